What follows belongs to an exercise in optimizing a design on an open flow for small area, a short achievable clock period and few clock cycles per item; a production flow would make more cautious choices.
At most, simulation tests tie the RTL to the original design; equivalence was not proved.
The runs stand in the order in which they began. Some may have run side by side, so a run need not build on the results above it, and the first need not be the original design.
Not every run is shown, and edits may drop behaviour that the tests do not exercise.
No functional check of the RTL was part of runs 1, 4 to 6 and 10 to 12.
Power and IR drop assume default switching activity.

==> run.sh <==
#!/bin/bash
# synth_recipe.tcl (not shown) runs the flow's synth.tcl, then flattens the netlist and writes it again
# the make line also repeats each setting of config.mk as NAME=value (left out here)
make -C /OpenROAD-flow-scripts/flow DESIGN_CONFIG=/design/flow/config.mk WORK_HOME=/design/flow/orfs CLKGATE_MAP_FILE= SYNTH_SCRIPT=/design/flow/synth_recipe.tcl finish
==> config.mk <==
export PLATFORM = sky130hd
export DESIGN_NAME = p286_line_dec
export DESIGN_NICKNAME = p286_line_dec
export VERILOG_FILES = /design/flow/design.v
export SDC_FILE = /design/flow/constraint.sdc
export NUM_CORES = 4
export LEC_CHECK = 0
export CAP_MARGIN = 20
export CORE_MARGIN = 2
export CORE_UTILIZATION = 40
export SLEW_MARGIN = 20
==> constraint.sdc <==
create_clock -name core_clock -period 12.0 [get_ports {clk}]
set_input_delay 2.4000 -clock core_clock [delete_from_list [all_inputs] [get_ports {clk}]]
set_output_delay 2.4000 -clock core_clock [all_outputs]
set_load 0.01 [all_outputs]
==> design.v <==
module p286_line_dec (
    input  wire        clk,
    input  wire        rst,           
    input  wire        start,
    output wire        idle,
    output wire        done,
    input  wire [9:0]  line,          
    input  wire [2:0]  mode,
    input  wire [31:0] fb_ptr,
    input  wire [11:0] fb_w,
    input  wire [11:0] fb_h,
    input  wire [11:0] off_x,
    input  wire [11:0] off_y,
    input  wire [31:0] text_ptr,
    input  wire [31:0] font_ptr,
    input  wire        blink_en,
    input  wire        blink_phase,
    input  wire [4:0]  cur_row,
    input  wire [6:0]  cur_col,
    output wire        mem_req,
    output wire [31:0] mem_addr,
    input  wire        mem_gnt,
    input  wire        mem_rvalid,
    input  wire [7:0]  mem_rdata,
    output wire        lb_we,
    output wire [9:0]  lb_addr,
    output wire [7:0]  lb_data
);
    localparam [7:0] BG_INDEX = 8'd250;
    localparam [3:0] CURSOR_FIRST_LINE = 4'd14;
    localparam [2:0] S_IDLE = 3'd0, S_SETUP = 3'd1, S_PIX = 3'd2,
                     S_REQ  = 3'd3, S_WAIT  = 3'd4, S_DONE = 3'd5;
    reg [2:0] state;
    reg [9:0]  c_line;
    reg [2:0]  c_mode;
    reg [31:0] c_fb_ptr, c_text_ptr, c_font_ptr;
    reg [11:0] c_w, c_h, c_ox, c_oy;
    reg        c_blink_en, c_blink_phase;
    reg [4:0]  c_cur_row;
    reg [6:0]  c_cur_col;
    wire is_text   = (c_mode == 3'd0) || (c_mode == 3'd1);
    wire is_planar = (c_mode == 3'd6);
    wire is_lin8   = (c_mode == 3'd7);
    wire hs4       = (c_mode == 3'd5);
    wire [3:0] bpp = (c_mode == 3'd2) ? 4'd1 :
                     (c_mode == 3'd3) ? 4'd2 : 4'd4;
    reg        blank_line;        
    reg [31:0] row_base;          
    reg [3:0]  gl;                
    reg [4:0]  text_row;          
    wire [11:0] ly       = {3'd0, c_line[9:1]};           
    wire        y_inside = (ly >= c_oy) && ((ly - c_oy) < c_h);
    wire [11:0] y_row    = ly - c_oy;
    wire [12:0] gpr = ({1'b0, c_w} + 13'd7) >> 3;                
    reg  [13:0] stride;
    always @(*) begin
        if (is_lin8)
            stride = {2'd0, c_w};
        else if (is_planar)
            stride = {gpr[11:0], 2'b00};                               
        else if (bpp == 4'd1)
            stride = {1'b0, ({1'b0, c_w} + 13'd7) >> 3};
        else if (bpp == 4'd2)
            stride = {1'b0, ({1'b0, c_w} + 13'd3) >> 2};
        else
            stride = {1'b0, ({1'b0, c_w} + 13'd1) >> 1};
    end
    wire [25:0] row_offset  = y_row * stride;
    wire [31:0] text_offset = c_line[9:4] * 32'd160;
    reg [9:0]  x;                 
    wire [11:0] lx       = hs4 ? {4'd0, x[9:2]} : {3'd0, x[9:1]};
    wire        x_inside = (lx >= c_ox) && ((lx - c_ox) < c_w);
    wire [11:0] col      = lx - c_ox;
    reg  [31:0] gfx_addr;         
    always @(*) begin
        if (is_lin8)
            gfx_addr = row_base + {20'd0, col};
        else if (is_planar)
            gfx_addr = row_base + {21'd0, col[11:3], 2'b00};
        else if (bpp == 4'd1)
            gfx_addr = row_base + {23'd0, col[11:3]};
        else if (bpp == 4'd2)
            gfx_addr = row_base + {22'd0, col[11:2]};
        else
            gfx_addr = row_base + {21'd0, col[11:1]};
    end
    wire [6:0]  cell_col      = x[9:3];
    wire [2:0]  cell_px   = x[2:0];
    wire [31:0] cell_addr = row_base + {24'd0, cell_col, 1'b0};
    reg [7:0]  b0, b1, b2, b3;    
    reg [1:0]  fcnt;              
    reg        memo_valid;
    reg [31:0] memo_key;
    wire [31:0] key    = is_text ? cell_addr : gfx_addr;
    wire [1:0]  nbytes = is_text ? 2'd2 : (is_planar ? 2'd3 : 2'd0);    
    wire        active = !blank_line && (is_text || x_inside);
    wire        have   = memo_valid && (memo_key == key);
    reg [31:0] fetch_addr;
    always @(*) begin
        if (is_text) begin
            case (fcnt)
                2'd0:    fetch_addr = cell_addr;
                2'd1:    fetch_addr = cell_addr + 32'd1;
                default: fetch_addr = c_font_ptr + {20'd0, b0, gl};
            endcase
        end else if (is_planar) begin
            fetch_addr = gfx_addr + {30'd0, fcnt};
        end else begin
            fetch_addr = gfx_addr;
        end
    end
    reg [7:0] pix;
    reg [7:0] bits;
    reg [2:0] k;
    reg [2:0] n;
    always @(*) begin
        pix  = BG_INDEX;
        bits = 8'd0;
        k    = 3'd0;
        n    = 3'd0;
        if (blank_line || (!is_text && !x_inside)) begin
            pix = BG_INDEX;
        end else if (is_text) begin
            if (c_blink_en && b1[7] && c_blink_phase)
                bits = 8'h00;
            else if (c_blink_phase && (text_row == c_cur_row) && (cell_col == c_cur_col) &&
                     (gl >= CURSOR_FIRST_LINE))     
                bits = 8'hFF;
            else
                bits = b2;
            if (bits[3'd7 - cell_px])
                pix = {4'd0, b1[3:0]};
            else if (c_blink_en)
                pix = {5'd0, b1[6:4]};
            else
                pix = {4'd0, b1[7:4]};
        end else if (is_planar) begin
            n   = 3'd7 - col[2:0];
            pix = {4'd0, b3[n], b2[n], b1[n], b0[n]};
        end else if (is_lin8) begin
            pix = (b0 >= 8'd251) ? 8'd0 : b0;
        end else if (bpp == 4'd1) begin
            k   = col[2:0];
            pix = {7'd0, b0[3'd7 - k]};
        end else if (bpp == 4'd2) begin
            k   = {1'b0, col[1:0]};
            case (k[1:0])
                2'd0:    pix = {6'd0, b0[7:6]};
                2'd1:    pix = {6'd0, b0[5:4]};
                2'd2:    pix = {6'd0, b0[3:2]};
                default: pix = {6'd0, b0[1:0]};
            endcase
        end else begin
            pix = col[0] ? {4'd0, b0[3:0]} : {4'd0, b0[7:4]};
        end
    end
    wire write_now = (state == S_PIX) && (!active || have);
    always @(posedge clk) begin
        if (rst) begin
            state      <= S_IDLE;
            memo_valid <= 1'b0;
        end else begin
            case (state)
                S_IDLE: begin
                    if (start) begin
                        c_line        <= line;
                        c_mode        <= mode;
                        c_fb_ptr      <= fb_ptr;
                        c_w           <= fb_w;
                        c_h           <= fb_h;
                        c_ox          <= off_x;
                        c_oy          <= off_y;
                        c_text_ptr    <= text_ptr;
                        c_font_ptr    <= font_ptr;
                        c_blink_en    <= blink_en;
                        c_blink_phase <= blink_phase;
                        c_cur_row     <= cur_row;
                        c_cur_col     <= cur_col;
                        state         <= S_SETUP;
                    end
                end
                S_SETUP: begin
                    memo_valid <= 1'b0;
                    x          <= 10'd0;
                    gl         <= c_line[3:0];
                    text_row   <= c_line[8:4];
                    if (is_text) begin
                        blank_line <= (c_line >= 10'd400);
                        row_base   <= c_text_ptr + text_offset;
                    end else begin
                        blank_line <= !y_inside;
                        row_base   <= c_fb_ptr + {6'd0, row_offset};
                    end
                    state <= S_PIX;
                end
                S_PIX: begin
                    if (write_now) begin
                        x <= x + 10'd1;
                        if (x == 10'd639)
                            state <= S_DONE;
                    end else begin
                        fcnt  <= 2'd0;
                        state <= S_REQ;
                    end
                end
                S_REQ: begin
                    if (mem_gnt)
                        state <= S_WAIT;
                end
                S_WAIT: begin
                    if (mem_rvalid) begin
                        case (fcnt)
                            2'd0:    b0 <= mem_rdata;
                            2'd1:    b1 <= mem_rdata;
                            2'd2:    b2 <= mem_rdata;
                            default: b3 <= mem_rdata;
                        endcase
                        if (fcnt == nbytes) begin
                            memo_valid <= 1'b1;
                            memo_key   <= key;
                            state      <= S_PIX;
                        end else begin
                            fcnt  <= fcnt + 2'd1;
                            state <= S_REQ;
                        end
                    end
                end
                default: begin        
                    state <= S_IDLE;
                end
            endcase
        end
    end
    assign idle     = (state == S_IDLE);
    assign done     = (state == S_DONE);
    assign mem_req  = (state == S_REQ);
    assign mem_addr = fetch_addr;
    assign lb_we    = write_now;
    assign lb_addr  = x;
    assign lb_data  = pix;
endmodule
==> summary.md, run 1 <==
| Metric | Value |
|---|---|
| Outcome | `no timing/DRC/antenna violations` |
| Max Cap Viol | `0` |
| #FFs+latches synth | `293` |
| YS warnings | `1` |
| Hold crit path type | `flip-flop to flip-flop` |
| Clock transition at path regs | `0.06 ns` |
| Worst-path maximum fanout | `15` |
| Fin. Hold Viols | `0` |
| Die area | `0.0712 sq mm` |
| Synth area leaders | `edfxtp_1, fa_1, ha_1, xnor2_1, xor2_1` |
| Gr ovfl total | `0` |
| Seq/Total Area, Yosys | `31.7%` |
| Top_reg_cell synth | `edfxtp_1` |
| Global Route Usage Sum | `27.5%` |
| Most used cell, CP | `o21ai_0` |
| Cell Rows | `96` |
| Clock latency on the worst-skew pair | `0.57 ns` |
| Max stage delay on crit path | `0.64 ns` |
| Req. time, crit path | `9.60 ns` |
| RR Startpoint | `c_line[1]` |
| Top-count cell post-synth | `inv_1` |
| Vias in the first global route | `23700` |
| DR vias/cell | `5.80` |
| Wirelength per Cell | `24.0 um` |
| Postcts setup bufs | `0` |
| Worst hold start | `c_line[0]` |
| Pin count of the biggest net entering global routing | `76` |
| Vias | `23600` |
| Kind of end point of the critical path | `output pin` |
| Max Buffers Root-to-Sink | `3` |
| Mapped cell area | `0.0276 sq mm` |
| Count of final setup violators | `0` |
| Clock sink count | `293` |
| Nature of the critical path startpoint | `flip-flop` |
| Setup Skew | `0.0217 ns` |
| Fin cells | `4071` |
| Yosys top cell area share | `31.4%` |
| Area of the core | `0.0685 sq mm` |
| Total Wirelength | `97.8 mm` |
| Fin nets | `3665` |
| Final ANT Viol Nets | `0` |
| Worst Tran Pin Value | `1.13 ns` |
| Core Util, Final | `47.1%` |
| # IOs | `238` |
| Post-synth top cells | `inv_1, edfxtp_1, nand2_1, nor2_1, ha_1` |
| Slew HR | `22.9%` |
| Unrepaired setup endpoints after global routing | `no` |
| Iteration-0 DRC Markers | `2499` |
| Gpl congestion | `0.985` |
| Slew Limit Fails | `0` |
| Post-CTS sizing | `0` |
| Syn Inst Count | `2959` |
| Drc violations | `0` |
| Placed Instances | `4004` |
| DPL Wire Length | `77.8 mm` |
| Area Growth Syn to Fin | `16.7%` |
| Worst Path Arrival | `8.71 ns` |
| Root Driver | `clkbuf_16` |
| Final period util | `92.6%` |
| Antenna cells | `0` |
| Crit. Startpoint | `c_mode[0]` |
| PortBufs | `237` |
| Crit path buf inv count | `2` |
| Avg Cell Area, Syn | `9.34 sq um` |
| Fmax | `0.0900 GHz` |
| Post-synth EDFFs | `289` |
| CTS buffer count | `38` |
| Share of layout cells above drive strength 1 | `6.46%` |
| Critical path class | `flip-flop to output pin` |
| First-pass GRT wire length | `147 mm` |
| Slowest cell on crit path | `or4_1` |
| Die H | `267 um` |
| CTS tree | `built` |
| Setup TNS | `0 ns` |
| Asr flop ratio synth | `0%` |
| Syn Nets | `3462` |
| Initial Utilization | `40.4%` |
| Initial antenna violation count | `2` |
| Hold-fix buffers at CTS | `0` |
| Die W | `267 um` |
| Top delay family on crit path | `compound AO/OA/AOI/OAI gates` |
| Pre-antenna DRT Iters | `6` |
| # H-tree levels | `2` |
| Synth cell types | `115` |
| Largest area contributor in the netlist | `edfxtp_1` |
| Post-layout min period | `11.11 ns` |
[flip-flops by register name, summed over array words and instances, names as in the netlist, 7 cells and up]
register / cells
b0: 8
b1: 8
b2: 8
b3: 8
c_cur_col: 7
c_fb_ptr: 32
c_font_ptr: 32
c_h: 12
c_line: 10
c_ox: 12
c_oy: 12
c_text_ptr: 32
c_w: 12
memo_key: 32
row_base: 32
x: 10
[layer usage]
layer  track usage (%)  vias to the layer above  routed length (um)
li1                  -                    10900                   -
met2              45.5                      932               45700
met3              3.60                      172                6190
met5                 0                        -                   0
met1              37.6                    11700               43000
met4              8.05                        0                2930
[worst reg2reg max path: cells and delay by family, from the launching register on]
family | cells | cell delay (ns)
AOI/OAI and AO/OA | 15 | 2.81
DFF | 1 | 0.41
buffers and inverters | 5 | 0.77
xor gates and xnor gates | 2 | 0.68
adders and majority gates | 8 | 3.50
and+or+nand+nor | 5 | 1.41
[cell families after synthesis]
| logic type | Yosys count | synth area share (%) |
|---|---|---|
| adder cells (fa/ha/maj) | 319 | 18.0 |
| AND/OR/NAND/NOR | 974 | 17.8 |
| AO/OA/AOI/OAI | 598 | 14.7 |
| buffers and inverters | 435 | 6.15 |
| multiplexers | 41 | 2.06 |
| XOR/XNOR | 299 | 9.58 |
| flip-flops | 293 | 31.7 |
[metrics by stage]
stage | cell area, sq um | setup slack [ns] | hold WS [ns]
after detailed placement | 31000 | 1.63 | 0.415
after CTS | 32300 | 1.00 | 0.429
final | 32300 | 0.893 | 0.427
after global routing | 32300 | 0.329 | 0.444
after global placement | 31000 | 1.74 | 0.409
after floorplan | 27600 | 2.78 | 0.400
[final cells by class]
class | instances | area (sq um)
sequential | 293 | 8760
multi-input combinational | 2231 | 17200
clock buffer | 44 | 995
timing repair buffer | 290 | 2770
clock inverter | 23 | 253
fill | 6487 | 36200
tap | 882 | 1100
inverter | 308 | 1160
[final timing paths]
check | endpoint | slack, ns | depth (start not counted)
setup / recovery | mem_addr[29] | 0.89 | 28
hold / removal | gl[0] | 0.43 | 0
setup reg to reg | row_base[28] | 2.11 | 35
hold reg to reg | gl[0] | 0.43 | 0
[cell usage in the layout (no fill, tap or decap), types with 70 or more instances in the layout]
cell,count
edfxtp_1,289
nand2_1,272
o21ai_0,102
ha_1,185
a21oi_1,155
xor2_1,129
nand3_1,78
nor3_1,70
clkdlybuf4s50_1,237
nor2_1,231
fa_1,133
inv_1,300
xnor2_1,166
Power of run 1 is not shown: default switching activity piles up to over one toggle a cycle in this logic, so the estimate is an artifact.
==> run 2: changes to the inputs <==
==> design.v (replaced) <==
module p286_line_dec (
    input  wire        clk,
    input  wire        rst,           
    input  wire        start,
    output wire        idle,
    output wire        done,
    input  wire [9:0]  line,          
    input  wire [2:0]  mode,
    input  wire [31:0] fb_ptr,
    input  wire [11:0] fb_w,
    input  wire [11:0] fb_h,
    input  wire [11:0] off_x,
    input  wire [11:0] off_y,
    input  wire [31:0] text_ptr,
    input  wire [31:0] font_ptr,
    input  wire        blink_en,
    input  wire        blink_phase,
    input  wire [4:0]  cur_row,
    input  wire [6:0]  cur_col,
    output wire        mem_req,
    output wire [31:0] mem_addr,
    input  wire        mem_gnt,
    input  wire        mem_rvalid,
    input  wire [7:0]  mem_rdata,
    output wire        lb_we,
    output wire [9:0]  lb_addr,
    output wire [7:0]  lb_data
);
    localparam [7:0] BG_INDEX = 8'd250;
    localparam [1:0] ST_IDLE = 2'd0, ST_G1 = 2'd1, ST_MUL = 2'd2, ST_RUN = 2'd3;
    reg  [1:0]  st;
    reg         idle_r, done_r;
    reg  [2:0]  md;
    reg         blank;        
    reg  [31:0] P;            
    reg  [31:0] F;            
    reg         c0;           
    reg         C;            
    reg  [8:0]  R;            
    reg  [9:0]  xr;           
    reg         we_r;
    reg  [7:0]  q;
    reg  [15:0] D, S;
    reg         dv;           
    reg  [3:0]  dcnt;         
    reg         hf;           
    reg         sf;           
    reg         ua;           
    reg  [2:0]  rcnt, acnt;   
    reg         pp;           
    reg         ph;           
    reg         req;
    reg         fin;          
    wire txt = (md[2:1] == 2'b00);
    wire pl  = (md == 3'd6);
    wire m7  = (md == 3'd7);
    wire m2  = (md == 3'd2);
    wire m3  = (md == 3'd3);
    wire m4  = (md == 3'd4);
    wire m5  = (md == 3'd5);
    wire [2:0] nb    = txt ? 3'd3 : (pl ? 3'd4 : 3'd1);
    wire [3:0] elast = (txt | pl | m3 | m5) ? 4'd7 : (m7 ? 4'd1 : (m4 ? 4'd3 : 4'd15));
    wire [20:0] M = {S[4:0], D};    
    wire [9:0]  n      = xr + 10'd1;
    wire [8:0]  lxn    = m5 ? {1'b0, n[9:2]} : n[9:1];
    wire        xbef = !txt && ({3'd0, lxn} < F[24:13]);
    wire        xaft  = !txt && ({4'd0, lxn} >= F[12:0]);
    wire        run    = (st == ST_RUN);
    wire        pend   = run && !fin;
    wire        isbg   = blank || xbef || xaft;
    wire        win    = pend && !isbg;
    wire        produce = pend && (isbg || dv);
    wire        adv    = win && dv;
    wire        dlast  = (dcnt == elast);
    wire        dfree  = !dv || (adv && dlast) || xaft;
    wire        xfer   = run && sf && dfree;
    wire        curs   = (n[9:3] == R[6:0]);
    wire        tbit   = !hf && (curs || D[15]);
    reg  [7:0]  pix;
    always @(*) begin
        if (txt)            pix = tbit ? {4'd0, D[7:4]} : {4'd0, D[3:0]};
        else if (pl)        pix = {4'd0, D[15], D[11], D[7], D[3]};
        else if (m7)        pix = D[15:8];
        else if (m2)        pix = {7'd0, D[15]};
        else if (m3)        pix = {6'd0, D[15:14]};
        else                pix = {4'd0, D[15:12]};
    end
    wire shift_now = txt ? 1'b1 : m7 ? 1'b0 : m5 ? (dcnt[1:0] == 2'd3) : dcnt[0];
    reg [15:0] dsh;
    always @(*) begin
        if (txt)            dsh = {D[14:8], 1'b0, D[7:0]};
        else if (pl | m2)   dsh = {D[14:0], 1'b0};
        else if (m3)        dsh = {D[13:0], 2'b0};
        else                dsh = {D[11:0], 4'b0};
    end
    wire        taken  = req && mem_gnt;
    wire [2:0]  rcnt_n = rcnt + {2'd0, taken};
    wire [2:0]  acnt_n = acnt + {2'd0, mem_rvalid};
    wire        ucomp  = ua && (acnt_n == nb);
    wire        sf_n   = (sf && !xfer) || ucomp;
    wire        dv_n   = xfer || (dv && !(adv && dlast));
    wire [3:0]  dcnt_n = dcnt + {3'd0, adv};
    wire        room   = !sf_n || !dv_n ||
                         (win && (xfer ? (elast == 4'd1) : (dcnt_n >= elast - 4'd1)));
    wire        fetch_en = pend && !blank && !xaft;
    wire        prep   = ua && txt && !pp && (acnt != 3'd0);
    wire        pp_n   = pp || prep;
    wire        udone_n = !ua || ucomp;
    wire        newu   = fetch_en && udone_n && room;
    wire        more   = ua && (rcnt_n < nb) && (!(txt && rcnt_n == 3'd2) || pp_n);
    wire        req_n  = fetch_en && (more || newu);
    wire        fin_n  = fin || (produce && n == 10'd639);
    wire        done_c = run && fin_n && !req_n && (rcnt_n == acnt_n);
    wire        gsel   = txt && (rcnt == 3'd2);
    wire [19:0] fhi    = F[31:12] + {19'd0, C};
    assign mem_addr = gsel ? {fhi, S[15:8], F[3:0]} : P;
    wire        txt_in = (mode[2:1] == 2'b00);
    wire [4:0]  flo    = {1'b0, font_ptr[3:0]} + {1'b0, line[3:0]};
    wire        cline  = blink_phase && (line[8:4] == cur_row) && (line[3:1] == 3'b111);
    wire [11:0] row    = {3'd0, R} - S[11:0];
    wire        ylo    = ({3'd0, R} < S[11:0]);
    wire        yin    = !ylo && (row < D[11:0]);
    wire [2:0]  radd   = (m2 | pl) ? 3'd7 : (m3 ? 3'd3 : ((m4 | m5) ? 3'd1 : 3'd0));
    wire [12:0] wt     = {1'b0, F[11:0]} + {10'd0, radd};
    reg  [15:0] stride;
    always @(*) begin
        if (m7)       stride = {4'd0, F[11:0]};
        else if (pl)  stride = {4'd0, wt[12:3], 2'b00};
        else if (m2)  stride = {6'd0, wt[12:3]};
        else if (m3)  stride = {5'd0, wt[12:2]};
        else          stride = {4'd0, wt[12:1]};
    end
    wire [12:0] xe_v   = {1'b0, F[24:13]} + {1'b0, F[11:0]};
    wire [31:0] addb   = (st == ST_MUL) ? (R[0] ? {11'd0, M} : 32'd0) :
                         ((pl && rcnt == 3'd3 && !ph) ? 32'hFFFF_FFFD : 32'd1);
    wire [31:0] psum   = P + addb;
    wire [3:0]  nib    = ph ? mem_rdata[3:0] : mem_rdata[7:4];
    always @(posedge clk) begin
        we_r   <= 1'b0;
        done_r <= 1'b0;
        case (st)
            ST_IDLE: begin
                md    <= mode;
                P     <= txt_in ? text_ptr : fb_ptr;
                F     <= txt_in ? {font_ptr[31:4], flo[3:0]} : {7'd0, off_x, 1'b0, fb_w};
                c0    <= flo[4];
                R     <= txt_in ? {4'd0, line[8:4]} : line[9:1];
                blank <= txt_in && (line >= 10'd400);
                D     <= txt_in ? 16'd160 : {4'd0, fb_h};
                S     <= txt_in ? 16'd0 : {4'd0, off_y};
                xr    <= {1'b0, blink_en & blink_phase, blink_en, cline ? cur_col : 7'h7F};
                dv    <= 1'b0;
                sf    <= 1'b0;
                ua    <= 1'b0;
                rcnt  <= 3'd0;
                acnt  <= 3'd0;
                fin   <= 1'b0;
                req   <= 1'b0;
                if (start && idle_r) begin
                    st     <= txt_in ? ST_MUL : ST_G1;
                    idle_r <= 1'b0;
                end
            end
            ST_G1: begin
                R     <= row[8:0];
                D     <= stride;
                S[4:0] <= 5'd0;
                F[12:0] <= xe_v;
                blank <= !yin;
                if (!yin) begin
                    st  <= ST_RUN;
                    xr  <= 10'h3FF;
                end else begin
                    st  <= ST_MUL;
                end
            end
            ST_MUL: begin
                P <= psum;
                R <= {1'b0, R[8:1]};
                {S[4:0], D} <= {M[19:0], 1'b0};
                if (R[8:1] == 8'd0) begin
                    st  <= ST_RUN;
                    R   <= xr[8:0];
                    xr  <= 10'h3FF;
                    req  <= !blank;
                    ua   <= !blank;
                    rcnt <= 3'd0;
                    acnt <= 3'd0;
                    pp   <= 1'b0;
                    ph   <= 1'b0;
                end
            end
            default: begin    
                req <= req_n;
                if (taken && !gsel)
                    P <= psum;
                if (newu) begin
                    ua   <= 1'b1;
                    rcnt <= 3'd0;
                    acnt <= 3'd0;
                    pp   <= 1'b0;
                    ph   <= ~ph;
                end else begin
                    rcnt <= rcnt_n;
                    acnt <= acnt_n;
                    if (ucomp) ua <= 1'b0;
                    if (prep)  pp <= 1'b1;
                end
                if (prep)
                    {C, S[15:8]} <= {1'b0, S[15:8]} + {1'b0, F[11:4]} + {8'd0, c0};
                if (mem_rvalid) begin
                    if (txt) begin
                        if (acnt == 3'd1) S[7:0]  <= mem_rdata;
                        else              S[15:8] <= mem_rdata;
                    end else if (pl) begin
                        case (acnt[1:0])
                            2'd0:    S[3:0]   <= nib;
                            2'd1:    S[7:4]   <= nib;
                            2'd2:    S[11:8]  <= nib;
                            default: S[15:12] <= nib;
                        endcase
                    end else begin
                        S[15:8] <= mem_rdata;
                    end
                end
                sf <= sf_n;
                if (xfer) begin
                    dv   <= 1'b1;
                    dcnt <= 4'd0;
                    hf   <= R[8] && S[7];
                    if (txt) begin
                        D[15:8] <= S[15:8];
                        D[7:4]  <= S[3:0];
                        D[3:0]  <= R[7] ? {1'b0, S[6:4]} : S[7:4];
                    end else if (m7) begin
                        D[15:8] <= (S[15:8] >= 8'd251) ? 8'd0 : S[15:8];
                    end else begin
                        D <= S;
                    end
                end else if (adv) begin
                    dcnt <= dcnt_n;
                    if (dlast) dv <= 1'b0;
                    if (shift_now) D <= dsh;
                end
                if (produce) begin
                    we_r <= 1'b1;
                    xr   <= n;
                    q    <= isbg ? BG_INDEX : pix;
                end
                fin <= fin_n;
                if (done_c) begin
                    st     <= ST_IDLE;
                    done_r <= 1'b1;
                    idle_r <= 1'b1;
                    req    <= 1'b0;
                end
            end
        endcase
        if (rst) begin
            st     <= ST_IDLE;
            idle_r <= 1'b1;
            done_r <= 1'b0;
            we_r   <= 1'b0;
            req    <= 1'b0;
        end
    end
    assign idle    = idle_r;
    assign done    = done_r;
    assign mem_req = req;
    assign lb_we   = we_r;
    assign lb_addr = xr;
    assign lb_data = q;
endmodule
==> run 2 against run 1 <==
  * Sequential cell count fell by 141
  * Synthesized area fell by 48%
  * Worst setup slack improved by 5.1 ns
  * Highest routed layer is now met5
  * Sequential share of layout area fell by 1.7 points
  * Synthesized cell count fell by 42%
  * First-iteration DRC count fell by 47%
==> summary.md, run 2 <==
| Metric | Value |
|---|---|
| Outcome | `no timing/DRC/antenna violations (unchanged)` |
| Fin area | `0.0177 sq mm (was 0.0323 sq mm)` |
| Post-synth top cells | `nand2_1, edfxtp_1, o21ai_0, nor2_1, a21oi_1 (was inv_1, edfxtp_1, nand2_1, nor2_1, ha_1)` |
| Mapped cell area | `0.0143 sq mm (was 0.0276 sq mm)` |
| Setup Skew | `0.0131 ns (was 0.0217 ns)` |
| Pre-CTS setup slack | `5.81 ns (was 1.63 ns)` |
| Top_reg_cell synth | `edfxtp_1 (unchanged)` |
| Seq/Total Area, Yosys | `31.6% (was 31.7%)` |
| Pleak | `7.39 nW` |
| PortBufs | `237 (unchanged)` |
| Area of the core | `0.0353 sq mm (was 0.0685 sq mm)` |
| #FFs+latches synth | `152 (was 293)` |
| Placed inst area | `0.0171 sq mm (was 0.0310 sq mm)` |
| First-pass GRT wire length | `81.6 mm (was 147 mm)` |
| Largest registers | `F: 32 flops, P: 32 flops` |
| Final ANT Viol Nets | `0 (unchanged)` |
| Slew HR | `40.8% (was 22.9%)` |
| Synth area leaders | `edfxtp_1, ha_1, nand2_1, o21ai_0, a21oi_1 (was edfxtp_1, fa_1, ha_1, xnor2_1, xor2_1)` |
| Final period util | `50.3% (was 92.6%)` |
| Worst Tran Pin Value | `0.886 ns (was 1.13 ns)` |
| # H-tree levels | `4 (was 2)` |
| Vias | `14100 (was 23600)` |
| Fin. Hold Viols | `0 (unchanged)` |
| Hold-fix buffers at CTS | `0 (unchanged)` |
| Synth cell types | `80 (was 115)` |
| Drc violations | `0 (unchanged)` |
| Worst-path maximum fanout | `45 (was 15)` |
| Hold crit path type | `flip-flop to flip-flop (unchanged)` |
| Nature of the critical path startpoint | `flip-flop (unchanged)` |
| Req. time, crit path | `12.18 ns (was 9.60 ns)` |
| Global Route Usage Sum | `29.5% (was 27.5%)` |
| YS warnings | `1 (unchanged)` |
| Most frequent cells in the layout | `clkdlybuf4s50_1, nand2_1, edfxtp_1 (was inv_1, edfxtp_1, nand2_1)` |
| Post-layout min period | `6.03 ns (was 11.11 ns)` |
| Pre-antenna DRT Iters | `6 (unchanged)` |
| Clock latency on the worst-skew pair | `0.46 ns (was 0.57 ns)` |
| Iteration-0 DRC Markers | `1317 (was 2499)` |
| Postcts setup bufs | `0 (unchanged)` |
| Max Cap Viol | `0 (unchanged)` |
| Yosys top cell area share | `30.7% (was 31.4%)` |
| Post-synth EDFFs | `146 (was 289)` |
| Die W | `193 um (was 267 um)` |
| Wirelength per Cell | `23.0 um (was 24.0 um)` |
| VDD IR-drop max | `0.192 mV` |
| Avg Cell Area, Syn | `8.30 sq um (was 9.34 sq um)` |
| CTS tree | `built (unchanged)` |
| Initial Utilization | `40.4% (about the same)` |
| Commonest non-fill, non-tap cell in the layout | `clkdlybuf4s50_1 (was inv_1)` |
| DPL Wire Length | `41.7 mm (was 77.8 mm)` |
| PwrDens | `274 mW/mm^2` |
| CTS buffer count | `17 (was 38)` |
| Die H | `193 um (was 267 um)` |
| Clock sink count | `152 (was 293)` |
| Kind of end point of the critical path | `flip-flop (was output pin)` |
| Vias in the first global route | `13600 (was 23700)` |
| Share of layout cells above drive strength 1 | `4.63% (was 6.46%)` |
| Area Growth Syn to Fin | `24.2% (was 16.7%)` |
| Count of final setup violators | `0 (unchanged)` |
| Top-count cell post-synth | `nand2_1 (was inv_1)` |
| Slew Limit Fails | `0 (unchanged)` |
| # IOs | `238 (unchanged)` |
| DR vias/cell | `5.93 (was 5.80)` |
| Clock transition at path regs | `0.06 ns (about the same)` |
| Cell Rows | `69 (was 96)` |
| Pin count of the biggest net entering global routing | `63 (was 76)` |
| Die area | `0.0372 sq mm (was 0.0712 sq mm)` |
| Critical path class | `flip-flop to flip-flop (was flip-flop to output pin)` |
| Gr ovfl total | `0 (unchanged)` |
| Largest area contributor in the netlist | `edfxtp_1 (unchanged)` |
| Worst Path Arrival | `6.21 ns (was 8.71 ns)` |
| Max Buffers Root-to-Sink | `2 (was 3)` |
| Post-CTS sizing | `0 (unchanged)` |
| Initial antenna violation count | `1 (was 2)` |
| Gpl congestion | `0.962 (was 0.985)` |
| Total Wirelength | `54.8 mm (was 97.8 mm)` |
| Syn Nets | `2024 (was 3462)` |
| Root Driver | `clkbuf_16 (unchanged)` |
| Unrepaired setup endpoints after global routing | `no (unchanged)` |
| Fmax | `0.166 GHz (was 0.0900 GHz)` |
| PnR worst setup slack | `5.97 ns (was 0.893 ns)` |
| Worst hold slack | `0.556 ns (was 0.427 ns)` |
| Asr flop ratio synth | `0% (unchanged)` |
| Syn Inst Count | `1718 (was 2959)` |
| Setup TNS | `0 ns (unchanged)` |
| Fin nets | `2216 (was 3665)` |
==> run 2: cell types whose count changed in the layout (fill, tap and decap cells not counted), sizes merged, moves of 27 or more <==
cell    before  now
nand2      276  234
a211oi      48   19
edfxtp     289  146
a21o        33   60
xnor2      167   60
fa         133    7
nor3        74   36
buf         53   24
nor2       233  139
nand4       49   13
nand3       80   37
xor2       132   39
ha         186  115
inv        307   95
==> run 2: area by class of cell <==
| cell class | count | area, sq um |
|---|---|---|
| fillers | 3495 | 17600 |
| multi-input cells | 1382 | 9080 |
| flip-flops and latches | 152 | 4500 |
| repair buffers | 261 | 2550 |
| clock buffers | 29 | 596 |
| well taps | 461 | 577 |
| inverters | 96 | 360 |
| clock inverters | 3 | 43.8 |
| diodes | 1 | 2.50 |
==> run 2: worst paths after layout <==
| check | cells after the start | start | slack [ns] | to |
|---|---|---|---|---|
| max reg2reg | 22 | md[1] | 5.97 | ua |
| min reg2reg | 2 | idle_r | 0.56 | idle_r |
| max | 22 | md[1] | 5.97 | ua |
| min | 2 | idle_r | 0.56 | idle_r |
==> run 2: cells by family after synthesis <==
kind of cell | Yosys count | share of synthesized area (%)
simple gates | 575 | 18.3
flops | 152 | 31.6
mux | 61 | 4.45
compound gates | 525 | 23.4
xor+xnor | 99 | 6.08
buf+inv | 184 | 5.07
fa+ha+maj | 122 | 11.1
==> run 2: worst max-delay path, cell delays in order (launching register included) <==
cell and delay [ns]:
edfxtp_1 0.35, buf_4 0.28, and3b_1 0.60, mux2i_2 0.31, ha_1 0.26, nand2b_1 0.14
a21o_1 0.19, a21oi_1 0.16, o21a_1 0.14, a21oi_1 0.23, nor4_1 0.71, ha_1 0.30
ha_1 0.24, inv_1 0.08, ha_1 0.23, inv_1 0.05, o21ai_0 0.08, a21o_1 0.19
a21o_1 0.17, mux2i_1 0.19, a31oi_2 0.22, nor3_1 0.47, a21oi_1 0.16
==> run 2: routing by layer <==
metal / part of all wire [%] / GRT usage, %
met5: 0.020 / 0
met4: 3.5 / 11.9
met2: 46 / 48.0
met1: 43 / 39.1
met3: 7.7 / 4.55
==> run 2: power breakdown <==
group,switching [mW],internal (mW),leakage [nW]
Combinational,1.75,1.17,5.53
Sequential,0.375,0.958,1.55
Clock,0.238,0.358,0.314
==> run 2: stage by stage <==
stage	power, mW	std cells	util (%)
2_1_floorplan	3.09	1718	-
3_3_place_gp	4.17	2352	48.4
3_5_place_dp	4.19	2352	48.4
4_1_cts	4.81	2384	50.2
5_1_grt	5.19	2384	50.2
6_report	4.85	2385	50.2
Testbench counts for the RTL of run 2, summed over its fixed seeds: cycles 125,027, lines 192.
==> run 3: changes to the inputs <==
==> flow/run.sh (new file) <==
#!/bin/bash
cp standard.sh standard_sh_copy.txt
cp synth_recipe.tcl synth_recipe_copy.txt
export BUFFER_PORTS_ARGS="-buffer_cell sky130_fd_sc_hd__buf_1"
bash standard.sh > standard.log 2>&1
==> standard.sh (new file) <==
#!/bin/bash
# synth_recipe.tcl (not shown) runs the flow's synth.tcl, then flattens the netlist and writes it again
# the make line also repeats each setting of config.mk as NAME=value (left out here)
make -C /OpenROAD-flow-scripts/flow DESIGN_CONFIG=/design/flow/config.mk WORK_HOME=/design/flow/orfs CLKGATE_MAP_FILE= SYNTH_SCRIPT=/design/flow/synth_recipe.tcl "${@:-finish}"
removed: run.sh
==> run 3 against run 2 <==
  * Utilization fell by 4.4 points
  * Worst setup slack got worse by 0.23 ns
  * Clock power down 5.4%
  * Maximum frequency shrank 3.6%
  * Clock-buffer cell count decreased by 10
  * Total power down 3.5%
  * Largest cell class unchanged
==> summary.md, run 3 <==
| Metric | Value |
|---|---|
| Post-synth top cells | `nand2_1, edfxtp_1, o21ai_0, nor2_1, a21oi_1 (unchanged)` |
| Worst Tran Pin Value | `1.06 ns (was 0.886 ns)` |
| Total Wirelength | `53.2 mm (was 54.8 mm)` |
| Die area | `0.0372 sq mm (unchanged)` |
| Pleak | `6.70 nW (was 7.39 nW)` |
| Final period util | `52.2% (was 50.3%)` |
| Sw Ratio | `50.5% (was 48.7%)` |
| Slew HR | `29.2% (was 40.8%)` |
| Clock latency on the worst-skew pair | `0.46 ns (about the same)` |
| DPL Wire Length | `40.8 mm (was 41.7 mm)` |
| Cell Rows | `69 (unchanged)` |
| Top-count cell post-synth | `nand2_1 (unchanged)` |
| Top_reg_cell synth | `edfxtp_1 (unchanged)` |
| Post-synth EDFFs | `146 (unchanged)` |
| Antenna cells | `0 (was 1)` |
| Area of the multi-input gates | `0.00909 sq mm (was 0.00908 sq mm)` |
| Max Buffers Root-to-Sink | `2 (unchanged)` |
| Setup TNS | `0 ns (unchanged)` |
| Die W | `193 um (unchanged)` |
| YS warnings | `1 (unchanged)` |
| Initial Utilization | `40.4% (unchanged)` |
| Clock transition at path regs | `0.06 ns (about the same)` |
| # H-tree levels | `4 (unchanged)` |
| Comb power frac | `59.5% (was 60.2%)` |
| Fin nets | `2213 (was 2216)` |
| Mapped cell area | `0.0143 sq mm (unchanged)` |
| Iteration-0 DRC Markers | `1404 (was 1317)` |
| Most frequent cells in the layout | `buf_1, nand2_1, edfxtp_1 (was clkdlybuf4s50_1, nand2_1, edfxtp_1)` |
| Vias in the first global route | `13600 (about the same)` |
| Nature of the critical path startpoint | `flip-flop (unchanged)` |
| Post-CTS sizing | `0 (unchanged)` |
| Internal cell power | `2.32 mW (was 2.49 mW)` |
| Outcome | `no timing/DRC/antenna violations (unchanged)` |
| Hold crit path type | `flip-flop to flip-flop (unchanged)` |
| Max Cap Viol | `0 (unchanged)` |
| Area of the core | `0.0353 sq mm (unchanged)` |
| Worst Path Arrival | `3.86 ns (was 6.21 ns)` |
| Commonest non-fill, non-tap cell in the layout | `buf_1 (was clkdlybuf4s50_1)` |
| Filler cell count | `3532 (was 3495)` |
| Initial antenna violation count | `1 (unchanged)` |
| Fmax | `0.160 GHz (was 0.166 GHz)` |
| PwrDens | `290 mW/mm^2 (was 274 mW/mm^2)` |
| Vias | `14200 (was 14100)` |
| Psw | `2.36 mW (about the same)` |
| Die H | `193 um (unchanged)` |
| Critical path class | `flip-flop to output pin (was flip-flop to flip-flop)` |
| Asr flop ratio synth | `0% (unchanged)` |
| Kind of end point of the critical path | `output pin (was flip-flop)` |
| DR vias/cell | `5.98 (was 5.93)` |
| Seq. cell area | `0.00450 sq mm (unchanged)` |
| Post-layout min period | `6.26 ns (was 6.03 ns)` |
| Yosys top cell area share | `30.7% (unchanged)` |
| Slew Limit Fails | `0 (unchanged)` |
| Synth cell types | `80 (unchanged)` |
| Req. time, crit path | `9.60 ns (was 12.18 ns)` |
| Overall Power | `4.68 mW (was 4.85 mW)` |
| Final ANT Viol Nets | `0 (unchanged)` |
| Root Driver | `clkbuf_16 (unchanged)` |
| Largest registers | `F: 32 flops, P: 32 flops (unchanged)` |
| Gr ovfl total | `0 (unchanged)` |
| CTS buffer count | `17 (unchanged)` |
| Seq/Total Area, Yosys | `31.6% (unchanged)` |
| PortBufs | `237 (unchanged)` |
| Global Route Usage Sum | `28.8% (was 29.5%)` |
| Avg Cell Area, Syn | `8.30 sq um (unchanged)` |
| Area Growth Syn to Fin | `13.3% (was 24.2%)` |
| Pre-antenna DRT Iters | `6 (unchanged)` |
| Syn Inst Count | `1718 (unchanged)` |
| Setup Skew | `0.0131 ns (about the same)` |
| # IOs | `238 (unchanged)` |
| Clock sink count | `152 (unchanged)` |
| Syn Nets | `2024 (unchanged)` |
| Clk pwr share | `12.1% (was 12.3%)` |
| CTS tree | `built (unchanged)` |
| Fin. Hold Viols | `0 (unchanged)` |
| VDD IR-drop max | `0.121 mV (was 0.192 mV)` |
| Drc violations | `0 (unchanged)` |
| Share of layout cells above drive strength 1 | `4.58% (was 4.63%)` |
| First-pass GRT wire length | `79.7 mm (was 81.6 mm)` |
| Share of power burned in registers | `28.4% (was 27.5%)` |
| Count of final setup violators | `0 (unchanged)` |
| Postcts setup bufs | `0 (unchanged)` |
| Hold-fix buffers at CTS | `0 (unchanged)` |
| Largest area contributor in the netlist | `edfxtp_1 (unchanged)` |
| Synth area leaders | `edfxtp_1, ha_1, nand2_1, o21ai_0, a21oi_1 (unchanged)` |
| Pin count of the biggest net entering global routing | `54 (was 63)` |
| #FFs+latches synth | `152 (unchanged)` |
| Gpl congestion | `0.952 (was 0.962)` |
| Wirelength per Cell | `22.3 um (was 23.0 um)` |
| Unrepaired setup endpoints after global routing | `no (unchanged)` |
| Worst-path maximum fanout | `52 (was 45)` |
run 3: changes by cell type in the layout (fill, tap and decap cells not counted), moves of 2 or more:
cell             change
buf_1              +237
clkinv_2             +3
clkinv_4             +2
clkinvlp_4           +2
clkdlybuf4s50_1    -237
clkbuf_8             -4
clkbuf_1             -2
bufinv_16            +2
buf_4                -3
clkbuf_16            -4
run 3: kinds of logic (layout without fill, tap and decap cells):
family / count (synthesis) / count (layout) / synth area share, %
muxes: 61 / 61 / 4.45
adders and majority gates: 122 / 122 / 11.1
buffers and inverters: 184 / 386 / 5.07
xor gates and xnor gates: 99 / 99 / 6.08
and+or+nand+nor: 575 / 575 / 18.3
AOI/OAI and AO/OA: 525 / 525 / 23.4
DFF: 152 / 152 / 31.6
run 3: worst paths after layout:
check	start	endpoint	slack [ns]	cells after the start
max reg2reg	xr[0]	ua	5.99	24
min reg2reg	idle_r	idle_r	0.56	2
min	idle_r	idle_r	0.56	2
max	md[1]	mem_addr[20]	5.74	8
run 3: power by group through the flow:
stage / Combinational [mW] / Clock, mW / Sequential, mW
after global placement: 2.68 / 0 / 1.34
after global routing: 3.07 / 0.585 / 1.35
after CTS: 2.74 / 0.570 / 1.32
after floorplan: 1.95 / 0 / 1.14
after detailed placement: 2.72 / 0 / 1.33
final: 2.79 / 0.564 / 1.33
run 3: final cells by class:
| class | instances | share of cell area (%) |
|---|---|---|
| Timing Repair Buffer | 258 | 6.48 |
| Inverter | 96 | 2.23 |
| Clock inverter | 13 | 0.960 |
| Tap cell | 461 | 3.57 |
| Sequential cell | 152 | 27.9 |
| Multi-Input combinational cell | 1382 | 56.2 |
| Clock buffer | 19 | 2.68 |
run 3: worst max-delay path: stages (launching register included):
cell and delay [ns]:
edfxtp_1 0.36, buf_4 0.28, nor2_1 0.87, inv_1 0.51, nor3_2 0.22, buf_4 0.50, nor2_1 0.11, a21oi_1 0.29
buf_1 0.19
run 3: per-stage QoR:
step                hold slack [ns]  setup WS, ns  cells  utilization (%)  cell area (sq um)
finish                        0.560          5.74   2381             45.8              16200
global route                  0.601          5.50   2381             45.8              16200
CTS                           0.563          5.78   2381             45.8              16200
detailed placement            0.542          6.06   2349             44.1              15600
global placement              0.531          6.27   2349             44.1              15600
floorplan                     0.511          7.09   1718                -              14300
run 3: routing by layer:
metal  global-route usage, %  share of wire [%]  vias up
met5                       0              0.030        -
met4                    17.2                6.1        2
met3                    4.69                8.1      155
met2                    44.1                 43      738
met1                    38.0                 42     6675
li1                        -                  -     6666
==> run 4: changes to the inputs <==
==> design.v (replaced) <==
module p286_line_dec (
    input  wire        clk,
    input  wire        rst,           
    input  wire        start,
    output wire        idle,
    output wire        done,
    input  wire [9:0]  line,          
    input  wire [2:0]  mode,
    input  wire [31:0] fb_ptr,
    input  wire [11:0] fb_w,
    input  wire [11:0] fb_h,
    input  wire [11:0] off_x,
    input  wire [11:0] off_y,
    input  wire [31:0] text_ptr,
    input  wire [31:0] font_ptr,
    input  wire        blink_en,
    input  wire        blink_phase,
    input  wire [4:0]  cur_row,
    input  wire [6:0]  cur_col,
    output wire        mem_req,
    output wire [31:0] mem_addr,
    input  wire        mem_gnt,
    input  wire        mem_rvalid,
    input  wire [7:0]  mem_rdata,
    output wire        lb_we,
    output wire [9:0]  lb_addr,
    output wire [7:0]  lb_data
);
    localparam [7:0] BG_INDEX = 8'd250;
    localparam [1:0] ST_IDLE = 2'd0, ST_G1 = 2'd1, ST_MUL = 2'd2, ST_RUN = 2'd3;
    reg  [1:0]  st;
    reg         idle_r, done_r;
    reg         ftxt, fpl, fm7, fb1, fb2, fb4, fhs4;
    reg         blank;        
    reg  [31:0] P;            
    reg  [31:0] F;            
    reg         c0;           
    reg         C;            
    reg         A;            
    reg  [8:0]  R;            
    reg  [9:0]  xr;           
    reg         we_r;
    reg  [7:0]  q;
    reg         W, E;         
    reg  [15:0] D, S;
    reg         dv;           
    reg  [3:0]  dcnt;         
    reg         hf;           
    reg         sf;           
    reg         ua;           
    reg  [2:0]  rcnt, acnt;   
    reg         pp;           
    reg         ph;           
    reg         req;
    reg         fin;          
    wire [20:0] M = {S[4:0], D};    
    wire [9:0]  n      = xr + 10'd1;
    wire        eqs    = (n == F[9:0]);         
    wire        eqe    = (n == F[19:10]);       
    wire        inwin  = ftxt || ((W || eqs) && !(E || eqe));
    wire        run    = (st == ST_RUN);
    wire        pend   = run && !fin;
    wire        isbg   = blank || !inwin;
    wire        produce = pend && (isbg || dv);
    wire        adv    = pend && !isbg && dv;
    wire [3:0]  elast  = fb1 ? 4'd15 : ((fm7 || (fb4 && !fhs4)) ? 4'd3 : 4'd7);
    wire        dlast  = (dcnt == elast);
    wire        xfer   = sf && (!dv || (adv && dlast));
    wire        at639  = (xr == 10'd638);
    wire        curs   = (n[9:3] == R[6:0]);
    wire        tbit   = !hf && (curs || D[15]);
    wire        big    = (D[15:11] == 5'b11111) && (D[10] || (D[9] && D[8]));    
    reg  [7:0]  pix;
    always @(*) begin
        if (ftxt)           pix = tbit ? {4'd0, D[7:4]} : {4'd0, D[3:0]};
        else if (fpl)       pix = {4'd0, D[15], D[11], D[7], D[3]};
        else if (fm7)       pix = big ? 8'd0 : D[15:8];
        else if (fb1)       pix = {7'd0, D[15]};
        else if (fb2)       pix = {6'd0, D[15:14]};
        else                pix = {4'd0, D[15:12]};
    end
    wire shift_now = ftxt || (fhs4 ? (dcnt[1:0] == 2'd3) : dcnt[0]);
    reg [15:0] dsh;
    always @(*) begin
        if (ftxt)           dsh = {D[14:8], 1'b0, D[7:0]};
        else if (fm7)       dsh = {D[7:0], 8'd0};
        else if (fb2)       dsh = {D[13:0], 2'b0};
        else if (fb4)       dsh = {D[11:0], 4'b0};
        else                dsh = {D[14:0], 1'b0};
    end
    wire [2:0]  nbm1   = ftxt ? 3'd2 : (fpl ? 3'd3 : (fm7 ? 3'd1 : 3'd0));   
    wire        taken  = req && mem_gnt;
    wire        alast  = (acnt == nbm1);
    wire        ucomp  = ua && mem_rvalid && alast;
    wire        fetch_en = pend && !blank && !E && !at639;
    wire        prep   = ua && ftxt && !pp && (acnt != 3'd0);
    wire        gready = pp && (!C || A);
    wire        adj    = ftxt && pp && C && !A;
    wire        newu   = fetch_en && !ua && (!sf || xfer);
    wire        more_t = ua && (rcnt != nbm1) && !(ftxt && rcnt == 3'd1 && !gready);
    wire        more_n = ua && (rcnt != nbm1 + 3'd1) && !(ftxt && rcnt == 3'd2 && !gready);
    wire        more   = taken ? more_t : more_n;
    wire        req_n  = fetch_en && (more || newu);
    wire        fin_n  = fin || (produce && at639);
    wire        done_c = run && fin_n && !req && (rcnt == acnt);
    wire        gsel   = ftxt && rcnt[1];
    assign mem_addr = gsel ? {F[31:12], S[15:8], F[3:0]} : P;
    wire [20:0] fc;
    assign fc[0] = 1'b1;
    genvar gi;
    generate
        for (gi = 0; gi < 20; gi = gi + 1) begin : g_fadj
            assign fc[gi+1] = fc[gi] & (F[12+gi] ^ A);
        end
    endgenerate
    wire [19:0] fadj = F[31:12] ^ fc[19:0];
    wire        txt_in = (mode[2:1] == 2'b00);
    wire [4:0]  flo    = {1'b0, font_ptr[3:0]} + {1'b0, line[3:0]};
    wire        cline  = blink_phase && (line[8:4] == cur_row) && (line[3:1] == 3'b111);
    wire [9:0]  dy     = {1'b0, R} - {1'b0, S[8:0]};           
    wire [9:0]  dh     = {1'b0, dy[8:0]} - {1'b0, D[8:0]};     
    wire        yin    = !(|S[11:9]) && !dy[9] && ((|D[11:9]) || dh[9]);
    wire [11:0] w      = F[11:0];
    reg  [11:0] sq;
    reg         sr;
    always @(*) begin
        if (fm7)             begin sq = w;                 sr = 1'b0;         end
        else if (fb1 || fpl) begin sq = {3'd0, w[11:3]};   sr = |w[2:0];      end
        else if (fb2)        begin sq = {2'd0, w[11:2]};   sr = |w[1:0];      end
        else                 begin sq = {1'd0, w[11:1]};   sr = w[0];         end
    end
    wire [12:0] scc;
    assign scc[0] = sr;
    generate
        for (gi = 0; gi < 12; gi = gi + 1) begin : g_sinc
            assign scc[gi+1] = scc[gi] & sq[gi];
        end
    endgenerate
    wire [11:0] sc     = sq ^ scc[11:0];
    wire [15:0] stride = fpl ? {2'd0, sc, 2'b00} : {4'd0, sc};
    wire [11:0] xs     = F[23:12];
    wire [9:0]  xe     = {1'b0, xs[8:0]} + {1'b0, w[8:0]};
    wire        xsbig  = fhs4 ? ((|xs[11:8]) || (xs[7] && (xs[6] || xs[5])))
                              : ((|xs[11:9]) || (xs[8] && (xs[7] || xs[6])));
    wire        xebig  = (|xs[11:9]) || (|w[11:9]) ||
                         (fhs4 ? ((|xe[9:8]) || (xe[7] && (xe[6] || xe[5])))
                               : (xe[9] || (xe[8] && (xe[7] || xe[6]))));
    wire [9:0]  as_e   = xsbig ? 10'h3FF : (fhs4 ? {xs[7:0], 2'b00} : {xs[8:0], 1'b0});
    wire [9:0]  ae_e   = xebig ? 10'h3FF : (fhs4 ? {xe[7:0], 2'b00} : {xe[8:0], 1'b0});
    wire [31:0] addb   = (st == ST_MUL) ? (R[0] ? {11'd0, M} : 32'd0) :
                         ((fpl && rcnt == 3'd3 && !ph) ? 32'hFFFF_FFFD : 32'd1);
    wire [31:0] psum;
    wire [31:0] bg0 = P & addb;
    wire [31:0] bp0 = P ^ addb;
    wire [31:0] BG [0:9];
    wire [31:0] BP [0:9];
    assign BG[0] = bg0;
    assign BP[0] = bp0;
    genvar bl, bi;
    generate
        for (bl = 0; bl < 5; bl = bl + 1) begin : g_up
            for (bi = 0; bi < 32; bi = bi + 1) begin : g_b
                if (((bi + 1) % (1 << (bl + 1))) == 0) begin : g_n
                    assign BG[bl+1][bi] = BG[bl][bi] | (BP[bl][bi] & BG[bl][bi - (1 << bl)]);
                    assign BP[bl+1][bi] = BP[bl][bi] & BP[bl][bi - (1 << bl)];
                end else begin : g_t
                    assign BG[bl+1][bi] = BG[bl][bi];
                    assign BP[bl+1][bi] = BP[bl][bi];
                end
            end
        end
        for (bl = 3; bl >= 0; bl = bl - 1) begin : g_dn
            for (bi = 0; bi < 32; bi = bi + 1) begin : g_b
                if (((bi + 1) % (1 << (bl + 1))) == (1 << bl) && bi >= (1 << (bl + 1))) begin : g_n
                    assign BG[9-bl][bi] = BG[8-bl][bi] | (BP[8-bl][bi] & BG[8-bl][bi - (1 << bl)]);
                    assign BP[9-bl][bi] = BP[8-bl][bi] & BP[8-bl][bi - (1 << bl)];
                end else begin : g_t
                    assign BG[9-bl][bi] = BG[8-bl][bi];
                    assign BP[9-bl][bi] = BP[8-bl][bi];
                end
            end
        end
    endgenerate
    assign psum = bp0 ^ {BG[9][30:0], 1'b0};
    wire [3:0]  nib    = ph ? mem_rdata[3:0] : mem_rdata[7:4];
    always @(posedge clk) begin
        we_r   <= 1'b0;
        done_r <= 1'b0;
        case (st)
            ST_IDLE: begin
                ftxt  <= txt_in;
                fpl   <= (mode == 3'd6);
                fm7   <= (mode == 3'd7);
                fb1   <= (mode == 3'd2);
                fb2   <= (mode == 3'd3);
                fb4   <= (mode == 3'd4) || (mode == 3'd5);
                fhs4  <= (mode == 3'd5);
                P     <= txt_in ? text_ptr : fb_ptr;
                F     <= txt_in ? {font_ptr[31:4], flo[3:0]} : {8'd0, off_x, fb_w};
                c0    <= flo[4];
                R     <= txt_in ? {4'd0, line[8:4]} : line[9:1];
                blank <= txt_in && (line >= 10'd400);
                D     <= txt_in ? 16'd160 : {4'd0, fb_h};
                S     <= txt_in ? 16'd0 : {4'd0, off_y};
                xr    <= {1'b0, blink_en & blink_phase, blink_en, cline ? cur_col : 7'h7F};
                if (start && idle_r) begin
                    st     <= txt_in ? ST_MUL : ST_G1;
                    idle_r <= 1'b0;
                end
            end
            ST_G1: begin
                R       <= dy[8:0];
                D       <= stride;
                S[4:0]  <= 5'd0;
                F[19:0] <= {ae_e, as_e};
                blank   <= !yin;
                st      <= ST_MUL;
            end
            ST_MUL: begin
                P <= psum;
                R <= {1'b0, R[8:1]};
                {S[4:0], D} <= {M[19:0], 1'b0};
                if (R[8:1] == 8'd0 || blank) begin
                    st   <= ST_RUN;
                    R    <= xr[8:0];
                    xr   <= 10'h3FF;
                    req  <= !blank;
                    ua   <= !blank;
                    rcnt <= 3'd0;
                    acnt <= 3'd0;
                    pp   <= 1'b0;
                    C    <= 1'b0;
                    A    <= 1'b0;
                    ph   <= 1'b0;
                    dv   <= 1'b0;
                    sf   <= 1'b0;
                    fin  <= 1'b0;
                    W    <= 1'b0;
                    E    <= 1'b0;
                end
            end
            default: begin    
                req <= req_n;
                if (taken && !gsel)
                    P <= psum;
                if (newu) begin
                    ua   <= 1'b1;
                    rcnt <= 3'd0;
                    acnt <= 3'd0;
                    pp   <= 1'b0;
                    ph   <= ~ph;
                end else begin
                    if (taken)      rcnt <= rcnt + 3'd1;
                    if (mem_rvalid) acnt <= acnt + 3'd1;
                    if (ucomp) ua <= 1'b0;
                    if (prep)  pp <= 1'b1;
                end
                if (prep)
                    {C, S[15:8]} <= {1'b0, S[15:8]} + {1'b0, F[11:4]} + {8'd0, c0};
                if (adj) begin
                    F[31:12] <= fadj;
                    A        <= 1'b1;
                end else if (taken && gsel) begin
                    if (A) F[31:12] <= fadj;
                    A <= 1'b0;
                    C <= 1'b0;
                end
                if (mem_rvalid) begin
                    if (fpl) begin
                        case (acnt[1:0])
                            2'd0:    S[3:0]   <= nib;
                            2'd1:    S[7:4]   <= nib;
                            2'd2:    S[11:8]  <= nib;
                            default: S[15:12] <= nib;
                        endcase
                    end else if (acnt[0]) begin
                        S[7:0]  <= mem_rdata;
                    end else begin
                        S[15:8] <= mem_rdata;
                    end
                end
                if (ucomp)     sf <= 1'b1;
                else if (xfer) sf <= 1'b0;
                if (xfer) begin
                    dv   <= 1'b1;
                    dcnt <= 4'd0;
                    hf   <= R[8] && S[7];
                    if (ftxt) begin
                        D[15:8] <= S[15:8];
                        D[7:4]  <= S[3:0];
                        D[3:0]  <= R[7] ? {1'b0, S[6:4]} : S[7:4];
                    end else begin
                        D <= S;
                    end
                end else if (adv) begin
                    dcnt <= dcnt + 4'd1;
                    if (dlast) dv <= 1'b0;
                    if (shift_now) D <= dsh;
                end
                if (produce) begin
                    we_r <= 1'b1;
                    xr   <= n;
                    q    <= isbg ? BG_INDEX : pix;
                    if (eqs) W <= 1'b1;
                    if (eqe && !ftxt) E <= 1'b1;
                end
                fin <= fin_n;
                if (done_c) begin
                    st     <= ST_IDLE;
                    done_r <= 1'b1;
                    idle_r <= 1'b1;
                end
            end
        endcase
        if (rst) begin
            st     <= ST_IDLE;
            idle_r <= 1'b1;
            done_r <= 1'b0;
            we_r   <= 1'b0;
            req    <= 1'b0;
        end
    end
    assign idle    = idle_r;
    assign done    = done_r;
    assign mem_req = req;
    assign lb_we   = we_r;
    assign lb_addr = xr;
    assign lb_data = q;
endmodule
==> flow/run.sh (replaced) <==
#!/bin/bash
export BUFFER_PORTS_ARGS="-buffer_cell sky130_fd_sc_hd__buf_1"
bash standard.sh > standard.log 2>&1
--- a/config.mk
+++ b/config.mk
@@ -9,3 +9,3 @@
 export CORE_MARGIN = 2
-export CORE_UTILIZATION = 40
+export CORE_UTILIZATION = 60
 export SLEW_MARGIN = 20
==> run 4 against run 3 <==
  * Highest routed layer is now met4
  * Critical endpoint is now P[31]
  * Design area increased by 2.7%
  * Largest cell class unchanged
  * Non-clock buffer count unchanged
  * Clock skew increased by 0.00099 ns
  * Synthesized area increased by 5.5%
  * Die area decreased by 29%
  * Hold slack improved by 0.024 ns
  * Combinational power increased by 4%
  * Register-to-register slack improved by 0.42 ns
  * Largest power group unchanged
  * Sequential cell count increased by 7
==> summary.md, run 4 <==
| Metric | Value |
|---|---|
| #FFs+latches synth | `159 (was 152)` |
| Slowest cell on crit path | `dfxtp_1 (was nor2_1)` |
| Pre-antenna DRT Iters | `6 (unchanged)` |
| Post-CTS sizing | `0 (unchanged)` |
| Max stage delay on crit path | `0.45 ns (was 0.87 ns)` |
| Unrepaired setup endpoints after global routing | `no (unchanged)` |
| Worst hold start | `idle_r (unchanged)` |
| Crit-path cells | `inv_1 > ha_1 > buf_4 > nor3b_2 > buf_4 > a21o_1 > ha_1 > a2111oi_0 > o21ai_1 > a31oi_1 > o211ai_1 > a31o_2 > a21oi_1 > nor2b_1 > nor4_1 > o31ai_1 > fa_1 > xnor2_1 > xnor2_1 > nand2_1 > o21ai_0 (was buf_4 > nor2_1 > inv_1 > nor3_2 > buf_4 > nor2_1 > a21oi_1 > buf_1)` |
| Clock latency on the worst-skew pair | `0.45 ns (was 0.46 ns)` |
| Critical path class | `flip-flop to flip-flop (was flip-flop to output pin)` |
| YS warnings | `1 (unchanged)` |
| Outcome | `no timing/DRC/antenna violations (unchanged)` |
| Die W | `162 um (was 193 um)` |
| Root Driver | `clkbuf_16 (unchanged)` |
| Comb power frac | `59.7% (was 59.5%)` |
| Clk pwr share | `11.3% (was 12.1%)` |
| Largest area contributor in the netlist | `edfxtp_1 (unchanged)` |
| Most frequent cells in the layout | `nand2_1, buf_1, edfxtp_1 (was buf_1, nand2_1, edfxtp_1)` |
| Vias in the first global route | `13800 (was 13600)` |
| Psw | `2.49 mW (was 2.36 mW)` |
| Global Route Usage Sum | `39.0% (was 28.8%)` |
| Crit. Startpoint | `st[0] (was md[1])` |
| Die area | `0.0264 sq mm (was 0.0372 sq mm)` |
| Mapped cell area | `0.0150 sq mm (was 0.0143 sq mm)` |
| Initial Utilization | `61.5% (was 40.4%)` |
| Max Buffers Root-to-Sink | `2 (unchanged)` |
| # H-tree levels | `4 (unchanged)` |
| Antenna cells | `0 (unchanged)` |
| Worst-path maximum fanout | `38 (was 52)` |
| Kind of end point of the critical path | `flip-flop (was output pin)` |
| Nature of the critical path startpoint | `flip-flop (unchanged)` |
| Synth area leaders | `edfxtp_1, ha_1, nand2_1, a21oi_1, o21ai_0 (was edfxtp_1, ha_1, nand2_1, o21ai_0, a21oi_1)` |
| Fin. Hold Viols | `0 (unchanged)` |
| Drc violations | `0 (unchanged)` |
| Worst Tran Pin Value | `1.11 ns (was 1.06 ns)` |
| CTS tree | `built (unchanged)` |
| Final ANT Viol Nets | `0 (unchanged)` |
| CTS buffer count | `17 (unchanged)` |
| Synth cell types | `99 (was 80)` |
| Setup Skew | `0.0141 ns (was 0.0131 ns)` |
| Internal cell power | `2.37 mW (was 2.32 mW)` |
| Postcts setup bufs | `0 (unchanged)` |
| PwrDens | `292 mW/mm^2 (was 290 mW/mm^2)` |
| Final period util | `46.6% (was 52.2%)` |
| Crit path buf inv count | `3 (was 4)` |
| Gr ovfl total | `0 (unchanged)` |
| Largest registers | `F: 32 flops, P: 32 flops (unchanged)` |
| Worst Path Arrival | `5.75 ns (was 3.86 ns)` |
| Core Util, Final | `67.9% (was 45.8%)` |
| Count of final setup violators | `0 (unchanged)` |
| Initial antenna violation count | `0 (was 1)` |
| Area Growth Syn to Fin | `10.4% (was 13.3%)` |
| Yosys top cell area share | `30.5% (was 30.7%)` |
| RR Startpoint | `st[0] (was xr[0])` |
| Syn Inst Count | `1732 (was 1718)` |
| Post-synth EDFFs | `153 (was 146)` |
| Commonest non-fill, non-tap cell in the layout | `nand2_1 (was buf_1)` |
| Die H | `162 um (was 193 um)` |
| Post-layout min period | `5.59 ns (was 6.26 ns)` |
| Cell Rows | `57 (was 69)` |
| # IOs | `238 (unchanged)` |
| Top_reg_cell synth | `edfxtp_1 (unchanged)` |
| Vias | `14600 (was 14200)` |
| Clock transition at path regs | `0.08 ns (was 0.06 ns)` |
| Top delay family on crit path | `compound AO/OA/AOI/OAI gates (was buffers and inverters)` |
| Share of power burned in registers | `28.9% (was 28.4%)` |
| Top-count cell post-synth | `nand2_1 (unchanged)` |
| Setup TNS | `0 ns (unchanged)` |
| PortBufs | `237 (unchanged)` |
| Req. time, crit path | `12.16 ns (was 9.60 ns)` |
| Sw Ratio | `51.2% (was 50.5%)` |
| DPL Wire Length | `38.0 mm (was 40.8 mm)` |
| Gpl congestion | `0.949 (was 0.952)` |
| Pleak | `6.56 nW (was 6.70 nW)` |
| First-pass GRT wire length | `78.7 mm (was 79.7 mm)` |
| Slew HR | `25.7% (was 29.2%)` |
| Total Wirelength | `51.6 mm (was 53.2 mm)` |
| Syn Nets | `2032 (was 2024)` |
| VDD IR-drop max | `0.193 mV (was 0.121 mV)` |
| Slew Limit Fails | `0 (unchanged)` |
| Area of the core | `0.0245 sq mm (was 0.0353 sq mm)` |
| Avg Cell Area, Syn | `8.69 sq um (was 8.30 sq um)` |
| Wirelength per Cell | `23.1 um (was 22.3 um)` |
| Share of layout cells above drive strength 1 | `7.56% (was 4.58%)` |
| Fmax | `0.179 GHz (was 0.160 GHz)` |
| Clock sink count | `159 (was 152)` |
| Fin nets | `2192 (was 2213)` |
| Asr flop ratio synth | `0% (unchanged)` |
| Seq/Total Area, Yosys | `31.3% (was 31.6%)` |
| Hold crit path type | `flip-flop to flip-flop (unchanged)` |
| Hold-fix buffers at CTS | `0 (unchanged)` |
| Pin count of the biggest net entering global routing | `64 (was 54)` |
| Post-synth top cells | `nand2_1, edfxtp_1, nor2_1, a21oi_1, o21ai_0 (was nand2_1, edfxtp_1, o21ai_0, nor2_1, a21oi_1)` |
| Iteration-0 DRC Markers | `1933 (was 1404)` |
| DR vias/cell | `6.56 (was 5.98)` |
| Flop-to-flop setup slack | `6.41 ns (was 5.99 ns)` |
| Max Cap Viol | `0 (unchanged)` |
run 4: layer usage:
layer  vias up  part of all wire (%)  GRT usage (%)
li1       6647                     -              -
met1      6828                    41           53.4
met2       997                    44           59.3
met3       158                    11           9.01
met4         0                   4.4           16.7
met5         -                     0              0
run 4: kinds of logic (layout without fill, tap and decap cells):
group	count (synthesis)	count (layout)	share of synthesized area (%)
flops	159	159	31.3
buf+inv	192	365	5.14
fa+ha+maj	116	116	10.7
simple gates	559	559	17.0
mux	83	83	5.88
compound gates	516	516	23.2
xor+xnor	107	107	6.79
run 4: final timing paths:
check,cells after the start,endpoint
worst max-delay path,21,P[31]
worst max register to register,21,P[31]
worst min register to register,2,idle_r
worst min-delay path,2,idle_r
run 4: worst min-delay path: stages (launching register included):
cell	delay, ns
dfxtp_1	0.38
a21oi_1	0.08
o311ai_1	0.08
run 4: layout make-up:
class | count | area, sq um
Clock buffer | 18 | 439
Inverter | 75 | 282
Tap cell | 324 | 405
Clock inverter | 14 | 129
Sequential cell | 159 | 4710
Multi-Input combinational cell | 1381 | 9590
Fill cell | 2067 | 7860
Timing Repair Buffer | 258 | 1050
run 4: power by group through the flow:
stage	registers, mW	clock network, mW	logic, mW
finish	1.41	0.551	2.90
global route	1.42	0.568	3.17
CTS	1.38	0.547	2.83
detailed placement	1.39	0	2.80
global placement	1.39	0	2.77
floorplan	1.12	0	2.20
run 4: metrics by stage:
| step | setup slack (ns) | cells | hold WS (ns) | area (sq um) | total power, mW |
|---|---|---|---|---|---|
| global placement | 6.66 | 2197 | 0.512 | 16000 | 4.15 |
| detailed placement | 6.55 | 2197 | 0.567 | 16000 | 4.19 |
| CTS | 6.50 | 2229 | 0.586 | 16600 | 4.76 |
| finish | 6.41 | 2229 | 0.583 | 16600 | 4.85 |
| global route | 6.11 | 2229 | 0.616 | 16600 | 5.16 |
| floorplan | 6.92 | 1732 | 0.554 | 15000 | 3.32 |
==> run 5: changes to the inputs <==
==> flow/run.sh (replaced) <==
#!/bin/bash
export BUFFER_PORTS_ARGS="-buffer_cell sky130_fd_sc_hd__buf_1"
export SETUP_SLACK_MARGIN=7
bash standard.sh > standard.log 2>&1
==> run 5 against run 4 <==
  * Largest cell class unchanged
  * Die area is the same
  * First-iteration DRC count grew 10%
  * Still clean on timing, DRC and antenna
  * Sequential share of layout area shrank 0.22 points
  * Clock power grew 2%
  * Utilization grew 0.53 points
  * Critical path type unchanged
==> summary.md, run 5 <==
| Metric | Value |
|---|---|
| Wirelength per Cell | `23.3 um (was 23.1 um)` |
| Area Growth Syn to Fin | `11.2% (was 10.4%)` |
| Die W | `162 um (unchanged)` |
| Setup Skew | `0.0159 ns (was 0.0141 ns)` |
| Vias | `14700 (was 14600)` |
| CTS buffer count | `17 (unchanged)` |
| Share of power burned in registers | `28.7% (was 28.9%)` |
| Initial Utilization | `61.5% (unchanged)` |
| Filler cell count | `2060 (was 2067)` |
| Syn Nets | `2032 (unchanged)` |
| Vias in the first global route | `13900 (was 13800)` |
| Max Buffers Root-to-Sink | `2 (unchanged)` |
| Slew HR | `27.3% (was 25.7%)` |
| Pleak | `6.63 nW (was 6.56 nW)` |
| Unrepaired setup endpoints after global routing | `yes (was no)` |
| Syn Inst Count | `1732 (unchanged)` |
| Root Driver | `clkbuf_16 (unchanged)` |
| Cells on worst reg2reg path | `20 (was 21)` |
| YS warnings | `1 (unchanged)` |
| Worst Hold End | `idle_r (unchanged)` |
| Worst Tran Pin Value | `1.09 ns (was 1.11 ns)` |
| Fin nets | `2195 (was 2192)` |
| Kind of end point of the critical path | `flip-flop (unchanged)` |
| # H-tree levels | `4 (unchanged)` |
| PortBufs | `237 (unchanged)` |
| Post-layout min period | `4.85 ns (was 5.59 ns)` |
| #FFs+latches synth | `159 (unchanged)` |
| Comb power frac | `59.8% (was 59.7%)` |
| Total Wirelength | `52.0 mm (was 51.6 mm)` |
| Synth cell types | `99 (unchanged)` |
| Psw | `2.50 mW (was 2.49 mW)` |
| Pre-CTS setup slack | `6.03 ns (was 6.55 ns)` |
| Pin count of the biggest net entering global routing | `79 (was 64)` |
| Fmax | `0.206 GHz (was 0.179 GHz)` |
| Iteration-0 DRC Markers | `2133 (was 1933)` |
| Yosys top cell area share | `30.5% (unchanged)` |
| Fin area | `0.0167 sq mm (was 0.0166 sq mm)` |
| Die area | `0.0264 sq mm (unchanged)` |
| Top-count cell post-synth | `nand2_1 (unchanged)` |
| Placed inst area | `0.0160 sq mm (about the same)` |
| CTS tree | `built (unchanged)` |
| Count of final setup violators | `0 (unchanged)` |
| Core Util, Final | `68.4% (was 67.9%)` |
| Worst-path maximum fanout | `37 (was 38)` |
| Internal cell power | `2.39 mW (was 2.37 mW)` |
| Die H | `162 um (unchanged)` |
| Share of layout cells above drive strength 1 | `8.02% (was 7.56%)` |
| Global Route Usage Sum | `39.3% (was 39.0%)` |
| Largest area contributor in the netlist | `edfxtp_1 (unchanged)` |
| Slew Limit Fails | `0 (unchanged)` |
| Post-synth top cells | `nand2_1, edfxtp_1, nor2_1, a21oi_1, o21ai_0 (unchanged)` |
| Final period util | `40.4% (was 46.6%)` |
| Sw Ratio | `51.2% (about the same)` |
| VDD IR-drop max | `0.237 mV (was 0.193 mV)` |
| Clock sink count | `159 (unchanged)` |
| RR Startpoint | `st[0] (unchanged)` |
| Crit Reg-Reg Endpoint | `P[31] (unchanged)` |
| Drc violations | `0 (unchanged)` |
| PnR worst setup slack | `7.15 ns (was 6.41 ns)` |
| Critical path class | `flip-flop to flip-flop (unchanged)` |
| PwrDens | `292 mW/mm^2 (about the same)` |
| Cell Rows | `57 (unchanged)` |
| Nature of the critical path startpoint | `flip-flop (unchanged)` |
| Gpl congestion | `0.979 (was 0.949)` |
| Max Cap Viol | `0 (unchanged)` |
| Seq/Total Area, Yosys | `31.3% (unchanged)` |
| Fin. Hold Viols | `0 (unchanged)` |
| Setup TNS | `0 ns (unchanged)` |
| Largest registers | `F: 32 flops, P: 32 flops (unchanged)` |
| Post-synth EDFFs | `153 (unchanged)` |
| Outcome | `no timing/DRC/antenna violations (unchanged)` |
| Area of the core | `0.0245 sq mm (unchanged)` |
| Gr ovfl total | `0 (unchanged)` |
| Final ANT Viol Nets | `0 (unchanged)` |
| Initial antenna violation count | `0 (unchanged)` |
| Mapped cell area | `0.0150 sq mm (unchanged)` |
| DPL Wire Length | `38.3 mm (was 38.0 mm)` |
| Clock transition at path regs | `0.08 ns (about the same)` |
| Worst hold start | `idle_r (unchanged)` |
| Most frequent cells in the layout | `nand2_1, buf_1, edfxtp_1 (unchanged)` |
| Flop-to-flop setup slack | `7.15 ns (was 6.41 ns)` |
| Req. time, crit path | `12.16 ns (about the same)` |
| Top_reg_cell synth | `edfxtp_1 (unchanged)` |
| Hold depth | `2 (unchanged)` |
| First-pass GRT wire length | `79.3 mm (was 78.7 mm)` |
| DR vias/cell | `6.58 (was 6.56)` |
| Clock latency on the worst-skew pair | `0.45 ns (about the same)` |
| Commonest non-fill, non-tap cell in the layout | `nand2_1 (unchanged)` |
| # IOs | `238 (unchanged)` |
| Asr flop ratio synth | `0% (unchanged)` |
| Hold crit path type | `flip-flop to flip-flop (unchanged)` |
| Synth area leaders | `edfxtp_1, ha_1, nand2_1, a21oi_1, o21ai_0 (unchanged)` |
| Clk pwr share | `11.5% (was 11.3%)` |
| Pre-antenna DRT Iters | `7 (was 6)` |
| Worst Path Arrival | `5.01 ns (was 5.75 ns)` |
| Avg Cell Area, Syn | `8.69 sq um (unchanged)` |
==> run 5: cell types whose count changed in the layout (fill, tap and decap cells not counted), moves of 2 or more <==
cell        before  now
clkinvlp_4       4    0
buf_12           0    2
clkinv_4         3    0
inv_6            2    6
nor2_1         143  141
inv_4            0    2
==> run 5: worst max path at each step <==
| stage | start | end | cells past startpoint | slack, ns |
|---|---|---|---|---|
| 3_3_place_gp | st[0] | P[31] | 20 | 6.16 |
| 3_5_place_dp | st[0] | P[31] | 20 | 6.03 |
| 6_report | st[0] | P[31] | 20 | 7.15 |
| 4_1_cts | rcnt[1] | P[31] | 20 | 7.00 |
| 2_1_floorplan | st[0] | P[31] | 22 | 7.02 |
| 5_1_grt | fpl | P[31] | 20 | 6.83 |
==> run 5: what timing repair did <==
item                                    in CTS  in global routing
setup buffers                                3                  2
gates cloned                                 0                  0
hold buffers                                 0                  0
resized for setup                           10                  9
pin swaps                                    1                  0
endpoints found under the setup margin      17                  9
==> run 5: cell type report <==
type	count	area (sq um)	share of cell area (%)
multi-input cells	1381	9630	57.5
flip-flops and latches	159	4710	28.2
repair buffers	261	1120	6.70
clock buffers	18	439	2.62
well taps	324	405	2.42
inverters	75	287	1.71
clock inverters	14	139	0.830
diodes	1	2.50	0.0150
==> run 5: metrics by stage <==
stage / cells / hold WS (ns) / power [mW]
floorplan: 1732 / 0.554 / 3.32
global placement: 2194 / 0.516 / 4.13
detailed placement: 2195 / 0.545 / 4.18
CTS: 2230 / 0.561 / 4.78
global route: 2232 / 0.588 / 5.18
finish: 2233 / 0.552 / 4.89
==> run 5: worst max-delay path: stages (launching register included) <==
cell and delay (ns):
dfxtp_1 0.36, inv_1 0.19, ha_2 0.32, buf_12 0.26
nand2_1 0.13, ha_1 0.21, fa_1 0.43, a211oi_1 0.33
o21ai_1 0.19, a31oi_4 0.24, o211ai_1 0.15, a31o_2 0.28
a21oi_1 0.15, nor2b_1 0.09, nor4_2 0.21, o31ai_1 0.16
fa_1 0.42, xnor2_1 0.19, xnor2_1 0.08, nand2_1 0.06
o21ai_0 0.08
==> run 5: logic make-up (layout without fill, tap and decap cells) <==
family                     after synthesis  count (layout)  share of synthesized area [%]
DFF                                    159             159                           31.3
muxes                                   83              83                           5.88
and+or+nand+nor                        559             559                           17.0
buffers and inverters                  192             368                           5.14
AOI/OAI and AO/OA                      516             516                           23.2
xor gates and xnor gates               107             107                           6.79
adders and majority gates              116             116                           10.7
other                                    0               1                              0
==> run 5: routing by layer <==
metal / global-route usage [%] / wire length [um] / vias to the layer above
met5: 0 / 0 / -
met4: 16.3 / 2240 / 0
met3: 8.73 / 5830 / 151
met2: 61.5 / 23200 / 971
met1: 53.1 / 20700 / 6897
li1: - / - / 6672
==> run 5: power groups by stage <==
stage / registers, mW / logic, mW / clock network (mW)
after global routing: 1.42 / 3.18 / 0.573
final: 1.40 / 2.93 / 0.562
after global placement: 1.39 / 2.75 / 0
after detailed placement: 1.39 / 2.80 / 0
after floorplan: 1.12 / 2.20 / 0
after CTS: 1.38 / 2.84 / 0.555
==> run 6: changes to the inputs <==
==> flow/run.sh (replaced) <==
#!/bin/bash
export BUFFER_PORTS_ARGS="-buffer_cell sky130_fd_sc_hd__buf_1"
export SETUP_SLACK_MARGIN=8
bash standard.sh > standard.log 2>&1
==> run 6 against run 5 <==
  * Maximum frequency is 5.3% higher
  * Non-clock buffer count is 42 higher
  * Global-route usage is 3.0 points higher
  * Combinational power is 14% higher
==> summary.md, run 6 <==
| Metric | Value |
|---|---|
| Outcome | `no timing/DRC/antenna violations (unchanged)` |
| Cell Rows | `57 (unchanged)` |
| Filler cell count | `1833 (was 2060)` |
| Largest registers | `F: 32 flops, P: 32 flops (unchanged)` |
| Syn Nets | `2032 (unchanged)` |
| Max Cap Viol | `0 (unchanged)` |
| YS warnings | `1 (unchanged)` |
| Antenna cells | `0 (was 1)` |
| Largest area contributor in the netlist | `edfxtp_1 (unchanged)` |
| Iteration-0 DRC Markers | `2168 (was 2133)` |
| Fin. Hold Viols | `0 (unchanged)` |
| Gr ovfl total | `0 (unchanged)` |
| Clock transition at path regs | `0.08 ns (about the same)` |
| # IOs | `238 (unchanged)` |
| Initial Utilization | `61.5% (unchanged)` |
| Setup Skew | `0.0161 ns (was 0.0159 ns)` |
| Req. time, crit path | `12.18 ns (was 12.16 ns)` |
| Slew Limit Fails | `0 (unchanged)` |
| DPL Wire Length | `39.1 mm (was 38.3 mm)` |
| Setup TNS | `0 ns (unchanged)` |
| Crit. Startpoint | `rcnt[1] (was st[0])` |
| Worst-path maximum fanout | `8 (was 37)` |
| # H-tree levels | `4 (unchanged)` |
| Root Driver | `clkbuf_16 (unchanged)` |
| Pre-CTS setup slack | `6.75 ns (was 6.03 ns)` |
| Kind of end point of the critical path | `flip-flop (unchanged)` |
| CTS tree | `built (unchanged)` |
| PwrDens | `296 mW/mm^2 (was 292 mW/mm^2)` |
| Max Buffers Root-to-Sink | `2 (unchanged)` |
| Fmax | `0.217 GHz (was 0.206 GHz)` |
| Area of the multi-input gates | `0.0103 sq mm (was 0.00963 sq mm)` |
| Pin count of the biggest net entering global routing | `83 (was 79)` |
| Share of layout cells above drive strength 1 | `15.8% (was 8.02%)` |
| Yosys top cell area share | `30.5% (unchanged)` |
| Post-layout min period | `4.60 ns (was 4.85 ns)` |
| Vias in the first global route | `14400 (was 13900)` |
| Worst Tran Pin Value | `0.952 ns (was 1.09 ns)` |
| Pre-antenna DRT Iters | `6 (was 7)` |
| Pleak | `7.19 nW (was 6.63 nW)` |
| Met1 Use GR | `58.6% (was 53.1%)` |
| Seq/Total Area, Yosys | `31.3% (unchanged)` |
| Vias | `15300 (was 14700)` |
| Grt peak-use layer | `met2 (unchanged)` |
| Commonest non-fill, non-tap cell in the layout | `nand2_1 (unchanged)` |
| Syn Inst Count | `1732 (unchanged)` |
| Area of the core | `0.0245 sq mm (unchanged)` |
| Total Wirelength | `57.4 mm (was 52.0 mm)` |
| Top_reg_cell synth | `edfxtp_1 (unchanged)` |
| Post-synth EDFFs | `153 (unchanged)` |
| Top-count cell post-synth | `nand2_1 (unchanged)` |
| Mapped cell area | `0.0150 sq mm (unchanged)` |
| Avg Cell Area, Syn | `8.69 sq um (unchanged)` |
| Clock latency on the worst-skew pair | `0.44 ns (was 0.45 ns)` |
| Worst hold start | `idle_r (unchanged)` |
| Nature of the critical path startpoint | `flip-flop (unchanged)` |
| First-pass GRT wire length | `84.5 mm (was 79.3 mm)` |
| Synth cell types | `99 (unchanged)` |
| CTS buffer count | `17 (unchanged)` |
| Hold crit path type | `flip-flop to flip-flop (unchanged)` |
| Synth area leaders | `edfxtp_1, ha_1, nand2_1, a21oi_1, o21ai_0 (unchanged)` |
| #FFs+latches synth | `159 (unchanged)` |
| Die H | `162 um (unchanged)` |
| M3 GR Usage | `7.82% (was 8.73%)` |
| Wirelength per Cell | `25.2 um (was 23.3 um)` |
| DR vias/cell | `6.72 (was 6.58)` |
| Global Route Usage Sum | `42.4% (was 39.3%)` |
| Initial antenna violation count | `0 (unchanged)` |
| Asr flop ratio synth | `0% (unchanged)` |
| Final ANT Viol Nets | `0 (unchanged)` |
| Gpl congestion | `0.972 (was 0.979)` |
| VDD IR-drop max | `0.269 mV (was 0.237 mV)` |
| Worst hold slack | `0.541 ns (was 0.552 ns)` |
| Critical path class | `flip-flop to flip-flop (unchanged)` |
| Worst Path Arrival | `4.78 ns (was 5.01 ns)` |
| Slew HR | `36.5% (was 27.3%)` |
| Post-synth top cells | `nand2_1, edfxtp_1, nor2_1, a21oi_1, o21ai_0 (unchanged)` |
| Seq. cell area | `0.00472 sq mm (was 0.00471 sq mm)` |
| Clock sink count | `159 (unchanged)` |
| Die W | `162 um (unchanged)` |
| PnR worst setup slack | `7.40 ns (was 7.15 ns)` |
| Overall Power | `5.36 mW (was 4.89 mW)` |
| Unrepaired setup endpoints after global routing | `yes (unchanged)` |
| Drc violations | `0 (unchanged)` |
| Count of final setup violators | `0 (unchanged)` |
| Final period util | `38.3% (was 40.4%)` |
| Fin nets | `2244 (was 2195)` |
| RR Startpoint | `rcnt[1] (was st[0])` |
| PortBufs | `237 (unchanged)` |
| Area Growth Syn to Fin | `20.3% (was 11.2%)` |
| M2 GR Usage | `63.8% (was 61.5%)` |
| Most frequent cells in the layout | `nand2_1, buf_1, edfxtp_1 (unchanged)` |
| Die area | `0.0264 sq mm (unchanged)` |
## run 6: cell counts after synthesis
No cell type changed its count.
## run 6: path summary, 6_finish.rpt
kind             to  slack [ns]  depth (start not counted)
min          idle_r        0.54                          2
max           P[31]        7.40                         21
min reg2reg  idle_r        0.54                          2
max reg2reg   P[31]        7.40                         21
## run 6: critical path: stages (launching register included)
cell	delay (ns)
edfxtp_1	0.44
ha_2	0.23
ha_4	0.15
nor3b_4	0.16
buf_6	0.14
clkbuf_16	0.16
a21o_4	0.20
ha_4	0.17
a2111oi_4	0.36
o21ai_2	0.15
a31oi_4	0.21
o211ai_1	0.15
a31o_2	0.25
a21oi_2	0.13
nor2b_2	0.07
nor4_4	0.35
o31ai_2	0.13
fa_2	0.42
xnor2_2	0.16
xnor2_1	0.14
nand2_1	0.08
o21ai_1	0.07
## run 6: final cells by class
type,instances,share of cell area (%)
clock buffer,17,2.35
clock inverter,15,0.947
inverter,75,1.69
sequential,159,26.1
timing repair buffer,303,9.81
multi-input combinational,1388,56.9
tap,324,2.24
## run 6: power breakdown
part,switching [mW],leakage (nW),internal [mW],total (mW)
registers,0.502,1.60,0.950,1.45
logic,1.94,5.30,1.38,3.33
clock network,0.271,0.291,0.314,0.585
## run 6: per-stage QoR
step	std cells	cell area (sq um)	util, %
floorplan	1732	15200	-
global placement	2194	16100	65.9
detailed placement	2194	16100	65.9
CTS	2268	17400	71.2
global route	2281	18100	74.0
finish	2281	18100	74.0
## run 6: cells by family (layout without fill, tap and decap cells)
group,count (synthesis),in the layout,synth area share (%)
multiplexers,83,83,5.88
buffers and inverters,192,410,5.14
flip-flops,159,159,31.3
XOR/XNOR,107,107,6.79
AO/OA/AOI/OAI,516,516,23.2
adder cells (fa/ha/maj),116,116,10.7
AND/OR/NAND/NOR,559,566,17.0
## run 6: timing repair
action | CTS | global route
hold buffers | 0 | 0
cloned | 10 | 1
resized for setup | 85 | 145
setup endpoints to repair | 104 | 98
setup buffers | 32 | 12
pin swaps | 20 | 32
## run 6: per-layer routing
layer | up-vias | wire (um) | share of wire [%]
met5 | - | 0 | 0
li1 | 6788 | - | -
met1 | 7123 | 21500 | 37
met4 | 0 | 3070 | 5.3
met2 | 1211 | 25400 | 44
met3 | 213 | 7460 | 13
==> run 7: changes to the inputs <==
--- a/design.v
+++ b/design.v
@@ -55,2 +55,3 @@
     reg         fin;          
+    reg         gs;           
     wire [20:0] M = {S[4:0], D};    
@@ -105,3 +106,4 @@
     wire        done_c = run && fin_n && !req && (rcnt == acnt);
-    wire        gsel   = ftxt && rcnt[1];
+    wire        gsel   = gs;
+    wire [2:0]  rcnt_n = newu ? 3'd0 : (taken ? rcnt + 3'd1 : rcnt);
     assign mem_addr = gsel ? {F[31:12], S[15:8], F[3:0]} : P;
@@ -131,10 +133,3 @@
     end
-    wire [12:0] scc;
-    assign scc[0] = sr;
-    generate
-        for (gi = 0; gi < 12; gi = gi + 1) begin : g_sinc
-            assign scc[gi+1] = scc[gi] & sq[gi];
-        end
-    endgenerate
-    wire [11:0] sc     = sq ^ scc[11:0];
+    wire [11:0] sc     = sq + {11'd0, sr};
     wire [15:0] stride = fpl ? {2'd0, sc, 2'b00} : {4'd0, sc};
@@ -151,35 +146,3 @@
                          ((fpl && rcnt == 3'd3 && !ph) ? 32'hFFFF_FFFD : 32'd1);
-    wire [31:0] psum;
-    wire [31:0] bg0 = P & addb;
-    wire [31:0] bp0 = P ^ addb;
-    wire [31:0] BG [0:9];
-    wire [31:0] BP [0:9];
-    assign BG[0] = bg0;
-    assign BP[0] = bp0;
-    genvar bl, bi;
-    generate
-        for (bl = 0; bl < 5; bl = bl + 1) begin : g_up
-            for (bi = 0; bi < 32; bi = bi + 1) begin : g_b
-                if (((bi + 1) % (1 << (bl + 1))) == 0) begin : g_n
-                    assign BG[bl+1][bi] = BG[bl][bi] | (BP[bl][bi] & BG[bl][bi - (1 << bl)]);
-                    assign BP[bl+1][bi] = BP[bl][bi] & BP[bl][bi - (1 << bl)];
-                end else begin : g_t
-                    assign BG[bl+1][bi] = BG[bl][bi];
-                    assign BP[bl+1][bi] = BP[bl][bi];
-                end
-            end
-        end
-        for (bl = 3; bl >= 0; bl = bl - 1) begin : g_dn
-            for (bi = 0; bi < 32; bi = bi + 1) begin : g_b
-                if (((bi + 1) % (1 << (bl + 1))) == (1 << bl) && bi >= (1 << (bl + 1))) begin : g_n
-                    assign BG[9-bl][bi] = BG[8-bl][bi] | (BP[8-bl][bi] & BG[8-bl][bi - (1 << bl)]);
-                    assign BP[9-bl][bi] = BP[8-bl][bi] & BP[8-bl][bi - (1 << bl)];
-                end else begin : g_t
-                    assign BG[9-bl][bi] = BG[8-bl][bi];
-                    assign BP[9-bl][bi] = BP[8-bl][bi];
-                end
-            end
-        end
-    endgenerate
-    assign psum = bp0 ^ {BG[9][30:0], 1'b0};
+    wire [31:0] psum   = P + addb;
     wire [3:0]  nib    = ph ? mem_rdata[3:0] : mem_rdata[7:4];
@@ -227,2 +190,3 @@
                     req  <= !blank;
+                    gs   <= 1'b0;
                     ua   <= !blank;
@@ -243,2 +207,3 @@
                 req <= req_n;
+                gs  <= ftxt && (rcnt_n == 3'd2);
                 if (taken && !gsel)
@@ -299,2 +264,3 @@
                 end
+                q <= isbg ? BG_INDEX : pix;
                 if (produce) begin
@@ -302,3 +268,2 @@
                     xr   <= n;
-                    q    <= isbg ? BG_INDEX : pix;
                     if (eqs) W <= 1'b1;
==> flow/run.sh (replaced) <==
#!/bin/bash
export BUFFER_PORTS_ARGS="-buffer_cell sky130_fd_sc_hd__buf_1"
export SETUP_SLACK_MARGIN=7.2
bash standard.sh > standard.log 2>&1
==> run 7 against run 6 <==
  * Sequential share of layout area grew 1.4 points
  * First-iteration DRC count decreased by 6.1%
  * Utilization is 7.4 points lower
  * Critical endpoint is now P[24]
  * Critical path depth fell by 5
==> summary.md, run 7 <==
| Metric | Value |
|---|---|
| Outcome | `no timing/DRC/antenna violations (unchanged)` |
| Seq. cell area | `0.00474 sq mm (was 0.00472 sq mm)` |
| Post-CTS sizing | `0 (was 85)` |
| Mux cell area share after synthesis | `7.56% (was 5.88%)` |
| Commonest non-fill, non-tap cell in the layout | `nand2_1 (unchanged)` |
| Final ANT Viol Nets | `0 (unchanged)` |
| Top-count cell post-synth | `nand2_1 (unchanged)` |
| PnR worst setup slack | `7.27 ns (was 7.40 ns)` |
| RR Startpoint | `st[0] (was rcnt[1])` |
| Die H | `166 um (was 162 um)` |
| Crit-path cells | `inv_1 > ha_1 > buf_4 > nor3b_2 > buf_4 > a21o_1 > ha_1 > nor2b_1 > o21a_1 > o21ai_0 > a21oi_1 > a211oi_1 > o21bai_1 > a21oi_1 > nand4_1 > o211ai_1 (was ha_2 > ha_4 > nor3b_4 > buf_6 > clkbuf_16 > a21o_4 > ha_4 > a2111oi_4 > o21ai_2 > a31oi_4 > o211ai_1 > a31o_2 > a21oi_2 > nor2b_2 > nor4_4 > o31ai_2 > fa_2 > xnor2_2 > xnor2_1 > nand2_1 > o21ai_1)` |
| Seq/Total Area, Yosys | `30.2% (was 31.3%)` |
| Kind of end point of the critical path | `flip-flop (unchanged)` |
| Synth area leaders | `edfxtp_1, ha_1, nand2_1, a21oi_1, mux2i_1 (was edfxtp_1, ha_1, nand2_1, a21oi_1, o21ai_0)` |
| Fraction of the mapped netlist area in adder cells | `7.76% (was 10.7%)` |
| Main combinational cell family by area after synthesis | `compound AO/OA/AOI/OAI gates (unchanged)` |
| Pre-CTS setup slack | `6.90 ns (was 6.75 ns)` |
| Nature of the critical path startpoint | `flip-flop (unchanged)` |
| Post-synth top cells | `nand2_1, a21oi_1, nor2_1, edfxtp_1, o21ai_0 (was nand2_1, edfxtp_1, nor2_1, a21oi_1, o21ai_0)` |
| Flop-to-flop setup slack | `7.27 ns (was 7.40 ns)` |
| Pin count of the biggest net entering global routing | `97 (was 83)` |
| Die area | `0.0275 sq mm (was 0.0264 sq mm)` |
| Die W | `166 um (was 162 um)` |
| Top_reg_cell synth | `edfxtp_1 (unchanged)` |
| Filler cell count | `2261 (was 1833)` |
| DR vias/cell | `6.65 (was 6.72)` |
| YS warnings | `1 (unchanged)` |
| Fin. Hold Viols | `0 (unchanged)` |
| Fin nets | `2319 (was 2244)` |
| Total Wirelength | `55.9 mm (was 57.4 mm)` |
| Placed inst area | `0.0167 sq mm (was 0.0161 sq mm)` |
| Worst Tran Pin Value | `1.08 ns (was 0.952 ns)` |
| Gpl congestion | `0.988 (was 0.972)` |
| Post-synth EDFFs | `154 (was 153)` |
| Pre-antenna DRT Iters | `6 (unchanged)` |
| First-pass GRT wire length | `84.1 mm (was 84.5 mm)` |
| Max stage delay on crit path | `0.74 ns (was 0.44 ns)` |
| Most frequent cells in the layout | `nand2_1, buf_1, nor2_1 (was nand2_1, buf_1, edfxtp_1)` |
| Worst hold start | `st[0] (was idle_r)` |
| Asr flop ratio synth | `0% (unchanged)` |
| Clock sink count | `160 (was 159)` |
| Fmax | `0.211 GHz (was 0.217 GHz)` |
| Setup Skew | `0.0192 ns (was 0.0161 ns)` |
| Hold crit path type | `flip-flop to flip-flop (unchanged)` |
| Cell Rows | `59 (was 57)` |
| Slowest cell on crit path | `a211oi_1 (was edfxtp_1)` |
| Critical path class | `flip-flop to flip-flop (unchanged)` |
| Slew HR | `28.0% (was 36.5%)` |
| # IOs | `238 (unchanged)` |
| Area of the core | `0.0259 sq mm (was 0.0245 sq mm)` |
| Share of layout cells above drive strength 1 | `6.28% (was 15.8%)` |
| Vias | `15900 (was 15300)` |
| Req. time, crit path | `12.27 ns (was 12.18 ns)` |
| Initial antenna violation count | `1 (was 0)` |
| Wirelength per Cell | `23.4 um (was 25.2 um)` |
| Area Growth Syn to Fin | `9.70% (was 20.3%)` |
| Final period util | `39.4% (was 38.3%)` |
| Gr ovfl total | `0 (unchanged)` |
| Post-synthesis compound-gate area fraction | `23.5% (was 23.2%)` |
| Post-synthesis xor/xnor area fraction | `7.32% (was 6.79%)` |
| Count of final setup violators | `0 (unchanged)` |
| Largest area contributor in the netlist | `edfxtp_1 (unchanged)` |
| Drc violations | `0 (unchanged)` |
| Setup TNS | `0 ns (unchanged)` |
| Crit Reg-Reg Endpoint | `P[24] (was P[31])` |
| DPL Wire Length | `41.0 mm (was 39.1 mm)` |
| Initial Utilization | `60.7% (was 61.5%)` |
| Clock latency on the worst-skew pair | `0.45 ns (was 0.44 ns)` |
| Clock transition at path regs | `0.07 ns (was 0.08 ns)` |
| CTS tree | `built (unchanged)` |
| Global Route Usage Sum | `39.1% (was 42.4%)` |
| Worst-path maximum fanout | `40 (was 8)` |
| Core Util, Final | `66.6% (was 74.0%)` |
| PortBufs | `237 (unchanged)` |
| Fin area | `0.0173 sq mm (was 0.0181 sq mm)` |
| Worst Path Arrival | `5.00 ns (was 4.78 ns)` |
| Syn Nets | `2176 (was 2032)` |
| Max Cap Viol | `0 (unchanged)` |
| Postcts setup bufs | `0 (was 32)` |
| Max Buffers Root-to-Sink | `2 (unchanged)` |
| Slew Limit Fails | `0 (unchanged)` |
| Iteration-0 DRC Markers | `2035 (was 2168)` |
| Root Driver | `clkbuf_16 (unchanged)` |
| Largest registers | `F: 32 flops, P: 32 flops (unchanged)` |
| Area of the multi-input gates | `0.0102 sq mm (was 0.0103 sq mm)` |
| Unrepaired setup endpoints after global routing | `yes (unchanged)` |
| Yosys top cell area share | `29.4% (was 30.5%)` |
| Syn Inst Count | `1898 (was 1732)` |
| Hold depth | `2 (unchanged)` |
| CTS buffer count | `17 (unchanged)` |
| Avg Cell Area, Syn | `8.29 sq um (was 8.69 sq um)` |
| #FFs+latches synth | `160 (was 159)` |
| Vias in the first global route | `14900 (was 14400)` |
| Mapped cell area | `0.0157 sq mm (was 0.0150 sq mm)` |
| Synth cell types | `93 (was 99)` |
| Hold-fix buffers at CTS | `0 (unchanged)` |
| Simple-Gate Fraction of Synth Area | `18.5% (was 17.0%)` |
| # H-tree levels | `4 (unchanged)` |
| Worst Hold End | `st[0] (was idle_r)` |
| Post-layout min period | `4.73 ns (was 4.60 ns)` |
| Cells on worst reg2reg path | `16 (was 21)` |
## run 7: through the flow
step	hold slack (ns)	std cells
6_report	0.569	2390
3_3_place_gp	0.547	2357
2_1_floorplan	0.516	1898
3_5_place_dp	0.555	2357
4_1_cts	0.564	2389
5_1_grt	0.592	2389
## run 7: how the worst max path moves through the flow
stage	from	end	slack, ns
detailed placement	mode[2]	D[9]	6.90
floorplan	mem_gnt	P[0]	7.80
global route	st[0]	P[22]	7.10
CTS	st[0]	P[31]	7.24
global placement	mode[2]	D[9]	6.97
finish	st[0]	P[24]	7.27
## run 7: kinds of logic (layout without fill, tap and decap cells)
group,count (synthesis),after routing
AOI/OAI and AO/OA,569,569
other,0,1
and+or+nand+nor,627,627
xor gates and xnor gates,129,129
DFF,160,160
adders and majority gates,94,94
buffers and inverters,206,362
muxes,113,113
## run 7: cell type report
| class | count | share of cell area (%) |
|---|---|---|
| Timing Repair Buffer | 258 | 6.09 |
| Clock inverter | 14 | 0.739 |
| Inverter | 72 | 1.57 |
| Antenna cell | 1 | 0.0145 |
| Sequential cell | 160 | 27.5 |
| Multi-Input combinational cell | 1532 | 59.2 |
| Tap cell | 335 | 2.43 |
| Clock buffer | 18 | 2.49 |
## run 7: routing by layer
layer / vias up / wire length [um] / track usage (%)
met3: 219 / 6030 / 8.77
li1: 7211 / - / -
met1: 7380 / 21900 / 50.5
met5: - / 13 / 0
met2: 1087 / 25100 / 62.3
met4: 2 / 2940 / 19.4
## run 7: critical path: cells and delay by family (launching register included)
| kind | cells | cell delay (ns) |
|---|---|---|
| AND/OR/NAND/NOR | 3 | 0.49 |
| AO/OA/AOI/OAI | 8 | 2.27 |
| flip-flops | 1 | 0.44 |
| buffers and inverters | 3 | 0.83 |
| adder cells (fa/ha/maj) | 2 | 0.50 |
Testbench counts for the RTL of run 7, summed over its fixed seeds: cycles 124,989, lines 192.
Power of run 7 is not shown: the default activity estimate is doubtful for this run.
==> run 8: changes to the inputs <==
==> flow/run.sh (replaced) <==
#!/bin/bash
export BUFFER_PORTS_ARGS="-buffer_cell sky130_fd_sc_hd__buf_1"
export SETUP_SLACK_MARGIN=7.6
bash standard.sh > standard.log 2>&1
==> run 8 against run 7 <==
  * Clock-buffer cell count unchanged
  * Hold slack worse by 0.00075 ns
  * Non-clock buffer count up 6
  * Worst setup slack better by 0.45 ns
  * Critical path type unchanged
  * Critical endpoint is now dcnt[0]
  * Largest cell class unchanged
==> summary.md, run 8 <==
| Metric | Value |
|---|---|
| Syn Inst Count | `1898 (unchanged)` |
| Area of the core | `0.0259 sq mm (unchanged)` |
| DR vias/cell | `6.63 (was 6.65)` |
| Post-synthesis xor/xnor area fraction | `7.32% (unchanged)` |
| Top_reg_cell synth | `edfxtp_1 (unchanged)` |
| Setup TNS | `0 ns (unchanged)` |
| Worst Path Arrival | `4.36 ns (was 5.00 ns)` |
| Max Buffers Root-to-Sink | `2 (unchanged)` |
| Top-count cell post-synth | `nand2_1 (unchanged)` |
| Fin nets | `2325 (was 2319)` |
| Final period util | `35.7% (was 39.4%)` |
| Post-synth top cells | `nand2_1, a21oi_1, nor2_1, edfxtp_1, o21ai_0 (unchanged)` |
| Clock sink count | `160 (unchanged)` |
| Req. time, crit path | `12.07 ns (was 12.27 ns)` |
| Slew Limit Fails | `0 (unchanged)` |
| Wirelength per Cell | `23.4 um (about the same)` |
| Drc violations | `0 (unchanged)` |
| Placed Instances | `2357 (unchanged)` |
| Area Growth Syn to Fin | `10.5% (was 9.70%)` |
| YS warnings | `1 (unchanged)` |
| Clock transition at path regs | `0.08 ns (was 0.07 ns)` |
| Asr flop ratio synth | `0% (unchanged)` |
| Worst Tran Pin Value | `1.09 ns (was 1.08 ns)` |
| Post-synth EDFFs | `154 (unchanged)` |
| Main combinational cell family by area after synthesis | `compound AO/OA/AOI/OAI gates (unchanged)` |
| Gpl congestion | `0.988 (unchanged)` |
| Post-synthesis compound-gate area fraction | `23.5% (unchanged)` |
| Kind of end point of the critical path | `flip-flop (unchanged)` |
| Hold depth | `2 (unchanged)` |
| Largest registers | `F: 32 flops, P: 32 flops (unchanged)` |
| Worst-path maximum fanout | `19 (was 40)` |
| Syn Nets | `2176 (unchanged)` |
| Die area | `0.0275 sq mm (unchanged)` |
| Synth cell types | `93 (unchanged)` |
| Die W | `166 um (unchanged)` |
| Vias | `15900 (about the same)` |
| Commonest non-fill, non-tap cell in the layout | `nand2_1 (unchanged)` |
| Vias in the first global route | `14900 (about the same)` |
| Mux cell area share after synthesis | `7.56% (unchanged)` |
| Fin. Hold Viols | `0 (unchanged)` |
| Fmax | `0.234 GHz (was 0.211 GHz)` |
| Critical path class | `flip-flop to flip-flop (unchanged)` |
| Share of layout cells above drive strength 1 | `6.89% (was 6.28%)` |
| PortBufs | `237 (unchanged)` |
| DPL Wire Length | `41.0 mm (unchanged)` |
| Nature of the critical path startpoint | `flip-flop (unchanged)` |
| Avg Cell Area, Syn | `8.29 sq um (unchanged)` |
| Flop-to-flop setup slack | `7.72 ns (was 7.27 ns)` |
| Pre-antenna DRT Iters | `7 (was 6)` |
| Total Wirelength | `56.0 mm (was 55.9 mm)` |
| Initial antenna violation count | `1 (unchanged)` |
| Cell Rows | `59 (unchanged)` |
| Mapped cell area | `0.0157 sq mm (unchanged)` |
| Global Route Usage Sum | `39.2% (was 39.1%)` |
| Root Driver | `clkbuf_16 (unchanged)` |
| Max Cap Viol | `0 (unchanged)` |
| CTS buffer count | `17 (unchanged)` |
| Count of final setup violators | `0 (unchanged)` |
| Die H | `166 um (unchanged)` |
| Slew HR | `27.2% (was 28.0%)` |
| Fin cells | `2396 (was 2390)` |
| CTS tree | `built (unchanged)` |
| #FFs+latches synth | `160 (unchanged)` |
| Outcome | `no timing/DRC/antenna violations (unchanged)` |
| Cells on worst reg2reg path | `8 (was 16)` |
| Simple-Gate Fraction of Synth Area | `18.5% (unchanged)` |
| Most frequent cells in the layout | `nand2_1, buf_1, nor2_1 (unchanged)` |
| Initial Utilization | `60.7% (unchanged)` |
| # H-tree levels | `4 (unchanged)` |
| # IOs | `238 (unchanged)` |
| Setup Skew | `0.0160 ns (was 0.0192 ns)` |
| Final ANT Viol Nets | `0 (unchanged)` |
| First-pass GRT wire length | `84.2 mm (was 84.1 mm)` |
| Unrepaired setup endpoints after global routing | `yes (unchanged)` |
| Pin count of the biggest net entering global routing | `97 (unchanged)` |
| Hold crit path type | `flip-flop to flip-flop (unchanged)` |
| Synth area leaders | `edfxtp_1, ha_1, nand2_1, a21oi_1, mux2i_1 (unchanged)` |
| Seq/Total Area, Yosys | `30.2% (unchanged)` |
| Fraction of the mapped netlist area in adder cells | `7.76% (unchanged)` |
| Gr ovfl total | `0 (unchanged)` |
| Iteration-0 DRC Markers | `1949 (was 2035)` |
| Filler cell count | `2254 (was 2261)` |
| Clock latency on the worst-skew pair | `0.45 ns (about the same)` |
| Yosys top cell area share | `29.4% (unchanged)` |
| Largest area contributor in the netlist | `edfxtp_1 (unchanged)` |
| Post-layout min period | `4.28 ns (was 4.73 ns)` |
[run 8: worst paths after layout]
kind	startpoint	endpoint
worst max-delay path	fhs4	dcnt[0]
worst min-delay path	st[0]	st[0]
worst max register to register	fhs4	dcnt[0]
worst min register to register	st[0]	st[0]
[run 8: cells by family after synthesis]
| kind of cell | after synthesis |
|---|---|
| and+or+nand+nor | 627 |
| muxes | 113 |
| xor gates and xnor gates | 129 |
| DFF | 160 |
| buffers and inverters | 206 |
| AOI/OAI and AO/OA | 569 |
| adders and majority gates | 94 |
[run 8: per-layer routing]
metal  share of wire, %  track usage (%)  up-vias
li1                   -                -     7210
met1                 38             50.6     7345
met2                 45             62.3     1109
met3                 11             8.56      216
met4                5.3             19.5        2
met5              0.023                0        -
[run 8: worst max-delay path: stages (launching register included)]
cell	delay, ns
edfxtp_1	1.00
clkinv_1	0.65
a21o_1	0.32
o21ai_0	0.16
a22o_1	0.16
nand2_1	0.22
o31ai_4	0.44
nand2_1	0.31
a21oi_1	0.63
[run 8: repair_timing]
action	4_1_cts	5_1_grt
gates cloned	0	0
pin swaps	0	3
resized for setup	5	14
setup endpoints to repair	26	27
hold endpoints to repair	0	0
hold buffers	0	0
setup buffers	0	6
[run 8: cell type report]
class	count	area (sq um)	area share [%]
antenna	1	2.50	0.0144
clock buffer	18	429	2.47
clock inverter	14	128	0.734
inverter	72	274	1.58
multi-input combinational	1532	10200	58.9
sequential	160	4740	27.3
tap	335	419	2.41
timing repair buffer	264	1140	6.57
[run 8: through the flow]
stage	area (sq um)	hold WS, ns	worst slack, ns	utilization [%]
2_1_floorplan	15700	0.516	7.80	-
3_3_place_gp	16700	0.547	6.97	64.4
3_5_place_dp	16700	0.555	6.90	64.4
4_1_cts	17300	0.564	7.44	66.6
5_1_grt	17400	0.592	7.52	67.1
6_report	17400	0.568	7.72	67.1
Power of run 8 is not shown: the default activity estimate is doubtful for this run.
==> run 9: changes to the inputs <==
--- a/design.v
+++ b/design.v
@@ -47,3 +47,2 @@
     reg  [3:0]  dcnt;         
-    reg         hf;           
     reg         sf;           
@@ -71,3 +70,3 @@
     wire        curs   = (n[9:3] == R[6:0]);
-    wire        tbit   = !hf && (curs || D[15]);
+    wire        tbit   = !(R[8] && D[7]) && (curs || D[15]);    
     wire        big    = (D[15:11] == 5'b11111) && (D[10] || (D[9] && D[8]));    
@@ -75,4 +74,4 @@
     always @(*) begin
-        if (ftxt)           pix = tbit ? {4'd0, D[7:4]} : {4'd0, D[3:0]};
-        else if (fpl)       pix = {4'd0, D[15], D[11], D[7], D[3]};
+        if (ftxt)           pix = tbit ? {4'd0, D[3:0]} : {4'd0, D[7] && !R[7], D[6:4]};
+        else if (fpl)       pix = {4'd0, D[3], D[7], D[11], D[15]};
         else if (fm7)       pix = big ? 8'd0 : D[15:8];
@@ -85,7 +84,6 @@
     always @(*) begin
-        if (ftxt)           dsh = {D[14:8], 1'b0, D[7:0]};
-        else if (fm7)       dsh = {D[7:0], 8'd0};
-        else if (fb2)       dsh = {D[13:0], 2'b0};
-        else if (fb4)       dsh = {D[11:0], 4'b0};
-        else                dsh = {D[14:0], 1'b0};
+        if (fm7 && run)      dsh = {D[7:0], 8'd0};
+        else if (fb2 && run) dsh = {D[13:0], 2'b0};
+        else if (fb4 && run) dsh = {D[11:0], 4'b0};
+        else                 dsh = {D[14:0], 1'b0};
     end
@@ -184,3 +182,3 @@
                 R <= {1'b0, R[8:1]};
-                {S[4:0], D} <= {M[19:0], 1'b0};
+                {S[4:0], D} <= {S[3:0], D[15], dsh};
                 if (R[8:1] == 8'd0 || blank) begin
@@ -234,8 +232,3 @@
                     if (fpl) begin
-                        case (acnt[1:0])
-                            2'd0:    S[3:0]   <= nib;
-                            2'd1:    S[7:4]   <= nib;
-                            2'd2:    S[11:8]  <= nib;
-                            default: S[15:12] <= nib;
-                        endcase
+                        S <= {S[11:0], nib};
                     end else if (acnt[0]) begin
@@ -251,10 +244,3 @@
                     dcnt <= 4'd0;
-                    hf   <= R[8] && S[7];
-                    if (ftxt) begin
-                        D[15:8] <= S[15:8];
-                        D[7:4]  <= S[3:0];
-                        D[3:0]  <= R[7] ? {1'b0, S[6:4]} : S[7:4];
-                    end else begin
-                        D <= S;
-                    end
+                    D    <= S;
                 end else if (adv) begin
@@ -262,3 +248,6 @@
                     if (dlast) dv <= 1'b0;
-                    if (shift_now) D <= dsh;
+                    if (shift_now) begin
+                        D[15:8] <= dsh[15:8];
+                        if (!ftxt) D[7:0] <= dsh[7:0];
+                    end
                 end
==> run 9 against run 8 <==
  * Still clean on timing, DRC and antenna
  * Cell count is 4.6% lower
  * Utilization is 1.8 points higher
  * First-iteration DRC count is 0.26% lower
  * Hold slack worse by 0.038 ns
==> summary.md, run 9 <==
| Metric | Value |
|---|---|
| Filler cell count | `2028 (was 2254)` |
| Vias in the first global route | `14100 (was 14900)` |
| Count of final setup violators | `0 (unchanged)` |
| Clock latency on the worst-skew pair | `0.44 ns (was 0.45 ns)` |
| Die H | `162 um (was 166 um)` |
| Syn Nets | `2045 (was 2176)` |
| Seq/Total Area, Yosys | `31.5% (was 30.2%)` |
| CTS buffer count | `17 (unchanged)` |
| YS warnings | `1 (unchanged)` |
| Max Buffers Root-to-Sink | `2 (unchanged)` |
| Pin count of the biggest net entering global routing | `90 (was 97)` |
| DPL Wire Length | `39.8 mm (was 41.0 mm)` |
| Synth cell types | `86 (was 93)` |
| Syn Inst Count | `1770 (was 1898)` |
| Worst-path maximum fanout | `27 (was 19)` |
| Crit path buf inv count | `4 (was 1)` |
| Pre-antenna DRT Iters | `9 (was 7)` |
| Met1 Use GR | `53.2% (was 50.6%)` |
| # H-tree levels | `4 (unchanged)` |
| Core Util, Final | `68.9% (was 67.1%)` |
| M3 GR Usage | `8.58% (was 8.56%)` |
| Top-count cell post-synth | `nand2_1 (unchanged)` |
| Slew HR | `29.5% (was 27.2%)` |
| Hold crit path type | `flip-flop to flip-flop (unchanged)` |
| Req. time, crit path | `12.16 ns (was 12.07 ns)` |
| Area Growth Syn to Fin | `12.3% (was 10.5%)` |
| Most frequent cells in the layout | `nand2_1, buf_1, edfxtp_1 (was nand2_1, buf_1, nor2_1)` |
| Most used cell, CP | `buf_4 (was nand2_1)` |
| Top delay family on crit path | `buffers and inverters (was compound AO/OA/AOI/OAI gates)` |
| # IOs | `238 (unchanged)` |
| Gpl congestion | `1.03 (was 0.988)` |
| Final ANT Viol Nets | `0 (unchanged)` |
| Clock sink count | `159 (was 160)` |
| Placed inst area | `0.0160 sq mm (was 0.0167 sq mm)` |
| Drc violations | `0 (unchanged)` |
| #FFs+latches synth | `159 (was 160)` |
| Fin cells | `2285 (was 2396)` |
| Slowest cell on crit path | `a221o_1 (was edfxtp_1)` |
| Initial antenna violation count | `3 (was 1)` |
| Worst Tran Pin Value | `1.06 ns (was 1.09 ns)` |
| Die W | `162 um (was 166 um)` |
| Initial Utilization | `61.3% (was 60.7%)` |
| Cell Rows | `57 (was 59)` |
| Post-synth EDFFs | `153 (was 154)` |
| First-pass GRT wire length | `81.4 mm (was 84.2 mm)` |
| Kind of end point of the critical path | `flip-flop (unchanged)` |
| Top_reg_cell synth | `edfxtp_1 (unchanged)` |
| Slew Limit Fails | `0 (unchanged)` |
| Fin. Hold Viols | `0 (unchanged)` |
| Nature of the critical path startpoint | `input pin (was flip-flop)` |
| Largest area contributor in the netlist | `edfxtp_1 (unchanged)` |
| Largest registers | `F: 32 flops, P: 32 flops (unchanged)` |
| DR vias/cell | `6.61 (was 6.63)` |
| Vias | `15100 (was 15900)` |
| Post-layout min period | `4.29 ns (was 4.28 ns)` |
| Post-synth top cells | `nand2_1, edfxtp_1, nor2_1, a21oi_1, o21ai_0 (was nand2_1, a21oi_1, nor2_1, edfxtp_1, o21ai_0)` |
| Iteration-0 DRC Markers | `1944 (was 1949)` |
| CTS tree | `built (unchanged)` |
| Root Driver | `clkbuf_16 (unchanged)` |
| Worst Path Arrival | `4.45 ns (was 4.36 ns)` |
| Max Cap Viol | `0 (unchanged)` |
| Crit-path cells | `buf_1 > or2_2 > buf_4 > inv_4 > nor2_1 > buf_4 > a221o_1 > a221oi_1 > a21oi_1 (was clkinv_1 > a21o_1 > o21ai_0 > a22o_1 > nand2_1 > o31ai_4 > nand2_1 > a21oi_1)` |
| Fmax | `0.233 GHz (was 0.234 GHz)` |
| Final period util | `35.7% (about the same)` |
| Critical path class | `input pin to flip-flop (was flip-flop to flip-flop)` |
| Setup TNS | `0 ns (unchanged)` |
| Fin area | `0.0168 sq mm (was 0.0174 sq mm)` |
| Setup Skew | `0.0169 ns (was 0.0160 ns)` |
| Max stage delay on crit path | `0.37 ns (was 1.00 ns)` |
| Total Wirelength | `54.4 mm (was 56.0 mm)` |
| PortBufs | `237 (unchanged)` |
| Unrepaired setup endpoints after global routing | `no (was yes)` |
| Mapped cell area | `0.0150 sq mm (was 0.0157 sq mm)` |
| Wirelength per Cell | `23.8 um (was 23.4 um)` |
| Share of layout cells above drive strength 1 | `7.35% (was 6.89%)` |
| Asr flop ratio synth | `0% (unchanged)` |
| Die area | `0.0262 sq mm (was 0.0275 sq mm)` |
| Clock transition at path regs | `0.07 ns (was 0.08 ns)` |
| Fin nets | `2222 (was 2325)` |
| Area of the core | `0.0244 sq mm (was 0.0259 sq mm)` |
| Yosys top cell area share | `30.7% (was 29.4%)` |
| Placed Instances | `2239 (was 2357)` |
| Avg Cell Area, Syn | `8.45 sq um (was 8.29 sq um)` |
| Gr ovfl total | `0 (unchanged)` |
| Outcome | `no timing/DRC/antenna violations (unchanged)` |
| M2 GR Usage | `64.2% (was 62.3%)` |
| Global Route Usage Sum | `40.6% (was 39.2%)` |
| Synth area leaders | `edfxtp_1, ha_1, nand2_1, a21oi_1, xnor2_1 (was edfxtp_1, ha_1, nand2_1, a21oi_1, mux2i_1)` |
| Grt peak-use layer | `met2 (unchanged)` |
[run 9: metal layers]
| layer | up-vias | part of all wire [%] |
|---|---|---|
| met5 | - | 0.024 |
| met4 | 2 | 5.3 |
| met3 | 197 | 12 |
| met2 | 1108 | 45 |
| met1 | 6968 | 37 |
| li1 | 6828 | - |
[run 9: worst reg2reg max path: cells and delay by family, from the launching register on]
family,cells,cell delay [ns]
fa+ha+maj,3,0.81
simple gates,2,0.36
compound gates,8,1.94
buf+inv,1,0.19
flops,1,0.48
xor+xnor,1,0.18
[run 9: worst paths after layout]
kind	depth (start not counted)	to	slack [ns]	start
worst max-delay path	9	D[9]	7.71	mode[2]
worst min register to register	2	idle_r	0.53	idle_r
worst max register to register	15	P[28]	7.79	rcnt[0]
worst min-delay path	2	idle_r	0.53	idle_r
[run 9: kinds of logic (layout without fill, tap and decap cells)]
group | Yosys count | count (layout) | share of synthesized area [%]
simple gates | 596 | 596 | 18.4
xor+xnor | 126 | 126 | 8.05
compound gates | 515 | 515 | 22.5
other cells | 0 | 1 | 0
mux | 95 | 95 | 6.67
fa+ha+maj | 91 | 91 | 7.91
flops | 159 | 159 | 31.5
buf+inv | 188 | 378 | 4.94
[run 9: stage by stage]
| step | hold slack [ns] | worst slack, ns |
|---|---|---|
| after CTS | 0.528 | 7.61 |
| after global routing | 0.565 | 7.61 |
| after global placement | 0.498 | 6.85 |
| final | 0.531 | 7.71 |
| after floorplan | 0.515 | 7.79 |
| after detailed placement | 0.510 | 6.75 |
[run 9: area by class of cell]
cell class | instances | area, sq um | share of cell area [%]
Tap cell | 324 | 405 | 2.41
Clock buffer | 20 | 467 | 2.78
Multi-Input combinational cell | 1423 | 9610 | 57.2
Sequential cell | 159 | 4720 | 28.1
Clock inverter | 12 | 123 | 0.730
Antenna cell | 1 | 2.50 | 0.0149
Timing Repair Buffer | 274 | 1210 | 7.18
Inverter | 72 | 273 | 1.62
[run 9: repair_timing]
item,in CTS,in global routing
pin swaps,1,2
endpoints found under the setup margin,21,16
resized for setup,12,15
setup buffers,1,12
hold buffers,0,0
Testbench counts for the RTL of run 9, summed over its fixed seeds: cycles 124,989, lines 192.
Power of run 9 is not shown: the default activity estimate is doubtful for this run.
==> run 10: changes to the inputs <==
--- a/design.v
+++ b/design.v
@@ -55,2 +55,4 @@
     reg         gs;           
+    reg         mulst;        
+    reg         dl;           
     wire [20:0] M = {S[4:0], D};    
@@ -66,3 +68,3 @@
     wire [3:0]  elast  = fb1 ? 4'd15 : ((fm7 || (fb4 && !fhs4)) ? 4'd3 : 4'd7);
-    wire        dlast  = (dcnt == elast);
+    wire        dlast  = dl;
     wire        xfer   = sf && (!dv || (adv && dlast));
@@ -142,3 +144,3 @@
     wire [9:0]  ae_e   = xebig ? 10'h3FF : (fhs4 ? {xe[7:0], 2'b00} : {xe[8:0], 1'b0});
-    wire [31:0] addb   = (st == ST_MUL) ? (R[0] ? {11'd0, M} : 32'd0) :
+    wire [31:0] addb   = mulst ? (R[0] ? {11'd0, M} : 32'd0) :
                          ((fpl && rcnt == 3'd3 && !ph) ? 32'hFFFF_FFFD : 32'd1);
@@ -161,9 +163,9 @@
                 c0    <= flo[4];
-                R     <= txt_in ? {4'd0, line[8:4]} : line[9:1];
+                R     <= line[9:1];
                 blank <= txt_in && (line >= 10'd400);
-                D     <= txt_in ? 16'd160 : {4'd0, fb_h};
-                S     <= txt_in ? 16'd0 : {4'd0, off_y};
+                D     <= {4'd0, fb_h};
+                S     <= {4'd0, off_y};
                 xr    <= {1'b0, blink_en & blink_phase, blink_en, cline ? cur_col : 7'h7F};
                 if (start && idle_r) begin
-                    st     <= txt_in ? ST_MUL : ST_G1;
+                    st     <= ST_G1;
                     idle_r <= 1'b0;
@@ -172,8 +174,14 @@
             ST_G1: begin
-                R       <= dy[8:0];
-                D       <= stride;
                 S[4:0]  <= 5'd0;
-                F[19:0] <= {ae_e, as_e};
-                blank   <= !yin;
                 st      <= ST_MUL;
+                mulst   <= 1'b1;
+                if (ftxt) begin
+                    R       <= {4'd0, R[7:3]};      
+                    D       <= 16'd160;             
+                end else begin
+                    R       <= dy[8:0];
+                    D       <= stride;
+                    F[19:0] <= {ae_e, as_e};
+                    blank   <= !yin;
+                end
             end
@@ -185,2 +193,3 @@
                     st   <= ST_RUN;
+                    mulst <= 1'b0;
                     R    <= xr[8:0];
@@ -244,2 +253,3 @@
                     dcnt <= 4'd0;
+                    dl   <= 1'b0;
                     D    <= S;
@@ -247,2 +257,3 @@
                     dcnt <= dcnt + 4'd1;
+                    dl   <= (dcnt == elast - 4'd1);
                     if (dlast) dv <= 1'b0;
@@ -270,2 +281,3 @@
             st     <= ST_IDLE;
+            mulst  <= 1'b0;
             idle_r <= 1'b1;
==> flow/run.sh (replaced) <==
#!/bin/bash
export BUFFER_PORTS_ARGS="-buffer_cell sky130_fd_sc_hd__buf_1"
export SETUP_SLACK_MARGIN=7.8
bash standard.sh > standard.log 2>&1
==> run 10 against run 9 <==
  * Synthesized cell count is 4.9% higher
  * Still clean on timing, DRC and antenna
  * Worst setup slack better by 0.13 ns
  * Utilization is 0.84 points lower
  * Hold slack better by 0.076 ns
  * First-iteration DRC count is 11% higher
==> summary.md, run 10 <==
| Metric | Value |
|---|---|
| Outcome | `no timing/DRC/antenna violations (unchanged)` |
| Wirelength per Cell | `23.5 um (was 23.8 um)` |
| Yosys top cell area share | `29.9% (was 30.7%)` |
| Worst Path Arrival | `4.47 ns (was 4.45 ns)` |
| Worst Tran Pin Value | `1.08 ns (was 1.06 ns)` |
| Max Buffers Root-to-Sink | `2 (unchanged)` |
| Area Growth Syn to Fin | `11.3% (was 12.3%)` |
| Gr ovfl total | `0 (unchanged)` |
| Metal2 WL | `25.4 mm (was 24.5 mm)` |
| Cells on worst reg2reg path | `15 (unchanged)` |
| Drc violations | `0 (unchanged)` |
| Syn Inst Count | `1857 (was 1770)` |
| PwrDens | `315 mW/mm^2` |
| Top Metal Used | `met5 (unchanged)` |
| Die area | `0.0270 sq mm (was 0.0262 sq mm)` |
| Most frequent cells in the layout | `nand2_1, buf_1, edfxtp_1 (unchanged)` |
| CTS tree | `built (unchanged)` |
| PortBufs | `237 (unchanged)` |
| Fin nets | `2300 (was 2222)` |
| Pleak | `6.79 nW` |
| Clock latency on the worst-skew pair | `0.45 ns (was 0.44 ns)` |
| WL met3 | `6.68 mm (was 6.69 mm)` |
| Worst Hold End | `req (was idle_r)` |
| Nature of the critical path startpoint | `flip-flop (was input pin)` |
| Commonest non-fill, non-tap cell in the layout | `nand2_1` |
| # IOs | `238 (unchanged)` |
| Critical path class | `flip-flop to flip-flop (was input pin to flip-flop)` |
| Die H | `164 um (was 162 um)` |
| Top_reg_cell synth | `edfxtp_1 (unchanged)` |
| Flop-to-flop setup slack | `7.84 ns (was 7.79 ns)` |
| Fin. Hold Viols | `0 (unchanged)` |
| Overall Power | `5.41 mW` |
| Req. time, crit path | `12.31 ns (was 12.16 ns)` |
| Total Wirelength | `55.7 mm (was 54.4 mm)` |
| Gpl congestion | `0.971 (was 1.03)` |
| RR Startpoint | `rcnt[1] (was rcnt[0])` |
| Share of layout cells above drive strength 1 | `7.41% (was 7.35%)` |
| Mapped cell area | `0.0154 sq mm (was 0.0150 sq mm)` |
| Avg Cell Area, Syn | `8.32 sq um (was 8.45 sq um)` |
| Pin count of the biggest net entering global routing | `71 (was 90)` |
| Syn Nets | `2133 (was 2045)` |
| Setup Skew | `0.0141 ns (was 0.0169 ns)` |
| CTS buffer count | `17 (unchanged)` |
| Share of power burned in registers | `29.0%` |
| Hold crit path type | `flip-flop to flip-flop (unchanged)` |
| Max Cap Viol | `0 (unchanged)` |
| Fmax | `0.240 GHz (was 0.233 GHz)` |
| Antenna cells | `0 (was 1)` |
| Pre-CTS setup slack | `7.24 ns (was 6.75 ns)` |
| Asr flop ratio synth | `0% (unchanged)` |
| Placed Instances | `2316 (was 2239)` |
| Psw | `2.80 mW` |
| Synth area leaders | `edfxtp_1, ha_1, nand2_1, a21oi_1, xnor2_1 (unchanged)` |
| Vias | `16000 (was 15100)` |
| Count of final setup violators | `0 (unchanged)` |
| Cell Rows | `58 (was 57)` |
| Post-synth top cells | `nand2_1, a21oi_1, edfxtp_1, nor2_1, o21ai_0 (was nand2_1, edfxtp_1, nor2_1, a21oi_1, o21ai_0)` |
| VDD IR-drop max | `0.274 mV` |
| Post-layout min period | `4.16 ns (was 4.29 ns)` |
| Crit Reg-Reg Endpoint | `P[29] (was P[28])` |
| Crit-path cells | `ha_1 > ha_1 > nor3b_2 > clkbuf_8 > a21o_1 > ha_1 > and4_1 > nand3_1 > nand2b_1 > o22ai_1 > a21oi_2 > o21ai_0 > o211ai_1 > a2111oi_1 > nand3b_1 (was buf_1 > or2_2 > buf_4 > inv_4 > nor2_1 > buf_4 > a221o_1 > a221oi_1 > a21oi_1)` |
| DR vias/cell | `6.76 (was 6.61)` |
| Most used cell, CP | `ha_1 (was buf_4)` |
| Initial Utilization | `61.2% (was 61.3%)` |
| Slowest cell on crit path | `edfxtp_1 (was a221o_1)` |
| Area of the core | `0.0253 sq mm (was 0.0244 sq mm)` |
| Core Util, Final | `68.1% (was 68.9%)` |
| Setup TNS | `0 ns (unchanged)` |
| Vias in the first global route | `14700 (was 14100)` |
| Largest registers | `F: 32 flops, P: 32 flops (unchanged)` |
| Largest area contributor in the netlist | `edfxtp_1 (unchanged)` |
| Pre-antenna DRT Iters | `8 (was 9)` |
| Slew HR | `27.7% (was 29.5%)` |
| Slew Limit Fails | `0 (unchanged)` |
| YS warnings | `1 (unchanged)` |
| Top delay family on crit path | `compound AO/OA/AOI/OAI gates (was buffers and inverters)` |
| PnR worst setup slack | `7.84 ns (was 7.71 ns)` |
| Clock transition at path regs | `0.07 ns (about the same)` |
| Comb power frac | `60.9%` |
| Iteration-0 DRC Markers | `2150 (was 1944)` |
| Kind of end point of the critical path | `flip-flop (unchanged)` |
| # H-tree levels | `4 (unchanged)` |
| Filler cell count | `2171 (was 2028)` |
| DPL Wire Length | `39.9 mm (was 39.8 mm)` |
| Worst-path maximum fanout | `30 (was 27)` |
| Worst hold start | `req (was idle_r)` |
| Fin cells | `2367 (was 2285)` |
| Seq/Total Area, Yosys | `30.8% (was 31.5%)` |
| Unrepaired setup endpoints after global routing | `yes (was no)` |
| Global Route Usage Sum | `39.6% (was 40.6%)` |
| Final period util | `34.7% (was 35.7%)` |
| Max stage delay on crit path | `0.50 ns (was 0.37 ns)` |
| Die W | `164 um (was 162 um)` |
| Hold-fix buffers at CTS | `0 (unchanged)` |
| Hold depth | `2 (unchanged)` |
| Clock sink count | `161 (was 159)` |
| Crit path buf inv count | `1 (was 4)` |
| Clk pwr share | `10.1%` |
| Synth cell types | `85 (was 86)` |
| Initial antenna violation count | `1 (was 3)` |
| Post-synth EDFFs | `154 (was 153)` |
| Top-count cell post-synth | `nand2_1 (unchanged)` |
| M1 wire length | `21.0 mm (was 20.3 mm)` |
| Sw Ratio | `51.9%` |
| #FFs+latches synth | `161 (was 159)` |
| Final ANT Viol Nets | `0 (unchanged)` |
| Root Driver | `clkbuf_16 (unchanged)` |
| Internal cell power | `2.60 mW` |
| First-pass GRT wire length | `81.6 mm (was 81.4 mm)` |
## run 10: per-stage QoR
stage / area [sq um] / hold slack (ns)
2_1_floorplan: 15500 / 0.515
3_3_place_gp: 16400 / 0.574
3_5_place_dp: 16400 / 0.592
4_1_cts: 17000 / 0.604
5_1_grt: 17200 / 0.636
6_report: 17200 / 0.607
## run 10: final cells by class
cell class                      instances  area (sq um)  area share, %
Clock buffer                           17           425           2.48
Clock inverter                         15           124          0.721
Multi-Input combinational cell       1485          9940           57.8
Sequential cell                       161          4760           27.7
Timing Repair Buffer                  273          1200           6.97
Inverter                               86           323           1.88
Tap cell                              330           413           2.40
## run 10: how the worst max path moves through the flow
stage                        from     to  slack (ns)  cells past startpoint
after floorplan           mem_gnt   P[0]        7.98                      3
after global placement    mode[2]  F[11]        7.34                      6
after detailed placement  mode[2]  F[18]        7.24                      8
after CTS                 rcnt[1]  P[26]        7.81                     15
after global routing      rcnt[1]  P[31]        7.75                     15
final                     rcnt[1]  P[29]        7.84                     15
## run 10: layer usage
metal | global-route usage [%] | up-vias
met2 | 64.5 | 1130
met3 | 7.28 | 197
met4 | 17.8 | 2
li1 | - | 7182
met5 | 0 | -
met1 | 51.6 | 7495
## run 10: cells by family after synthesis
family	count (synthesis)	synth area share, %
fa+ha+maj	93	7.81
mux	107	7.29
flops	161	30.8
compound gates	545	22.9
buf+inv	213	5.46
xor+xnor	119	6.93
simple gates	619	18.8
## run 10: power groups by stage
| stage | clock [mW] | sequential [mW] | combinational [mW] |
|---|---|---|---|
| after global placement | 0 | 1.56 | 3.03 |
| after floorplan | 0 | 1.18 | 2.48 |
| final | 0.545 | 1.57 | 3.29 |
| after detailed placement | 0 | 1.57 | 3.10 |
| after CTS | 0.540 | 1.55 | 3.13 |
| after global routing | 0.564 | 1.57 | 3.57 |
## run 10: what timing repair did
item                       CTS  global route
setup endpoints to repair   35            69
setup buffers                1            15
gates cloned                 0             2
gates resized for setup      8            16
pin swaps                    0             3
## run 10: worst min-delay path, delay by kind of cell, from the launching register on
kind / cells / cell delay (ns)
flip-flops: 1 / 0.35
AO/OA/AOI/OAI: 1 / 0.06
AND/OR/NAND/NOR: 1 / 0.15
==> run 11: changes to the inputs <==
--- a/design.v
+++ b/design.v
@@ -32,3 +32,10 @@
     reg         idle_r, done_r;
-    reg         ftxt, fpl, fm7, fb1, fb2, fb4, fhs4;
+    reg  [2:0]  md;
+    wire        ftxt = (md[2:1] == 2'b00);
+    wire        fpl  = (md == 3'd6);
+    wire        fm7  = (md == 3'd7);
+    wire        fb1  = (md == 3'd2);
+    wire        fb2  = (md == 3'd3);
+    wire        fb4  = (md == 3'd4) || (md == 3'd5);
+    wire        fhs4 = (md == 3'd5);
     reg         blank;        
@@ -151,11 +158,7 @@
         done_r <= 1'b0;
+        gs     <= 1'b0;
+        req    <= 1'b0;
         case (st)
             ST_IDLE: begin
-                ftxt  <= txt_in;
-                fpl   <= (mode == 3'd6);
-                fm7   <= (mode == 3'd7);
-                fb1   <= (mode == 3'd2);
-                fb2   <= (mode == 3'd3);
-                fb4   <= (mode == 3'd4) || (mode == 3'd5);
-                fhs4  <= (mode == 3'd5);
+                md    <= mode;
                 P     <= txt_in ? text_ptr : fb_ptr;
@@ -197,3 +200,2 @@
                     req  <= !blank;
-                    gs   <= 1'b0;
                     ua   <= !blank;
==> flow/run.sh (replaced) <==
#!/bin/bash
export BUFFER_PORTS_ARGS="-buffer_cell sky130_fd_sc_hd__buf_1"
export SETUP_SLACK_MARGIN=8.0
bash standard.sh > standard.log 2>&1
==> run 11 against run 10 <==
  * Still clean on timing, DRC and antenna
  * Cell count decreased by 0.84%
  * Maximum frequency increased by 4.1%
  * First-iteration DRC count grew 5.2%
  * Routed wire length grew 2.2%
  * Sequential power down 6%
  * Critical path type is now flip-flop to output pin
  * Critical endpoint is now mem_addr[0]
  * Highest routed layer unchanged
==> summary.md, run 11 <==
| Metric | Value |
|---|---|
| Outcome | `no timing/DRC/antenna violations (unchanged)` |
| DPL Wire Length | `40.4 mm (was 39.9 mm)` |
| Post-synth EDFFs | `149 (was 154)` |
| #FFs+latches synth | `157 (was 161)` |
| Vias | `16000 (about the same)` |
| Fin. Hold Viols | `0 (unchanged)` |
| Unrepaired setup endpoints after global routing | `yes (unchanged)` |
| Clock sink count | `157 (was 161)` |
| Asr flop ratio synth | `0% (unchanged)` |
| Top delay family on crit path | `flip-flops (was compound AO/OA/AOI/OAI gates)` |
| Slowest cell on crit path | `edfxtp_1 (unchanged)` |
| Crit Reg-Reg Endpoint | `q[0] (was P[29])` |
| Setup TNS | `0 ns (unchanged)` |
| Commonest non-fill, non-tap cell in the layout | `buf_1 (was nand2_1)` |
| # H-tree levels | `4 (unchanged)` |
| Top-count cell post-synth | `nand2_1 (unchanged)` |
| Final ANT Viol Nets | `0 (unchanged)` |
| Slew Limit Fails | `0 (unchanged)` |
| Cells on worst reg2reg path | `11 (was 15)` |
| Fin nets | `2286 (was 2300)` |
| Pleak | `6.92 nW (was 6.79 nW)` |
| Nature of the critical path startpoint | `flip-flop (unchanged)` |
| Antenna cells | `0 (unchanged)` |
| Max Cap Viol | `0 (unchanged)` |
| # IOs | `238 (unchanged)` |
| PwrDens | `318 mW/mm^2 (was 315 mW/mm^2)` |
| Vias in the first global route | `15000 (was 14700)` |
| Kind of end point of the critical path | `output pin (was flip-flop)` |
| Area of the core | `0.0244 sq mm (was 0.0253 sq mm)` |
| RR Startpoint | `xr[1] (was rcnt[1])` |
| Clock latency on the worst-skew pair | `0.45 ns (about the same)` |
| Total Wirelength | `56.9 mm (was 55.7 mm)` |
| Largest registers | `F: 32 flops, P: 32 flops (unchanged)` |
| Drc violations | `0 (unchanged)` |
| Critical Path Stages | `2 (was 15)` |
| PortBufs | `237 (unchanged)` |
| Crit path buf inv count | `1 (unchanged)` |
| Pre-antenna DRT Iters | `9 (was 8)` |
| Die H | `162 um (was 164 um)` |
| Initial Utilization | `61.3% (was 61.2%)` |
| Wirelength per Cell | `24.3 um (was 23.5 um)` |
| Seq/Total Area, Yosys | `31.0% (was 30.8%)` |
| Avg Cell Area, Syn | `8.30 sq um (was 8.32 sq um)` |
| Initial antenna violation count | `1 (unchanged)` |
| Top_reg_cell synth | `edfxtp_1 (unchanged)` |
| Worst Tran Pin Value | `1.21 ns (was 1.08 ns)` |
| Most frequent cells in the layout | `buf_1, nand2_1, nor2_1 (was nand2_1, buf_1, edfxtp_1)` |
| YS warnings | `1 (unchanged)` |
| VDD IR-drop max | `0.205 mV (was 0.274 mV)` |
| Crit-path cells | `mux2_2 > buf_1 (was ha_1 > ha_1 > nor3b_2 > clkbuf_8 > a21o_1 > ha_1 > and4_1 > nand3_1 > nand2b_1 > o22ai_1 > a21oi_2 > o21ai_0 > o211ai_1 > a2111oi_1 > nand3b_1)` |
| Fmax | `0.250 GHz (was 0.240 GHz)` |
| Syn Inst Count | `1802 (was 1857)` |
| Area Growth Syn to Fin | `15.9% (was 11.3%)` |
| Syn Nets | `2078 (was 2133)` |
| Clock transition at path regs | `0.08 ns (was 0.07 ns)` |
| Setup Skew | `0.0167 ns (was 0.0141 ns)` |
| DR vias/cell | `6.81 (was 6.76)` |
| Critical path class | `flip-flop to output pin (was flip-flop to flip-flop)` |
| First-pass GRT wire length | `85.4 mm (was 81.6 mm)` |
| Req. time, crit path | `9.60 ns (was 12.31 ns)` |
| Post-synth top cells | `nand2_1, nor2_1, a21oi_1, edfxtp_1, o21ai_0 (was nand2_1, a21oi_1, edfxtp_1, nor2_1, o21ai_0)` |
| Count of final setup violators | `0 (unchanged)` |
| Largest area contributor in the netlist | `edfxtp_1 (unchanged)` |
| Worst Path Arrival | `1.60 ns (was 4.47 ns)` |
| Flop-to-flop setup slack | `8.04 ns (was 7.84 ns)` |
| Core Util, Final | `71.0% (was 68.1%)` |
| Cell Rows | `57 (was 58)` |
| Global Route Usage Sum | `42.5% (was 39.6%)` |
| Crit. Startpoint | `F[0] (was rcnt[1])` |
| Final period util | `33.3% (was 34.7%)` |
| Synth cell types | `81 (was 85)` |
| Mapped cell area | `0.0149 sq mm (was 0.0154 sq mm)` |
| Share of layout cells above drive strength 1 | `9.99% (was 7.41%)` |
| Hold crit path type | `flip-flop to flip-flop (unchanged)` |
| Worst-path maximum fanout | `5 (was 30)` |
| Max Buffers Root-to-Sink | `2 (unchanged)` |
| Pin count of the biggest net entering global routing | `71 (unchanged)` |
| Root Driver | `clkbuf_16 (unchanged)` |
| Filler cell count | `1945 (was 2171)` |
| Gr ovfl total | `0 (unchanged)` |
| Slew HR | `18.8% (was 27.7%)` |
| Die W | `162 um (was 164 um)` |
| Iteration-0 DRC Markers | `2261 (was 2150)` |
| CP endpoint | `mem_addr[0] (was P[29])` |
| Synth area leaders | `edfxtp_1, ha_1, a21oi_1, nand2_1, xnor2_1 (was edfxtp_1, ha_1, nand2_1, a21oi_1, xnor2_1)` |
| CTS tree | `built (unchanged)` |
| Gpl congestion | `1.02 (was 0.971)` |
| CTS buffer count | `17 (unchanged)` |
| Post-layout min period | `4.00 ns (was 4.16 ns)` |
| Hold-fix buffers at CTS | `0 (unchanged)` |
| Max stage delay on crit path | `0.63 ns (was 0.50 ns)` |
| Yosys top cell area share | `29.9% (about the same)` |
| Die area | `0.0262 sq mm (was 0.0270 sq mm)` |
## run 11: per-stage QoR
step / setup WS (ns) / instance area (sq um) / total power [mW] / hold slack, ns / instances
6_report: 8.00 / 17300 / 5.51 / 0.531 / 2347
3_3_place_gp: 7.17 / 16000 / 4.50 / 0.493 / 2267
3_5_place_dp: 7.12 / 16000 / 4.57 / 0.518 / 2267
2_1_floorplan: 8.02 / 15000 / 3.56 / 0.517 / 1802
4_1_cts: 8.00 / 17000 / 5.26 / 0.527 / 2327
5_1_grt: 7.94 / 17300 / 5.79 / 0.578 / 2347
## run 11: area by class of cell
cell class	count	area, sq um	area share, %
clock inverter	15	191	1.10
tap	324	405	2.34
multi-input combinational	1441	9770	56.4
timing repair buffer	308	1580	9.09
inverter	85	319	1.84
clock buffer	17	425	2.46
sequential	157	4640	26.8
## run 11: cell families after synthesis
| group | Yosys count | synth area share, % |
|---|---|---|
| flip-flops | 157 | 31.0 |
| adder cells (fa/ha/maj) | 93 | 8.07 |
| buffers and inverters | 204 | 5.31 |
| AO/OA/AOI/OAI | 561 | 24.2 |
| AND/OR/NAND/NOR | 584 | 17.8 |
| XOR/XNOR | 126 | 8.15 |
| multiplexers | 77 | 5.47 |
## run 11: worst reg2reg max path, delay by kind of cell (launching register included)
kind / cells / cell delay (ns)
simple gates: 4 / 1.29
buf+inv: 1 / 0.18
fa+ha+maj: 1 / 0.26
compound gates: 2 / 0.78
flops: 1 / 0.45
xor+xnor: 2 / 0.36
mux: 1 / 0.35
## run 11: worst min path at each step
stage	depth (start not counted)	startpoint	end	slack, ns
detailed placement	2	idle_r	idle_r	0.52
floorplan	1	ph	ph	0.52
global placement	2	idle_r	idle_r	0.49
finish	2	idle_r	idle_r	0.53
global route	1	ph	ph	0.58
CTS	2	idle_r	idle_r	0.53
## run 11: repair_timing
action | 4_1_cts | 5_1_grt
gates resized for setup | 17 | 45
gates cloned | 4 | 0
setup buffers | 24 | 20
setup endpoints to repair | 85 | 58
pin swaps | 4 | 10
## run 11: per-layer routing
layer	routed length, um	vias to the layer above	GRT usage, %	part of all wire, %
met3	7440	247	11.2	13
met1	20500	7441	53.6	36
met2	25600	1244	67.6	45
met4	3420	2	21.8	6.0
met5	13	-	0	0.023
li1	-	7040	-	-
## run 11: power breakdown
group	switching (mW)	leakage (nW)	internal (mW)
clock network	0.285	0.300	0.303
logic	2.08	5.09	1.36
registers	0.462	1.53	1.02
==> run 12: changes to the inputs <==
--- a/config.mk
+++ b/config.mk
@@ -9,3 +9,4 @@
 export CORE_MARGIN = 2
-export CORE_UTILIZATION = 60
+export CORE_UTILIZATION = 70
+export CTS_BUF_LIST = sky130_fd_sc_hd__clkbuf_8
 export SLEW_MARGIN = 20
==> run 12 against run 11 <==
  * Largest cell class unchanged
  * Clock-buffer cell count did not move
  * Still clean
  * Critical endpoint is now P[30]
  * Sequential cell count unchanged
  * Design area down 0.55%
  * Critical path type is now flip-flop to flip-flop
==> summary.md, run 12 <==
| Metric | Value |
|---|---|
| Avg Cell Area, Syn | `8.30 sq um (unchanged)` |
| Worst Hold End | `idle_r (unchanged)` |
| Hold depth | `2 (unchanged)` |
| Filler cell count | `1294 (was 1945)` |
| Worst hold slack | `0.530 ns (was 0.531 ns)` |
| Clock sink count | `157 (unchanged)` |
| Cell Rows | `53 (was 57)` |
| Global Route Usage Sum | `49.3% (was 42.5%)` |
| # H-tree levels | `4 (unchanged)` |
| Gr ovfl total | `0 (unchanged)` |
| Nature of the critical path startpoint | `flip-flop (unchanged)` |
| Hold-fix buffers at CTS | `0 (unchanged)` |
| Yosys top cell area share | `29.9% (unchanged)` |
| Cells on worst reg2reg path | `17 (was 11)` |
| Hold crit path type | `flip-flop to flip-flop (unchanged)` |
| Root Driver | `clkbuf_8 (was clkbuf_16)` |
| Antenna cells | `0 (unchanged)` |
| Synth cell types | `81 (unchanged)` |
| Fin area | `0.0172 sq mm (was 0.0173 sq mm)` |
| CTS buffer count | `17 (unchanged)` |
| Vias | `16600 (was 16000)` |
| Outcome | `no timing/DRC/antenna violations (unchanged)` |
| Fin. Hold Viols | `0 (unchanged)` |
| Die area | `0.0225 sq mm (was 0.0262 sq mm)` |
| RR Startpoint | `md[2] (was xr[1])` |
| Placed inst area | `0.0159 sq mm (was 0.0160 sq mm)` |
| Largest area contributor in the netlist | `edfxtp_1 (unchanged)` |
| Slowest cell on crit path | `edfxtp_1 (unchanged)` |
| Crit Reg-Reg Endpoint | `P[30] (was q[0])` |
| Pre-CTS setup slack | `7.28 ns (was 7.12 ns)` |
| Pin count of the biggest net entering global routing | `65 (was 71)` |
| Top delay family on crit path | `simple AND/OR/NAND/NOR gates (was flip-flops)` |
| Asr flop ratio synth | `0% (unchanged)` |
| CTS tree | `built (unchanged)` |
| # IOs | `238 (unchanged)` |
| Worst hold start | `idle_r (unchanged)` |
| Slew HR | `28.1% (was 18.8%)` |
| Setup TNS | `0 ns (unchanged)` |
| Fin nets | `2284 (was 2286)` |
| Mapped cell area | `0.0149 sq mm (unchanged)` |
| Area of the core | `0.0210 sq mm (was 0.0244 sq mm)` |
| First-pass GRT wire length | `83.8 mm (was 85.4 mm)` |
| Count of final setup violators | `0 (unchanged)` |
| Pre-antenna DRT Iters | `12 (was 9)` |
| Clock transition at path regs | `0.10 ns (was 0.08 ns)` |
| #FFs+latches synth | `157 (unchanged)` |
| Fmax | `0.244 GHz (was 0.250 GHz)` |
| Die H | `150 um (was 162 um)` |
| Worst Tran Pin Value | `1.08 ns (was 1.21 ns)` |
| Syn Nets | `2078 (unchanged)` |
| Final ANT Viol Nets | `0 (unchanged)` |
| Area Growth Syn to Fin | `15.3% (was 15.9%)` |
| Final period util | `34.2% (was 33.3%)` |
| Crit-path cells | `buf_12 > nand2_2 > or3_4 > nor3b_4 > buf_6 > buf_4 > bufbuf_16 > a21o_1 > ha_2 > a21oi_2 > o21a_1 > and3_1 > a2111oi_4 > or3_1 > a31oi_1 > xor2_1 > o21ai_1 (was mux2_2 > buf_1)` |
| Top-count cell post-synth | `nand2_1 (unchanged)` |
| Wirelength per Cell | `25.8 um (was 24.3 um)` |
| Max stage delay on crit path | `0.42 ns (was 0.63 ns)` |
| Max Buffers Root-to-Sink | `2 (unchanged)` |
| Synth area leaders | `edfxtp_1, ha_1, a21oi_1, nand2_1, xnor2_1 (unchanged)` |
| Slew Limit Fails | `0 (unchanged)` |
| Vias in the first global route | `15400 (was 15000)` |
| DPL Wire Length | `38.9 mm (was 40.4 mm)` |
| YS warnings | `1 (unchanged)` |
| Flop-to-flop setup slack | `7.90 ns (was 8.04 ns)` |
| Clock latency on the worst-skew pair | `0.51 ns (was 0.45 ns)` |
| Syn Inst Count | `1802 (unchanged)` |
| Post-synth EDFFs | `149 (unchanged)` |
| Die W | `150 um (was 162 um)` |
| Max Cap Viol | `0 (unchanged)` |
| Worst Path Arrival | `4.33 ns (was 1.60 ns)` |
| Initial antenna violation count | `1 (unchanged)` |
| Most frequent cells in the layout | `buf_1, nand2_1, nor2_1 (unchanged)` |
| Kind of end point of the critical path | `flip-flop (was output pin)` |
| DR vias/cell | `7.22 (was 6.81)` |
| PnR worst setup slack | `7.90 ns (was 8.00 ns)` |
| Gpl congestion | `1.07 (was 1.02)` |
| Req. time, crit path | `12.22 ns (was 9.60 ns)` |
| Seq/Total Area, Yosys | `31.0% (unchanged)` |
| Setup Skew | `0.0271 ns (was 0.0167 ns)` |
| PortBufs | `237 (unchanged)` |
| Worst-path maximum fanout | `15 (was 5)` |
| Share of layout cells above drive strength 1 | `10.3% (was 9.99%)` |
| Post-layout min period | `4.10 ns (was 4.00 ns)` |
| Largest registers | `F: 32 flops, P: 32 flops (unchanged)` |
| Total Wirelength | `59.3 mm (was 56.9 mm)` |
| Critical path class | `flip-flop to flip-flop (was flip-flop to output pin)` |
| Unrepaired setup endpoints after global routing | `yes (unchanged)` |
| Initial Utilization | `71.1% (was 61.3%)` |
| Commonest non-fill, non-tap cell in the layout | `buf_1 (unchanged)` |
| Post-synth top cells | `nand2_1, nor2_1, a21oi_1, edfxtp_1, o21ai_0 (unchanged)` |
| Crit path buf inv count | `4 (was 1)` |
| Drc violations | `0 (unchanged)` |
| Top_reg_cell synth | `edfxtp_1 (unchanged)` |
| Iteration-0 DRC Markers | `2976 (was 2261)` |
-- run 12: per-stage QoR --
step	instances	utilization, %
finish	2296	82.0
global route	2296	82.0
CTS	2274	79.4
detailed placement	2216	75.7
global placement	2216	75.7
floorplan	1802	-
-- run 12: repair_timing --
item / CTS / global route
resized for setup: 24 / 94
gates cloned: 4 / 5
setup buffers: 22 / 16
setup endpoints to repair: 76 / 90
pin swaps: 4 / 8
-- run 12: per-layer routing --
layer | track usage (%) | vias up | share of wire (%)
met4 | 34.4 | 0 | 9.1
met3 | 14.2 | 504 | 16
met5 | 0 | - | 0
met2 | 76.3 | 1669 | 43
met1 | 59.2 | 7385 | 32
li1 | - | 7019 | -
-- run 12: how the worst max path moves through the flow --
stage / startpoint / endpoint / slack, ns / cells after the start
floorplan: md[1] / P[30] / 8.02 / 19
global placement: md[1] / P[30] / 7.36 / 16
detailed placement: md[1] / P[30] / 7.28 / 16
CTS: md[1] / P[30] / 7.95 / 16
global route: md[2] / P[30] / 7.80 / 17
finish: md[2] / P[30] / 7.90 / 17
-- run 12: worst register-to-register path: stages, from the launching register on --
cell	delay, ns
edfxtp_1	0.42
buf_12	0.17
nand2_2	0.09
or3_4	0.40
nor3b_4	0.20
buf_6	0.16
buf_4	0.11
bufbuf_16	0.28
a21o_1	0.13
ha_2	0.33
a21oi_2	0.19
o21a_1	0.16
and3_1	0.23
a2111oi_4	0.11
or3_1	0.38
a31oi_1	0.21
xor2_1	0.17
o21ai_1	0.11
-- run 12: area by class of cell --
class / instances / area [sq um] / area share, %
Timing Repair Buffer: 306 / 1800 / 10.4
Tap cell: 275 / 344 / 2.00
Sequential cell: 157 / 4640 / 26.9
Inverter: 85 / 319 / 1.85
Clock buffer: 17 / 234 / 1.36
Clock inverter: 15 / 133 / 0.770
Multi-Input combinational cell: 1441 / 9760 / 56.7
-- run 12: kinds of logic (layout without fill, tap and decap cells) --
logic type,after synthesis,in the layout,synth area share (%)
AOI/OAI and AO/OA,561,561,24.2
xor gates and xnor gates,126,126,8.15
adders and majority gates,93,93,8.07
buffers and inverters,204,423,5.31
DFF,157,157,31.0
muxes,77,77,5.47
and+or+nand+nor,584,584,17.8
Power of run 12 is not shown: the default activity estimate is doubtful for this run.
==> run 13: changes to the inputs <==
--- a/design.v
+++ b/design.v
@@ -63,2 +63,3 @@
     reg         mulst;        
+    reg         pdec;         
     reg         dl;           
@@ -152,3 +153,3 @@
     wire [31:0] addb   = mulst ? (R[0] ? {11'd0, M} : 32'd0) :
-                         ((fpl && rcnt == 3'd3 && !ph) ? 32'hFFFF_FFFD : 32'd1);
+                         (pdec ? 32'hFFFF_FFFD : 32'd1);
     wire [31:0] psum   = P + addb;
@@ -159,2 +160,4 @@
         gs     <= 1'b0;
+        q      <= isbg ? BG_INDEX : pix;
+        pdec   <= 1'b0;
         req    <= 1'b0;
@@ -217,2 +220,3 @@
                 gs  <= ftxt && (rcnt_n == 3'd2);
+                pdec <= fpl && (rcnt_n == 3'd3) && (newu ? ph : !ph);
                 if (taken && !gsel)
@@ -266,3 +270,2 @@
                 end
-                q <= isbg ? BG_INDEX : pix;
                 if (produce) begin
==> flow/run.sh (replaced) <==
#!/bin/bash
export BUFFER_PORTS_ARGS="-buffer_cell sky130_fd_sc_hd__buf_1"
export SETUP_SLACK_MARGIN=8.3
bash standard.sh > standard.log 2>&1
--- a/config.mk
+++ b/config.mk
@@ -9,4 +9,3 @@
 export CORE_MARGIN = 2
-export CORE_UTILIZATION = 70
-export CTS_BUF_LIST = sky130_fd_sc_hd__clkbuf_8
+export CORE_UTILIZATION = 60
 export SLEW_MARGIN = 20
==> run 13 against run 12 <==
  * Utilization fell by 9.9 points
  * Die area grew 16%
  * First-iteration DRC count down 17%
  * Non-clock buffer count is 1 higher
  * Via count fell by 3.7%
  * Hold slack better by 0.0079 ns
  * Largest cell class unchanged
==> summary.md, run 13 <==
| Metric | Value |
|---|---|
| Outcome | `no timing/DRC/antenna violations (unchanged)` |
| Worst hold slack | `0.538 ns (was 0.530 ns)` |
| Initial Utilization | `61.2% (was 71.1%)` |
| Crit-path cells | `buf_12 > mux2_2 > buf_1 (was buf_12 > nand2_2 > or3_4 > nor3b_4 > buf_6 > buf_4 > bufbuf_16 > a21o_1 > ha_2 > a21oi_2 > o21a_1 > and3_1 > a2111oi_4 > or3_1 > a31oi_1 > xor2_1 > o21ai_1)` |
| PortBufs | `237 (unchanged)` |
| Area of the core | `0.0243 sq mm (was 0.0210 sq mm)` |
| Fin area | `0.0175 sq mm (was 0.0172 sq mm)` |
| Final period util | `33.2% (was 34.2%)` |
| Worst Path Arrival | `1.58 ns (was 4.33 ns)` |
| Vias in the first global route | `14700 (was 15400)` |
| Pleak | `7.08 nW` |
| Cell Rows | `57 (was 53)` |
| Worst Tran Pin Value | `1.03 ns (was 1.08 ns)` |
| Slowest cell on crit path | `mux2_2 (was edfxtp_1)` |
| Post-synth EDFFs | `141 (was 149)` |
| Iteration-0 DRC Markers | `2468 (was 2976)` |
| Seq/Total Area, Yosys | `30.7% (was 31.0%)` |
| Wirelength per Cell | `25.3 um (was 25.8 um)` |
| Top delay family on crit path | `multiplexers (was simple AND/OR/NAND/NOR gates)` |
| Post-synth top cells | `nand2_1, nor2_1, a21oi_1, edfxtp_1, clkbuf_1 (was nand2_1, nor2_1, a21oi_1, edfxtp_1, o21ai_0)` |
| Largest registers | `F: 32 flops, P: 32 flops (unchanged)` |
| Fin nets | `2275 (was 2284)` |
| Drc violations | `0 (unchanged)` |
| Hold crit path type | `flip-flop to flip-flop (unchanged)` |
| Vias | `16000 (was 16600)` |
| Global Route Usage Sum | `43.1% (was 49.3%)` |
| PwrDens | `310 mW/mm^2` |
| CTS buffer count | `17 (unchanged)` |
| Avg Cell Area, Syn | `8.33 sq um (was 8.30 sq um)` |
| Max Cap Viol | `0 (unchanged)` |
| # H-tree levels | `4 (unchanged)` |
| Clock transition at path regs | `0.07 ns (was 0.10 ns)` |
| Root Driver | `clkbuf_16 (was clkbuf_8)` |
| DPL Wire Length | `41.0 mm (was 38.9 mm)` |
| Psw | `2.80 mW` |
| Setup Skew | `0.0203 ns (was 0.0271 ns)` |
| Asr flop ratio synth | `0% (unchanged)` |
| Synth area leaders | `edfxtp_1, ha_1, nand2_1, a21oi_1, nor2_1 (was edfxtp_1, ha_1, a21oi_1, nand2_1, xnor2_1)` |
| Worst-path maximum fanout | `18 (was 15)` |
| Critical path class | `flip-flop to output pin (was flip-flop to flip-flop)` |
| DR vias/cell | `6.83 (was 7.22)` |
| Placed inst area | `0.0160 sq mm (was 0.0159 sq mm)` |
| Pin count of the biggest net entering global routing | `72 (was 65)` |
| Core Util, Final | `72.1% (was 82.0%)` |
| Nature of the critical path startpoint | `flip-flop (unchanged)` |
| Total Wirelength | `59.2 mm (was 59.3 mm)` |
| Unrepaired setup endpoints after global routing | `yes (unchanged)` |
| Count of final setup violators | `0 (unchanged)` |
| Crit path buf inv count | `2 (was 4)` |
| VDD IR-drop max | `0.190 mV` |
| Gpl congestion | `1.02 (was 1.07)` |
| Fmax | `0.251 GHz (was 0.244 GHz)` |
| # IOs | `238 (unchanged)` |
| Die W | `162 um (was 150 um)` |
| Slew HR | `30.7% (was 28.1%)` |
| Commonest non-fill, non-tap cell in the layout | `buf_1 (unchanged)` |
| Largest area contributor in the netlist | `edfxtp_1 (unchanged)` |
| YS warnings | `1 (unchanged)` |
| First-pass GRT wire length | `85.9 mm (was 83.8 mm)` |
| Filler cell count | `1959 (was 1294)` |
| Req. time, crit path | `9.60 ns (was 12.22 ns)` |
| Syn Nets | `2063 (was 2078)` |
| Fin. Hold Viols | `0 (unchanged)` |
| Top-count cell post-synth | `nand2_1 (unchanged)` |
| #FFs+latches synth | `158 (was 157)` |
| Top_reg_cell synth | `edfxtp_1 (unchanged)` |
| Final ANT Viol Nets | `0 (unchanged)` |
| Syn Inst Count | `1788 (was 1802)` |
| Clock sink count | `158 (was 157)` |
| Comb power frac | `63.1%` |
| Hold-fix buffers at CTS | `0 (unchanged)` |
| Max stage delay on crit path | `0.40 ns (was 0.42 ns)` |
| Pre-antenna DRT Iters | `6 (was 12)` |
| Slew Limit Fails | `0 (unchanged)` |
| Initial antenna violation count | `1 (unchanged)` |
| CTS tree | `built (unchanged)` |
| Synth cell types | `90 (was 81)` |
| Yosys top cell area share | `28.4% (was 29.9%)` |
| Clock latency on the worst-skew pair | `0.45 ns (was 0.51 ns)` |
| Sw Ratio | `51.5%` |
| Share of layout cells above drive strength 1 | `11.7% (was 10.3%)` |
| Die area | `0.0261 sq mm (was 0.0225 sq mm)` |
| Share of power burned in registers | `26.4%` |
| Post-layout min period | `3.98 ns (was 4.10 ns)` |
| Max Buffers Root-to-Sink | `2 (unchanged)` |
| Mapped cell area | `0.0149 sq mm (about the same)` |
| Setup TNS | `0 ns (unchanged)` |
| Die H | `162 um (was 150 um)` |
| Kind of end point of the critical path | `output pin (was flip-flop)` |
| Gr ovfl total | `0 (unchanged)` |
| Internal cell power | `2.64 mW` |
| Clk pwr share | `10.5%` |
| Area Growth Syn to Fin | `17.8% (was 15.3%)` |
| Most frequent cells in the layout | `buf_1, nand2_1, nor2_1 (unchanged)` |
[run 13: logic make-up (layout without fill, tap and decap cells)]
group                    after synthesis  after routing  synth area share, %
AO/OA/AOI/OAI                        539            539                 24.0
adder cells (fa/ha/maj)               91             91                 7.95
XOR/XNOR                             120            120                 7.40
buffers and inverters                183            406                 4.71
multiplexers                          87             87                 6.15
flip-flops                           158            158                 30.7
other                                  0              2                    0
AND/OR/NAND/NOR                      610            612                 19.1
[run 13: cell type report]
cell class / count / area (sq um) / area share (%)
multi-input combinational: 1449 / 10100 / 57.3
sequential: 158 / 4580 / 26.1
timing repair buffer: 307 / 1660 / 9.44
clock buffer: 21 / 493 / 2.81
tap: 324 / 405 / 2.31
inverter: 67 / 251 / 1.43
clock inverter: 11 / 92.6 / 0.528
antenna: 2 / 5.00 / 0.0285
[run 13: power by group through the flow]
stage	Combinational (mW)	Clock (mW)	Sequential, mW
3_5_place_dp	2.96	0	1.47
2_1_floorplan	2.28	0	1.17
6_report	3.43	0.571	1.43
3_3_place_gp	2.90	0	1.47
4_1_cts	3.17	0.561	1.40
5_1_grt	3.68	0.581	1.43
[run 13: path summary, 6_finish.rpt]
check | endpoint | cells past startpoint | slack, ns | startpoint
worst max-delay path | mem_addr[19] | 3 | 8.02 | gs
worst min-delay path | idle_r | 2 | 0.54 | idle_r
worst max register to register | D[8] | 7 | 8.32 | st[0]
worst min register to register | idle_r | 2 | 0.54 | idle_r
[run 13: per-stage QoR]
step | setup WS [ns] | power [mW] | cells
finish | 8.02 | 5.43 | 2339
global route | 8.01 | 5.70 | 2337
CTS | 8.02 | 5.13 | 2320
detailed placement | 7.57 | 4.43 | 2257
global placement | 7.72 | 4.37 | 2257
floorplan | 8.30 | 3.45 | 1788
[run 13: timing repair]
item / 4_1_cts / 5_1_grt
pin swaps: 5 / 21
endpoints found under the setup margin: 114 / 101
gates resized for setup: 48 / 81
setup buffers: 29 / 13
gates cloned: 2 / 4
[run 13: per-layer routing]
layer	share of wire, %	track usage (%)	up-vias
met5	0	0	-
met1	36	56.7	7375
met3	13	9.07	248
met2	44	66.6	1308
met4	6.7	23.9	0
li1	-	-	7033
[run 13: tightest hold or removal path, delay by kind of cell (launching register included)]
family	cells	cell delay, ns
AO/OA/AOI/OAI	2	0.14
flip-flops	1	0.36
Testbench counts for the RTL of run 13, summed over its fixed seeds: cycles 125,037, lines 192.
==> run 14: changes to the inputs <==
--- a/design.v
+++ b/design.v
@@ -63,2 +63,3 @@
     reg         mulst;        
+    reg         nbg;          
     reg         pdec;         
@@ -69,6 +70,8 @@
     wire        eqe    = (n == F[19:10]);       
-    wire        inwin  = ftxt || ((W || eqs) && !(E || eqe));
+    wire [9:0]  n2     = xr + 10'd2;
+    wire        inwin2 = ftxt || ((W || eqs || (n2 == F[9:0])) && !(E || eqe || (n2 == F[19:10])));
+    wire        inwin0 = ftxt || ((F[9:0] == 10'd0) && (F[19:10] != 10'd0));
     wire        run    = (st == ST_RUN);
     wire        pend   = run && !fin;
-    wire        isbg   = blank || !inwin;
+    wire        isbg   = nbg;
     wire        produce = pend && (isbg || dv);
@@ -215,2 +218,3 @@
                     E    <= 1'b0;
+                    nbg  <= blank || !inwin0;
                 end
@@ -273,2 +277,3 @@
                     xr   <= n;
+                    nbg  <= blank || !inwin2;
                     if (eqs) W <= 1'b1;
==> flow/run.sh (replaced) <==
#!/bin/bash
export BUFFER_PORTS_ARGS="-buffer_cell sky130_fd_sc_hd__buf_1"
export SETUP_SLACK_MARGIN=8.4
bash standard.sh > standard.log 2>&1
==> run 14 against run 13 <==
  * Routed wire length fell by 6.8%
  * Still clean
  * Critical endpoint is now mem_addr[9]
  * Worst setup slack improved by 0.029 ns
  * Sequential share of layout area rose by 0.73 points
  * Total power fell by 1.0%
  * Clock skew fell by 0.0081 ns
  * Sequential power barely moved
  * Clock power fell by 1%
  * Sequential cell count rose by 1
==> summary.md, run 14 <==
| Metric | Value |
|---|---|
| PwrDens | `313 mW/mm^2 (was 310 mW/mm^2)` |
| Commonest non-fill, non-tap cell in the layout | `buf_1 (unchanged)` |
| Fin nets | `2254 (was 2275)` |
| Drc violations | `0 (unchanged)` |
| Fin. Hold Viols | `0 (unchanged)` |
| Hold crit path type | `flip-flop to flip-flop (unchanged)` |
| Wirelength per Cell | `23.7 um (was 25.3 um)` |
| Area of the core | `0.0249 sq mm (was 0.0243 sq mm)` |
| Mapped cell area | `0.0151 sq mm (was 0.0149 sq mm)` |
| #FFs+latches synth | `159 (was 158)` |
| Worst Path Arrival | `1.55 ns (was 1.58 ns)` |
| Post-synth EDFFs | `142 (was 141)` |
| Seq/Total Area, Yosys | `30.5% (was 30.7%)` |
| Top delay family on crit path | `flip-flops (was multiplexers)` |
| Die W | `163 um (was 162 um)` |
| Largest registers | `F: 32 flops, P: 32 flops (unchanged)` |
| YS warnings | `1 (unchanged)` |
| Unrepaired setup endpoints after global routing | `yes (unchanged)` |
| Vias | `15300 (was 16000)` |
| Yosys top cell area share | `28.3% (was 28.4%)` |
| Clock latency on the worst-skew pair | `0.45 ns (about the same)` |
| Overall Power | `5.38 mW (was 5.43 mW)` |
| Post-synth top cells | `nand2_1, nor2_1, edfxtp_1, a21oi_1, o21ai_0 (was nand2_1, nor2_1, a21oi_1, edfxtp_1, clkbuf_1)` |
| Outcome | `no timing/DRC/antenna violations (unchanged)` |
| Post-layout min period | `3.95 ns (was 3.98 ns)` |
| Synth area leaders | `edfxtp_1, ha_1, nand2_1, xnor2_1, nor2_1 (was edfxtp_1, ha_1, nand2_1, a21oi_1, nor2_1)` |
| Top_reg_cell synth | `edfxtp_1 (unchanged)` |
| Most frequent cells in the layout | `buf_1, nand2_1, nor2_1 (unchanged)` |
| Pleak | `6.87 nW (was 7.08 nW)` |
| Gr ovfl total | `0 (unchanged)` |
| CTS tree | `built (unchanged)` |
| Root Driver | `clkbuf_16 (unchanged)` |
| Final ANT Viol Nets | `0 (unchanged)` |
| Setup Skew | `0.0122 ns (was 0.0203 ns)` |
| Gpl congestion | `0.977 (was 1.02)` |
| VDD IR-drop max | `0.211 mV (was 0.190 mV)` |
| Max Buffers Root-to-Sink | `2 (unchanged)` |
| Nature of the critical path startpoint | `flip-flop (unchanged)` |
| Req. time, crit path | `9.60 ns (about the same)` |
| Cell Rows | `58 (was 57)` |
| Initial Utilization | `60.6% (was 61.2%)` |
| Clock transition at path regs | `0.07 ns (about the same)` |
| Largest area contributor in the netlist | `edfxtp_1 (unchanged)` |
| PnR worst setup slack | `8.05 ns (was 8.02 ns)` |
| DR vias/cell | `6.60 (was 6.83)` |
| Crit path buf inv count | `2 (unchanged)` |
| Crit-path cells | `clkbuf_16 > mux2_2 > clkbuf_2 (was buf_12 > mux2_2 > buf_1)` |
| Pre-antenna DRT Iters | `9 (was 6)` |
| Initial antenna violation count | `2 (was 1)` |
| First-pass GRT wire length | `82.1 mm (was 85.9 mm)` |
| Critical path class | `flip-flop to output pin (unchanged)` |
| Global Route Usage Sum | `40.8% (was 43.1%)` |
| Fmax | `0.253 GHz (was 0.251 GHz)` |
| Max Cap Viol | `0 (unchanged)` |
| Final period util | `32.9% (was 33.2%)` |
| Worst-path maximum fanout | `7 (was 18)` |
| Syn Nets | `2063 (unchanged)` |
| Flop-to-flop setup slack | `8.52 ns (was 8.32 ns)` |
| # IOs | `238 (unchanged)` |
| PortBufs | `237 (unchanged)` |
| Synth cell types | `105 (was 90)` |
| Pin count of the biggest net entering global routing | `99 (was 72)` |
| DPL Wire Length | `38.7 mm (was 41.0 mm)` |
| Clock sink count | `159 (was 158)` |
| Top-count cell post-synth | `nand2_1 (unchanged)` |
| Syn Inst Count | `1787 (was 1788)` |
| Die area | `0.0264 sq mm (was 0.0261 sq mm)` |
| Total Wirelength | `55.1 mm (was 59.2 mm)` |
| # H-tree levels | `4 (unchanged)` |
| Setup TNS | `0 ns (unchanged)` |
| Asr flop ratio synth | `0% (unchanged)` |
| Slew HR | `27.5% (was 30.7%)` |
| Pre-CTS setup slack | `7.66 ns (was 7.57 ns)` |
| CTS buffer count | `17 (unchanged)` |
| Avg Cell Area, Syn | `8.44 sq um (was 8.33 sq um)` |
| Kind of end point of the critical path | `output pin (unchanged)` |
| Iteration-0 DRC Markers | `2086 (was 2468)` |
| Share of layout cells above drive strength 1 | `11.3% (was 11.7%)` |
| Area Growth Syn to Fin | `13.9% (was 17.8%)` |
| Slowest cell on crit path | `dfxtp_4 (was mux2_2)` |
| Die H | `163 um (was 162 um)` |
| Max stage delay on crit path | `0.44 ns (was 0.40 ns)` |
| Count of final setup violators | `0 (unchanged)` |
| Worst Tran Pin Value | `1.09 ns (was 1.03 ns)` |
| Vias in the first global route | `14200 (was 14700)` |
| Antenna cells | `0 (was 2)` |
| Slew Limit Fails | `0 (unchanged)` |
==> run 14: cell type report <==
class | instances | area [sq um]
sequential | 159 | 4610
timing repair buffer | 289 | 1420
clock buffer | 17 | 425
tap | 330 | 413
fill | 2086 | 7720
multi-input combinational | 1432 | 9860
inverter | 79 | 297
clock inverter | 15 | 150
==> run 14: kinds of logic (layout without fill, tap and decap cells) <==
| kind of cell | after synthesis | in the layout | synth area share, % |
|---|---|---|---|
| simple gates | 587 | 589 | 18.0 |
| compound gates | 522 | 522 | 23.6 |
| buf+inv | 198 | 400 | 5.41 |
| flops | 159 | 159 | 30.5 |
| xor+xnor | 146 | 146 | 8.63 |
| fa+ha+maj | 92 | 92 | 7.93 |
| mux | 83 | 83 | 5.88 |
==> run 14: stage by stage <==
step	utilization (%)	hold WS, ns	area, sq um	cells
3_3_place_gp	64.7	0.478	16100	2257
3_5_place_dp	64.7	0.487	16100	2257
5_1_grt	69.0	0.518	17200	2321
2_1_floorplan	-	0.445	15200	1787
6_report	69.0	0.521	17200	2321
4_1_cts	68.0	0.503	16900	2312
==> run 14: final timing paths <==
path | start | to | depth (start not counted)
min | ph | pdec | 1
min reg2reg | ph | pdec | 1
max reg2reg | R[0] | P[23] | 13
max | gs | mem_addr[9] | 3
==> run 14: metal layers <==
| metal | global-route usage [%] | vias to the layer above | share of wire [%] |
|---|---|---|---|
| met4 | 17.7 | 0 | 4.3 |
| met5 | 0 | - | 0 |
| met2 | 64.7 | 1050 | 46 |
| li1 | - | 6916 | - |
| met1 | 53.9 | 7178 | 38 |
| met3 | 9.01 | 171 | 12 |
==> run 14: repair_timing <==
item | in CTS | in global routing
hold buffers | 0 | 0
hold endpoints to repair | 0 | 0
pin swaps | 3 | 8
endpoints found under the setup margin | 92 | 85
cloned | 3 | 1
setup buffers | 20 | 8
gates resized for setup | 16 | 64
==> run 14: report_power, final <==
group          internal (mW)  switching [mW]  total (mW)
Combinational           1.33            2.05        3.38
Clock                  0.293           0.272       0.564
Sequential              1.00           0.433        1.44
Total                   2.62            2.75        5.38
Testbench counts for the RTL of run 14, summed over its fixed seeds: cycles 125,037, lines 192.
==> run 15: changes to the inputs <==
--- a/design.v
+++ b/design.v
@@ -119,3 +119,6 @@
     wire [2:0]  rcnt_n = newu ? 3'd0 : (taken ? rcnt + 3'd1 : rcnt);
-    assign mem_addr = gsel ? {F[31:12], S[15:8], F[3:0]} : P;
+    reg  [31:0] ma;
+    wire        gs_n   = ftxt && (rcnt_n == 3'd2);
+    wire [31:0] p_n    = (run && taken && !gsel) || mulst ? psum : P;
+    assign mem_addr = ma;
     wire [20:0] fc;
@@ -163,2 +166,3 @@
         gs     <= 1'b0;
+        ma     <= (run && gs_n) ? {F[31:12], S[15:8], F[3:0]} : p_n;
         q      <= isbg ? BG_INDEX : pix;
@@ -223,3 +227,3 @@
                 req <= req_n;
-                gs  <= ftxt && (rcnt_n == 3'd2);
+                gs  <= gs_n;
                 pdec <= fpl && (rcnt_n == 3'd3) && (newu ? ph : !ph);
==> flow/run.sh (replaced) <==
#!/bin/bash
export BUFFER_PORTS_ARGS="-buffer_cell sky130_fd_sc_hd__buf_1"
export SETUP_SLACK_MARGIN=8.5
bash standard.sh > standard.log 2>&1
==> run 15 against run 14 <==
  * Clock power increased by 4.4%
  * Combinational power increased by 3%
  * Register-to-register slack about the same
  * Clock-buffer cell count increased by 2
  * Via count increased by 11%
  * Non-clock buffer count increased by 15
  * Cell count increased by 11%
  * Global-route usage about the same
  * Hold slack got worse by 0.0032 ns
  * Clock skew increased by 0.0086 ns
  * Utilization increased by 1.1 points
  * Sequential cell count increased by 32
  * Critical path type is now input pin to flip-flop
  * Highest routed layer unchanged
==> summary.md, run 15 <==
| Metric | Value |
|---|---|
| Outcome | `no timing/DRC/antenna violations (unchanged)` |
| Syn Inst Count | `2031 (was 1787)` |
| #FFs+latches synth | `191 (was 159)` |
| Max Buffers Root-to-Sink | `2 (unchanged)` |
| Flop-to-flop setup slack | `8.51 ns (was 8.52 ns)` |
| Setup TNS | `0 ns (unchanged)` |
| Overall Power | `5.74 mW (was 5.38 mW)` |
| Fin cells | `2585 (was 2321)` |
| Pre-antenna DRT Iters | `10 (was 9)` |
| Unrepaired setup endpoints after global routing | `yes (unchanged)` |
| Clock latency on the worst-skew pair | `0.46 ns (was 0.45 ns)` |
| Synth area leaders | `edfxtp_1, nand2_1, ha_1, dfxtp_1, xnor2_1 (was edfxtp_1, ha_1, nand2_1, xnor2_1, nor2_1)` |
| Gr ovfl total | `0 (unchanged)` |
| Top-count cell post-synth | `nand2_1 (unchanged)` |
| Kind of end point of the critical path | `flip-flop (was output pin)` |
| Die H | `168 um (was 163 um)` |
| Iteration-0 DRC Markers | `2228 (was 2086)` |
| Req. time, crit path | `12.09 ns (was 9.60 ns)` |
| DPL Wire Length | `41.8 mm (was 38.7 mm)` |
| Area of the core | `0.0267 sq mm (was 0.0249 sq mm)` |
| Yosys top cell area share | `26.4% (was 28.3%)` |
| Cell Rows | `60 (was 58)` |
| Worst-path maximum fanout | `12 (was 7)` |
| Fin nets | `2506 (was 2254)` |
| Worst hold slack | `0.518 ns (was 0.521 ns)` |
| Avg Cell Area, Syn | `7.95 sq um (was 8.44 sq um)` |
| Area Growth Syn to Fin | `15.7% (was 13.9%)` |
| Most used cell, CP | `buf_4` |
| Critical path class | `input pin to flip-flop (was flip-flop to output pin)` |
| Top Metal Used | `met4 (unchanged)` |
| DR vias/cell | `6.60 (about the same)` |
| Crit Reg-Reg Endpoint | `P[24] (was P[23])` |
| Drc violations | `0 (unchanged)` |
| Commonest non-fill, non-tap cell in the layout | `nand2_1 (was buf_1)` |
| Fin. Hold Viols | `0 (unchanged)` |
| VDD IR-drop max | `0.194 mV (was 0.211 mV)` |
| Worst Path Arrival | `3.63 ns (was 1.55 ns)` |
| Largest area contributor in the netlist | `edfxtp_1 (unchanged)` |
| Cells on worst reg2reg path | `13 (unchanged)` |
| Worst hold start | `F[31] (was ph)` |
| Share of layout cells above drive strength 1 | `9.23% (was 11.3%)` |
| First-pass GRT wire length | `88.4 mm (was 82.1 mm)` |
| WL met3 | `6.97 mm (was 6.48 mm)` |
| Most frequent cells in the layout | `nand2_1, buf_1, nor2_1 (was buf_1, nand2_1, nor2_1)` |
| Post-synth EDFFs | `142 (unchanged)` |
| Max stage delay on crit path | `0.56 ns (was 0.44 ns)` |
| Top_reg_cell synth | `edfxtp_1 (unchanged)` |
| Crit-path cells | `buf_4 > and2_4 > buf_4 > a31oi_1 > a21oi_4 (was clkbuf_16 > mux2_2 > clkbuf_2)` |
| # IOs | `238 (unchanged)` |
| Fmax | `0.282 GHz (was 0.253 GHz)` |
| PortBufs | `237 (unchanged)` |
| Nature of the critical path startpoint | `input pin (was flip-flop)` |
| Clock sink count | `191 (was 159)` |
| Vias | `17000 (was 15300)` |
| Gpl congestion | `0.986 (was 0.977)` |
| Post-synth top cells | `nand2_1, nor2_1, a21oi_1, edfxtp_1, o21ai_0 (was nand2_1, nor2_1, edfxtp_1, a21oi_1, o21ai_0)` |
| Wirelength per Cell | `23.6 um (was 23.7 um)` |
| CTS tree | `built (unchanged)` |
| CP endpoint | `F[30] (was mem_addr[9])` |
| Metal2 WL | `26.9 mm (was 25.1 mm)` |
| Initial Utilization | `60.6% (about the same)` |
| Setup Skew | `0.0208 ns (was 0.0122 ns)` |
| Max Cap Viol | `0 (unchanged)` |
| PwrDens | `307 mW/mm^2 (was 313 mW/mm^2)` |
| YS warnings | `1 (unchanged)` |
| Worst Tran Pin Value | `1.07 ns (was 1.09 ns)` |
| Synth cell types | `86 (was 105)` |
| Vias in the first global route | `15500 (was 14200)` |
| Final period util | `29.5% (was 32.9%)` |
| M1 wire length | `23.5 mm (was 21.2 mm)` |
| Mapped cell area | `0.0161 sq mm (was 0.0151 sq mm)` |
| Die area | `0.0282 sq mm (was 0.0264 sq mm)` |
| Total Wirelength | `61.1 mm (was 55.1 mm)` |
| Hold crit path type | `flip-flop to flip-flop (unchanged)` |
| Root Driver | `clkbuf_16 (unchanged)` |
| Global Route Usage Sum | `40.8% (about the same)` |
| Initial antenna violation count | `1 (was 2)` |
| Slew Limit Fails | `0 (unchanged)` |
| Post-layout min period | `3.55 ns (was 3.95 ns)` |
| Crit. Startpoint | `mem_gnt (was gs)` |
| RR Startpoint | `R[0] (unchanged)` |
| CTS buffer count | `17 (unchanged)` |
| Largest registers | `F: 32 flops, P: 32 flops, ma: 32 flops (was F: 32 flops, P: 32 flops)` |
| Clock transition at path regs | `0.08 ns (was 0.07 ns)` |
| # H-tree levels | `4 (unchanged)` |
| Syn Nets | `2307 (was 2063)` |
| Hold-fix buffers at CTS | `0 (unchanged)` |
| Seq/Total Area, Yosys | `32.5% (was 30.5%)` |
| Count of final setup violators | `0 (unchanged)` |
| Pleak | `7.47 nW (was 6.87 nW)` |
| Hold depth | `2 (was 1)` |
| Asr flop ratio synth | `0% (unchanged)` |
| Slowest cell on crit path | `a21oi_4 (was dfxtp_4)` |
| Placed Instances | `2496 (was 2257)` |
| Slew HR | `28.9% (was 27.5%)` |
| Final ANT Viol Nets | `0 (unchanged)` |
| Die W | `168 um (was 163 um)` |
| Pin count of the biggest net entering global routing | `104 (was 99)` |
-- run 15: area by class of cell --
type / count / area, sq um
tap: 341 / 427
timing repair buffer: 304 / 1490
inverter: 94 / 370
clock inverter: 13 / 120
multi-input combinational: 1620 / 10600
timing repair inverter: 2 / 17.5
sequential: 191 / 5250
fill: 2179 / 7960
antenna: 1 / 2.50
clock buffer: 19 / 453
-- run 15: logic make-up (layout without fill, tap and decap cells) --
family                   Yosys count  after routing  synth area share, %
AND/OR/NAND/NOR                  762            767                 20.9
buffers and inverters            227            432                 5.52
flip-flops                       191            191                 32.5
other                              0              1                    0
AO/OA/AOI/OAI                    562            564                 22.3
XOR/XNOR                         152            152                 8.51
multiplexers                      45             45                 2.82
adder cells (fa/ha/maj)           92             92                 7.41
-- run 15: layer usage --
layer	global-route usage (%)	vias up
met5	0	-
met4	21.9	0
met1	54.0	8005
met2	63.6	1146
li1	-	7689
met3	7.87	209
-- run 15: timing repair --
item / 4_1_cts / 5_1_grt
resized for setup: 40 / 59
setup buffers: 18 / 29
gates cloned: 4 / 5
pin swaps: 7 / 29
setup endpoints to repair: 88 / 77
-- run 15: metrics by stage --
step | worst slack [ns] | utilization, % | cell area, sq um
after floorplan | 8.21 | - | 16300
after global placement | 7.11 | 64.6 | 17200
after detailed placement | 7.02 | 64.6 | 17200
after CTS | 8.48 | 68.0 | 18100
after global routing | 8.36 | 70.1 | 18700
final | 8.45 | 70.1 | 18700
-- run 15: power by group --
group	switching, mW	internal, mW	total (mW)	leakage (nW)
clock network	0.302	0.287	0.589	0.280
logic	2.13	1.36	3.49	5.34
registers	0.506	1.15	1.66	1.85
total	2.94	2.80	5.74	7.47
-- run 15: worst min-delay path by stage --
stage	end	slack [ns]
3_3_place_gp	ma[31]	0.50
3_5_place_dp	ma[31]	0.50
6_report	ma[31]	0.52
4_1_cts	ma[31]	0.52
5_1_grt	ma[31]	0.55
2_1_floorplan	pdec	0.44
-- run 15: worst max-delay path: cells and delay by family --
family / cells / cell delay, ns
buffers and inverters: 2 / 0.27
and+or+nand+nor: 1 / 0.20
AOI/OAI and AO/OA: 2 / 0.75
Testbench counts for the RTL of run 15, summed over its fixed seeds: cycles 125,037, lines 192.
==> run 16: changes to the inputs <==
--- a/design.v
+++ b/design.v
@@ -46,2 +46,3 @@
     reg         A;            
+    reg         rp;           
     reg  [8:0]  R;            
@@ -121,3 +122,7 @@
     wire        gs_n   = ftxt && (rcnt_n == 3'd2);
-    wire [31:0] p_n    = (run && taken && !gsel) || mulst ? psum : P;
+    wire [2:0]  rcnt_t = newu ? 3'd0 : rcnt + 3'd1;     
+    wire [2:0]  rcnt_h = newu ? 3'd0 : rcnt;            
+    wire [31:0] gaddr  = {F[31:12], S[15:8], F[3:0]};
+    wire [31:0] ma_t   = (ftxt && rcnt_t == 3'd2) ? gaddr : (gsel ? P : psum);
+    wire [31:0] ma_h   = (ftxt && rcnt_h == 3'd2) ? gaddr : P;
     assign mem_addr = ma;
@@ -166,3 +171,3 @@
         gs     <= 1'b0;
-        ma     <= (run && gs_n) ? {F[31:12], S[15:8], F[3:0]} : p_n;
+        ma     <= (run && gs_n) ? gaddr : (((run && taken && !gsel) || mulst) ? psum : P);
         q      <= isbg ? BG_INDEX : pix;
@@ -191,4 +196,4 @@
                 if (ftxt) begin
-                    R       <= {4'd0, R[7:3]};      
-                    D       <= 16'd160;             
+                    R       <= 9'd5;                         
+                    D       <= {6'd0, R[7:3], 5'd0};
                 end else begin
@@ -216,2 +221,3 @@
                     A    <= 1'b0;
+                    rp   <= 1'b0;
                     ph   <= 1'b0;
@@ -248,7 +254,8 @@
                     A        <= 1'b1;
-                end else if (taken && gsel) begin
-                    if (A) F[31:12] <= fadj;
-                    A <= 1'b0;
-                    C <= 1'b0;
+                end else if (rp) begin
+                    F[31:12] <= fadj;
+                    A        <= 1'b0;
                 end
+                rp <= taken && gsel && A;
+                if (taken && gsel) C <= 1'b0;
                 if (mem_rvalid) begin
==> flow/run.sh (replaced) <==
#!/bin/bash
export BUFFER_PORTS_ARGS="-buffer_cell sky130_fd_sc_hd__buf_1"
export SETUP_SLACK_MARGIN=8.6
bash standard.sh > standard.log 2>&1
==> run 16 against run 15 <==
  * Total power rose by 4.3%
  * Critical endpoint is now P[30]
  * Sequential cell count rose by 1
  * Largest cell class unchanged
  * Design area rose by 2.9%
==> summary.md, run 16 <==
| Metric | Value |
|---|---|
| Outcome | `no timing/DRC/antenna violations (unchanged)` |
| Largest area contributor in the netlist | `edfxtp_1 (unchanged)` |
| Clock transition at path regs | `0.09 ns (was 0.08 ns)` |
| Area Growth Syn to Fin | `21.1% (was 15.7%)` |
| Die H | `167 um (was 168 um)` |
| Worst hold start | `idle_r (was F[31])` |
| Hold depth | `2 (unchanged)` |
| Fmax | `0.279 GHz (was 0.282 GHz)` |
| Final period util | `29.9% (was 29.5%)` |
| Setup Skew | `0.0181 ns (was 0.0208 ns)` |
| Pre-antenna DRT Iters | `8 (was 10)` |
| M1 wire length | `23.2 mm (was 23.5 mm)` |
| Avg Cell Area, Syn | `8.09 sq um (was 7.95 sq um)` |
| Antenna cells | `0 (was 1)` |
| Seq. cell area | `0.00529 sq mm (was 0.00525 sq mm)` |
| Syn Inst Count | `1963 (was 2031)` |
| Overall Power | `5.98 mW (was 5.74 mW)` |
| Placed inst area | `0.0170 sq mm (was 0.0172 sq mm)` |
| DPL Wire Length | `39.7 mm (was 41.8 mm)` |
| Syn Nets | `2238 (was 2307)` |
| Cell Rows | `59 (was 60)` |
| Yosys top cell area share | `27.0% (was 26.4%)` |
| Worst Hold End | `idle_r (was ma[31])` |
| # IOs | `238 (unchanged)` |
| Unrepaired setup endpoints after global routing | `yes (unchanged)` |
| Filler cell count | `2019 (was 2179)` |
| Post-layout min period | `3.58 ns (was 3.55 ns)` |
| Kind of end point of the critical path | `flip-flop (unchanged)` |
| Post-synth EDFFs | `143 (was 142)` |
| Mapped cell area | `0.0159 sq mm (was 0.0161 sq mm)` |
| Hold crit path type | `flip-flop to flip-flop (unchanged)` |
| Die W | `167 um (was 168 um)` |
| Die area | `0.0278 sq mm (was 0.0282 sq mm)` |
| Nature of the critical path startpoint | `flip-flop (was input pin)` |
| Pin count of the biggest net entering global routing | `72 (was 104)` |
| Worst Path Arrival | `3.81 ns (was 3.63 ns)` |
| Worst Tran Pin Value | `1.15 ns (was 1.07 ns)` |
| Req. time, crit path | `12.22 ns (was 12.09 ns)` |
| CTS buffer count | `17 (unchanged)` |
| Worst hold slack | `0.518 ns (about the same)` |
| Most frequent cells in the layout | `nand2_1, buf_1, nor2_1 (unchanged)` |
| Synth area leaders | `edfxtp_1, nand2_1, ha_1, dfxtp_1, a21oi_1 (was edfxtp_1, nand2_1, ha_1, dfxtp_1, xnor2_1)` |
| Clock sink count | `192 (was 191)` |
| Wirelength per Cell | `23.6 um (about the same)` |
| Slew Limit Fails | `0 (unchanged)` |
| Seq/Total Area, Yosys | `33.2% (was 32.5%)` |
| Flop-to-flop setup slack | `8.42 ns (was 8.51 ns)` |
| Fin nets | `2488 (was 2506)` |
| PnR worst setup slack | `8.42 ns (was 8.45 ns)` |
| DR vias/cell | `6.65 (was 6.60)` |
| Initial antenna violation count | `0 (was 1)` |
| Setup TNS | `0 ns (unchanged)` |
| Top_reg_cell synth | `edfxtp_1 (unchanged)` |
| Slew HR | `23.4% (was 28.9%)` |
| Cells on worst reg2reg path | `16 (was 13)` |
| First-pass GRT wire length | `88.5 mm (was 88.4 mm)` |
| Root Driver | `clkbuf_16 (unchanged)` |
| PwrDens | `311 mW/mm^2 (was 307 mW/mm^2)` |
| Gpl congestion | `0.984 (was 0.986)` |
| Pre-CTS setup slack | `7.42 ns (was 7.02 ns)` |
| WL met3 | `7.43 mm (was 6.97 mm)` |
| Hold-fix buffers at CTS | `0 (unchanged)` |
| Area of the core | `0.0261 sq mm (was 0.0267 sq mm)` |
| Fin. Hold Viols | `0 (unchanged)` |
| Max Cap Viol | `0 (unchanged)` |
| Critical path class | `flip-flop to flip-flop (was input pin to flip-flop)` |
| Post-synth top cells | `nand2_1, nor2_1, a21oi_1, edfxtp_1, xnor2_1 (was nand2_1, nor2_1, a21oi_1, edfxtp_1, o21ai_0)` |
| Synth cell types | `99 (was 86)` |
| Share of layout cells above drive strength 1 | `15.3% (was 9.23%)` |
| Area of the multi-input gates | `0.0107 sq mm (was 0.0106 sq mm)` |
| Vias | `17000 (about the same)` |
| Final ANT Viol Nets | `0 (unchanged)` |
| Max Buffers Root-to-Sink | `2 (unchanged)` |
| #FFs+latches synth | `192 (was 191)` |
| Top-count cell post-synth | `nand2_1 (unchanged)` |
| Asr flop ratio synth | `0% (unchanged)` |
| Pleak | `7.56 nW (was 7.47 nW)` |
| YS warnings | `1 (unchanged)` |
| Drc violations | `0 (unchanged)` |
| Vias in the first global route | `15500 (about the same)` |
| Iteration-0 DRC Markers | `2428 (was 2228)` |
| Fin area | `0.0192 sq mm (was 0.0187 sq mm)` |
| RR Startpoint | `R[0] (unchanged)` |
| VDD IR-drop max | `0.177 mV (was 0.194 mV)` |
| Gr ovfl total | `0 (unchanged)` |
| # H-tree levels | `4 (unchanged)` |
| Largest registers | `F: 32 flops, P: 32 flops, ma: 32 flops (unchanged)` |
| CTS tree | `built (unchanged)` |
| Crit Reg-Reg Endpoint | `P[30] (was P[24])` |
| Worst-path maximum fanout | `6 (was 12)` |
| Top Metal Used | `met4 (unchanged)` |
| Metal2 WL | `26.9 mm (about the same)` |
| Commonest non-fill, non-tap cell in the layout | `nand2_1 (unchanged)` |
| Global Route Usage Sum | `40.5% (was 40.8%)` |
| Count of final setup violators | `0 (unchanged)` |
| Initial Utilization | `61.0% (was 60.6%)` |
| PortBufs | `237 (unchanged)` |
| Total Wirelength | `60.4 mm (was 61.1 mm)` |
| Clock latency on the worst-skew pair | `0.46 ns (about the same)` |
==> run 16: worst max-delay path, stage by stage, from the launching register on <==
cell      delay [ns]
edfxtp_1        0.41
buf_6           0.15
and2_4          0.15
buf_6           0.13
nand2_1         0.09
nand2_1         0.10
ha_4            0.26
a21o_1          0.16
a21o_1          0.22
a221oi_2        0.31
a211oi_4        0.14
a41oi_2         0.29
a21oi_4         0.12
buf_4           0.15
o31ai_2         0.24
o211ai_1        0.17
a31o_1          0.25
==> run 16: metal layers <==
metal	up-vias	global-route usage, %
li1	7576	-
met1	7977	54.1
met2	1249	63.1
met3	227	8.98
met4	0	18.6
met5	-	0
==> run 16: stage by stage <==
step,cells,util (%)
final,2561,73.8
after global routing,2561,73.8
after CTS,2527,71.2
after detailed placement,2429,65.3
after global placement,2429,65.2
after floorplan,1963,-
==> run 16: area by class of cell <==
class,count,share of cell area [%]
Multi-Input combinational cell,1570,55.5
Sequential cell,192,27.5
Timing Repair Buffer,349,9.82
Clock buffer,18,2.34
Tap cell,335,2.18
Inverter,82,1.68
Clock inverter,14,0.950
Timing Repair inverter,1,0.0455
==> run 16: where the power goes <==
part           internal, mW  total (mW)  switching (mW)
Clock                 0.315       0.628           0.313
Sequential             1.16        1.64           0.482
Combinational          1.50        3.71            2.21
Total                  2.98        5.98            3.00
==> run 16: cell families after synthesis <==
group	synth area share, %
XOR/XNOR	8.21
flip-flops	33.2
adder cells (fa/ha/maj)	7.45
AO/OA/AOI/OAI	22.4
AND/OR/NAND/NOR	20.8
multiplexers	2.87
buffers and inverters	5.07
==> run 16: timing repair <==
item / CTS / global route
endpoints found under the setup margin: 124 / 89
setup buffers: 61 / 30
cloned: 5 / 4
pin swaps: 37 / 48
resized for setup: 85 / 103
==> run 16: worst max path at each step <==
| stage | start | endpoint |
|---|---|---|
| 6_report | R[0] | P[30] |
| 3_5_place_dp | mem_gnt | ma[31] |
| 5_1_grt | R[0] | ma[31] |
| 3_3_place_gp | mem_gnt | ma[31] |
| 4_1_cts | xr[9] | lb_addr[9] |
| 2_1_floorplan | mem_gnt | P[0] |
Testbench counts for the RTL of run 16, summed over its fixed seeds: cycles 125,011, lines 192.
==> run 17: changes to the inputs <==
==> flow/run.sh (replaced) <==
#!/bin/bash
export BUFFER_PORTS_ARGS="-buffer_cell sky130_fd_sc_hd__buf_1"
export SETUP_SLACK_MARGIN=8.45
bash standard.sh > standard.log 2>&1
==> run 17 against run 16 <==
  * Sequential power about the same
  * Non-clock buffer count decreased by 36
  * Die area unchanged
  * Critical endpoint is now P[31]
  * Largest power group unchanged
==> summary.md, run 17 <==
| Metric | Value |
|---|---|
| Most frequent cells in the layout | `nand2_1, buf_1, nor2_1 (unchanged)` |
| Share of power burned in registers | `28.4% (was 27.5%)` |
| Slew HR | `31.2% (was 23.4%)` |
| Hold crit path type | `flip-flop to flip-flop (unchanged)` |
| Critical path class | `flip-flop to flip-flop (unchanged)` |
| PortBufs | `237 (unchanged)` |
| Wirelength per Cell | `22.7 um (was 23.6 um)` |
| Worst Path Arrival | `3.81 ns (about the same)` |
| Final period util | `30.2% (was 29.9%)` |
| Max Cap Viol | `0 (unchanged)` |
| Mapped cell area | `0.0159 sq mm (unchanged)` |
| CTS buffer count | `17 (unchanged)` |
| Psw | `2.90 mW (was 3.00 mW)` |
| Req. time, crit path | `12.19 ns (was 12.22 ns)` |
| Final ANT Viol Nets | `0 (unchanged)` |
| PnR worst setup slack | `8.37 ns (was 8.42 ns)` |
| Setup Skew | `0.0167 ns (was 0.0181 ns)` |
| Syn Inst Count | `1963 (unchanged)` |
| Pre-antenna DRT Iters | `7 (was 8)` |
| # IOs | `238 (unchanged)` |
| Synth area leaders | `edfxtp_1, nand2_1, ha_1, dfxtp_1, a21oi_1 (unchanged)` |
| Clock latency on the worst-skew pair | `0.46 ns (about the same)` |
| Count of final setup violators | `0 (unchanged)` |
| Cell Rows | `59 (unchanged)` |
| Commonest non-fill, non-tap cell in the layout | `nand2_1 (unchanged)` |
| Largest area contributor in the netlist | `edfxtp_1 (unchanged)` |
| Internal cell power | `2.85 mW (was 2.98 mW)` |
| Root Driver | `clkbuf_16 (unchanged)` |
| Pin count of the biggest net entering global routing | `90 (was 72)` |
| Clock sink count | `192 (unchanged)` |
| Setup TNS | `0 ns (unchanged)` |
| Outcome | `no timing/DRC/antenna violations (unchanged)` |
| Largest registers | `F: 32 flops, P: 32 flops, ma: 32 flops (unchanged)` |
| Post-synth top cells | `nand2_1, nor2_1, a21oi_1, edfxtp_1, xnor2_1 (unchanged)` |
| VDD IR-drop max | `0.149 mV (was 0.177 mV)` |
| Initial Utilization | `61.0% (unchanged)` |
| Fmax | `0.276 GHz (was 0.279 GHz)` |
| Max Buffers Root-to-Sink | `2 (unchanged)` |
| Synth cell types | `99 (unchanged)` |
| Fin. Hold Viols | `0 (unchanged)` |
| Post-layout min period | `3.63 ns (was 3.58 ns)` |
| Gr ovfl total | `0 (unchanged)` |
| Total Wirelength | `57.2 mm (was 60.4 mm)` |
| Slew Limit Fails | `0 (unchanged)` |
| Unrepaired setup endpoints after global routing | `yes (unchanged)` |
| Sw Ratio | `50.5% (was 50.2%)` |
| Comb power frac | `61.2% (was 62.0%)` |
| Hold depth | `2 (unchanged)` |
| Area Growth Syn to Fin | `16.6% (was 21.1%)` |
| Die area | `0.0278 sq mm (unchanged)` |
| Gpl congestion | `1.02 (was 0.984)` |
| Fin nets | `2446 (was 2488)` |
| Kind of end point of the critical path | `flip-flop (unchanged)` |
| Vias in the first global route | `15100 (was 15500)` |
| Drc violations | `0 (unchanged)` |
| Worst Tran Pin Value | `1.03 ns (was 1.15 ns)` |
| Area of the core | `0.0261 sq mm (unchanged)` |
| Asr flop ratio synth | `0% (unchanged)` |
| Clock transition at path regs | `0.08 ns (was 0.09 ns)` |
| PwrDens | `311 mW/mm^2 (about the same)` |
| # H-tree levels | `4 (unchanged)` |
| #FFs+latches synth | `192 (unchanged)` |
| Worst-path maximum fanout | `4 (was 6)` |
| Top-count cell post-synth | `nand2_1 (unchanged)` |
| Hold-fix buffers at CTS | `0 (unchanged)` |
| Syn Nets | `2238 (unchanged)` |
| Post-synth EDFFs | `143 (unchanged)` |
| Seq/Total Area, Yosys | `33.2% (unchanged)` |
| Vias | `16500 (was 17000)` |
| Pleak | `7.27 nW (was 7.56 nW)` |
| Yosys top cell area share | `27.0% (unchanged)` |
| Global Route Usage Sum | `39.0% (was 40.5%)` |
| DR vias/cell | `6.54 (was 6.65)` |
| DPL Wire Length | `41.0 mm (was 39.7 mm)` |
| Share of layout cells above drive strength 1 | `10.3% (was 15.3%)` |
| Cells on worst reg2reg path | `16 (unchanged)` |
| CTS tree | `built (unchanged)` |
| Die W | `167 um (unchanged)` |
| Die H | `167 um (unchanged)` |
| Top_reg_cell synth | `edfxtp_1 (unchanged)` |
| YS warnings | `1 (unchanged)` |
| Initial antenna violation count | `3 (was 0)` |
| Filler cell count | `2178 (was 2019)` |
| Avg Cell Area, Syn | `8.09 sq um (unchanged)` |
| First-pass GRT wire length | `84.7 mm (was 88.5 mm)` |
| Clk pwr share | `10.4% (was 10.5%)` |
| Nature of the critical path startpoint | `flip-flop (unchanged)` |
| Iteration-0 DRC Markers | `2447 (was 2428)` |
| Pre-CTS setup slack | `7.40 ns (was 7.42 ns)` |
## run 17: cell types whose count changed in the layout (fill, tap and decap cells not counted), sizes merged, moves of 2 or more
cell	before	now
buf	330	310
clkinvlp	0	2
clkbuf	37	22
nand3	48	45
clkinv	7	5
diode	0	3
## run 17: worst paths after layout
path	startpoint	to	slack, ns
max	R[0]	P[31]	8.37
max reg2reg	R[0]	P[31]	8.37
min reg2reg	idle_r	idle_r	0.54
min	idle_r	idle_r	0.54
## run 17: power by group through the flow
stage                     combinational, mW  clock [mW]  sequential (mW)
final                                  3.52       0.597             1.64
after global routing                   3.80       0.615             1.65
after CTS                              3.16       0.592             1.63
after detailed placement               3.04           0             1.68
after global placement                 2.97           0             1.68
after floorplan                        2.40           0             1.37
## run 17: stage by stage
stage          cells  cell area (sq um)  hold WS [ns]  total power [mW]  utilization, %
2_1_floorplan   1963              16000         0.467              3.77               -
3_3_place_gp    2433              17000         0.500              4.64            65.1
3_5_place_dp    2433              17000         0.513              4.72            65.1
4_1_cts         2481              17800         0.530              5.38            68.2
5_1_grt         2519              18500         0.565              6.07            71.1
6_report        2522              18500         0.537              5.75            71.1
## run 17: final cells by class
| class | instances | area [sq um] | share of cell area [%] |
|---|---|---|---|
| diodes | 3 | 7.51 | 0.0405 |
| inverters | 82 | 328 | 1.77 |
| clock inverters | 13 | 134 | 0.723 |
| repair buffers | 313 | 1550 | 8.36 |
| clock buffers | 19 | 454 | 2.45 |
| multi-input cells | 1565 | 10400 | 55.9 |
| well taps | 335 | 419 | 2.26 |
| flip-flops and latches | 192 | 5280 | 28.5 |
## run 17: timing repair
action | 4_1_cts | 5_1_grt
resized for setup | 28 | 79
gates cloned | 1 | 2
setup buffers | 15 | 35
hold endpoints to repair | 0 | 0
pin swaps | 7 | 26
setup endpoints to repair | 110 | 42
## run 17: cell families after synthesis
| family | count (synthesis) | synth area share [%] |
|---|---|---|
| buf+inv | 207 | 5.07 |
| simple gates | 733 | 20.8 |
| xor+xnor | 148 | 8.21 |
| compound gates | 548 | 22.4 |
| mux | 44 | 2.87 |
| fa+ha+maj | 91 | 7.45 |
| flops | 192 | 33.2 |
## run 17: worst max-delay path, stage by stage, from the launching register on
cell        delay [ns]
edfxtp_1          0.44
buf_4             0.17
ha_1              0.19
nand2_2           0.08
nand2_2           0.08
ha_4              0.29
clkinvlp_4        0.13
nor4b_4           0.27
buf_4             0.19
nor4_4            0.06
a2111oi_4         0.41
nand3b_4          0.22
a31oi_4           0.13
nor4_4            0.34
a311oi_4          0.08
xor2_1            0.19
a21oi_1           0.09
## run 17: routing by layer
metal  global-route usage (%)  vias to the layer above  part of all wire [%]
met5                        0                        -                     0
met4                     17.9                        0                   5.1
met3                     8.70                      213                    12
met2                     61.7                     1078                    45
met1                     51.2                     7730                    38
li1                         -                     7465                     -

==> static timing again, ports no longer ideal <==
How much do the figures lean on ideal ports? The routed layouts below were timed once more, with nothing changed but the port constraints. Step 1: set_driving_cell puts a clkbuf_16 on clk and a buf_2 on each other input, an assumption about the parent block. Step 2 times the ports against the registers' clock, not the clock port: input delays grow and output delays shrink by t, the midpoint of the rising clock arrivals with the driver on. Three values: ideal ports, drivers, drivers and shift; two values: the first two.
run	t, ns	setup WS [ns]	worst setup path at the end	worst register clock-pin slew, ns
run 1	0.623	0.893 / 0.833 / 1.455	register to output	0.07 / 0.07
run 2	0.510	5.967 / 5.967 / 5.759	input to register	0.07 / 0.07
run 3	0.504	5.739 / 5.685 / 5.988	register to register	0.07 / 0.07
run 4	0.493	6.411 / 6.411 / 6.411	register to register	0.08 / 0.08
run 5	0.493	7.155 / 7.155 / 6.810	input to register	0.08 / 0.08
run 6	0.489	7.399 / 7.399 / 7.399	register to register	0.08 / 0.08
run 7	0.484	7.271 / 7.271 / 7.061	input to register	0.08 / 0.08
run 8	0.491	7.718 / 7.709 / 7.286	input to register	0.08 / 0.08
run 9	0.482	7.712 / 7.732 / 7.255	input to register	0.08 / 0.08
run 10	0.494	7.838 / 7.806 / 7.500	input to register	0.08 / 0.08
run 11	0.490	8.001 / 7.948 / 7.665	input to register	0.09 / 0.09
run 12	0.544	7.897 / 7.894 / 7.459	input to register	0.12 / 0.12
run 13	0.496	8.020 / 7.968 / 7.954	input to register	0.08 / 0.08
run 14	0.496	8.049 / 7.997 / 8.020	input to register	0.08 / 0.08
run 15	0.507	8.455 / 8.456 / 7.978	input to register	0.09 / 0.09
run 16	0.500	8.415 / 8.415 / 8.123	input to register	0.09 / 0.09
run 17	0.504	8.374 / 8.374 / 8.047	input to register	0.09 / 0.09
After both steps setup and hold are still met in every run listed. The setup slack of run 15, which loses most, moves by +0.001 ns with the drivers and by -0.477 ns with both steps.
